This design comes from an exercise in tuning for a short achievable clock period and few clock cycles on the open sky130 flow, not from production work. In this exercise RTL edits were held to simulation tests only and were not proved equivalent to the original. The runs stand in the order in which they began. Some may have run side by side, so a run need not build on the results above it, and the first need not be the original design. Not every run is shown, and edits may drop behaviour that the tests do not exercise. No activity file was given, so power comes from the tool's default toggle rates.

==> constraint.sdc <==
create_clock -name core_clock -period 13.0 [get_ports {clk}]
set_input_delay 2.6000 -clock core_clock [delete_from_list [all_inputs] [get_ports {clk}]]
set_output_delay 2.6000 -clock core_clock [all_outputs]
set_load 0.01 [all_outputs]
==> config.mk <==
export PLATFORM = sky130hd
export DESIGN_NAME = raster2d
export DESIGN_NICKNAME = raster2d
export VERILOG_FILES = /design/flow/design.v
export SDC_FILE = /design/flow/constraint.sdc
export NUM_CORES = 4
export LEC_CHECK = 0
export CAP_MARGIN = 20
export CORE_MARGIN = 2
export CORE_UTILIZATION = 40
export SLEW_MARGIN = 20
==> run.sh <==
#!/bin/bash
# synth_recipe.tcl (not shown) runs the flow's synth.tcl, then flattens the netlist and writes it again
# the make line also repeats each setting of config.mk as NAME=value (left out here)
make -C /OpenROAD-flow-scripts/flow DESIGN_CONFIG=/design/flow/config.mk WORK_HOME=/design/flow/orfs CLKGATE_MAP_FILE= SYNTH_SCRIPT=/design/flow/synth_recipe.tcl finish
==> design.v <==
module raster2d (
    input  wire        clk,
    input  wire        rst,
    input  wire        host_valid,
    output wire        host_ready,
    input  wire [4:0]  host_slot,      
    input  wire [3:0]  host_be,        
    input  wire [31:0] host_data,
    input  wire [15:0] cfg_base,
    input  wire [15:0] cfg_pitch,
    output reg         mem_req,
    output reg         mem_we,
    output reg  [15:0] mem_addr,
    output reg  [7:0]  mem_wdata,
    input  wire        mem_ready,
    input  wire [7:0]  mem_rdata,
    output wire        idle
);
    localparam QDEPTH = 4;
    reg [40:0] q_mem [0:QDEPTH-1];
    reg [1:0]  q_rd, q_wr;
    reg [2:0]  q_cnt;
    wire       q_push = host_valid && host_ready;
    wire       q_pop;
    wire [40:0] q_head = q_mem[q_rd];
    assign host_ready = (q_cnt != QDEPTH);
    always @(posedge clk) begin
        if (q_push)
            q_mem[q_wr] <= {host_slot, host_be, host_data};
    end
    always @(posedge clk) begin
        if (rst) begin
            q_rd  <= 2'd0;
            q_wr  <= 2'd0;
            q_cnt <= 3'd0;
        end else begin
            if (q_push) q_wr <= q_wr + 2'd1;
            if (q_pop)  q_rd <= q_rd + 2'd1;
            q_cnt <= q_cnt + (q_push ? 3'd1 : 3'd0) - (q_pop ? 3'd1 : 3'd0);
        end
    end
    reg [15:0] cur_x, cur_y, dest_x, dest_y, err_term, maj_cnt, cmd;
    reg [7:0]  bkgd_color, frgd_color, wrt_mask, rd_mask, color_cmp;
    reg [7:0]  bkgd_mix, frgd_mix;
    reg [11:0] mf_height;                        
    reg [11:0] clip_t, clip_l, clip_b, clip_r;   
    reg [1:0]  mixsel;                           
    reg        cmp_en, cmp_ne;                   
    reg [7:0]  mf_latch_lo;                      
    localparam S_IDLE     = 3'd0;
    localparam S_START    = 3'd1;
    localparam S_RD_SRC   = 3'd2;
    localparam S_WAIT_SRC = 3'd3;
    localparam S_RD_DST   = 3'd4;
    localparam S_WAIT_DST = 3'd5;
    localparam S_WRITE    = 3'd6;
    localparam T_LINE   = 3'd1;
    localparam T_RECT   = 3'd2;
    localparam T_BITBLT = 3'd6;
    localparam T_PATF   = 3'd7;
    reg [2:0]  state;
    reg [15:0] pix_i;      
    reg [11:0] pix_j;      
    reg [15:0] ln_x, ln_y;
    reg [33:0] ln_e;
    reg [7:0]  sv, dv;     
    assign q_pop = (state == S_IDLE) && (q_cnt != 3'd0);
    assign idle  = (state == S_IDLE) && (q_cnt == 3'd0);
    wire [2:0] ctype  = cmd[15:13];
    wire       pcdata = cmd[8];
    wire       ypos   = cmd[7];
    wire       ymaj   = cmd[6];
    wire       xpos   = cmd[5];
    wire       radial = cmd[3];
    wire [15:0] off_i = xpos ? pix_i : (16'd0 - pix_i);
    wire [15:0] off_j = ypos ? {4'd0, pix_j} : (16'd0 - {4'd0, pix_j});
    reg [15:0] dst_x, dst_y, src_x, src_y;
    always @(*) begin
        case (ctype)
            T_LINE: begin
                dst_x = ln_x;            dst_y = ln_y;
                src_x = ln_x;            src_y = ln_y;
            end
            T_BITBLT: begin
                dst_x = dest_x + off_i;  dst_y = dest_y + off_j;
                src_x = cur_x + off_i;   src_y = cur_y + off_j;
            end
            T_PATF: begin
                dst_x = dest_x + off_i;  dst_y = dest_y + off_j;
                src_x = cur_x + {13'd0, off_i[2:0]};
                src_y = cur_y + {13'd0, off_j[2:0]};
            end
            default: begin  
                dst_x = cur_x + off_i;   dst_y = cur_y + off_j;
                src_x = cur_x + off_i;   src_y = cur_y + off_j;
            end
        endcase
    end
    wire        use_src = (state == S_RD_SRC);
    wire [15:0] a_x = use_src ? src_x : dst_x;
    wire [15:0] a_y = use_src ? src_y : dst_y;
    wire [15:0] pix_addr = cfg_base + a_y * cfg_pitch + a_x;
    function [7:0] rop;
        input [3:0] mode;
        input [7:0] d;
        input [7:0] s;
        begin
            case (mode)
                4'd0:  rop = ~d;
                4'd1:  rop = 8'h00;
                4'd2:  rop = 8'hFF;
                4'd3:  rop = d;
                4'd4:  rop = ~s;
                4'd5:  rop = s ^ d;
                4'd6:  rop = ~(s ^ d);
                4'd7:  rop = s;
                4'd8:  rop = ~s | ~d;
                4'd9:  rop = d | ~s;
                4'd10: rop = ~d | s;
                4'd11: rop = s | d;
                4'd12: rop = s & d;
                4'd13: rop = s & ~d;
                4'd14: rop = ~s & d;
                default: rop = ~s & ~d;
            endcase
        end
    endfunction
    wire       fg      = (mixsel == 2'd3) ? ((sv & rd_mask) != 8'd0) : 1'b1;
    wire [7:0] mix     = fg ? frgd_mix : bkgd_mix;
    reg  [7:0] s_val;
    always @(*) begin
        case (mix[6:5])
            2'd0:    s_val = bkgd_color;
            2'd1:    s_val = frgd_color;
            2'd2:    s_val = 8'h00;       
            default: s_val = sv;
        endcase
    end
    wire [7:0] mixed   = (rop(mix[3:0], dv, s_val) & wrt_mask) | (dv & ~wrt_mask);
    wire       cmp_eq  = ((s_val ^ color_cmp) & rd_mask) == 8'd0;
    wire       skip    = cmp_en && (cmp_ne ? !cmp_eq : cmp_eq);
    wire       in_clip = !dst_x[15] && !dst_y[15] &&
                         ({4'd0, clip_l} <= dst_x) && (dst_x <= {4'd0, clip_r}) &&
                         ({4'd0, clip_t} <= dst_y) && (dst_y <= {4'd0, clip_b});
    wire       do_write = !skip && in_clip;
    wire [15:0] sx_step = xpos ? 16'd1 : 16'hFFFF;
    wire [15:0] sy_step = ypos ? 16'd1 : 16'hFFFF;
    wire [33:0] e_acc   = ln_e + {{18{dest_y[15]}}, dest_y};
    wire        e_ge    = $signed(e_acc) >= $signed({18'd0, maj_cnt});
    reg  [15:0] ln_x_nx, ln_y_nx;
    reg  [33:0] ln_e_nx;
    always @(*) begin
        ln_e_nx = e_acc;
        if (radial) begin
            case (cmd[7:5])
                3'd0: begin ln_x_nx = ln_x + 16'd1; ln_y_nx = ln_y;          end
                3'd1: begin ln_x_nx = ln_x + 16'd1; ln_y_nx = ln_y - 16'd1;  end
                3'd2: begin ln_x_nx = ln_x;         ln_y_nx = ln_y - 16'd1;  end
                3'd3: begin ln_x_nx = ln_x - 16'd1; ln_y_nx = ln_y - 16'd1;  end
                3'd4: begin ln_x_nx = ln_x - 16'd1; ln_y_nx = ln_y;          end
                3'd5: begin ln_x_nx = ln_x - 16'd1; ln_y_nx = ln_y + 16'd1;  end
                3'd6: begin ln_x_nx = ln_x;         ln_y_nx = ln_y + 16'd1;  end
                default: begin ln_x_nx = ln_x + 16'd1; ln_y_nx = ln_y + 16'd1; end
            endcase
        end else begin
            ln_x_nx = ln_x;
            ln_y_nx = ln_y;
            if (ymaj) ln_y_nx = ln_y + sy_step;
            else      ln_x_nx = ln_x + sx_step;
            if (e_ge) begin
                ln_e_nx = e_acc - {18'd0, maj_cnt};
                if (ymaj) ln_x_nx = ln_x + sx_step;
                else      ln_y_nx = ln_y + sy_step;
            end
        end
    end
    wire last_col = (pix_i == maj_cnt - 16'd1);
    wire last_row = (pix_j == mf_height - 12'd1);
    wire line_end = (pix_i == maj_cnt);
    wire [15:0] rows_h = ypos ? {4'd0, mf_height} : (16'd0 - {4'd0, mf_height});
    always @(*) begin
        mem_req   = 1'b0;
        mem_we    = 1'b0;
        mem_addr  = pix_addr;
        mem_wdata = mixed;
        case (state)
            S_RD_SRC: mem_req = 1'b1;
            S_RD_DST: mem_req = 1'b1;
            S_WRITE: begin
                mem_req = do_write;
                mem_we  = do_write;
            end
            default: ;
        endcase
    end
    wire [4:0]  e_slot = q_head[40:36];
    wire [3:0]  e_be   = q_head[35:32];
    wire [31:0] e_data = q_head[31:0];
    always @(posedge clk) begin
        if (rst) begin
            cur_x <= 16'd0; cur_y <= 16'd0; dest_x <= 16'd0; dest_y <= 16'd0;
            err_term <= 16'd0; maj_cnt <= 16'd0; cmd <= 16'd0;
            bkgd_color <= 8'd0; frgd_color <= 8'd0; wrt_mask <= 8'd0;
            rd_mask <= 8'd0; color_cmp <= 8'd0; bkgd_mix <= 8'd0; frgd_mix <= 8'd0;
            mf_height <= 12'd0; clip_t <= 12'd0; clip_l <= 12'd0;
            clip_b <= 12'd0; clip_r <= 12'd0; mixsel <= 2'd0;
            cmp_en <= 1'b0; cmp_ne <= 1'b0; mf_latch_lo <= 8'd0;
            state <= S_IDLE;
            pix_i <= 16'd0; pix_j <= 12'd0;
            ln_x <= 16'd0; ln_y <= 16'd0; ln_e <= 34'd0;
            sv <= 8'd0; dv <= 8'd0;
        end else begin
            case (state)
                S_IDLE: if (q_cnt != 3'd0) begin
                    case (e_slot)
                        5'd0: begin
                            if (e_be[0]) cur_x[7:0]  <= e_data[7:0];
                            if (e_be[1]) cur_x[15:8] <= e_data[15:8];
                        end
                        5'd1: begin
                            if (e_be[0]) cur_y[7:0]  <= e_data[7:0];
                            if (e_be[1]) cur_y[15:8] <= e_data[15:8];
                        end
                        5'd2: begin
                            if (e_be[0]) dest_x[7:0]  <= e_data[7:0];
                            if (e_be[1]) dest_x[15:8] <= e_data[15:8];
                        end
                        5'd3: begin
                            if (e_be[0]) dest_y[7:0]  <= e_data[7:0];
                            if (e_be[1]) dest_y[15:8] <= e_data[15:8];
                        end
                        5'd4: begin
                            if (e_be[0]) err_term[7:0]  <= e_data[7:0];
                            if (e_be[1]) err_term[15:8] <= e_data[15:8];
                        end
                        5'd5: begin
                            if (e_be[0]) maj_cnt[7:0]  <= e_data[7:0];
                            if (e_be[1]) maj_cnt[15:8] <= e_data[15:8];
                        end
                        5'd6: begin
                            if (e_be[0]) cmd[7:0]  <= e_data[7:0];
                            if (e_be[1]) begin
                                cmd[15:8] <= e_data[15:8];
                                state <= S_START;    
                            end
                        end
                        5'd8:  if (e_be[0]) bkgd_color <= e_data[7:0];
                        5'd9:  if (e_be[0]) frgd_color <= e_data[7:0];
                        5'd10: if (e_be[0]) wrt_mask   <= e_data[7:0];
                        5'd11: if (e_be[0]) rd_mask    <= e_data[7:0];
                        5'd12: if (e_be[0]) color_cmp  <= e_data[7:0];
                        5'd13: if (e_be[0]) bkgd_mix   <= e_data[7:0];
                        5'd14: if (e_be[0]) frgd_mix   <= e_data[7:0];
                        5'd15: begin
                            if (e_be[0]) mf_latch_lo <= e_data[7:0];
                            if (e_be[1]) begin
                                case (e_data[15:12])
                                    4'h0: mf_height <= {e_data[11:8], e_be[0] ? e_data[7:0] : mf_latch_lo};
                                    4'h1: clip_t    <= {e_data[11:8], e_be[0] ? e_data[7:0] : mf_latch_lo};
                                    4'h2: clip_l    <= {e_data[11:8], e_be[0] ? e_data[7:0] : mf_latch_lo};
                                    4'h3: clip_b    <= {e_data[11:8], e_be[0] ? e_data[7:0] : mf_latch_lo};
                                    4'h4: clip_r    <= {e_data[11:8], e_be[0] ? e_data[7:0] : mf_latch_lo};
                                    4'hA: mixsel    <= e_be[0] ? e_data[7:6] : mf_latch_lo[7:6];
                                    4'hE: begin
                                        cmp_en <= e_data[8];
                                        cmp_ne <= e_be[0] ? e_data[7] : mf_latch_lo[7];
                                    end
                                    default: ;
                                endcase
                            end
                        end
                        default: ;
                    endcase
                end
                S_START: begin
                    pix_i <= 16'd0;
                    pix_j <= 12'd0;
                    ln_x  <= cur_x;
                    ln_y  <= cur_y;
                    ln_e  <= {{18{err_term[15]}}, err_term};
                    state <= S_IDLE;
                    if (!pcdata) begin
                        case (ctype)
                            T_LINE:
                                if (maj_cnt != 16'd0) state <= S_RD_SRC;
                            T_RECT, T_BITBLT, T_PATF:
                                if (maj_cnt != 16'd0 && mf_height != 12'd0) state <= S_RD_SRC;
                            default: ;
                        endcase
                    end
                end
                S_RD_SRC:   if (mem_ready) state <= S_WAIT_SRC;
                S_WAIT_SRC: begin sv <= mem_rdata; state <= S_RD_DST; end
                S_RD_DST:   if (mem_ready) state <= S_WAIT_DST;
                S_WAIT_DST: begin dv <= mem_rdata; state <= S_WRITE; end
                S_WRITE: if (!do_write || mem_ready) begin
                    state <= S_RD_SRC;
                    if (ctype == T_LINE) begin
                        ln_x  <= ln_x_nx;
                        ln_y  <= ln_y_nx;
                        ln_e  <= ln_e_nx;
                        pix_i <= pix_i + 16'd1;
                        if (line_end) begin
                            cur_x <= ln_x_nx;
                            cur_y <= ln_y_nx;
                            if (!radial) err_term <= ln_e_nx[15:0];
                            state <= S_IDLE;
                        end
                    end else if (last_col) begin
                        pix_i <= 16'd0;
                        pix_j <= pix_j + 12'd1;
                        if (last_row) begin
                            cur_y <= cur_y + rows_h;
                            if (ctype != T_RECT) dest_y <= dest_y + rows_h;
                            state <= S_IDLE;
                        end
                    end else begin
                        pix_i <= pix_i + 16'd1;
                    end
                end
                default: state <= S_IDLE;
            endcase
        end
    end
endmodule
==> results of run 1 <==
placed cells by master, fill, tap and decap left out, types with 92 or more instances in the layout:
master,count
nor2_1,527
nand2_1,433
dfxtp_1,349
a21oi_1,343
ha_1,314
inv_1,309
xnor2_1,226
mux2i_1,184
o21ai_0,177
xor2_1,130
fa_1,121
and2_1,111
nand3_1,102
nor3_1,94
clkdlybuf4s50_1,92
edfxtp_1,92
worst max-delay path by stage:
stage / from / to / slack (ps) / depth (start not counted)
2_1_floorplan: pix_j[0] / mem_addr[15] / 1740 / 35
3_5_place_dp: pix_j[1] / mem_addr[15] / 310 / 34
5_1_grt: pix_j[1] / mem_addr[15] / -70 / 34
4_1_cts: pix_j[1] / mem_addr[15] / 180 / 34
3_3_place_gp: pix_j[1] / mem_addr[15] / 400 / 34
6_report: pix_j[1] / mem_addr[15] / 390 / 34
flip-flops by register name, summed over array words and instances, names as in the netlist, 16 cells and up, named ones only:
name,flops
dest_x,16
maj_cnt,16
pix_i,16
cur_x,16
ln_x,16
q_mem,92
ln_y,16
cur_y,16
ln_e,34
dest_y,16
err_term,16
per-layer routing:
metal	share of wire	wire, um
met2	0.45	59600
met4	0.036	4790
met1	0.45	60000
met3	0.067	8880
met5	0	0
worst max-delay path, delay by kind of cell (launching register included):
family / cells / cell delay [ps]
AND/OR/NAND/NOR: 6 / 1550
adder cells (fa/ha/maj): 8 / 3580
XOR/XNOR: 12 / 2350
flip-flops: 1 / 310
buffers and inverters: 3 / 550
AO/OA/AOI/OAI: 5 / 1040
layout make-up:
class,count,share of cell area
Multi-Input combinational cell,3754,0.634
Inverter,312,0.0271
Clock buffer,65,0.0319
Tap cell,1276,0.0370
Clock inverter,27,0.00759
Timing Repair Buffer,175,0.0359
Sequential cell,442,0.226
Yosys cell counts, types with 16 or more instances:
cell type | instances | area (sq um)
a22o_1 | 20 | 175
nand4_1 | 46 | 288
nor3_1 | 94 | 470
a2111oi_0 | 19 | 166
buf_2 | 16 | 80.1
o22ai_1 | 20 | 125
mux4_2 | 23 | 518
clkbuf_1 | 194 | 728
and3_1 | 61 | 382
a31oi_1 | 28 | 175
ha_1 | 314 | 3930
a21o_1 | 80 | 601
o21a_1 | 34 | 255
nand2b_1 | 28 | 175
xor2_1 | 132 | 1160
mux2i_1 | 184 | 1840
o21ai_0 | 179 | 896
nand3b_1 | 16 | 120
a311oi_1 | 29 | 254
o21bai_1 | 33 | 248
dfxtp_1 | 350 | 7010
o211ai_1 | 51 | 383
and2_1 | 111 | 694
o31ai_1 | 16 | 120
mux2_2 | 30 | 338
nand3_1 | 102 | 510
xnor2_1 | 228 | 2000
nor2_1 | 531 | 1990
nor2b_1 | 29 | 181
or2_2 | 24 | 150
a221oi_1 | 23 | 201
inv_1 | 309 | 1160
edfxtp_1 | 92 | 2760
or3_1 | 32 | 200
a21oi_1 | 345 | 1730
o2111ai_1 | 22 | 193
nor4_1 | 25 | 156
fa_1 | 121 | 2420
nand2_1 | 433 | 1630
a211oi_1 | 64 | 480
through the flow:
step           hold slack (ps)  total power, mW  utilization  setup TNS (ps)  std cells
4_1_cts                    454             6.43        0.445               0       6047
3_5_place_dp               445             4.92        0.428               0       5955
3_3_place_gp               438             4.89        0.428               0       5955
6_report                   453             6.44        0.447               0       6051
2_1_floorplan              432             3.71            -               0       4733
5_1_grt                    468             6.83        0.447           -70.0       6051
cells by family (layout without fill, tap and decap cells):
family / Yosys count / in the layout / share of synthesized area
AO/OA/AOI/OAI: 1137 / 1137 / 0.195
XOR/XNOR: 362 / 362 / 0.0818
adder cells (fa/ha/maj): 435 / 435 / 0.162
buffers and inverters: 537 / 579 / 0.0530
flip-flops: 442 / 442 / 0.250
multiplexers: 237 / 237 / 0.0690
AND/OR/NAND/NOR: 1583 / 1583 / 0.189
where the power goes:
group / leakage [nW] / internal, mW / switching [mW] / total, mW
Combinational: 13.7 / 1.34 / 2.05 / 3.39
Clock: 0.827 / 0.873 / 0.632 / 1.51
Sequential: 3.66 / 1.48 / 0.0712 / 1.55
timing repair:
item	in CTS	in global routing
gates resized for setup	7	16
setup buffers	0	1
hold buffers	0	0
setup endpoints to repair	1	1
pin swaps	1	1
==> impl_summary.txt, run 1 <==
----------------------------------------------------
[Routing]
  Iteration-0 DRC count of the detailed router ... 3098
  Total iterations of the first detailed-routing run ... 7
  Antenna-violating nets left ... 0
  Total number of vias ... 35354
  Via density per instance ... just under 6
  Wire length per cell after detailed routing ... 22.0 um
  Number of DRC violations after detailed routing ... 0
  Aggregate routed wire length ... 133 mm

[Yosys]
  Dominant register cell in the synthesized netlist ... dfxtp_1
  Synthesized area per cell ... 8.26 sq um
  Instance count of the mapped netlist ... 4733
  Synth warn ... 1
  Number of nets produced by synthesis ... about 5300
  Cell area after technology mapping ... roughly 0.039 sq mm
  Post-synth ARST share ... 0
  Unique cell type count in the Yosys netlist ... 94
  Count of flip-flops with a built-in enable after synthesis ... 92
  FF+latch count, synth ... 442
  Sequential cell area fraction in the yosys report ... 0.250

[Clock network]
  Clock root buffer master ... clkbuf_16
  Clock Tree Buf Depth ... 3
  TritonCTS clock tree ... built
  Clock latency of the later-clocked register in the worst-skew pair ... 610 ps
  Cts bufs inserted ... 50
  Clock slew at the register clock pins of the worst setup and hold paths ... 70 ps
  Clock H-tree levels ... 2
  Clk sink count ... 442

[STA]
  Setup-violating endpoint count in the final report ... 0
  Number of hold-slack violations in the final timing report ... 0
  Final setup skew ... about 24 ps
  Final setup margin ... 389 ps
  Pin slew with the least headroom to its limit ... 1130 ps
  Relative max-transition margin ... 0.246
  Number of pins with negative max-slew slack in the final report ... 0
  Share of the cycle needed by the critical path after routing ... 0.970
  Final min period ... 12610 ps
  Maximum operating frequency ... slightly below 0.08 GHz

[Placement]
  Worst setup slack before clock tree synthesis ... 313 ps
  Weighted congestion at the end of routability-driven global placement ... 0.948
  Port Buf Inserts ... 94
  Half-perimeter wire length after placement ... just over 100 mm
  Cell Area, Placed ... between 0.04 and 0.05 sq mm

[Cells and area]
  Register cell area after layout ... ~0.01 sq mm
  Signed area change from the synthesized netlist to the final layout ... 10.5%
  Filler cell count ... 9689
  Count of nets after finishing ... ~5300
  Share of final-layout standard cells stronger than drive strength 1 ... 0.0624
  Area of combinational cells with multiple inputs ... around 0.027 sq mm
  Final instance area ... 0.0432 sq mm
  Antenna diode instance count ... 0

[Critical path]
  Worst flop-to-flop path endpoint ... ln_y[5]
  Highest-delay cell along the critical path ... fa_1
  Critical path peak fanout ... 3
  Nature of the critical path endpoint ... output pin
  Signal arrival time at the worst endpoint ... around 10000 ps
  Register-to-Register Path Depth ... 27
  WP data required ... 10400 ps
  Critical path launch point type ... flop
  Kind of critical path ... flop to output pin
  Crit path largest cell delay ... 580 ps
  R2R Path Start ... pix_i[3]
  Worst reg2reg setup slack ... 4250 ps

[GRT]
  Total routing resource utilization after global routing ... 0.260
  Vias in the first global route ... 33276
  First-pass GRT wire length ... 203 mm
  Gr ovfl total ... 0
  Antenna violations before repair ... 0
  Met3 track demand over resource ... 0.0366
  Global-route track usage on met1 ... 0.360
  Met2 track demand over resource ... 0.417
  Most crowded layer after global routing ... met2
  Maximum number of pins on one net before global-route repair ... 87

[Floorplan]
  Total Die Area ... 0.100 sq mm
  Number of primary I/O pins ... 113
  Die boundary width ... 317 um
  Starting utilization of the core area ... 0.404
  Core Region ... 0.0967 sq mm
  Row count ... 114
  Die Y-Extent ... 317 um

[Worst hold path]
  Capture endpoint of the worst hold path ... clip_b[8]
  Hold Startpoint ... clip_b[8]
  Count of cells along the worst hold path ... 2
  Worst hold-check path type ... flop to flop

[Power]
  Leakage component of the power ... 18.2 nW
  Power per standard cell area ... 149 mW/mm^2
  VDD IR max ... about 0.16 mV

[Run]
  # Max-Cap Violations ... 0

[Status]
  Run status ... finished clean

----------------------------------------------------
Testbench counts, summed over its fixed seeds: cycles 382,862.
==> run 2, diff against run 1 <==
==> design.v (replaced) <==
module raster2d (
    input  wire        clk,
    input  wire        rst,
    input  wire        host_valid,
    output wire        host_ready,
    input  wire [4:0]  host_slot,
    input  wire [3:0]  host_be,
    input  wire [31:0] host_data,
    input  wire [15:0] cfg_base,
    input  wire [15:0] cfg_pitch,
    output wire        mem_req,
    output wire        mem_we,
    output wire [15:0] mem_addr,
    output wire [7:0]  mem_wdata,
    input  wire        mem_ready,
    input  wire [7:0]  mem_rdata,
    output wire        idle
);
    reg [15:0] base_q, pitch_q, pitch7_q;
    always @(posedge clk) begin
        base_q   <= cfg_base;
        pitch_q  <= cfg_pitch;
        pitch7_q <= {pitch_q[12:0], 3'd0} - pitch_q;
    end
    reg [40:0] q_mem [0:3];
    reg [1:0]  q_rd, q_wr;
    reg [2:0]  q_cnt;
    wire       q_push = host_valid && !q_cnt[2];
    wire       q_pop;
    assign host_ready = !q_cnt[2];
    always @(posedge clk) begin
        if (q_push)
            q_mem[q_wr] <= {host_slot, host_be, host_data};
    end
    always @(posedge clk) begin
        if (rst) begin
            q_rd  <= 2'd0;
            q_wr  <= 2'd0;
            q_cnt <= 3'd0;
        end else begin
            if (q_push) q_wr <= q_wr + 2'd1;
            if (q_pop)  q_rd <= q_rd + 2'd1;
            q_cnt <= q_cnt + (q_push ? 3'd1 : 3'd0) - (q_pop ? 3'd1 : 3'd0);
        end
    end
    wire [40:0] q_head = q_mem[q_rd];
    wire [4:0]  e_slot = q_head[40:36];
    wire [3:0]  e_be   = q_head[35:32];
    wire [31:0] e_data = q_head[31:0];
    reg [15:0] cur_x, cur_y, dest_x, dest_y, err_term, maj_cnt, cmd;
    reg [7:0]  bkgd_color, frgd_color, wrt_mask, rd_mask, color_cmp;
    reg [7:0]  bkgd_mix, frgd_mix;
    reg [11:0] mf_height;
    reg [11:0] clip_t, clip_l, clip_b, clip_r;
    reg [1:0]  mixsel;
    reg        cmp_en, cmp_ne;
    reg [7:0]  mf_latch_lo;
    function [31:0] csa;     
        input [15:0] a, b, c;
        reg   [15:0] s, k;
        begin
            s = a ^ b ^ c;
            k = (a & b) | (a & c) | (b & c);
            csa = {s, k[14:0], 1'b0};
        end
    endfunction
    function [63:0] red18;   
        input [15:0] y;
        input [15:0] p;
        input [15:0] b;
        input [15:0] x;
        reg [287:0] t;
        reg [191:0] l1;
        reg [127:0] l2;
        reg [95:0]  l3;
        reg [63:0]  l4;
        reg [31:0]  r;
        integer n;
        begin
            for (n = 0; n < 16; n = n + 1)
                t[16*n +: 16] = y[n] ? (p << n) : 16'd0;
            t[16*16 +: 16] = b;
            t[16*17 +: 16] = x;
            for (n = 0; n < 6; n = n + 1) begin
                r = csa(t[16*(3*n) +: 16], t[16*(3*n+1) +: 16], t[16*(3*n+2) +: 16]);
                l1[32*n +: 32] = r;
            end
            for (n = 0; n < 4; n = n + 1) begin
                r = csa(l1[16*(3*n) +: 16], l1[16*(3*n+1) +: 16], l1[16*(3*n+2) +: 16]);
                l2[32*n +: 32] = r;
            end
            for (n = 0; n < 2; n = n + 1) begin
                r = csa(l2[16*(3*n) +: 16], l2[16*(3*n+1) +: 16], l2[16*(3*n+2) +: 16]);
                l3[32*n +: 32] = r;
            end
            l3[64 +: 32] = l2[96 +: 32];
            for (n = 0; n < 2; n = n + 1) begin
                r = csa(l3[16*(3*n) +: 16], l3[16*(3*n+1) +: 16], l3[16*(3*n+2) +: 16]);
                l4[32*n +: 32] = r;
            end
            red18 = l4;
        end
    endfunction
    reg [63:0] pc_s1, pd_s1;
    reg [15:0] a_cur, a_dst;
    wire [31:0] pc_r = csa(pc_s1[63:48], pc_s1[47:32], pc_s1[31:16]);
    wire [31:0] pc_r2 = csa(pc_r[31:16], pc_r[15:0], pc_s1[15:0]);
    wire [31:0] pd_r = csa(pd_s1[63:48], pd_s1[47:32], pd_s1[31:16]);
    wire [31:0] pd_r2 = csa(pd_r[31:16], pd_r[15:0], pd_s1[15:0]);
    always @(posedge clk) begin
        pc_s1 <= red18(cur_y, pitch_q, base_q, cur_x);
        pd_s1 <= red18(dest_y, pitch_q, base_q, dest_x);
        a_cur <= pc_r2[31:16] + pc_r2[15:0];
        a_dst <= pd_r2[31:16] + pd_r2[15:0];
    end
    reg  [1:0] stale;      
    wire       fresh = (stale == 2'd0);
    reg        coord_chg;  
    localparam E_IDLE = 2'd0;
    localparam E_PREP = 2'd1;
    localparam E_RUN  = 2'd2;
    reg [1:0]  e_st;
    reg [2:0]  w_cnt;
    wire       eng_free = (e_st == E_IDLE) && (w_cnt == 3'd0);
    reg        k_line, k_rect, k_blt, k_pat, k_radial;
    reg        k_xpos, k_ypos, k_ymaj;
    reg [2:0]  k_dir;
    reg [7:0]  k_bcol, k_fcol, k_wmask, k_rmask, k_ccmp;
    reg [6:0]  k_bmix, k_fmix;
    reg        k_msel3, k_cen, k_cne;
    reg [11:0] k_clt, k_cll, k_clb, k_clr;
    reg        k_needS, k_needD;    
    reg        k_same;              
    reg [15:0] gx, gy, gd, gs, gd_row, gs_row, x0;
    reg [15:0] colm1, col_left;
    reg [11:0] row_left;
    reg [2:0]  ii, jj;
    reg [15:0] k_dp, k_dwrap;
    reg [33:0] lg, k_a, k_am;
    reg [15:0] le, k_err, lcnt;
    reg [15:0] ln_dm, ln_db, ln_xm, ln_xb, ln_ym, ln_yb;
    wire       q_nonempty = (q_cnt != 3'd0);
    wire       is_trig    = (e_slot == 5'd6) && e_be[1];
    wire       fe_ok      = !is_trig || (eng_free && fresh);
    assign     q_pop      = q_nonempty && fe_ok;
    wire       apply      = q_pop;
    wire [15:0] ncmd   = {e_data[15:8], e_be[0] ? e_data[7:0] : cmd[7:0]};
    wire [2:0]  ntype  = ncmd[15:13];
    wire        n_line = (ntype == 3'd1);
    wire        n_rfam = (ntype == 3'd2) || (ntype == 3'd6) || (ntype == 3'd7);
    wire        cmd_go = apply && is_trig && !ncmd[8] &&
                         ((n_line && maj_cnt != 16'd0) ||
                          (n_rfam && maj_cnt != 16'd0 && mf_height != 12'd0));
    function rop_d;    
        input [3:0] m;
        begin
            rop_d = !(m == 4'd1 || m == 4'd2 || m == 4'd4 || m == 4'd7);
        end
    endfunction
    wire n_msel3 = (mixsel == 2'd3);
    wire n_needS = n_msel3 || (frgd_mix[6:5] == 2'd3);
    wire n_needD = (wrt_mask != 8'hFF) || rop_d(frgd_mix[3:0]) ||
                   (n_msel3 && rop_d(bkgd_mix[3:0]));
    wire [15:0] n_hs = ncmd[7] ? {4'd0, mf_height} : (16'd0 - {4'd0, mf_height});
    reg        line_act;
    reg [5:0]  dirty;    
    wire        ge      = !k_radial && !lg[33];
    wire [15:0] sx16    = k_xpos ? 16'd1 : 16'hFFFF;
    wire [15:0] sy16    = k_ypos ? 16'd1 : 16'hFFFF;
    wire        in_clip = !gx[15] && !gy[15] &&
                          ({4'd0, k_cll} <= gx) && (gx <= {4'd0, k_clr}) &&
                          ({4'd0, k_clt} <= gy) && (gy <= {4'd0, k_clb});
    wire        gen_adv = (e_st == E_RUN) && (w_cnt != 3'd4);
    wire        alloc   = gen_adv && in_clip;
    wire        l_last  = (lcnt == 16'd0);
    wire        c_last  = (col_left == 16'd0);
    wire        r_last  = (row_left == 12'd0);
    wire        g_last  = k_line ? l_last : (c_last && r_last);
    wire        iwrap   = k_xpos ? (ii == 3'd7) : (ii == 3'd0);
    wire        jwrap   = k_ypos ? (jj == 3'd7) : (jj == 3'd0);
    wire [15:0] l_x_nx  = gx + (ge ? ln_xb : ln_xm);
    wire [15:0] l_y_nx  = gy + (ge ? ln_yb : ln_ym);
    wire [15:0] l_e_nx  = ge ? lg[15:0] : (le + k_a[15:0]);
    wire        wb_line = gen_adv && k_line && l_last;
    wire [15:0] p_dst = gd;
    wire [15:0] p_src = (k_line || k_rect) ? gd : gs;
    reg [3:0]  w_v;         
    reg [3:0]  w_is, w_id;  
    reg [3:0]  w_ws, w_wd;  
    reg [3:0]  w_hz;        
    reg [15:0] w_dst [0:3];
    reg [15:0] w_src [0:3];
    reg [7:0]  w_sv  [0:3];
    reg [7:0]  w_dv  [0:3];
    reg [1:0]  ap, hp, rp;
    reg        rt_v, rt_fs, rt_fd;
    reg [1:0]  rt_idx;
    wire n_rs = k_needS && !k_same;
    wire n_rd = k_needD || (k_same && k_needS);
    reg  n_hz;
    integer hk;
    always @(*) begin
        n_hz = 1'b0;
        for (hk = 0; hk < 4; hk = hk + 1)
            if (w_v[hk] && ((n_rs && w_dst[hk] == p_src) || (n_rd && w_dst[hk] == p_dst)))
                n_hz = 1'b1;
    end
    wire [7:0] h_sv  = w_sv[hp];
    wire [7:0] h_dv  = w_dv[hp];
    wire       h_fg  = k_msel3 ? ((h_sv & k_rmask) != 8'd0) : 1'b1;
    wire [6:0] h_mix = h_fg ? k_fmix : k_bmix;
    reg  [7:0] h_s;
    always @(*) begin
        case (h_mix[6:5])
            2'd0:    h_s = k_bcol;
            2'd1:    h_s = k_fcol;
            2'd2:    h_s = 8'h00;
            default: h_s = h_sv;
        endcase
    end
    function [7:0] rop;
        input [3:0] mode;
        input [7:0] d;
        input [7:0] s;
        begin
            case (mode)
                4'd0:  rop = ~d;
                4'd1:  rop = 8'h00;
                4'd2:  rop = 8'hFF;
                4'd3:  rop = d;
                4'd4:  rop = ~s;
                4'd5:  rop = s ^ d;
                4'd6:  rop = ~(s ^ d);
                4'd7:  rop = s;
                4'd8:  rop = ~s | ~d;
                4'd9:  rop = d | ~s;
                4'd10: rop = ~d | s;
                4'd11: rop = s | d;
                4'd12: rop = s & d;
                4'd13: rop = s & ~d;
                4'd14: rop = ~s & d;
                default: rop = ~s & ~d;
            endcase
        end
    endfunction
    wire [7:0] h_val  = (rop(h_mix[3:0], h_dv, h_s) & k_wmask) | (h_dv & ~k_wmask);
    wire       h_eq   = ((h_s ^ k_ccmp) & k_rmask) == 8'd0;
    wire       h_skip = k_cen && (k_cne ? !h_eq : h_eq);
    wire       h_rdy  = w_v[hp] && !w_ws[hp] && !w_wd[hp];
    reg        o_v, o_we, o_fs, o_fd;
    reg [15:0] o_addr;
    reg [7:0]  o_wd;
    reg [1:0]  o_idx;
    reg        s_v, s_we, s_fs, s_fd;
    reg [15:0] s_addr;
    reg [7:0]  s_wd;
    reg [1:0]  s_idx;
    wire push_ok = !s_v;
    wire do_wr   = h_rdy && !h_skip && push_ok;
    wire retire  = h_rdy && (h_skip || push_ok);
    wire r_pend  = w_is[rp] || w_id[rp];
    wire rd_av   = w_v[rp] && r_pend && (!w_hz[rp] || rp == hp);
    wire do_rd   = rd_av && push_ok && !do_wr;
    wire rd_src  = w_is[rp];
    wire rp_adv  = w_v[rp] && (!r_pend || (do_rd && !(w_is[rp] && w_id[rp])));
    wire        n_v    = do_wr || do_rd;
    wire        n_we   = do_wr;
    wire [15:0] n_addr = do_wr ? w_dst[hp] : (rd_src ? w_src[rp] : w_dst[rp]);
    wire [7:0]  n_wd   = h_val;
    wire [1:0]  n_idx  = rp;
    wire        n_fs   = rd_src || k_same;
    wire        n_fd   = !rd_src;
    wire pop = o_v && mem_ready;
    wire o_load = !o_v || pop;
    assign mem_req   = o_v;
    assign mem_we    = o_we;
    assign mem_addr  = o_addr;
    assign mem_wdata = o_wd;
    always @(posedge clk) begin
        if (rst) begin
            o_v <= 1'b0;
            s_v <= 1'b0;
            rt_v <= 1'b0;
        end else begin
            rt_v <= pop && !o_we;
            if (o_load) begin
                if (s_v) begin
                    o_v <= 1'b1;
                    s_v <= 1'b0;
                end else begin
                    o_v <= n_v;
                end
            end else if (n_v) begin
                s_v <= 1'b1;
            end
        end
        rt_idx <= o_idx;
        rt_fs  <= o_fs;
        rt_fd  <= o_fd;
        if (o_load) begin
            if (s_v) begin
                o_we <= s_we; o_addr <= s_addr; o_wd <= s_wd;
                o_idx <= s_idx; o_fs <= s_fs; o_fd <= s_fd;
            end else begin
                o_we <= n_we; o_addr <= n_addr; o_wd <= n_wd;
                o_idx <= n_idx; o_fs <= n_fs; o_fd <= n_fd;
            end
        end
        if (!s_v) begin
            s_we <= n_we; s_addr <= n_addr; s_wd <= n_wd;
            s_idx <= n_idx; s_fs <= n_fs; s_fd <= n_fd;
        end
    end
    always @(posedge clk) begin
        if (alloc) begin
            w_dst[ap] <= p_dst;
            w_src[ap] <= p_src;
        end
        if (rt_v) begin
            if (rt_fs) w_sv[rt_idx] <= mem_rdata;
            if (rt_fd) w_dv[rt_idx] <= mem_rdata;
        end
    end
    always @(posedge clk) begin
        if (rst) begin
            w_v <= 4'd0; w_is <= 4'd0; w_id <= 4'd0; w_ws <= 4'd0; w_wd <= 4'd0;
            w_hz <= 4'd0;
            ap <= 2'd0; hp <= 2'd0; rp <= 2'd0;
            w_cnt <= 3'd0;
        end else begin
            w_cnt <= w_cnt + (alloc ? 3'd1 : 3'd0) - (retire ? 3'd1 : 3'd0);
            if (retire) begin
                w_v[hp] <= 1'b0;
                hp <= hp + 2'd1;
            end
            if (do_rd) begin
                if (rd_src) w_is[rp] <= 1'b0;
                else        w_id[rp] <= 1'b0;
            end
            if (rp_adv) rp <= rp + 2'd1;
            if (rt_v) begin
                if (rt_fs) w_ws[rt_idx] <= 1'b0;
                if (rt_fd) w_wd[rt_idx] <= 1'b0;
            end
            if (alloc) begin
                w_v[ap]  <= 1'b1;
                w_is[ap] <= n_rs;
                w_id[ap] <= n_rd;
                w_ws[ap] <= k_needS;
                w_wd[ap] <= k_needD || (k_same && k_needS);
                w_hz[ap] <= n_hz;
                ap <= ap + 2'd1;
            end
        end
    end
    always @(*) begin
        coord_chg = wb_line || (cmd_go && n_rfam) ||
                    (apply && (e_slot == 5'd0 || e_slot == 5'd1 ||
                               e_slot == 5'd2 || e_slot == 5'd3));
    end
    wire [15:0] radial_uy_p = (k_dir == 3'd0 || k_dir == 3'd4) ? 16'd0 : k_dp;
    reg  [15:0] radial_ux;
    always @(*) begin
        case (k_dir)
            3'd0, 3'd1, 3'd7: radial_ux = 16'd1;
            3'd2, 3'd6:       radial_ux = 16'd0;
            default:          radial_ux = 16'hFFFF;
        endcase
    end
    wire [15:0] radial_uy = (k_dir == 3'd0 || k_dir == 3'd4) ? 16'd0 : sy16;
    always @(posedge clk) begin
        if (rst) begin
            cur_x <= 16'd0; cur_y <= 16'd0; dest_x <= 16'd0; dest_y <= 16'd0;
            err_term <= 16'd0; maj_cnt <= 16'd0; cmd <= 16'd0;
            bkgd_color <= 8'd0; frgd_color <= 8'd0; wrt_mask <= 8'd0;
            rd_mask <= 8'd0; color_cmp <= 8'd0; bkgd_mix <= 8'd0; frgd_mix <= 8'd0;
            mf_height <= 12'd0; clip_t <= 12'd0; clip_l <= 12'd0;
            clip_b <= 12'd0; clip_r <= 12'd0; mixsel <= 2'd0;
            cmp_en <= 1'b0; cmp_ne <= 1'b0; mf_latch_lo <= 8'd0;
            e_st <= E_IDLE;
            line_act <= 1'b0;
            dirty <= 6'd0;
            stale <= 2'b11;
        end else begin
            stale <= {stale[0], coord_chg};
            case (e_st)
                E_PREP: begin
                    lg <= {{18{k_err[15]}}, k_err} + k_am;
                    le <= k_err;
                    if (k_radial) begin
                        ln_xm <= radial_ux;  ln_xb <= radial_ux;
                        ln_ym <= radial_uy;  ln_yb <= radial_uy;
                        ln_dm <= radial_ux + radial_uy_p;
                        ln_db <= radial_ux + radial_uy_p;
                    end else begin
                        ln_xm <= k_ymaj ? 16'd0 : sx16;
                        ln_ym <= k_ymaj ? sy16 : 16'd0;
                        ln_xb <= sx16;
                        ln_yb <= sy16;
                        ln_dm <= k_ymaj ? k_dp : sx16;
                        ln_db <= k_dp + sx16;
                    end
                    k_dwrap <= k_ypos ? (16'd0 - pitch7_q) : pitch7_q;
                    e_st <= E_RUN;
                end
                E_RUN: if (gen_adv) begin
                    if (k_line) begin
                        gx   <= l_x_nx;
                        gy   <= l_y_nx;
                        gd   <= gd + (ge ? ln_db : ln_dm);
                        lg   <= lg + (ge ? k_am : k_a);
                        le   <= l_e_nx;
                        lcnt <= lcnt - 16'd1;
                        if (l_last) e_st <= E_IDLE;
                    end else if (c_last) begin
                        col_left <= colm1;
                        row_left <= row_left - 12'd1;
                        gx     <= x0;
                        gy     <= gy + sy16;
                        gd     <= gd_row + k_dp;
                        gd_row <= gd_row + k_dp;
                        ii     <= 3'd0;
                        jj     <= jj + sy16[2:0];
                        if (k_pat) begin
                            gs     <= gs_row + (jwrap ? k_dwrap : k_dp);
                            gs_row <= gs_row + (jwrap ? k_dwrap : k_dp);
                        end else begin
                            gs     <= gs_row + k_dp;
                            gs_row <= gs_row + k_dp;
                        end
                        if (r_last) e_st <= E_IDLE;
                    end else begin
                        col_left <= col_left - 16'd1;
                        gx <= gx + sx16;
                        gd <= gd + sx16;
                        ii <= ii + sx16[2:0];
                        if (k_pat && iwrap)
                            gs <= gs + (k_xpos ? 16'hFFF9 : 16'd7);
                        else
                            gs <= gs + sx16;
                    end
                end
                default: ;
            endcase
            if (cmd_go) begin
                k_line   <= n_line;
                k_rect   <= (ntype == 3'd2);
                k_blt    <= (ntype == 3'd6);
                k_pat    <= (ntype == 3'd7);
                k_radial <= ncmd[3];
                k_xpos   <= ncmd[5];
                k_ypos   <= ncmd[7];
                k_ymaj   <= ncmd[6];
                k_dir    <= ncmd[7:5];
                k_bcol   <= bkgd_color;
                k_fcol   <= frgd_color;
                k_wmask  <= wrt_mask;
                k_rmask  <= rd_mask;
                k_ccmp   <= color_cmp;
                k_bmix   <= bkgd_mix[6:0];
                k_fmix   <= frgd_mix[6:0];
                k_msel3  <= n_msel3;
                k_cen    <= cmp_en;
                k_cne    <= cmp_ne;
                k_clt    <= clip_t;
                k_cll    <= clip_l;
                k_clb    <= clip_b;
                k_clr    <= clip_r;
                k_needS  <= n_needS;
                k_needD  <= n_needD;
                k_same   <= n_line || (ntype == 3'd2);
                k_dp     <= ncmd[7] ? pitch_q : (16'd0 - pitch_q);
                k_err    <= err_term;
                k_a      <= {{18{dest_y[15]}}, dest_y};
                k_am     <= {{18{dest_y[15]}}, dest_y} - {18'd0, maj_cnt};
                lcnt     <= maj_cnt;
                colm1    <= maj_cnt - 16'd1;
                col_left <= maj_cnt - 16'd1;
                row_left <= mf_height - 12'd1;
                ii       <= 3'd0;
                jj       <= 3'd0;
                if (n_line || ntype == 3'd2) begin
                    gx <= cur_x; gy <= cur_y; x0 <= cur_x;
                    gd <= a_cur; gd_row <= a_cur;
                end else begin
                    gx <= dest_x; gy <= dest_y; x0 <= dest_x;
                    gd <= a_dst; gd_row <= a_dst;
                end
                gs <= a_cur; gs_row <= a_cur;
                e_st <= E_PREP;
                line_act <= n_line;
                dirty <= 6'd0;
            end
            if (wb_line) begin
                line_act <= 1'b0;
                if (!dirty[0]) cur_x[7:0]  <= l_x_nx[7:0];
                if (!dirty[1]) cur_x[15:8] <= l_x_nx[15:8];
                if (!dirty[2]) cur_y[7:0]  <= l_y_nx[7:0];
                if (!dirty[3]) cur_y[15:8] <= l_y_nx[15:8];
                if (!k_radial) begin
                    if (!dirty[4]) err_term[7:0]  <= l_e_nx[7:0];
                    if (!dirty[5]) err_term[15:8] <= l_e_nx[15:8];
                end
            end
            if (cmd_go && n_rfam) begin
                cur_y <= cur_y + n_hs;
                if (ntype != 3'd2) dest_y <= dest_y + n_hs;
            end
            if (apply) begin
                if (line_act && !wb_line) begin
                    if (e_slot == 5'd0) dirty[1:0] <= dirty[1:0] | e_be[1:0];
                    if (e_slot == 5'd1) dirty[3:2] <= dirty[3:2] | e_be[1:0];
                    if (e_slot == 5'd4) dirty[5:4] <= dirty[5:4] | e_be[1:0];
                end
                case (e_slot)
                    5'd0: begin
                        if (e_be[0]) cur_x[7:0]  <= e_data[7:0];
                        if (e_be[1]) cur_x[15:8] <= e_data[15:8];
                    end
                    5'd1: begin
                        if (e_be[0]) cur_y[7:0]  <= e_data[7:0];
                        if (e_be[1]) cur_y[15:8] <= e_data[15:8];
                    end
                    5'd2: begin
                        if (e_be[0]) dest_x[7:0]  <= e_data[7:0];
                        if (e_be[1]) dest_x[15:8] <= e_data[15:8];
                    end
                    5'd3: begin
                        if (e_be[0]) dest_y[7:0]  <= e_data[7:0];
                        if (e_be[1]) dest_y[15:8] <= e_data[15:8];
                    end
                    5'd4: begin
                        if (e_be[0]) err_term[7:0]  <= e_data[7:0];
                        if (e_be[1]) err_term[15:8] <= e_data[15:8];
                    end
                    5'd5: begin
                        if (e_be[0]) maj_cnt[7:0]  <= e_data[7:0];
                        if (e_be[1]) maj_cnt[15:8] <= e_data[15:8];
                    end
                    5'd6: begin
                        if (e_be[0]) cmd[7:0]  <= e_data[7:0];
                        if (e_be[1]) cmd[15:8] <= e_data[15:8];
                    end
                    5'd8:  if (e_be[0]) bkgd_color <= e_data[7:0];
                    5'd9:  if (e_be[0]) frgd_color <= e_data[7:0];
                    5'd10: if (e_be[0]) wrt_mask   <= e_data[7:0];
                    5'd11: if (e_be[0]) rd_mask    <= e_data[7:0];
                    5'd12: if (e_be[0]) color_cmp  <= e_data[7:0];
                    5'd13: if (e_be[0]) bkgd_mix   <= e_data[7:0];
                    5'd14: if (e_be[0]) frgd_mix   <= e_data[7:0];
                    5'd15: begin
                        if (e_be[0]) mf_latch_lo <= e_data[7:0];
                        if (e_be[1]) begin
                            case (e_data[15:12])
                                4'h0: mf_height <= {e_data[11:8], e_be[0] ? e_data[7:0] : mf_latch_lo};
                                4'h1: clip_t    <= {e_data[11:8], e_be[0] ? e_data[7:0] : mf_latch_lo};
                                4'h2: clip_l    <= {e_data[11:8], e_be[0] ? e_data[7:0] : mf_latch_lo};
                                4'h3: clip_b    <= {e_data[11:8], e_be[0] ? e_data[7:0] : mf_latch_lo};
                                4'h4: clip_r    <= {e_data[11:8], e_be[0] ? e_data[7:0] : mf_latch_lo};
                                4'hA: mixsel    <= e_be[0] ? e_data[7:6] : mf_latch_lo[7:6];
                                4'hE: begin
                                    cmp_en <= e_data[8];
                                    cmp_ne <= e_be[0] ? e_data[7] : mf_latch_lo[7];
                                end
                                default: ;
                            endcase
                        end
                    end
                    default: ;
                endcase
            end
        end
    end
    assign idle = !q_nonempty && (e_st == E_IDLE) && (w_cnt == 3'd0) && !o_v && !s_v;
endmodule
==> impl_summary.txt, run 2 <==
----------------------------------------------------
[Routing]
  Via density per instance ... 5.47 (was 5.84)
  Wire length per cell after detailed routing ... 22.0 um (about the same)
  Aggregate routed wire length ... 215 mm (was 133 mm)
  Antenna-violating nets left ... 0 (unchanged)
  Total iterations of the first detailed-routing run ... 6 (was 7)
  Total number of vias ... 53357 (was 35354)
  Number of DRC violations after detailed routing ... 0 (unchanged)
  Iteration-0 DRC count of the detailed router ... 4156 (was 3098)

[Yosys]
  Cell area after technology mapping ... 0.0751 sq mm (was 0.0391 sq mm)
  Post-synth ARST share ... 0 (unchanged)
  Most common cell in the synthesized netlist ... edfxtp_1 (was nor2_1)
  Instance count of the mapped netlist ... 7076 (was 4733)
  Most area-consuming cells after synthesis ... edfxtp_1 (31%), dfxtp_1 (14%), ha_1 (8.5%), fa_1 (6.3%), xnor2_1 (4.9%) (was dfxtp_1 (18%), ha_1 (10%), edfxtp_1 (7.1%), fa_1 (6.2%), xnor2_1 (5.1%))
  FF+latch count, synth ... 1285 (was 442)
  Cell types with the highest counts after synthesis ... edfxtp_1 (776), nand2_1 (685), nor2_1 (626) (was nor2_1 (531), nand2_1 (433), dfxtp_1 (350))
  Synth warn ... 1 (unchanged)
  Number of nets produced by synthesis ... 7905 (was 5253)
  Synthesized area per cell ... 10.6 sq um (was 8.26 sq um)
  Dominant register cell in the synthesized netlist ... edfxtp_1 (was dfxtp_1)
  Largest area contributor in the netlist ... edfxtp_1 (was dfxtp_1)
  Unique cell type count in the Yosys netlist ... 96 (was 94)
  Count of flip-flops with a built-in enable after synthesis ... 776 (was 92)
  Sequential cell area fraction in the yosys report ... 0.446 (was 0.250)
  Synth top area share ... 0.310 (was 0.179)

[STA]
  Sum Neg Setup Slack ... 0 ps (unchanged)
  Number of hold-slack violations in the final timing report ... 0 (unchanged)
  Final min period ... 6920 ps (was 12610 ps)
  Final setup margin ... 6080 ps (was 389 ps)
  Number of pins with negative max-slew slack in the final report ... 0 (unchanged)
  Setup-violating endpoint count in the final report ... 0 (unchanged)
  Final setup skew ... 32.3 ps (was 24.2 ps)
  Maximum operating frequency ... 0.145 GHz (was 0.0793 GHz)
  Share of the cycle needed by the critical path after routing ... 0.532 (was 0.970)
  Pin slew with the least headroom to its limit ... 1190 ps (was 1130 ps)
  Relative max-transition margin ... 0.186 (was 0.246)
  RSZ-0062 raised after global routing ... false

[Clock network]
  Cts bufs inserted ... 149 (was 50)
  Clock H-tree levels ... 4 (was 2)
  Clock Tree Buf Depth ... 3 (unchanged)
  Clock root buffer master ... clkbuf_16 (unchanged)
  Number of buffers added to fix hold violations after cts ... 0 (unchanged)
  Clock slew at the register clock pins of the worst setup and hold paths ... 60 ps (was 70 ps)
  Number of instances resized during post-cts repair ... 0 (was 7)
  Post-CTS setup buffer count ... 0 (unchanged)
  Clk sink count ... 1285 (was 442)
  Clock latency of the later-clocked register in the worst-skew pair ... 810 ps (was 610 ps)
  TritonCTS clock tree ... built (unchanged)

[Placement]
  Half-perimeter wire length after placement ... 153 mm (was 101 mm)
  Worst setup slack before clock tree synthesis ... 6140 ps (was 313 ps)
  Weighted congestion at the end of routability-driven global placement ... 0.899 (was 0.948)
  Port Buf Inserts ... 94 (unchanged)

[Status]
  Run status ... finished clean (unchanged)

[Critical path]
  Cell-by-cell trace of the critical path ... buf_4, mux4_2, nand2_1, o21a_1, buf_4, clkinv_1, nor2_1, xor2_1, ha_1, a21o_1, a21oi_1, o21bai_1, a21oi_1, nor2b_1, o21a_1, o21a_1, o21a_1, o41ai_1, o211ai_1, xnor2_1, a221o_1, a21oi_1
  Signal arrival time at the worst endpoint ... 7630 ps (was 10010 ps)
  Critical path peak fanout ... 24 (was 3)
  Critical path launch point type ... flop (unchanged)
  Register-to-Register Path Depth ... 22 (was 27)
  WP data required ... 13710 ps (was 10400 ps)
  Worst flop-to-flop path endpoint ... cur_y[14] (was ln_y[5])
  Crit path largest cell delay ... 900 ps (was 580 ps)
  Worst reg2reg setup slack ... 6080 ps (was 4250 ps)
  Nature of the critical path endpoint ... flop (was output pin)
  Highest-delay cell along the critical path ... mux4_2 (was fa_1)
  Most common cell on crit path ... o21a_1
  Kind of critical path ... flop to flop (was flop to output pin)

[Worst hold path]
  Worst hold-check path type ... flop to flop (unchanged)
  Count of cells along the worst hold path ... 0 (was 2)
  Hold Startpoint ... o_fs (was clip_b[8])
  Capture endpoint of the worst hold path ... rt_fs (was clip_b[8])

[Cells and area]
  Signed area change from the synthesized netlist to the final layout ... 12.0% (was 10.5%)
  Most frequent cells in the layout ... edfxtp_1 (776), nand2_1 (683), nor2_1 (618) (was nor2_1 (527), nand2_1 (433), dfxtp_1 (349))
  Register name with the most flops ... q_mem (unchanged)
  Registers with the highest flip-flop counts ... q_mem (92), w_dst (64), w_src (64) (was q_mem (92), ln_e (34))
  Count of nets after finishing ... 7956 (was 5255)
  Share of final-layout standard cells stronger than drive strength 1 ... 0.0775 (was 0.0624)
  Final standard cell utilization of the core ... 0.449 (was 0.447)
  Commonest non-fill, non-tap cell in the layout ... edfxtp_1 (was nor2_1)
  Number of flip-flops under the largest register name ... 92 (unchanged)

[Floorplan]
  Core Region ... 0.187 sq mm (was 0.0967 sq mm)
  Die Y-Extent ... 437 um (was 317 um)
  Die boundary width ... 437 um (was 317 um)
  Number of primary I/O pins ... 113 (unchanged)
  Row count ... 159 (was 114)
  Starting utilization of the core area ... 0.401 (was 0.404)
  Total Die Area ... 0.191 sq mm (was 0.100 sq mm)

[GRT]
  First-pass GRT wire length ... 326 mm (was 203 mm)
  Antenna violations before repair ... 2 (was 0)
  Maximum number of pins on one net before global-route repair ... 171 (was 87)
  Vias in the first global route ... 53099 (was 33276)
  Total routing resource utilization after global routing ... 0.223 (was 0.260)
  Gr ovfl total ... 0 (unchanged)

[Power]
  VDD IR max ... 0.192 mV (was 0.161 mV)
  Power per standard cell area ... 130 mW/mm^2 (was 149 mW/mm^2)
  Leakage component of the power ... 32.6 nW (was 18.2 nW)

[Run]
  # Max-Cap Violations ... 0 (unchanged)

----------------------------------------------------
## run 2: cell types whose count changed after synthesis, sizes merged, moves of 42 or more
cell    delta
a21oi     +76
clkbuf    +65
inv      +137
fa       +114
nand3     -42
dfxtp    +159
edfxtp   +684
nand2    +252
o21ai    +141
nor2      +95
mux4      +67
xnor2    +189
ha       +195
## run 2: critical path, delay by kind of cell, from the launching register on
kind	cells	cell delay (ps)
buffers and inverters	3	1570
AO/OA/AOI/OAI	12	2610
multiplexers	1	900
flip-flops	1	310
AND/OR/NAND/NOR	3	670
adder cells (fa/ha/maj)	1	310
XOR/XNOR	2	400
## run 2: metal layers
metal,up-vias,global-route usage,part of all wire
met5,-,0,0
met2,1609,0.367,0.47
met4,0,0.0811,0.037
met1,26171,0.299,0.44
li1,25231,-,-
met3,346,0.0300,0.058
## run 2: final cells by class
class                   count  area (sq um)
fillers                 17412        103000
multi-input cells        5038         38900
flip-flops and latches   1285         33500
clock buffers             198          4230
well taps                2495          3120
repair buffers            203          1810
inverters                 450          1690
clock inverters            77           835
diodes                      1          2.50
## run 2: power breakdown
part / internal, mW / leakage (nW) / switching, mW
combinational: 0.623 / 18.9 / 1.30
clock: 2.56 / 2.46 / 1.78
sequential: 4.53 / 11.2 / 0.166
## run 2: how the worst max path moves through the flow
| stage | startpoint | cells past startpoint | slack, ps | to |
|---|---|---|---|---|
| after floorplan | rst | 5 | 110 | colm1[0] |
| after CTS | flop | 22 | 6110 | cur_y[14] |
| after detailed placement | flop | 22 | 6140 | cur_y[14] |
| after global placement | flop | 22 | 6230 | cur_y[14] |
| final | flop | 22 | 6080 | cur_y[14] |
| after global routing | flop | 21 | 5770 | dest_y[15] |
## run 2: per-stage QoR
stage	power [mW]	std cells	hold WS (ps)	cell area, sq um
floorplan	5.85	7076	323	75100
global placement	6.67	9468	325	78900
detailed placement	6.69	9471	328	79000
CTS	11.0	9746	330	84000
global route	11.4	9747	349	84000
finish	11.0	9747	325	84000
## run 2: logic make-up (layout without fill, tap and decap cells)
logic type	Yosys count	after routing	synth area share
and+or+nand+nor	1990	1990	0.122
other	0	1	0
adders and majority gates	745	745	0.148
muxes	344	344	0.0620
AOI/OAI and AO/OA	1378	1378	0.116
DFF	1285	1285	0.446
buffers and inverters	753	928	0.0380
xor gates and xnor gates	581	581	0.0680
Testbench counts for the RTL of run 2, summed over its fixed seeds: cycles 136,847.
==> run 3, diff against run 2 <==
==> design.v (replaced) <==
module raster2d (
    input  wire        clk,
    input  wire        rst,
    input  wire        host_valid,
    output wire        host_ready,
    input  wire [4:0]  host_slot,
    input  wire [3:0]  host_be,
    input  wire [31:0] host_data,
    input  wire [15:0] cfg_base,
    input  wire [15:0] cfg_pitch,
    output wire        mem_req,
    output wire        mem_we,
    output wire [15:0] mem_addr,
    output wire [7:0]  mem_wdata,
    input  wire        mem_ready,
    input  wire [7:0]  mem_rdata,
    output wire        idle
);
    reg [15:0] base_q, pitch_q;
    reg [15:0] pitch_n, pitch7_p, pitch7_n, pitch_pp, pitch_pm, pitch_np, pitch_nm;
    reg [18:0] tile_span;    
    always @(posedge clk) begin
        base_q    <= cfg_base;
        pitch_q   <= cfg_pitch;
        pitch_n   <= 16'd0 - pitch_q;
        pitch7_p  <= {pitch_q[12:0], 3'd0} - pitch_q;
        pitch7_n  <= pitch_q - {pitch_q[12:0], 3'd0};
        pitch_pp  <= pitch_q + 16'd1;
        pitch_pm  <= pitch_q - 16'd1;
        pitch_np  <= 16'd1 - pitch_q;
        pitch_nm  <= ~pitch_q;
        tile_span <= {pitch_q, 3'd0} - {3'd0, pitch_q} + 19'd7;
    end
    reg [40:0] q_mem [0:3];
    reg [1:0]  q_rd, q_wr;
    reg [2:0]  q_cnt;
    assign host_ready = !q_cnt[2];
    reg        fh_v;           
    reg [15:0] fh_oh;          
    reg [3:0]  fh_be;
    reg [31:0] fh_data;
    reg        fh_trig;        
    wire       fe_pop;         
    wire       fh_load = !fh_v || fe_pop;
    wire       q_ne    = (q_cnt != 3'd0);
    wire       q_deq   = fh_load && q_ne;
    wire       h_bypass = fh_load && !q_ne;                  
    wire       q_push  = host_valid && !q_cnt[2] && !h_bypass;
    wire [40:0] q_out  = q_mem[q_rd];
    wire [40:0] f_src  = q_ne ? q_out : {host_slot, host_be, host_data};
    wire [4:0]  f_slot = f_src[40:36];
    always @(posedge clk) begin
        if (q_push)
            q_mem[q_wr] <= {host_slot, host_be, host_data};
        if (fh_load) begin
            fh_oh   <= f_slot[4] ? 16'd0 : (16'd1 << f_slot[3:0]);
            fh_be   <= f_src[35:32];
            fh_data <= f_src[31:0];
            fh_trig <= (f_slot == 5'd6) && f_src[33];
        end
    end
    always @(posedge clk) begin
        if (rst) begin
            q_rd  <= 2'd0;
            q_wr  <= 2'd0;
            q_cnt <= 3'd0;
            fh_v  <= 1'b0;
        end else begin
            if (q_push) q_wr <= q_wr + 2'd1;
            if (q_deq)  q_rd <= q_rd + 2'd1;
            q_cnt <= q_cnt + (q_push ? 3'd1 : 3'd0) - (q_deq ? 3'd1 : 3'd0);
            if (fh_load) fh_v <= q_ne || host_valid;
        end
    end
    reg [15:0] cur_x, cur_y, dest_x, dest_y, err_term, maj_cnt, cmd;
    reg [7:0]  bkgd_color, frgd_color, wrt_mask, rd_mask, color_cmp;
    reg [7:0]  bkgd_mix, frgd_mix;
    reg [11:0] mf_height;
    reg [11:0] clip_t, clip_l, clip_b, clip_r;
    reg [1:0]  mixsel;
    reg        cmp_en, cmp_ne;
    reg [7:0]  mf_latch_lo;
    function [31:0] csa;     
        input [15:0] a, b, c;
        reg   [15:0] s, k;
        begin
            s = a ^ b ^ c;
            k = (a & b) | (a & c) | (b & c);
            csa = {s, k[14:0], 1'b0};
        end
    endfunction
    function [63:0] red18;   
        input [15:0] y;
        input [15:0] p;
        input [15:0] b;
        input [15:0] x;
        reg [287:0] t;
        reg [191:0] l1;
        reg [127:0] l2;
        reg [95:0]  l3;
        reg [63:0]  l4;
        reg [31:0]  r;
        integer n;
        begin
            for (n = 0; n < 16; n = n + 1)
                t[16*n +: 16] = y[n] ? (p << n) : 16'd0;
            t[16*16 +: 16] = b;
            t[16*17 +: 16] = x;
            for (n = 0; n < 6; n = n + 1) begin
                r = csa(t[16*(3*n) +: 16], t[16*(3*n+1) +: 16], t[16*(3*n+2) +: 16]);
                l1[32*n +: 32] = r;
            end
            for (n = 0; n < 4; n = n + 1) begin
                r = csa(l1[16*(3*n) +: 16], l1[16*(3*n+1) +: 16], l1[16*(3*n+2) +: 16]);
                l2[32*n +: 32] = r;
            end
            for (n = 0; n < 2; n = n + 1) begin
                r = csa(l2[16*(3*n) +: 16], l2[16*(3*n+1) +: 16], l2[16*(3*n+2) +: 16]);
                l3[32*n +: 32] = r;
            end
            l3[64 +: 32] = l2[96 +: 32];
            for (n = 0; n < 2; n = n + 1) begin
                r = csa(l3[16*(3*n) +: 16], l3[16*(3*n+1) +: 16], l3[16*(3*n+2) +: 16]);
                l4[32*n +: 32] = r;
            end
            red18 = l4;
        end
    endfunction
    reg [63:0] pc_s1, pd_s1;
    reg [15:0] a_cur, a_dst;
    wire [31:0] pc_r  = csa(pc_s1[63:48], pc_s1[47:32], pc_s1[31:16]);
    wire [31:0] pc_r2 = csa(pc_r[31:16], pc_r[15:0], pc_s1[15:0]);
    wire [31:0] pd_r  = csa(pd_s1[63:48], pd_s1[47:32], pd_s1[31:16]);
    wire [31:0] pd_r2 = csa(pd_r[31:16], pd_r[15:0], pd_s1[15:0]);
    always @(posedge clk) begin
        pc_s1 <= red18(cur_y, pitch_q, base_q, cur_x);
        pd_s1 <= red18(dest_y, pitch_q, base_q, dest_x);
        a_cur <= pc_r2[31:16] + pc_r2[15:0];
        a_dst <= pd_r2[31:16] + pd_r2[15:0];
    end
    reg [33:0] pre_am, pre_g;
    always @(posedge clk) begin
        pre_am <= {{18{dest_y[15]}}, dest_y} - {18'd0, maj_cnt};
        pre_g  <= {{18{dest_y[15]}}, dest_y} - {18'd0, maj_cnt} + {{18{err_term[15]}}, err_term};
    end
    reg  [1:0] stale;      
    wire       fresh = (stale == 2'd0);
    wire       coord_chg;
    reg        e_run;        
    reg        kb;           
    reg [3:0]  w_bk;         
    reg [3:0]  w_v;          
    wire       w_empty = (w_v == 4'd0);
    wire       w_full  = (w_v == 4'hF);
    wire       bank_busy = |(w_v & (kb ? ~w_bk : w_bk));
    reg        k_line, k_rect, k_pat, k_radial;
    reg        k_xpos, k_ypos;
    reg [11:0] k_clt, k_cll, k_clb, k_clr;
    reg        k_needS, k_needD;    
    reg        k_same;              
    reg [56:0] kp0, kp1;
    reg [15:0] gx, gy, gd, gs, gd_row, gs_row, x0;
    reg [15:0] colm1, col_left;
    reg [11:0] row_left;
    reg [2:0]  ii, jj;
    reg [15:0] k_dp, k_dwrap;
    reg [33:0] lg, k_a, k_am;
    reg [15:0] le, lcnt;
    reg [15:0] ln_dm, ln_db, ln_xm, ln_xb, ln_ym, ln_yb;
    wire [15:0] ncmd   = {fh_data[15:8], fh_be[0] ? fh_data[7:0] : cmd[7:0]};
    wire [2:0]  ntype  = fh_data[15:13];
    wire        n_line = (ntype == 3'd1);
    wire        n_rfam = (ntype == 3'd2) || (ntype == 3'd6) || (ntype == 3'd7);
    wire        fe_ok  = !fh_trig ||
                         (!e_run && fresh && !bank_busy && (ntype != 3'd7 || w_empty));
    wire        apply  = fh_v && fe_ok;
    assign      fe_pop = apply;
    wire        maj_nz = (maj_cnt != 16'd0);
    wire        cmd_go = apply && fh_trig && !fh_data[8] &&
                         ((n_line && maj_nz) ||
                          (n_rfam && maj_nz && mf_height != 12'd0));
    function rop_d;    
        input [3:0] m;
        begin
            rop_d = !(m == 4'd1 || m == 4'd2 || m == 4'd4 || m == 4'd7);
        end
    endfunction
    wire n_msel3 = (mixsel == 2'd3);
    wire [56:0] n_kp = {bkgd_color, frgd_color, wrt_mask, rd_mask, color_cmp,
                        bkgd_mix[6:0], frgd_mix[6:0], n_msel3, cmp_en, cmp_ne};
    wire n_needS = n_msel3 || (frgd_mix[6:5] == 2'd3);
    wire n_needD = (wrt_mask != 8'hFF) || rop_d(frgd_mix[3:0]) ||
                   (n_msel3 && rop_d(bkgd_mix[3:0]));
    wire [15:0] n_hs = ncmd[7] ? {4'd0, mf_height} : (16'd0 - {4'd0, mf_height});
    reg        line_act;
    reg [5:0]  dirty;    
    wire        ge      = !k_radial && !lg[33];
    wire [15:0] sx16    = k_xpos ? 16'd1 : 16'hFFFF;
    wire [15:0] sy16    = k_ypos ? 16'd1 : 16'hFFFF;
    wire        cx_in   = !gx[15] && ({4'd0, k_cll} <= gx) && (gx <= {4'd0, k_clr});
    wire        cy_in   = !gy[15] && ({4'd0, k_clt} <= gy) && (gy <= {4'd0, k_clb});
    wire        in_clip = cx_in && cy_in;
    wire        x_away  = k_xpos ? (!gx[15] && gx > {4'd0, k_clr})
                                 : (gx[15] || gx < {4'd0, k_cll});
    wire        y_away  = k_ypos ? (!gy[15] && gy > {4'd0, k_clb})
                                 : (gy[15] || gy < {4'd0, k_clt});
    wire        row_skip = !k_line && x_away && (col_left[15:14] == 2'b00);
    wire        rect_out = !k_line && y_away;
    wire        gen_adv = e_run && !w_full && !rect_out;
    wire        alloc   = gen_adv && in_clip;
    wire        l_last  = (lcnt == 16'd0);
    wire        c_last  = (col_left == 16'd0);
    wire        r_last  = (row_left == 12'd0);
    wire        iwrap   = k_xpos ? (ii == 3'd7) : (ii == 3'd0);
    wire        jwrap   = k_ypos ? (jj == 3'd7) : (jj == 3'd0);
    wire [15:0] l_x_nx  = gx + (ge ? ln_xb : ln_xm);
    wire [15:0] l_y_nx  = gy + (ge ? ln_yb : ln_ym);
    wire [15:0] l_e_nx  = ge ? lg[15:0] : (le + k_a[15:0]);
    wire        wb_line = gen_adv && k_line && l_last;
    wire [15:0] p_dst = gd;
    wire [15:0] p_src = (k_line || k_rect) ? gd : gs;
    reg [3:0]  w_is, w_id;  
    reg [3:0]  w_ws, w_wd;  
    reg [3:0]  w_hz;        
    reg [3:0]  w_fb;        
    reg [15:0] w_dst [0:3];
    reg [15:0] w_src [0:3];
    reg [7:0]  w_sv  [0:3];
    reg [7:0]  w_dv  [0:3];
    reg [3:0]  ap, hp, rp;  
    function [15:0] sel16;
        input [3:0]  oh;
        input [15:0] a0, a1, a2, a3;
        begin
            sel16 = ({16{oh[0]}} & a0) | ({16{oh[1]}} & a1) |
                    ({16{oh[2]}} & a2) | ({16{oh[3]}} & a3);
        end
    endfunction
    function [7:0] sel8;
        input [3:0] oh;
        input [7:0] a0, a1, a2, a3;
        begin
            sel8 = ({8{oh[0]}} & a0) | ({8{oh[1]}} & a1) |
                   ({8{oh[2]}} & a2) | ({8{oh[3]}} & a3);
        end
    endfunction
    function [3:0] rot;
        input [3:0] oh;
        begin
            rot = {oh[2:0], oh[3]};
        end
    endfunction
    reg        rt_v, rt_fs, rt_fd;
    reg [3:0]  rt_oh;
    wire n_rs = k_needS && !k_same;
    wire n_rd = k_needD || (k_same && k_needS);
    reg  n_hzs, n_hzd;
    integer hk;
    always @(*) begin
        n_hzs = 1'b0;
        n_hzd = 1'b0;
        for (hk = 0; hk < 4; hk = hk + 1) begin
            if (w_v[hk] && w_dst[hk] == p_src) n_hzs = 1'b1;
            if (w_v[hk] && w_dst[hk] == p_dst) n_hzd = 1'b1;
        end
    end
    reg  [7:0]  pc_data [0:63];
    reg  [63:0] pc_val;
    reg  [15:0] k_tb;                  
    reg  [5:0]  w_tix [0:3];           
    reg  [3:0]  w_inr;                 
    reg         fp_v;                  
    reg  [3:0]  fp_oh;
    wire [5:0]  p_tix  = {jj, ii};
    wire        n_hit  = k_pat && pc_val[p_tix] && !n_hzs;
    wire [15:0] p_rel  = p_dst - k_tb;
    wire        p_inr  = ({3'd0, p_rel} <= tile_span);
    wire        n_rs2  = n_rs && !n_hit;
    wire        n_hz   = (n_rs2 && n_hzs) || (n_rd && n_hzd);
    wire [5:0]  fp_tix = w_tix[0] & {6{fp_oh[0]}} | w_tix[1] & {6{fp_oh[1]}} |
                         w_tix[2] & {6{fp_oh[2]}} | w_tix[3] & {6{fp_oh[3]}};
    wire        h_bk    = |(hp & w_bk);
    wire [56:0] hpar    = h_bk ? kp1 : kp0;
    wire [7:0]  q_bcol  = hpar[56:49];
    wire [7:0]  q_fcol  = hpar[48:41];
    wire [7:0]  q_wmask = hpar[40:33];
    wire [7:0]  q_rmask = hpar[32:25];
    wire [7:0]  q_ccmp  = hpar[24:17];
    wire [6:0]  q_bmix  = hpar[16:10];
    wire [6:0]  q_fmix  = hpar[9:3];
    wire        q_msel3 = hpar[2];
    wire        q_cen   = hpar[1];
    wire        q_cne   = hpar[0];
    wire [7:0]  h_sv  = sel8(hp, w_sv[0], w_sv[1], w_sv[2], w_sv[3]);
    wire [7:0]  h_dv  = sel8(hp, w_dv[0], w_dv[1], w_dv[2], w_dv[3]);
    wire        h_fg  = q_msel3 ? ((h_sv & q_rmask) != 8'd0) : 1'b1;
    wire [6:0]  h_mix = h_fg ? q_fmix : q_bmix;
    reg  [7:0]  h_s;
    always @(*) begin
        case (h_mix[6:5])
            2'd0:    h_s = q_bcol;
            2'd1:    h_s = q_fcol;
            2'd2:    h_s = 8'h00;
            default: h_s = h_sv;
        endcase
    end
    function [7:0] rop;
        input [3:0] mode;
        input [7:0] d;
        input [7:0] s;
        begin
            case (mode)
                4'd0:  rop = ~d;
                4'd1:  rop = 8'h00;
                4'd2:  rop = 8'hFF;
                4'd3:  rop = d;
                4'd4:  rop = ~s;
                4'd5:  rop = s ^ d;
                4'd6:  rop = ~(s ^ d);
                4'd7:  rop = s;
                4'd8:  rop = ~s | ~d;
                4'd9:  rop = d | ~s;
                4'd10: rop = ~d | s;
                4'd11: rop = s | d;
                4'd12: rop = s & d;
                4'd13: rop = s & ~d;
                4'd14: rop = ~s & d;
                default: rop = ~s & ~d;
            endcase
        end
    endfunction
    wire [7:0] h_val  = (rop(h_mix[3:0], h_dv, h_s) & q_wmask) | (h_dv & ~q_wmask);
    wire       h_eq   = ((h_s ^ q_ccmp) & q_rmask) == 8'd0;
    wire       h_skip = q_cne ? !h_eq : h_eq;
    wire       h_rdy  = |(hp & w_v & ~w_ws & ~w_wd);
    reg        skq_v, skq;
    reg        o_v, o_we, o_fs, o_fd;
    reg [15:0] o_addr;
    reg [7:0]  o_wd;
    reg [3:0]  o_oh;
    reg        s_v, s_we, s_fs, s_fd;
    reg [15:0] s_addr;
    reg [7:0]  s_wd;
    reg [3:0]  s_oh;
    wire push_ok = !s_v;
    wire do_wr   = h_rdy && push_ok && (!q_cen || (skq_v && !skq));
    wire retire  = h_rdy && (q_cen ? (skq_v && (skq || push_ok)) : push_ok);
    wire r_v     = |(rp & w_v);
    wire r_is    = |(rp & w_is);
    wire r_id    = |(rp & w_id);
    wire r_hz    = |(rp & w_hz);
    wire r_fb    = |(rp & w_fb);
    wire r_pend  = r_is || r_id;
    wire rd_av   = r_v && r_pend && (!r_hz || (rp == hp));
    wire do_rd   = rd_av && push_ok && !do_wr;
    wire rp_adv  = r_v && (!r_pend || (do_rd && !(r_is && r_id)));
    wire        n_v    = do_wr || do_rd;
    wire [15:0] h_dst  = sel16(hp, w_dst[0], w_dst[1], w_dst[2], w_dst[3]);
    wire [15:0] r_dst  = sel16(rp, w_dst[0], w_dst[1], w_dst[2], w_dst[3]);
    wire [15:0] r_src  = sel16(rp, w_src[0], w_src[1], w_src[2], w_src[3]);
    wire [15:0] n_addr = do_wr ? h_dst : (r_is ? r_src : r_dst);
    wire [7:0]  n_wd   = h_val;
    wire        n_fs   = r_is || r_fb;
    wire        n_fd   = !r_is;
    wire pop    = o_v && mem_ready;
    wire o_load = !o_v || pop;
    assign mem_req   = o_v;
    assign mem_we    = o_we;
    assign mem_addr  = o_addr;
    assign mem_wdata = o_wd;
    always @(posedge clk) begin
        if (rst) begin
            o_v <= 1'b0;
            s_v <= 1'b0;
            rt_v <= 1'b0;
            skq_v <= 1'b0;
        end else begin
            rt_v <= pop && !o_we;
            skq_v <= h_rdy && !retire;
            if (o_load) begin
                if (s_v) begin
                    o_v <= 1'b1;
                    s_v <= 1'b0;
                end else begin
                    o_v <= n_v;
                end
            end else if (n_v) begin
                s_v <= 1'b1;
            end
        end
        skq    <= h_skip;
        rt_oh  <= o_oh;
        rt_fs  <= o_fs;
        rt_fd  <= o_fd;
        if (o_load) begin
            if (s_v) begin
                o_we <= s_we; o_addr <= s_addr; o_wd <= s_wd;
                o_oh <= s_oh; o_fs <= s_fs; o_fd <= s_fd;
            end else begin
                o_we <= do_wr; o_addr <= n_addr; o_wd <= n_wd;
                o_oh <= rp; o_fs <= n_fs; o_fd <= n_fd;
            end
        end
        if (!s_v) begin
            s_we <= do_wr; s_addr <= n_addr; s_wd <= n_wd;
            s_oh <= rp; s_fs <= n_fs; s_fd <= n_fd;
        end
    end
    integer wi;
    always @(posedge clk) begin
        for (wi = 0; wi < 4; wi = wi + 1) begin
            if (alloc && ap[wi]) begin
                w_dst[wi] <= p_dst;
                w_src[wi] <= p_src;
                w_tix[wi] <= p_tix;
                if (n_hit) w_sv[wi] <= pc_data[p_tix];
            end
            if (rt_v && rt_oh[wi]) begin
                if (rt_fs) w_sv[wi] <= mem_rdata;
                if (rt_fd) w_dv[wi] <= mem_rdata;
            end
        end
        fp_oh <= rt_oh;
        if (fp_v) pc_data[fp_tix] <= sel8(fp_oh, w_sv[0], w_sv[1], w_sv[2], w_sv[3]);
    end
    always @(posedge clk) begin
        if (rst) begin
            fp_v   <= 1'b0;
            pc_val <= 64'd0;
        end else begin
            fp_v <= rt_v && rt_fs && k_pat;
            if (fp_v) pc_val[fp_tix] <= 1'b1;
            if ((cmd_go && ntype == 3'd7) || (do_wr && |(hp & w_inr)))
                pc_val <= 64'd0;
        end
    end
    always @(posedge clk) begin
        if (rst) begin
            w_v <= 4'd0; w_is <= 4'd0; w_id <= 4'd0; w_ws <= 4'd0; w_wd <= 4'd0;
            ap <= 4'd1; hp <= 4'd1; rp <= 4'd1;
        end else begin
            if (retire) begin
                w_v <= w_v & ~hp;
                hp <= rot(hp);
            end
            if (do_rd) begin
                if (r_is) w_is <= w_is & ~rp;
                else      w_id <= w_id & ~rp;
            end
            if (rp_adv) rp <= rot(rp);
            if (rt_v) begin
                if (rt_fs) w_ws <= w_ws & ~rt_oh;
                if (rt_fd) w_wd <= w_wd & ~rt_oh;
            end
            if (alloc) begin
                for (wi = 0; wi < 4; wi = wi + 1) begin
                    if (ap[wi]) begin
                        w_v[wi]   <= 1'b1;
                        w_is[wi]  <= n_rs2;
                        w_id[wi]  <= n_rd;
                        w_ws[wi]  <= k_needS && !n_hit;
                        w_wd[wi]  <= k_needD || (k_same && k_needS);
                        w_inr[wi] <= p_inr;
                        w_hz[wi]  <= n_hz;
                        w_fb[wi]  <= k_same;
                        w_bk[wi]  <= kb;
                    end
                end
                ap <= rot(ap);
            end
        end
    end
    assign coord_chg = wb_line || (cmd_go && n_rfam) ||
                       (apply && (|fh_oh[5:0]));
    wire [15:0] n_sx = ncmd[5] ? 16'd1 : 16'hFFFF;
    wire [15:0] n_sy = ncmd[7] ? 16'd1 : 16'hFFFF;
    wire [15:0] n_dp = ncmd[7] ? pitch_q : pitch_n;
    reg  [15:0] n_ux, n_uy, n_ud;    
    always @(*) begin
        case (ncmd[7:5])
            3'd0: begin n_ux = 16'd1;    n_uy = 16'd0;    n_ud = 16'd1;    end
            3'd1: begin n_ux = 16'd1;    n_uy = 16'hFFFF; n_ud = pitch_np; end
            3'd2: begin n_ux = 16'd0;    n_uy = 16'hFFFF; n_ud = pitch_n;  end
            3'd3: begin n_ux = 16'hFFFF; n_uy = 16'hFFFF; n_ud = pitch_nm; end
            3'd4: begin n_ux = 16'hFFFF; n_uy = 16'd0;    n_ud = 16'hFFFF; end
            3'd5: begin n_ux = 16'hFFFF; n_uy = 16'd1;    n_ud = pitch_pm; end
            3'd6: begin n_ux = 16'd0;    n_uy = 16'd1;    n_ud = pitch_q;  end
            default: begin n_ux = 16'd1; n_uy = 16'd1;    n_ud = pitch_pp; end
        endcase
    end
    always @(posedge clk) begin
        if (rst) begin
            cur_x <= 16'd0; cur_y <= 16'd0; dest_x <= 16'd0; dest_y <= 16'd0;
            err_term <= 16'd0; maj_cnt <= 16'd0; cmd <= 16'd0;
            bkgd_color <= 8'd0; frgd_color <= 8'd0; wrt_mask <= 8'd0;
            rd_mask <= 8'd0; color_cmp <= 8'd0; bkgd_mix <= 8'd0; frgd_mix <= 8'd0;
            mf_height <= 12'd0; clip_t <= 12'd0; clip_l <= 12'd0;
            clip_b <= 12'd0; clip_r <= 12'd0; mixsel <= 2'd0;
            cmp_en <= 1'b0; cmp_ne <= 1'b0; mf_latch_lo <= 8'd0;
            e_run <= 1'b0;
            kb <= 1'b0;
            line_act <= 1'b0;
            dirty <= 6'd0;
            stale <= 2'b11;
        end else begin
            stale <= {stale[0], coord_chg};
            if (rect_out && e_run) begin
                e_run <= 1'b0;
            end else if (gen_adv) begin
                if (k_line) begin
                    gx   <= l_x_nx;
                    gy   <= l_y_nx;
                    gd   <= gd + (ge ? ln_db : ln_dm);
                    lg   <= lg + (ge ? k_am : k_a);
                    le   <= l_e_nx;
                    lcnt <= lcnt - 16'd1;
                    if (l_last) e_run <= 1'b0;
                end else if (c_last || row_skip) begin
                    col_left <= colm1;
                    row_left <= row_left - 12'd1;
                    gx     <= x0;
                    gy     <= gy + sy16;
                    gd     <= gd_row + k_dp;
                    gd_row <= gd_row + k_dp;
                    ii     <= 3'd0;
                    jj     <= jj + sy16[2:0];
                    if (k_pat) begin
                        gs     <= gs_row + (jwrap ? k_dwrap : k_dp);
                        gs_row <= gs_row + (jwrap ? k_dwrap : k_dp);
                    end else begin
                        gs     <= gs_row + k_dp;
                        gs_row <= gs_row + k_dp;
                    end
                    if (r_last) e_run <= 1'b0;
                end else begin
                    col_left <= col_left - 16'd1;
                    gx <= gx + sx16;
                    gd <= gd + sx16;
                    ii <= ii + sx16[2:0];
                    if (k_pat && iwrap)
                        gs <= gs + (k_xpos ? 16'hFFF9 : 16'd7);
                    else
                        gs <= gs + sx16;
                end
            end
            if (cmd_go) begin
                k_line   <= n_line;
                k_rect   <= (ntype == 3'd2);
                k_pat    <= (ntype == 3'd7);
                k_radial <= ncmd[3];
                k_xpos   <= ncmd[5];
                k_ypos   <= ncmd[7];
                if (kb) kp0 <= n_kp;
                else    kp1 <= n_kp;
                kb       <= !kb;
                k_clt    <= clip_t;
                k_cll    <= clip_l;
                k_clb    <= clip_b;
                k_clr    <= clip_r;
                k_needS  <= n_needS;
                k_needD  <= n_needD;
                k_same   <= n_line || (ntype == 3'd2);
                k_dp     <= n_dp;
                k_a      <= {{18{dest_y[15]}}, dest_y};
                k_am     <= pre_am;
                lg       <= pre_g;
                le       <= err_term;
                k_dwrap  <= ncmd[7] ? pitch7_n : pitch7_p;
                if (ncmd[3]) begin
                    ln_xm <= n_ux; ln_xb <= n_ux;
                    ln_ym <= n_uy; ln_yb <= n_uy;
                    ln_dm <= n_ud; ln_db <= n_ud;
                end else begin
                    ln_xm <= ncmd[6] ? 16'd0 : n_sx;
                    ln_ym <= ncmd[6] ? n_sy : 16'd0;
                    ln_xb <= n_sx;
                    ln_yb <= n_sy;
                    ln_dm <= ncmd[6] ? n_dp : n_sx;
                    ln_db <= ncmd[7] ? (ncmd[5] ? pitch_pp : pitch_pm)
                                     : (ncmd[5] ? pitch_np : pitch_nm);
                end
                lcnt     <= maj_cnt;
                colm1    <= maj_cnt - 16'd1;
                col_left <= maj_cnt - 16'd1;
                row_left <= mf_height - 12'd1;
                ii       <= 3'd0;
                jj       <= 3'd0;
                if (n_line || ntype == 3'd2) begin
                    gx <= cur_x; gy <= cur_y; x0 <= cur_x;
                    gd <= a_cur; gd_row <= a_cur;
                end else begin
                    gx <= dest_x; gy <= dest_y; x0 <= dest_x;
                    gd <= a_dst; gd_row <= a_dst;
                end
                gs <= a_cur; gs_row <= a_cur; k_tb <= a_cur;
                e_run <= 1'b1;
                line_act <= n_line;
                dirty <= 6'd0;
            end
            if (wb_line) begin
                line_act <= 1'b0;
                if (!dirty[0]) cur_x[7:0]  <= l_x_nx[7:0];
                if (!dirty[1]) cur_x[15:8] <= l_x_nx[15:8];
                if (!dirty[2]) cur_y[7:0]  <= l_y_nx[7:0];
                if (!dirty[3]) cur_y[15:8] <= l_y_nx[15:8];
                if (!k_radial) begin
                    if (!dirty[4]) err_term[7:0]  <= l_e_nx[7:0];
                    if (!dirty[5]) err_term[15:8] <= l_e_nx[15:8];
                end
            end
            if (cmd_go && n_rfam) begin
                cur_y <= cur_y + n_hs;
                if (ntype != 3'd2) dest_y <= dest_y + n_hs;
            end
            if (apply) begin
                if (line_act && !wb_line) begin
                    if (fh_oh[0]) dirty[1:0] <= dirty[1:0] | fh_be[1:0];
                    if (fh_oh[1]) dirty[3:2] <= dirty[3:2] | fh_be[1:0];
                    if (fh_oh[4]) dirty[5:4] <= dirty[5:4] | fh_be[1:0];
                end
                if (fh_oh[0]) begin
                    if (fh_be[0]) cur_x[7:0]  <= fh_data[7:0];
                    if (fh_be[1]) cur_x[15:8] <= fh_data[15:8];
                end
                if (fh_oh[1]) begin
                    if (fh_be[0]) cur_y[7:0]  <= fh_data[7:0];
                    if (fh_be[1]) cur_y[15:8] <= fh_data[15:8];
                end
                if (fh_oh[2]) begin
                    if (fh_be[0]) dest_x[7:0]  <= fh_data[7:0];
                    if (fh_be[1]) dest_x[15:8] <= fh_data[15:8];
                end
                if (fh_oh[3]) begin
                    if (fh_be[0]) dest_y[7:0]  <= fh_data[7:0];
                    if (fh_be[1]) dest_y[15:8] <= fh_data[15:8];
                end
                if (fh_oh[4]) begin
                    if (fh_be[0]) err_term[7:0]  <= fh_data[7:0];
                    if (fh_be[1]) err_term[15:8] <= fh_data[15:8];
                end
                if (fh_oh[5]) begin
                    if (fh_be[0]) maj_cnt[7:0]  <= fh_data[7:0];
                    if (fh_be[1]) maj_cnt[15:8] <= fh_data[15:8];
                end
                if (fh_oh[6]) begin
                    if (fh_be[0]) cmd[7:0]  <= fh_data[7:0];
                    if (fh_be[1]) cmd[15:8] <= fh_data[15:8];
                end
                if (fh_oh[8]  && fh_be[0]) bkgd_color <= fh_data[7:0];
                if (fh_oh[9]  && fh_be[0]) frgd_color <= fh_data[7:0];
                if (fh_oh[10] && fh_be[0]) wrt_mask   <= fh_data[7:0];
                if (fh_oh[11] && fh_be[0]) rd_mask    <= fh_data[7:0];
                if (fh_oh[12] && fh_be[0]) color_cmp  <= fh_data[7:0];
                if (fh_oh[13] && fh_be[0]) bkgd_mix   <= fh_data[7:0];
                if (fh_oh[14] && fh_be[0]) frgd_mix   <= fh_data[7:0];
                if (fh_oh[15]) begin
                    if (fh_be[0]) mf_latch_lo <= fh_data[7:0];
                    if (fh_be[1]) begin
                        case (fh_data[15:12])
                            4'h0: mf_height <= {fh_data[11:8], fh_be[0] ? fh_data[7:0] : mf_latch_lo};
                            4'h1: clip_t    <= {fh_data[11:8], fh_be[0] ? fh_data[7:0] : mf_latch_lo};
                            4'h2: clip_l    <= {fh_data[11:8], fh_be[0] ? fh_data[7:0] : mf_latch_lo};
                            4'h3: clip_b    <= {fh_data[11:8], fh_be[0] ? fh_data[7:0] : mf_latch_lo};
                            4'h4: clip_r    <= {fh_data[11:8], fh_be[0] ? fh_data[7:0] : mf_latch_lo};
                            4'hA: mixsel    <= fh_be[0] ? fh_data[7:6] : mf_latch_lo[7:6];
                            4'hE: begin
                                cmp_en <= fh_data[8];
                                cmp_ne <= fh_be[0] ? fh_data[7] : mf_latch_lo[7];
                            end
                            default: ;
                        endcase
                    end
                end
            end
        end
    end
    assign idle = !fh_v && !q_ne && !e_run && w_empty && !o_v && !s_v;
endmodule
==> impl_summary.txt, run 3 <==
----------------------------------------------------
[Run]
  # Max-Cap Violations ... 0 (unchanged)

[Routing]
  Total number of vias ... 74279 (was 53357)
  Antenna-violating nets left ... 0 (unchanged)
  Number of DRC violations after detailed routing ... 0 (unchanged)
  Aggregate routed wire length ... 307 mm (was 215 mm)
  Via density per instance ... 5.59 (was 5.47)
  Iteration-0 DRC count of the detailed router ... 6853 (was 4156)
  Wire length per cell after detailed routing ... 23.1 um (was 22.0 um)
  Total iterations of the first detailed-routing run ... 5 (was 6)

[Power]
  Clock network power share ... 0.392 (was 0.396)
  Net Sw Frac ... 0.280 (was 0.296)
  VDD IR max ... 0.122 mV (was 0.192 mV)
  Total internal power ... 12.5 mW (was 7.72 mW)
  Leakage component of the power ... 44.9 nW (was 32.6 nW)
  Power spent charging and discharging nets ... 4.85 mW (was 3.25 mW)
  Power per standard cell area ... 143 mW/mm^2 (was 130 mW/mm^2)
  Share of power burned in combinational logic ... 0.151 (was 0.176)
  Register share of total power ... 0.456 (was 0.429)
  Overall Power ... 17.3 mW (was 11.0 mW)

[Placement]
  Port Buf Inserts ... 94 (unchanged)
  Inst Count DP ... 12858 (was 9471)
  Cell Area, Placed ... 0.113 sq mm (was 0.0790 sq mm)
  Half-perimeter wire length after placement ... 209 mm (was 153 mm)
  Weighted congestion at the end of routability-driven global placement ... 0.899 (about the same)

[STA]
  Share of the cycle needed by the critical path after routing ... 0.470 (was 0.532)
  Sum Neg Setup Slack ... 0 ps (unchanged)
  Number of pins with negative max-slew slack in the final report ... 0 (unchanged)
  Pin slew with the least headroom to its limit ... 1240 ps (was 1190 ps)
  Setup-violating endpoint count in the final report ... 0 (unchanged)
  Relative max-transition margin ... 0.172 (was 0.186)
  Final setup skew ... 86.4 ps (was 32.3 ps)
  Maximum operating frequency ... 0.164 GHz (was 0.145 GHz)
  RSZ-0062 raised after global routing ... false (unchanged)
  Number of hold-slack violations in the final timing report ... 0 (unchanged)
  Final min period ... 6110 ps (was 6920 ps)

[Clock network]
  Clock root buffer master ... clkbuf_16 (unchanged)
  Clock H-tree levels ... 4 (unchanged)
  Cts bufs inserted ... 234 (was 149)
  Number of buffers added to fix hold violations after cts ... 0 (unchanged)
  Clock latency of the later-clocked register in the worst-skew pair ... 920 ps (was 810 ps)
  Number of instances resized during post-cts repair ... 0 (unchanged)
  Clock slew at the register clock pins of the worst setup and hold paths ... 60 ps (about the same)
  Clk sink count ... 2137 (was 1285)
  Clock Tree Buf Depth ... 4 (was 3)
  TritonCTS clock tree ... built (unchanged)
  Post-CTS setup buffer count ... 0 (unchanged)

[Critical path]
  Worst reg2reg setup slack ... 6890 ps (was 6080 ps)
  R2R Path Start ... hp[2]
  WP data required ... 13530 ps (was 13710 ps)
  Register-to-Register Path Depth ... 12 (was 22)
  Cell-by-cell trace of the critical path ... a22oi_4, nand2_2, buf_4, mux2_2, a2111oi_4, nand3_4, and3_1, a311o_1, and2_1, nand2b_1, nor2_1, a2111oi_0 (was buf_4, mux4_2, nand2_1, o21a_1, buf_4, clkinv_1, nor2_1, xor2_1, ha_1, a21o_1, a21oi_1, o21bai_1, a21oi_1, nor2b_1, o21a_1, o21a_1, o21a_1, o41ai_1, o211ai_1, xnor2_1, a221o_1, a21oi_1)
  Highest-delay cell along the critical path ... dfxtp_1 (was mux4_2)
  Critical path launch point type ... flop (unchanged)
  Crit path largest cell delay ... 930 ps (was 900 ps)
  Nature of the critical path endpoint ... flop (unchanged)
  Critical path peak fanout ... 44 (was 24)
  Kind of critical path ... flop to flop (unchanged)
  Signal arrival time at the worst endpoint ... 6640 ps (was 7630 ps)
  Worst flop-to-flop path endpoint ... o_wd[1] (was cur_y[14])

[Yosys]
  Instance count of the mapped netlist ... 9513 (was 7076)
  Count of flip-flops with a built-in enable after synthesis ... 1386 (was 776)
  Compound-Gate Fraction of Synth Area ... 0.115 (was 0.116)
  Post-synth ARST share ... 0 (unchanged)
  Sequential cell area fraction in the yosys report ... 0.523 (was 0.446)
  Synth warn ... 6 (was 1)
  Most common cell in the synthesized netlist ... edfxtp_1 (unchanged)
  Main combinational cell family by area after synthesis ... compound AO/OA/AOI/OAI gates (was adder cells)
  Unique cell type count in the Yosys netlist ... 99 (was 96)
  Synthesized-area fraction occupied by and/or/nand/nor cells ... 0.107 (was 0.122)
  Number of nets produced by synthesis ... 10373 (was 7905)
  Area share of fa/ha/maj cells after synthesis ... 0.107 (was 0.148)
  FF+latch count, synth ... 2137 (was 1285)
  Cell area after technology mapping ... 0.108 sq mm (was 0.0751 sq mm)
  Synthesized area per cell ... 11.4 sq um (was 10.6 sq um)
  Synth top area share ... 0.384 (was 0.310)
  Parity-gate share of the synthesized area counting xor and xnor cells ... 0.0509 (was 0.0680)
  Largest area contributor in the netlist ... edfxtp_1 (unchanged)
  Mux cell area share after synthesis ... 0.0634 (was 0.0620)
  Dominant register cell in the synthesized netlist ... edfxtp_1 (unchanged)
  Most area-consuming cells after synthesis ... edfxtp_1 (38%), dfxtp_1 (14%), ha_1 (6.1%), fa_1 (4.5%), xnor2_1 (3.3%) (was edfxtp_1 (31%), dfxtp_1 (14%), ha_1 (8.5%), fa_1 (6.3%), xnor2_1 (4.9%))
  Cell types with the highest counts after synthesis ... edfxtp_1 (1386), nand2_1 (933), dfxtp_1 (751) (was edfxtp_1 (776), nand2_1 (685), nor2_1 (626))

[Cells and area]
  Count of nets after finishing ... 10386 (was 7956)
  Register name with the most flops ... pc_data (was q_mem)
  Final instance area ... 0.121 sq mm (was 0.0840 sq mm)
  Share of final-layout standard cells stronger than drive strength 1 ... 0.0861 (was 0.0775)
  Area of combinational cells with multiple inputs ... 0.0481 sq mm (was 0.0389 sq mm)
  Most frequent cells in the layout ... edfxtp_1 (1386), nand2_1 (924), dfxtp_1 (747) (was edfxtp_1 (776), nand2_1 (683), nor2_1 (618))
  Commonest non-fill, non-tap cell in the layout ... edfxtp_1 (unchanged)
  Register cell area after layout ... 0.0567 sq mm (was 0.0335 sq mm)
  Number of flip-flops under the largest register name ... 512 (was 92)
  Signed area change from the synthesized netlist to the final layout ... 11.8% (was 12.0%)
  Final standard cell utilization of the core ... 0.448 (was 0.449)
  Filler cell count ... 24596 (was 17412)
  Final cell count without fillers ... 13297 (was 9747)
  Registers with the highest flip-flop counts ... pc_data (512), q_mem (92) (was q_mem (92), w_dst (64), w_src (64))

[GRT]
  Vias in the first global route ... 74063 (was 53099)
  Total routing resource utilization after global routing ... 0.219 (was 0.223)
  Gr ovfl total ... 0 (unchanged)
  Antenna violations before repair ... 12 (was 2)
  Maximum number of pins on one net before global-route repair ... 89 (was 171)
  First-pass GRT wire length ... 461 mm (was 326 mm)

[Floorplan]
  Die boundary width ... 524 um (was 437 um)
  Row count ... 191 (was 159)
  Die Y-Extent ... 524 um (was 437 um)
  Total Die Area ... 0.275 sq mm (was 0.191 sq mm)
  Starting utilization of the core area ... 0.401 (about the same)
  Core Region ... 0.270 sq mm (was 0.187 sq mm)
  Number of primary I/O pins ... 113 (unchanged)

[Worst hold path]
  Capture endpoint of the worst hold path ... rt_oh[0] (was rt_fs)
  Worst hold-check path type ... flop to flop (unchanged)
  Count of cells along the worst hold path ... 0 (unchanged)
  Hold Startpoint ... o_oh[0] (was o_fs)

[Status]
  Run status ... finished clean (unchanged)

----------------------------------------------------
run 3: cell families (layout without fill, tap and decap cells):
kind of cell / after synthesis / count (layout)
AO/OA/AOI/OAI: 1933 / 1933
multiplexers: 522 / 522
XOR/XNOR: 629 / 629
adder cells (fa/ha/maj): 775 / 775
buffers and inverters: 954 / 1161
flip-flops: 2137 / 2137
other: 0 / 7
AND/OR/NAND/NOR: 2563 / 2563
run 3: how the worst max path moves through the flow:
stage | startpoint | endpoint | slack [ps]
detailed placement | hp[2] | o_wd[1] | 6970
global placement | hp[2] | o_wd[1] | 6970
CTS | hp[2] | o_wd[1] | 6870
finish | hp[2] | o_wd[1] | 6890
global route | hp[2] | o_wd[1] | 6470
floorplan | rst | colm1[0] | 240
run 3: layout make-up:
class                   count  share of cell area
clock buffers             315              0.0542
inverters                 483              0.0150
clock inverters           115              0.0106
diodes                      7            0.000145
multi-input cells        6422               0.398
well taps                3570              0.0369
repair buffers            248              0.0174
flip-flops and latches   2137               0.468
run 3: worst max-delay path, delay by kind of cell (launching register included):
kind	cells	cell delay (ps)
AOI/OAI and AO/OA	4	2270
buffers and inverters	1	410
DFF	1	930
muxes	1	430
and+or+nand+nor	6	1660
run 3: metrics by stage:
| step | worst slack [ps] | hold slack (ps) |
|---|---|---|
| 2_1_floorplan | 239 | 323 |
| 3_3_place_gp | 6970 | 329 |
| 3_5_place_dp | 6970 | 327 |
| 4_1_cts | 6870 | 346 |
| 5_1_grt | 6470 | 351 |
| 6_report | 6890 | 343 |
run 3: per-layer routing:
layer / vias to the layer above / part of all wire / track usage
met5: - / 0 / 0
met4: 0 / 0.037 / 0.0754
met3: 548 / 0.058 / 0.0279
met2: 2412 / 0.47 / 0.359
met1: 36909 / 0.44 / 0.300
li1: 34410 / - / -
run 3: power by group through the flow:
stage / Sequential [mW] / Combinational (mW) / Clock [mW]
after floorplan: 7.84 / 1.67 / 0
after global placement: 8.03 / 2.56 / 0
after detailed placement: 8.04 / 2.59 / 0
after CTS: 7.90 / 2.61 / 6.90
after global routing: 7.91 / 2.83 / 7.17
final: 7.90 / 2.62 / 6.79
Testbench counts for the RTL of run 3, summed over its fixed seeds: cycles 125,221.
==> run 4, diff against run 3 <==
==> flow/run.sh (new file) <==
#!/bin/bash
# Standard synthesis and layout (standard.sh), with the timing
# repair steps aiming at a shorter period than the clock's (setup margin).
set -euo pipefail
export SETUP_SLACK_MARGIN=9
bash standard.sh synth > synth.log 2>&1
bash standard.sh > layout.log 2>&1
==> standard.sh (new file) <==
#!/bin/bash
# synth_recipe.tcl (not shown) runs the flow's synth.tcl, then flattens the netlist and writes it again
# the make line also repeats each setting of config.mk as NAME=value (left out here)
make -C /OpenROAD-flow-scripts/flow DESIGN_CONFIG=/design/flow/config.mk WORK_HOME=/design/flow/orfs CLKGATE_MAP_FILE= SYNTH_SCRIPT=/design/flow/synth_recipe.tcl "${@:-finish}"
--- a/config.mk
+++ b/config.mk
@@ -7,2 +7,3 @@
 export LEC_CHECK = 0
+export ABC_CLOCK_PERIOD_IN_PS = 3500
 export CAP_MARGIN = 20
removed: run.sh
==> impl_summary.txt, run 4 <==
----------------------------------------------------
[Critical path]
  Signal arrival time at the worst endpoint ... 2020 ps (was 6640 ps)
  Critical path launch point type ... flop (unchanged)
  Worst flop-to-flop path endpoint ... lg[28] (was o_wd[1])
  WP data required ... 10400 ps (was 13530 ps)
  Register-to-Register Path Depth ... 23 (was 12)
  Nature of the critical path endpoint ... output pin (was flop)
  Crit path largest cell delay ... 350 ps (was 930 ps)
  R2R Path Start ... k_radial (was hp[2])
  Highest-delay cell along the critical path ... dfxtp_4 (was dfxtp_1)
  Crit path buf inv count ... 2 (was 1)
  Cell-by-cell trace of the critical path ... nor4_4, buf_4, and3_4, buf_6 (was a22oi_4, nand2_2, buf_4, mux2_2, a2111oi_4, nand3_4, and3_1, a311o_1, and2_1, nand2b_1, nor2_1, a2111oi_0)
  Kind of critical path ... flop to output pin (was flop to flop)
  Worst reg2reg setup slack ... 8520 ps (was 6890 ps)
  Crit path max-delay family ... simple AND/OR/NAND/NOR gates (was compound AO/OA/AOI/OAI gates)
  Critical path peak fanout ... 2 (was 44)

[Yosys]
  Post-synth ARST share ... 0 (unchanged)
  Number of nets produced by synthesis ... 10373 (unchanged)
  Largest area contributor in the netlist ... edfxtp_1 (unchanged)
  Most common cell in the synthesized netlist ... edfxtp_1 (unchanged)
  Synth top area share ... 0.384 (unchanged)
  Cell types with the highest counts after synthesis ... edfxtp_1 (1386), nand2_1 (933), dfxtp_1 (751) (unchanged)
  Most area-consuming cells after synthesis ... edfxtp_1 (38%), dfxtp_1 (14%), ha_1 (6.1%), fa_1 (4.5%), xnor2_1 (3.3%) (unchanged)
  Dominant register cell in the synthesized netlist ... edfxtp_1 (unchanged)
  Sequential cell area fraction in the yosys report ... 0.523 (unchanged)
  Cell area after technology mapping ... 0.108 sq mm (unchanged)
  FF+latch count, synth ... 2137 (unchanged)
  Instance count of the mapped netlist ... 9513 (unchanged)
  Unique cell type count in the Yosys netlist ... 99 (unchanged)
  Count of flip-flops with a built-in enable after synthesis ... 1386 (unchanged)
  Synth warn ... 6 (unchanged)
  Synthesized area per cell ... 11.4 sq um (unchanged)

[Floorplan]
  Starting utilization of the core area ... 0.401 (unchanged)
  Total Die Area ... 0.275 sq mm (unchanged)
  Die boundary width ... 524 um (unchanged)
  Row count ... 191 (unchanged)
  Die Y-Extent ... 524 um (unchanged)
  Number of primary I/O pins ... 113 (unchanged)
  Core Region ... 0.270 sq mm (unchanged)

[STA]
  Final setup skew ... 110 ps (was 86.4 ps)
  RSZ-0062 raised after global routing ... true (was false)
  Sum Neg Setup Slack ... 0 ps (unchanged)
  Final setup margin ... 8380 ps (was 6890 ps)
  Share of the cycle needed by the critical path after routing ... 0.356 (was 0.470)
  Maximum operating frequency ... 0.216 GHz (was 0.164 GHz)
  Relative max-transition margin ... 0.196 (was 0.172)
  Number of hold-slack violations in the final timing report ... 0 (unchanged)
  Pin slew with the least headroom to its limit ... 1200 ps (was 1240 ps)
  Final min period ... 4620 ps (was 6110 ps)
  Number of pins with negative max-slew slack in the final report ... 0 (unchanged)
  Setup-violating endpoint count in the final report ... 0 (unchanged)

[Placement]
  Port Buf Inserts ... 94 (unchanged)
  Worst setup slack before clock tree synthesis ... 7300 ps (was 6970 ps)
  Weighted congestion at the end of routability-driven global placement ... 0.924 (was 0.899)
  Half-perimeter wire length after placement ... 211 mm (was 209 mm)

[Power]
  Power spent charging and discharging nets ... 5.02 mW (was 4.85 mW)
  VDD IR max ... 0.122 mV (about the same)
  Total internal power ... 12.7 mW (was 12.5 mW)
  Register share of total power ... 0.448 (was 0.456)
  Share of power burned in combinational logic ... 0.164 (was 0.151)
  Leakage component of the power ... 47.5 nW (was 44.9 nW)
  Clock network power share ... 0.388 (was 0.392)
  Overall Power ... 17.7 mW (was 17.3 mW)
  Net Sw Frac ... 0.284 (was 0.280)
  Power per standard cell area ... 138 mW/mm^2 (was 143 mW/mm^2)

[Cells and area]
  Number of flip-flops under the largest register name ... 512 (unchanged)
  Count of nets after finishing ... 10714 (was 10386)
  Commonest non-fill, non-tap cell in the layout ... edfxtp_1 (unchanged)
  Signed area change from the synthesized netlist to the final layout ... 18.1% (was 11.8%)
  Register name with the most flops ... pc_data (unchanged)
  Filler cell count ... 24013 (was 24596)
  Share of final-layout standard cells stronger than drive strength 1 ... 0.158 (was 0.0861)
  Most frequent cells in the layout ... edfxtp_1 (1386), nand2_1 (916), dfxtp_1 (736) (was edfxtp_1 (1386), nand2_1 (924), dfxtp_1 (747))
  Registers with the highest flip-flop counts ... pc_data (512), q_mem (92) (unchanged)
  Final standard cell utilization of the core ... 0.474 (was 0.448)

[Clock network]
  Number of buffers added to fix hold violations after cts ... 0 (unchanged)
  Clk sink count ... 2137 (unchanged)
  TritonCTS clock tree ... built (unchanged)
  Clock H-tree levels ... 4 (unchanged)
  Clock latency of the later-clocked register in the worst-skew pair ... 930 ps (was 920 ps)
  Clock root buffer master ... clkbuf_16 (unchanged)
  Cts bufs inserted ... 236 (was 234)
  Clock slew at the register clock pins of the worst setup and hold paths ... 60 ps (about the same)
  Clock Tree Buf Depth ... 4 (unchanged)

[GRT]
  Vias in the first global route ... 76332 (was 74063)
  First-pass GRT wire length ... 484 mm (was 461 mm)
  Gr ovfl total ... 0 (unchanged)
  Total routing resource utilization after global routing ... 0.232 (was 0.219)
  Antenna violations before repair ... 9 (was 12)
  Maximum number of pins on one net before global-route repair ... 86 (was 89)

[Routing]
  Number of DRC violations after detailed routing ... 0 (unchanged)
  Antenna-violating nets left ... 0 (unchanged)
  Total iterations of the first detailed-routing run ... 6 (was 5)
  Via density per instance ... 5.65 (was 5.59)
  Wire length per cell after detailed routing ... 24.3 um (was 23.1 um)
  Total number of vias ... 77026 (was 74279)
  Iteration-0 DRC count of the detailed router ... 7206 (was 6853)
  Aggregate routed wire length ... 332 mm (was 307 mm)

[Worst hold path]
  Count of cells along the worst hold path ... 0 (unchanged)
  Worst hold-check path type ... flop to flop (unchanged)
  Hold Startpoint ... o_oh[2] (was o_oh[0])
  Capture endpoint of the worst hold path ... rt_oh[2] (was rt_oh[0])

[Run]
  # Max-Cap Violations ... 0 (unchanged)

[Status]
  Run status ... finished clean (unchanged)

----------------------------------------------------
## run 4: cell counts after synthesis
No cell type changed its count.
## run 4: stage by stage
step	hold WS, ps	area [sq um]	std cells
floorplan	323	109000	9513
global placement	326	113000	12855
detailed placement	333	113000	12855
CTS	341	125000	13506
global route	346	128000	13623
finish	337	128000	13630
## run 4: worst max-delay path by stage
stage | start | to | cells past startpoint
floorplan | rst | colm1[0] | 4
global placement | k_line | w_sv[2][2] | 12
detailed placement | w_v[1] | lg[20] | 10
CTS | w_v[1] | idle | 4
global route | w_v[2] | idle | 4
finish | w_v[2] | idle | 4
## run 4: cells by family after synthesis
group / after synthesis / share of synthesized area
DFF: 2137 / 0.523
buffers and inverters: 954 / 0.0339
xor gates and xnor gates: 629 / 0.0509
AOI/OAI and AO/OA: 1933 / 0.115
and+or+nand+nor: 2563 / 0.107
adders and majority gates: 775 / 0.107
muxes: 522 / 0.0634
## run 4: layout make-up
class	count	area [sq um]	area share
tap	3570	4470	0.0349
timing repair inverter	1	5.00	0.0000391
multi-input combinational	6433	51100	0.400
inverter	483	1880	0.0147
clock buffer	319	6700	0.0524
antenna	10	25.0	0.000196
timing repair buffer	562	5750	0.0450
sequential	2137	56700	0.443
clock inverter	115	1260	0.00982
## run 4: power groups by stage
stage	registers, mW	logic [mW]	clock network (mW)
6_report	7.92	2.91	6.87
5_1_grt	7.93	3.12	7.23
4_1_cts	7.92	2.81	6.96
3_5_place_dp	8.06	2.60	0
3_3_place_gp	8.06	2.56	0
2_1_floorplan	7.85	1.70	0
## run 4: per-layer routing
layer  vias up  wire length, um  GRT usage
met5         -                0          0
met4         0            14400     0.0892
met3       652            22100     0.0309
met2      2803           156000      0.382
met1     38467           139000      0.310
li1      35104                -          -
## run 4: repair_timing
action / 4_1_cts / 5_1_grt
resized for setup: 510 / 350
endpoints found under the hold margin: 0 / 0
setup buffers: 193 / 102
gates cloned: 24 / 12
endpoints found under the setup margin: 1253 / 662
pin swaps: 149 / 181
==> run 5, diff against run 4 <==
--- a/design.v
+++ b/design.v
@@ -36,3 +36,4 @@
     reg [2:0]  q_cnt;
-    assign host_ready = !q_cnt[2];
+    reg        hr_q;           
+    assign host_ready = hr_q;
     reg        fh_v;           
@@ -47,3 +48,4 @@
     wire       h_bypass = fh_load && !q_ne;                  
-    wire       q_push  = host_valid && !q_cnt[2] && !h_bypass;
+    wire       q_push  = host_valid && hr_q && !h_bypass;
+    wire [2:0] q_cnt_nx = q_cnt + (q_push ? 3'd1 : 3'd0) - (q_deq ? 3'd1 : 3'd0);
     wire [40:0] q_out  = q_mem[q_rd];
@@ -66,2 +68,3 @@
             q_cnt <= 3'd0;
+            hr_q  <= 1'b1;
             fh_v  <= 1'b0;
@@ -70,3 +73,4 @@
             if (q_deq)  q_rd <= q_rd + 2'd1;
-            q_cnt <= q_cnt + (q_push ? 3'd1 : 3'd0) - (q_deq ? 3'd1 : 3'd0);
+            q_cnt <= q_cnt_nx;
+            hr_q  <= !q_cnt_nx[2];
             if (fh_load) fh_v <= q_ne || host_valid;
@@ -141,9 +145,13 @@
     reg [33:0] pre_am, pre_g;
+    wire [33:0] pg_a = {{18{dest_y[15]}}, dest_y};
+    wire [33:0] pg_b = {{18{err_term[15]}}, err_term};
+    wire [33:0] pg_c = ~{18'd0, maj_cnt};
+    wire [67:0] pg_cs = {pg_a ^ pg_b ^ pg_c, (pg_a & pg_b) | (pg_a & pg_c) | (pg_b & pg_c)};
     always @(posedge clk) begin
         pre_am <= {{18{dest_y[15]}}, dest_y} - {18'd0, maj_cnt};
-        pre_g  <= {{18{dest_y[15]}}, dest_y} - {18'd0, maj_cnt} + {{18{err_term[15]}}, err_term};
+        pre_g  <= pg_cs[67:34] + {pg_cs[32:0], 1'b1};
     end
     reg  [1:0] stale;      
-    wire       fresh = (stale == 2'd0);
-    wire       coord_chg;
+    reg        stale_l;    
+    wire       coord_chg, line_chg;
     reg        e_run;        
@@ -160,3 +168,3 @@
     reg        k_same;              
-    reg [56:0] kp0, kp1;
+    reg [86:0] kp0, kp1;
     reg [15:0] gx, gy, gd, gs, gd_row, gs_row, x0;
@@ -174,3 +182,4 @@
     wire        fe_ok  = !fh_trig ||
-                         (!e_run && fresh && !bank_busy && (ntype != 3'd7 || w_empty));
+                         (!e_run && !e_pre && stale == 2'd0 && (ntype != 3'd1 || !stale_l) &&
+                          !bank_busy && (ntype != 3'd7 || w_empty));
     wire        apply  = fh_v && fe_ok;
@@ -188,4 +197,9 @@
     wire n_msel3 = (mixsel == 2'd3);
-    wire [56:0] n_kp = {bkgd_color, frgd_color, wrt_mask, rd_mask, color_cmp,
-                        bkgd_mix[6:0], frgd_mix[6:0], n_msel3, cmp_en, cmp_ne};
+    wire [86:0] n_kp = {mixtab(frgd_mix[6:0], bkgd_color, frgd_color, wrt_mask),
+                        mixtab(bkgd_mix[6:0], bkgd_color, frgd_color, wrt_mask),
+                        color_cmp, rd_mask, n_msel3,
+                        frgd_mix[6:5] == 2'd3, bkgd_mix[6:5] == 2'd3,
+                        cskip(frgd_mix[6:5], bkgd_color, frgd_color, color_cmp, rd_mask, cmp_en, cmp_ne),
+                        cskip(bkgd_mix[6:5], bkgd_color, frgd_color, color_cmp, rd_mask, cmp_en, cmp_ne),
+                        cmp_en, cmp_ne};
     wire n_needS = n_msel3 || (frgd_mix[6:5] == 2'd3);
@@ -215,4 +229,14 @@
     wire        jwrap   = k_ypos ? (jj == 3'd7) : (jj == 3'd0);
-    wire [15:0] l_x_nx  = gx + (ge ? ln_xb : ln_xm);
-    wire [15:0] l_y_nx  = gy + (ge ? ln_yb : ln_ym);
+    wire [15:0] l_xb = gx + ln_xb;
+    wire [15:0] l_xm = gx + ln_xm;
+    wire [15:0] l_yb = gy + ln_yb;
+    wire [15:0] l_ym = gy + ln_ym;
+    wire [15:0] l_db = gd + ln_db;
+    wire [15:0] l_dm = gd + ln_dm;
+    wire [33:0] l_gm = lg + k_am;
+    wire [33:0] l_ga = lg + k_a;
+    wire [15:0] gs_rp = gs_row + k_dp;       
+    wire [15:0] gs_rw = gs_row + k_dwrap;    
+    wire [15:0] l_x_nx  = ge ? l_xb : l_xm;
+    wire [15:0] l_y_nx  = ge ? l_yb : l_ym;
     wire [15:0] l_e_nx  = ge ? lg[15:0] : (le + k_a[15:0]);
@@ -228,3 +252,2 @@
     reg [7:0]  w_sv  [0:3];
-    reg [7:0]  w_dv  [0:3];
     reg [3:0]  ap, hp, rp;  
@@ -252,3 +275,9 @@
     endfunction
-    reg        rt_v, rt_fs, rt_fd;
+    reg        rt1_v, rt1_fs, rt1_fd, rt1_pl;
+    reg  [5:0] rt1_tix;
+    reg  [3:0] rt1_oh;
+    reg        rt_v, rt_fs, rt_fd, rt_pl;
+    reg  [5:0] rt_tix;
+    reg  [7:0] rd_q;
+    wire       rt_e = rt_v && !rt_pl;      
     reg [3:0]  rt_oh;
@@ -271,37 +300,19 @@
     reg  [3:0]  w_inr;                 
-    reg         fp_v;                  
-    reg  [3:0]  fp_oh;
+    reg         f_v, f_pl;             
+    reg  [5:0]  f_tix;
+    reg  [7:0]  f_d;
+    reg         e_pre;
+    reg  [2:0]  pl_cl, pl_rl, pl_cm1;
+    reg  [3:0]  pl_out;                
+    reg         pl_zero;
     wire [5:0]  p_tix  = {jj, ii};
     wire        n_hit  = k_pat && pc_val[p_tix] && !n_hzs;
-    wire [15:0] p_rel  = p_dst - k_tb;
-    wire        p_inr  = ({3'd0, p_rel} <= tile_span);
+    reg         pa_v;                  
+    reg  [3:0]  pa_oh;
+    reg  [15:0] g_rel, g_rel_row;
+    wire        p_inr  = ({3'd0, g_rel} <= tile_span);
     wire        n_rs2  = n_rs && !n_hit;
     wire        n_hz   = (n_rs2 && n_hzs) || (n_rd && n_hzd);
-    wire [5:0]  fp_tix = w_tix[0] & {6{fp_oh[0]}} | w_tix[1] & {6{fp_oh[1]}} |
-                         w_tix[2] & {6{fp_oh[2]}} | w_tix[3] & {6{fp_oh[3]}};
-    wire        h_bk    = |(hp & w_bk);
-    wire [56:0] hpar    = h_bk ? kp1 : kp0;
-    wire [7:0]  q_bcol  = hpar[56:49];
-    wire [7:0]  q_fcol  = hpar[48:41];
-    wire [7:0]  q_wmask = hpar[40:33];
-    wire [7:0]  q_rmask = hpar[32:25];
-    wire [7:0]  q_ccmp  = hpar[24:17];
-    wire [6:0]  q_bmix  = hpar[16:10];
-    wire [6:0]  q_fmix  = hpar[9:3];
-    wire        q_msel3 = hpar[2];
-    wire        q_cen   = hpar[1];
-    wire        q_cne   = hpar[0];
-    wire [7:0]  h_sv  = sel8(hp, w_sv[0], w_sv[1], w_sv[2], w_sv[3]);
-    wire [7:0]  h_dv  = sel8(hp, w_dv[0], w_dv[1], w_dv[2], w_dv[3]);
-    wire        h_fg  = q_msel3 ? ((h_sv & q_rmask) != 8'd0) : 1'b1;
-    wire [6:0]  h_mix = h_fg ? q_fmix : q_bmix;
-    reg  [7:0]  h_s;
-    always @(*) begin
-        case (h_mix[6:5])
-            2'd0:    h_s = q_bcol;
-            2'd1:    h_s = q_fcol;
-            2'd2:    h_s = 8'h00;
-            default: h_s = h_sv;
-        endcase
-    end
+    wire [5:0]  rt_wtix = w_tix[0] & {6{rt_oh[0]}} | w_tix[1] & {6{rt_oh[1]}} |
+                          w_tix[2] & {6{rt_oh[2]}} | w_tix[3] & {6{rt_oh[3]}};
     function [7:0] rop;
@@ -331,8 +342,80 @@
     endfunction
-    wire [7:0] h_val  = (rop(h_mix[3:0], h_dv, h_s) & q_wmask) | (h_dv & ~q_wmask);
-    wire       h_eq   = ((h_s ^ q_ccmp) & q_rmask) == 8'd0;
-    wire       h_skip = q_cne ? !h_eq : h_eq;
-    wire       h_rdy  = |(hp & w_v & ~w_ws & ~w_wd);
-    reg        skq_v, skq;
-    reg        o_v, o_we, o_fs, o_fd;
+    function rop1;
+        input [3:0] mode;
+        input       s, d;
+        reg   [7:0] r;
+        begin
+            r = rop(mode, {8{d}}, {8{s}});
+            rop1 = r[0];
+        end
+    endfunction
+    function [31:0] mixtab;
+        input [6:0] mix;
+        input [7:0] bcol, fcol, wmask;
+        integer b, i;
+        reg sb;
+        begin
+            for (b = 0; b < 8; b = b + 1)
+                for (i = 0; i < 4; i = i + 1) begin
+                    case (mix[6:5])
+                        2'd0:    sb = bcol[b];
+                        2'd1:    sb = fcol[b];
+                        2'd2:    sb = 1'b0;
+                        default: sb = (i >= 2);
+                    endcase
+                    mixtab[4*b+i] = wmask[b] ? rop1(mix[3:0], sb, i[0]) : i[0];
+                end
+        end
+    endfunction
+    function cskip;
+        input [1:0] sel;
+        input [7:0] bcol, fcol, ccmp, rmask;
+        input       cen, cne;
+        reg   [7:0] sv;
+        reg         eq;
+        begin
+            sv = (sel == 2'd0) ? bcol : (sel == 2'd1) ? fcol : 8'h00;
+            eq = ((sv ^ ccmp) & rmask) == 8'd0;
+            cskip = cen && (cne ^ eq);
+        end
+    endfunction
+    function [8:0] pixval;
+        input [86:0] k;
+        input [7:0]  sv;
+        input [7:0]  d;
+        reg   [7:0]  vf, vb;
+        reg   [3:0]  t;
+        reg          fg, eq, sk;
+        integer b;
+        begin
+            for (b = 0; b < 8; b = b + 1) begin
+                t = k[55+4*b +: 4];
+                vf[b] = t[{sv[b], d[b]}];
+                t = k[23+4*b +: 4];
+                vb[b] = t[{sv[b], d[b]}];
+            end
+            fg = k[6] ? ((sv & k[14:7]) != 8'd0) : 1'b1;
+            eq = ((sv ^ k[22:15]) & k[14:7]) == 8'd0;
+            sk = k[1] && (k[0] ^ eq);
+            pixval = fg ? {k[5] ? sk : k[3], vf} : {k[4] ? sk : k[2], vb};
+        end
+    endfunction
+    reg  [3:0]  w_pend;
+    wire        pa_bk = |(pa_oh & w_bk);
+    wire [86:0] a_par = pa_bk ? kp1 : kp0;
+    wire [8:0]  pv_a  = pixval(a_par, sel8(pa_oh, w_sv[0], w_sv[1], w_sv[2], w_sv[3]), 8'h00);
+    wire        r_bk  = |(rt_oh & w_bk);
+    wire [86:0] r_par = r_bk ? kp1 : kp0;
+    wire [7:0]  r_sv  = rt_fs ? rd_q : sel8(rt_oh, w_sv[0], w_sv[1], w_sv[2], w_sv[3]);
+    wire [8:0]  pv_r  = pixval(r_par, r_sv, rd_q);
+    reg  [7:0]  w_val [0:3];
+    reg  [3:0]  w_skp;
+    wire        h_rdy = |(hp & w_v & ~w_ws & ~w_wd & ~w_pend);
+    wire        h_skp = |(hp & w_skp);
+    wire [7:0]  h_val = sel8(hp, w_val[0], w_val[1], w_val[2], w_val[3]);
+    reg        o_v, o_we, o_fs, o_fd, o_pl;
+    reg        on_we;
+    reg [15:0] on_addr;
+    reg [7:0]  on_wd;
+    reg [5:0]  o_tix;
     reg [15:0] o_addr;
@@ -340,3 +423,4 @@
     reg [3:0]  o_oh;
-    reg        s_v, s_we, s_fs, s_fd;
+    reg        s_v, s_we, s_fs, s_fd, s_pl;
+    reg [5:0]  s_tix;
     reg [15:0] s_addr;
@@ -345,4 +429,6 @@
     wire push_ok = !s_v;
-    wire do_wr   = h_rdy && push_ok && (!q_cen || (skq_v && !skq));
-    wire retire  = h_rdy && (q_cen ? (skq_v && (skq || push_ok)) : push_ok);
+    wire h_inr   = |(hp & w_inr);
+    wire wr_ok   = pl_zero || !h_inr;
+    wire do_wr   = h_rdy && push_ok && !h_skp && wr_ok;
+    wire retire  = h_rdy && (h_skp || (push_ok && wr_ok));
     wire r_v     = |(rp & w_v);
@@ -356,3 +442,4 @@
     wire rp_adv  = r_v && (!r_pend || (do_rd && !(r_is && r_id)));
-    wire        n_v    = do_wr || do_rd;
+    wire        do_pl  = e_pre && push_ok;
+    wire        n_v    = do_wr || do_rd || do_pl;
     wire [15:0] h_dst  = sel16(hp, w_dst[0], w_dst[1], w_dst[2], w_dst[3]);
@@ -360,3 +447,3 @@
     wire [15:0] r_src  = sel16(rp, w_src[0], w_src[1], w_src[2], w_src[3]);
-    wire [15:0] n_addr = do_wr ? h_dst : (r_is ? r_src : r_dst);
+    wire [15:0] n_addr = do_wr ? h_dst : do_pl ? gs : (r_is ? r_src : r_dst);
     wire [7:0]  n_wd   = h_val;
@@ -374,7 +461,7 @@
             s_v <= 1'b0;
+            rt1_v <= 1'b0;
             rt_v <= 1'b0;
-            skq_v <= 1'b0;
         end else begin
-            rt_v <= pop && !o_we;
-            skq_v <= h_rdy && !retire;
+            rt1_v <= pop && !o_we;
+            rt_v  <= rt1_v;
             if (o_load) begin
@@ -390,6 +477,13 @@
         end
-        skq    <= h_skip;
-        rt_oh  <= o_oh;
-        rt_fs  <= o_fs;
-        rt_fd  <= o_fd;
+        rt1_oh  <= o_oh;
+        rt1_fs  <= o_fs;
+        rt1_fd  <= o_fd;
+        rt1_pl  <= o_pl;
+        rt1_tix <= o_tix;
+        rt_oh   <= rt1_oh;
+        rt_fs   <= rt1_fs;
+        rt_fd   <= rt1_fd;
+        rt_pl   <= rt1_pl;
+        rt_tix  <= rt1_tix;
+        rd_q    <= mem_rdata;
         if (o_load) begin
@@ -397,7 +491,13 @@
                 o_we <= s_we; o_addr <= s_addr; o_wd <= s_wd;
+                on_we <= !s_we; on_addr <= ~s_addr; on_wd <= ~s_wd;
                 o_oh <= s_oh; o_fs <= s_fs; o_fd <= s_fd;
+                o_pl <= s_pl; o_tix <= s_tix;
             end else begin
                 o_we <= do_wr; o_addr <= n_addr; o_wd <= n_wd;
+                on_we <= !do_wr; on_addr <= ~n_addr; on_wd <= ~n_wd;
                 o_oh <= rp; o_fs <= n_fs; o_fd <= n_fd;
+                o_pl <= do_pl; o_tix <= p_tix;
             end
+        end else begin
+            o_we <= !on_we; o_addr <= ~on_addr; o_wd <= ~on_wd;
         end
@@ -406,2 +506,3 @@
             s_oh <= rp; s_fs <= n_fs; s_fd <= n_fd;
+            s_pl <= do_pl; s_tix <= p_tix;
         end
@@ -417,9 +518,17 @@
             end
-            if (rt_v && rt_oh[wi]) begin
-                if (rt_fs) w_sv[wi] <= mem_rdata;
-                if (rt_fd) w_dv[wi] <= mem_rdata;
+            if (pa_v && pa_oh[wi]) begin
+                w_val[wi] <= pv_a[7:0];
+                w_skp[wi] <= pv_a[8];
+            end
+            if (rt_e && rt_oh[wi]) begin
+                if (rt_fs) w_sv[wi] <= rd_q;
+                w_val[wi] <= pv_r[7:0];
+                w_skp[wi] <= pv_r[8];
             end
         end
-        fp_oh <= rt_oh;
-        if (fp_v) pc_data[fp_tix] <= sel8(fp_oh, w_sv[0], w_sv[1], w_sv[2], w_sv[3]);
+        f_d   <= rd_q;
+        f_tix <= rt_pl ? rt_tix : rt_wtix;
+        f_pl  <= rt_pl;
+        pa_oh <= ap;
+        if (f_v) pc_data[f_tix] <= f_d;
     end
@@ -427,8 +536,14 @@
         if (rst) begin
-            fp_v   <= 1'b0;
+            f_v    <= 1'b0;
+            pl_out <= 4'd0;
+            pl_zero <= 1'b1;
+            pa_v   <= 1'b0;
             pc_val <= 64'd0;
         end else begin
-            fp_v <= rt_v && rt_fs && k_pat;
-            if (fp_v) pc_val[fp_tix] <= 1'b1;
-            if ((cmd_go && ntype == 3'd7) || (do_wr && |(hp & w_inr)))
+            f_v <= rt_v && (rt_pl || (rt_fs && k_pat));
+            pl_out  <= pl_out + (do_pl ? 4'd1 : 4'd0) - ((f_v && f_pl) ? 4'd1 : 4'd0);
+            pl_zero <= (pl_out + (do_pl ? 4'd1 : 4'd0) - ((f_v && f_pl) ? 4'd1 : 4'd0)) == 4'd0;
+            pa_v <= alloc;
+            if (f_v) pc_val[f_tix] <= 1'b1;
+            if ((cmd_go && ntype == 3'd7) || (do_wr && h_inr))
                 pc_val <= 64'd0;
@@ -439,2 +554,3 @@
             w_v <= 4'd0; w_is <= 4'd0; w_id <= 4'd0; w_ws <= 4'd0; w_wd <= 4'd0;
+            w_pend <= 4'd0;
             ap <= 4'd1; hp <= 4'd1; rp <= 4'd1;
@@ -450,3 +566,4 @@
             if (rp_adv) rp <= rot(rp);
-            if (rt_v) begin
+            if (pa_v) w_pend <= w_pend & ~pa_oh;
+            if (rt_e) begin
                 if (rt_fs) w_ws <= w_ws & ~rt_oh;
@@ -462,3 +579,4 @@
                         w_wd[wi]  <= k_needD || (k_same && k_needS);
-                        w_inr[wi] <= p_inr;
+                        w_pend[wi] <= 1'b1;
+                        w_inr[wi]  <= p_inr;
                         w_hz[wi]  <= n_hz;
@@ -472,4 +590,5 @@
     end
+    assign line_chg  = wb_line || (apply && (|fh_oh[5:3]));
     assign coord_chg = wb_line || (cmd_go && n_rfam) ||
-                       (apply && (|fh_oh[5:0]));
+                       (apply && (|fh_oh[3:0]));
     wire [15:0] n_sx = ncmd[5] ? 16'd1 : 16'hFFFF;
@@ -500,2 +619,3 @@
             e_run <= 1'b0;
+            e_pre <= 1'b0;
             kb <= 1'b0;
@@ -504,5 +624,29 @@
             stale <= 2'b11;
+            stale_l <= 1'b1;
         end else begin
             stale <= {stale[0], coord_chg};
-            if (rect_out && e_run) begin
+            stale_l <= line_chg;
+            if (e_pre) begin
+                if (do_pl) begin
+                    if (pl_cl == 3'd0) begin
+                        pl_cl <= pl_cm1;
+                        ii    <= 3'd0;
+                        jj    <= jj + sy16[2:0];
+                        gs     <= jwrap ? gs_rw : gs_rp;
+                        gs_row <= jwrap ? gs_rw : gs_rp;
+                        pl_rl <= pl_rl - 3'd1;
+                        if (pl_rl == 3'd0) begin
+                            e_pre  <= 1'b0;
+                            e_run  <= 1'b1;
+                            jj     <= 3'd0;
+                            gs     <= k_tb;
+                            gs_row <= k_tb;
+                        end
+                    end else begin
+                        pl_cl <= pl_cl - 3'd1;
+                        ii    <= ii + sx16[2:0];
+                        gs    <= iwrap ? gs + (k_xpos ? 16'hFFF9 : 16'd7) : gs + sx16;
+                    end
+                end
+            end else if (rect_out && e_run) begin
                 e_run <= 1'b0;
@@ -512,4 +656,4 @@
                     gy   <= l_y_nx;
-                    gd   <= gd + (ge ? ln_db : ln_dm);
-                    lg   <= lg + (ge ? k_am : k_a);
+                    gd   <= ge ? l_db : l_dm;
+                    lg   <= ge ? l_gm : l_ga;
                     le   <= l_e_nx;
@@ -524,10 +668,12 @@
                     gd_row <= gd_row + k_dp;
+                    g_rel     <= g_rel_row + k_dp;
+                    g_rel_row <= g_rel_row + k_dp;
                     ii     <= 3'd0;
                     jj     <= jj + sy16[2:0];
-                    if (k_pat) begin
-                        gs     <= gs_row + (jwrap ? k_dwrap : k_dp);
-                        gs_row <= gs_row + (jwrap ? k_dwrap : k_dp);
+                    if (k_pat && jwrap) begin
+                        gs     <= gs_rw;
+                        gs_row <= gs_rw;
                     end else begin
-                        gs     <= gs_row + k_dp;
-                        gs_row <= gs_row + k_dp;
+                        gs     <= gs_rp;
+                        gs_row <= gs_rp;
                     end
@@ -538,2 +684,3 @@
                     gd <= gd + sx16;
+                    g_rel <= g_rel + sx16;
                     ii <= ii + sx16[2:0];
@@ -593,5 +740,13 @@
                     gd <= a_dst; gd_row <= a_dst;
+                    g_rel <= a_dst - a_cur; g_rel_row <= a_dst - a_cur;
                 end
                 gs <= a_cur; gs_row <= a_cur; k_tb <= a_cur;
-                e_run <= 1'b1;
+                if (ntype == 3'd7 && n_needS) begin
+                    e_pre <= 1'b1;
+                    pl_cm1 <= (maj_cnt[15:3] != 13'd0) ? 3'd7 : (maj_cnt[2:0] - 3'd1);
+                    pl_cl  <= (maj_cnt[15:3] != 13'd0) ? 3'd7 : (maj_cnt[2:0] - 3'd1);
+                    pl_rl  <= (mf_height[11:3] != 9'd0) ? 3'd7 : (mf_height[2:0] - 3'd1);
+                end else begin
+                    e_run <= 1'b1;
+                end
                 line_act <= n_line;
@@ -676,3 +831,9 @@
     end
-    assign idle = !fh_v && !q_ne && !e_run && w_empty && !o_v && !s_v;
+    reg idle_q;
+    always @(posedge clk) begin
+        if (rst) idle_q <= 1'b0;
+        else     idle_q <= !fh_v && !q_ne && !e_run && !e_pre && w_empty && !o_v && !s_v &&
+                           !(host_valid && host_ready);
+    end
+    assign idle = idle_q;
 endmodule
--- a/flow/run.sh
+++ b/flow/run.sh
@@ -4,3 +4,3 @@
 set -euo pipefail
-export SETUP_SLACK_MARGIN=9
+export SETUP_SLACK_MARGIN=9.3
 bash standard.sh synth > synth.log 2>&1
--- a/config.mk
+++ b/config.mk
@@ -8,3 +8,3 @@
 export ABC_CLOCK_PERIOD_IN_PS = 3500
-export CAP_MARGIN = 20
+export CAP_MARGIN = 30
 export CORE_MARGIN = 2
==> impl_summary.txt, run 5 <==
----------------------------------------------------
[Clock network]
  Clock H-tree levels ... 5 (was 4)
  Clk sink count ... 2356 (was 2137)
  Clock latency of the later-clocked register in the worst-skew pair ... 930 ps (about the same)
  Clock slew at the register clock pins of the worst setup and hold paths ... 60 ps (about the same)
  Clock root buffer master ... clkbuf_16 (unchanged)
  Clock Tree Buf Depth ... 4 (unchanged)
  Number of buffers added to fix hold violations after cts ... 0 (unchanged)
  TritonCTS clock tree ... built (unchanged)
  Cts bufs inserted ... 270 (was 236)

[Cells and area]
  Commonest non-fill, non-tap cell in the layout ... edfxtp_1 (unchanged)
  Registers with the highest flip-flop counts ... pc_data (512), q_mem (92) (unchanged)
  Register name with the most flops ... pc_data (unchanged)
  Count of nets after finishing ... 12687 (was 10714)
  Number of flip-flops under the largest register name ... 512 (unchanged)
  Final standard cell utilization of the core ... 0.469 (was 0.474)
  Filler cell count ... 27800 (was 24013)
  Most frequent cells in the layout ... edfxtp_1 (1502), nand2_1 (1238), nor2_1 (885) (was edfxtp_1 (1386), nand2_1 (916), dfxtp_1 (736))
  Share of final-layout standard cells stronger than drive strength 1 ... 0.153 (was 0.158)
  Signed area change from the synthesized netlist to the final layout ... 16.9% (was 18.1%)

[GRT]
  Total routing resource utilization after global routing ... 0.247 (was 0.232)
  Gr ovfl total ... 0 (unchanged)
  Antenna violations before repair ... 10 (was 9)
  Maximum number of pins on one net before global-route repair ... 138 (was 86)
  Vias in the first global route ... 90750 (was 76332)
  First-pass GRT wire length ... 592 mm (was 484 mm)

[Floorplan]
  Row count ... 205 (was 191)
  Total Die Area ... 0.317 sq mm (was 0.275 sq mm)
  Starting utilization of the core area ... 0.401 (about the same)
  Die Y-Extent ... 563 um (was 524 um)
  Number of primary I/O pins ... 113 (unchanged)
  Die boundary width ... 563 um (was 524 um)
  Core Region ... 0.312 sq mm (was 0.270 sq mm)

[Routing]
  Wire length per cell after detailed routing ... 25.5 um (was 24.3 um)
  Via density per instance ... 5.86 (was 5.65)
  Iteration-0 DRC count of the detailed router ... 10319 (was 7206)
  Total number of vias ... 94411 (was 77026)
  Number of DRC violations after detailed routing ... 0 (unchanged)
  Antenna-violating nets left ... 0 (unchanged)
  Aggregate routed wire length ... 410 mm (was 332 mm)
  Total iterations of the first detailed-routing run ... 7 (was 6)

[Critical path]
  Critical path launch point type ... flop (unchanged)
  WP data required ... 13610 ps (was 10400 ps)
  Crit path max-delay family ... compound AO/OA/AOI/OAI gates (was simple AND/OR/NAND/NOR gates)
  Highest-delay cell along the critical path ... edfxtp_1 (was dfxtp_4)
  Cell-by-cell trace of the critical path ... nor2_4, buf_12, buf_6, mux2i_4, clkinvlp_4, buf_6, ha_4, a211o_1, a21oi_2, o21ai_2, a41oi_2, a211o_1, o21ai_2, buf_4, nand3_1, nand3_4, a221o_1 (was nor4_4, buf_4, and3_4, buf_6)
  Register-to-Register Path Depth ... 17 (was 23)
  Worst reg2reg setup slack ... 8920 ps (was 8520 ps)
  Total number of cells along the worst setup path ... 17 (was 4)
  Crit path largest cell delay ... 520 ps (was 350 ps)
  Signal arrival time at the worst endpoint ... 4690 ps (was 2020 ps)
  Kind of critical path ... flop to flop (was flop to output pin)
  Nature of the critical path endpoint ... flop (was output pin)
  Crit path buf inv count ... 5 (was 2)
  Critical path peak fanout ... 6 (was 2)

[STA]
  Number of pins with negative max-slew slack in the final report ... 0 (unchanged)
  Final setup skew ... 88.6 ps (was 110 ps)
  Pin slew with the least headroom to its limit ... 1100 ps (was 1200 ps)
  Relative max-transition margin ... 0.264 (was 0.196)
  Maximum operating frequency ... 0.245 GHz (was 0.216 GHz)
  Sum Neg Setup Slack ... 0 ps (unchanged)
  Number of hold-slack violations in the final timing report ... 0 (unchanged)
  Final min period ... 4080 ps (was 4620 ps)
  RSZ-0062 raised after global routing ... true (unchanged)
  Setup-violating endpoint count in the final report ... 0 (unchanged)
  Share of the cycle needed by the critical path after routing ... 0.314 (was 0.356)

[Yosys]
  Instance count of the mapped netlist ... 11457 (was 9513)
  Number of nets produced by synthesis ... 12401 (was 10373)
  Count of flip-flops with a built-in enable after synthesis ... 1502 (was 1386)
  Largest area contributor in the netlist ... edfxtp_1 (unchanged)
  Most common cell in the synthesized netlist ... edfxtp_1 (unchanged)
  Sequential cell area fraction in the yosys report ... 0.497 (was 0.523)
  Unique cell type count in the Yosys netlist ... 105 (was 99)
  Synth top area share ... 0.361 (was 0.384)
  Synth warn ... 6 (unchanged)
  Cell types with the highest counts after synthesis ... edfxtp_1 (1502), nand2_1 (1248), nor2_1 (909) (was edfxtp_1 (1386), nand2_1 (933), dfxtp_1 (751))
  Most area-consuming cells after synthesis ... edfxtp_1 (36%), dfxtp_1 (14%), ha_1 (5.9%), fa_1 (4.3%), mux4_2 (4.0%) (was edfxtp_1 (38%), dfxtp_1 (14%), ha_1 (6.1%), fa_1 (4.5%), xnor2_1 (3.3%))
  Cell area after technology mapping ... 0.125 sq mm (was 0.108 sq mm)
  FF+latch count, synth ... 2356 (was 2137)
  Synthesized area per cell ... 10.9 sq um (was 11.4 sq um)
  Dominant register cell in the synthesized netlist ... edfxtp_1 (unchanged)
  Post-synth ARST share ... 0 (unchanged)

[Power]
  Power per standard cell area ... 139 mW/mm^2 (was 138 mW/mm^2)
  Leakage component of the power ... 54.8 nW (was 47.5 nW)
  VDD IR max ... 0.106 mV (was 0.122 mV)

[Placement]
  Half-perimeter wire length after placement ... 269 mm (was 211 mm)
  Weighted congestion at the end of routability-driven global placement ... 0.925 (was 0.924)
  Port Buf Inserts ... 94 (unchanged)

[Worst hold path]
  Worst hold-check path type ... flop to flop (unchanged)
  Count of cells along the worst hold path ... 0 (unchanged)

[Run]
  # Max-Cap Violations ... 0 (unchanged)

[Status]
  Run status ... finished clean (unchanged)

----------------------------------------------------
-- run 5: cell count changes in the layout (fill, tap and decap cells not counted), moves of 48 or more --
cell	previous run	this run
edfxtp_1	1386	1502
nor2_1	645	885
mux2i_1	288	224
inv_1	453	531
mux4_2	122	220
o21ai_0	251	407
xnor2_1	393	465
and3_1	41	124
ha_1	485	533
nand2_1	916	1238
a21oi_1	586	736
and2_1	168	108
dfxtp_1	736	816
o221ai_1	79	19
-- run 5: layer usage --
layer	GRT usage	part of all wire
met1	0.346	0.42
met2	0.386	0.45
met3	0.0350	0.088
met4	0.0967	0.044
met5	0	0.000032
-- run 5: kinds of logic after synthesis --
family,share of synthesized area
and+or+nand+nor,0.118
AOI/OAI and AO/OA,0.130
DFF,0.497
buffers and inverters,0.0374
adders and majority gates,0.102
xor gates and xnor gates,0.0488
muxes,0.0663
-- run 5: final timing paths --
| check | startpoint | to |
|---|---|---|
| setup / recovery | lg[33] | gy[15] |
| hold reg to reg | o_pl | rt1_pl |
| setup reg to reg | lg[33] | gy[15] |
| hold / removal | o_pl | rt1_pl |
-- run 5: area by class of cell --
class                   count  area, sq um  share of cell area
flip-flops and latches   2356        62300               0.426
multi-input cells        7912        61200               0.418
diodes                      7         17.5            0.000120
inverters                 562         2230              0.0152
repair buffers            637         6600              0.0451
repair inverters            4         47.5            0.000325
clock buffers             368         7570              0.0517
clock inverters           123         1240             0.00848
well taps                4140         5180              0.0354
-- run 5: report_power, final --
part / total (mW) / leakage, nW / internal (mW) / switching, mW
Clock: 7.64 / 4.32 / 4.48 / 3.16
Combinational: 4.03 / 29.8 / 1.48 / 2.54
Sequential: 8.71 / 20.7 / 8.36 / 0.353
-- run 5: what timing repair did --
item	CTS	global route
setup buffers	138	151
setup endpoints to repair	1515	725
resized for setup	500	250
pin swaps	107	130
gates cloned	28	16
-- run 5: stage by stage --
step | std cells | hold WS [ps] | setup WS (ps) | total power [mW] | cell area, sq um
2_1_floorplan | 11457 | 310 | 6460 | 11.0 | 126000
3_3_place_gp | 15245 | 311 | 7240 | 12.4 | 131000
3_5_place_dp | 15263 | 312 | 7240 | 12.4 | 131000
4_1_cts | 15920 | 294 | 8950 | 20.2 | 143000
5_1_grt | 16105 | 307 | 8860 | 21.0 | 146000
6_report | 16109 | 293 | 8920 | 20.4 | 146000
Testbench counts for the RTL of run 5, summed over its fixed seeds: cycles 125,438.
==> run 6, diff against run 5 <==
--- a/design.v
+++ b/design.v
@@ -610,20 +610,2 @@
     always @(posedge clk) begin
-        if (rst) begin
-            cur_x <= 16'd0; cur_y <= 16'd0; dest_x <= 16'd0; dest_y <= 16'd0;
-            err_term <= 16'd0; maj_cnt <= 16'd0; cmd <= 16'd0;
-            bkgd_color <= 8'd0; frgd_color <= 8'd0; wrt_mask <= 8'd0;
-            rd_mask <= 8'd0; color_cmp <= 8'd0; bkgd_mix <= 8'd0; frgd_mix <= 8'd0;
-            mf_height <= 12'd0; clip_t <= 12'd0; clip_l <= 12'd0;
-            clip_b <= 12'd0; clip_r <= 12'd0; mixsel <= 2'd0;
-            cmp_en <= 1'b0; cmp_ne <= 1'b0; mf_latch_lo <= 8'd0;
-            e_run <= 1'b0;
-            e_pre <= 1'b0;
-            kb <= 1'b0;
-            line_act <= 1'b0;
-            dirty <= 6'd0;
-            stale <= 2'b11;
-            stale_l <= 1'b1;
-        end else begin
-            stale <= {stale[0], coord_chg};
-            stale_l <= line_chg;
             if (e_pre) begin
@@ -638,4 +620,2 @@
                         if (pl_rl == 3'd0) begin
-                            e_pre  <= 1'b0;
-                            e_run  <= 1'b1;
                             jj     <= 3'd0;
@@ -650,4 +630,2 @@
                 end
-            end else if (rect_out && e_run) begin
-                e_run <= 1'b0;
             end else if (gen_adv) begin
@@ -660,3 +638,2 @@
                     lcnt <= lcnt - 16'd1;
-                    if (l_last) e_run <= 1'b0;
                 end else if (c_last || row_skip) begin
@@ -679,3 +656,2 @@
                     end
-                    if (r_last) e_run <= 1'b0;
                 end else begin
@@ -701,3 +677,2 @@
                 else    kp1 <= n_kp;
-                kb       <= !kb;
                 k_clt    <= clip_t;
@@ -743,4 +718,3 @@
                 gs <= a_cur; gs_row <= a_cur; k_tb <= a_cur;
-                if (ntype == 3'd7 && n_needS) begin
-                    e_pre <= 1'b1;
+                begin
                     pl_cm1 <= (maj_cnt[15:3] != 13'd0) ? 3'd7 : (maj_cnt[2:0] - 3'd1);
@@ -748,5 +722,39 @@
                     pl_rl  <= (mf_height[11:3] != 9'd0) ? 3'd7 : (mf_height[2:0] - 3'd1);
-                end else begin
+                end
+            end
+    end
+    always @(posedge clk) begin
+        if (rst) begin
+            cur_x <= 16'd0; cur_y <= 16'd0; dest_x <= 16'd0; dest_y <= 16'd0;
+            err_term <= 16'd0; maj_cnt <= 16'd0; cmd <= 16'd0;
+            bkgd_color <= 8'd0; frgd_color <= 8'd0; wrt_mask <= 8'd0;
+            rd_mask <= 8'd0; color_cmp <= 8'd0; bkgd_mix <= 8'd0; frgd_mix <= 8'd0;
+            mf_height <= 12'd0; clip_t <= 12'd0; clip_l <= 12'd0;
+            clip_b <= 12'd0; clip_r <= 12'd0; mixsel <= 2'd0;
+            cmp_en <= 1'b0; cmp_ne <= 1'b0; mf_latch_lo <= 8'd0;
+            e_run <= 1'b0;
+            e_pre <= 1'b0;
+            kb <= 1'b0;
+            line_act <= 1'b0;
+            dirty <= 6'd0;
+            stale <= 2'b11;
+            stale_l <= 1'b1;
+        end else begin
+            stale <= {stale[0], coord_chg};
+            stale_l <= line_chg;
+            if (e_pre) begin
+                if (do_pl && pl_cl == 3'd0 && pl_rl == 3'd0) begin
+                    e_pre <= 1'b0;
                     e_run <= 1'b1;
                 end
+            end else if (rect_out && e_run) begin
+                e_run <= 1'b0;
+            end else if (gen_adv) begin
+                if (k_line ? l_last : ((c_last || row_skip) && r_last))
+                    e_run <= 1'b0;
+            end
+            if (cmd_go) begin
+                kb <= !kb;
+                if (ntype == 3'd7 && n_needS) e_pre <= 1'b1;
+                else                          e_run <= 1'b1;
                 line_act <= n_line;
--- a/config.mk
+++ b/config.mk
@@ -11,2 +11,4 @@
 export CORE_UTILIZATION = 40
+export CTS_CLUSTER_DIAMETER = 90
+export CTS_CLUSTER_SIZE = 25
 export SLEW_MARGIN = 20
==> impl_summary.txt, run 6 <==
----------------------------------------------------
[Routing]
  Number of DRC violations after detailed routing ... 0 (unchanged)
  Wire length per cell after detailed routing ... 25.1 um (was 25.5 um)
  Antenna-violating nets left ... 0 (unchanged)
  Iteration-0 DRC count of the detailed router ... 10065 (was 10319)
  Total iterations of the first detailed-routing run ... 7 (unchanged)
  Via density per instance ... 5.82 (was 5.86)
  Total number of vias ... 90764 (was 94411)
  Aggregate routed wire length ... 391 mm (was 410 mm)

[Power]
  Net Sw Frac ... 0.323 (was 0.297)
  Leakage component of the power ... 52.3 nW (was 54.8 nW)
  Overall Power ... 17.8 mW (was 20.4 mW)
  Power spent charging and discharging nets ... 5.75 mW (was 6.06 mW)
  VDD IR max ... 0.103 mV (was 0.106 mV)
  Power per standard cell area ... 126 mW/mm^2 (was 139 mW/mm^2)
  Share of power burned in combinational logic ... 0.234 (was 0.198)
  Clock network power share ... 0.276 (was 0.375)
  Register share of total power ... 0.490 (was 0.427)
  Total internal power ... 12.0 mW (was 14.3 mW)

[Cells and area]
  Commonest non-fill, non-tap cell in the layout ... edfxtp_1 (unchanged)
  Number of flip-flops under the largest register name ... 512 (unchanged)
  Registers with the highest flip-flop counts ... pc_data (512), q_mem (92) (unchanged)
  Filler cell count ... 27683 (was 27800)
  Final instance area ... 0.141 sq mm (was 0.146 sq mm)
  Count of nets after finishing ... 12296 (was 12687)
  Share of final-layout standard cells stronger than drive strength 1 ... 0.142 (was 0.153)
  Most frequent cells in the layout ... edfxtp_1 (1464), nand2_1 (1100), dfxtp_1 (839) (was edfxtp_1 (1502), nand2_1 (1238), nor2_1 (885))
  Register name with the most flops ... pc_data (unchanged)
  Signed area change from the synthesized netlist to the final layout ... 13.6% (was 16.9%)

[Critical path]
  WP data required ... 13590 ps (was 13610 ps)
  Most common cell on crit path ... buf_6
  R2R Path Start ... k_radial (was lg[33])
  Critical path peak fanout ... 5 (was 6)
  Crit path largest cell delay ... 410 ps (was 520 ps)
  Highest-delay cell along the critical path ... edfxtp_1 (unchanged)
  Crit path max-delay family ... compound AO/OA/AOI/OAI gates (unchanged)
  Cell-by-cell trace of the critical path ... buf_6, nor2_4, buf_12, mux2_4, ha_4, fa_2, a21o_1, a21oi_4, o21bai_4, a2111oi_4, o31ai_2, buf_4, a31oi_4, buf_6, o311ai_1, a31oi_1, xor2_1, o21ai_1 (was nor2_4, buf_12, buf_6, mux2i_4, clkinvlp_4, buf_6, ha_4, a211o_1, a21oi_2, o21ai_2, a41oi_2, a211o_1, o21ai_2, buf_4, nand3_1, nand3_4, a221o_1)
  Worst reg2reg setup slack ... 8920 ps (about the same)
  Critical path launch point type ... flop (unchanged)
  Nature of the critical path endpoint ... flop (unchanged)
  Register-to-Register Path Depth ... 18 (was 17)
  Worst flop-to-flop path endpoint ... lg[30] (was gy[15])
  Crit path buf inv count ... 4 (was 5)
  Kind of critical path ... flop to flop (unchanged)
  Signal arrival time at the worst endpoint ... 4670 ps (was 4690 ps)

[GRT]
  Vias in the first global route ... 88067 (was 90750)
  Antenna violations before repair ... 9 (was 10)
  Maximum number of pins on one net before global-route repair ... 99 (was 138)
  First-pass GRT wire length ... 572 mm (was 592 mm)
  Total routing resource utilization after global routing ... 0.238 (was 0.247)
  Gr ovfl total ... 0 (unchanged)

[Floorplan]
  Die Y-Extent ... 561 um (was 563 um)
  Row count ... 204 (was 205)
  Number of primary I/O pins ... 113 (unchanged)
  Starting utilization of the core area ... 0.402 (was 0.401)
  Die boundary width ... 561 um (was 563 um)
  Total Die Area ... 0.314 sq mm (was 0.317 sq mm)
  Core Region ... 0.309 sq mm (was 0.312 sq mm)

[Worst hold path]
  Worst hold-check path type ... flop to flop (unchanged)
  Hold Startpoint ... o_fd (was o_pl)
  Count of cells along the worst hold path ... 0 (unchanged)
  Capture endpoint of the worst hold path ... rt1_fd (was rt1_pl)

[Clock network]
  TritonCTS clock tree ... built (unchanged)
  Clock slew at the register clock pins of the worst setup and hold paths ... 100 ps (was 60 ps)
  Number of buffers added to fix hold violations after cts ... 0 (unchanged)
  Clk sink count ... 2356 (unchanged)
  Clock Tree Buf Depth ... 4 (unchanged)
  Clock H-tree levels ... 4 (was 5)
  Cts bufs inserted ... 138 (was 270)
  Clock root buffer master ... clkbuf_16 (unchanged)
  Clock latency of the later-clocked register in the worst-skew pair ... 910 ps (was 930 ps)

[Yosys]
  Instance count of the mapped netlist ... 11208 (was 11457)
  Largest area contributor in the netlist ... edfxtp_1 (unchanged)
  Cell types with the highest counts after synthesis ... edfxtp_1 (1464), nand2_1 (1117), dfxtp_1 (892) (was edfxtp_1 (1502), nand2_1 (1248), nor2_1 (909))
  Synthesized area per cell ... 11.1 sq um (was 10.9 sq um)
  Unique cell type count in the Yosys netlist ... 103 (was 105)
  Synth top area share ... 0.355 (was 0.361)
  Number of nets produced by synthesis ... 12152 (was 12401)
  Most area-consuming cells after synthesis ... edfxtp_1 (35%), dfxtp_1 (14%), ha_1 (6.0%), fa_1 (4.3%), mux4_2 (4.2%) (was edfxtp_1 (36%), dfxtp_1 (14%), ha_1 (5.9%), fa_1 (4.3%), mux4_2 (4.0%))
  Count of flip-flops with a built-in enable after synthesis ... 1464 (was 1502)
  FF+latch count, synth ... 2356 (unchanged)
  Synth warn ... 6 (unchanged)
  Sequential cell area fraction in the yosys report ... 0.499 (was 0.497)
  Most common cell in the synthesized netlist ... edfxtp_1 (unchanged)
  Dominant register cell in the synthesized netlist ... edfxtp_1 (unchanged)
  Cell area after technology mapping ... 0.124 sq mm (was 0.125 sq mm)
  Post-synth ARST share ... 0 (unchanged)

[STA]
  RSZ-0062 raised after global routing ... true (unchanged)
  Final setup skew ... 86.0 ps (was 88.6 ps)
  Number of pins with negative max-slew slack in the final report ... 0 (unchanged)
  Hold Worst Slack ... 306 ps (was 293 ps)
  Setup-violating endpoint count in the final report ... 0 (unchanged)
  Number of hold-slack violations in the final timing report ... 0 (unchanged)
  Share of the cycle needed by the critical path after routing ... 0.314 (about the same)
  Pin slew with the least headroom to its limit ... 1170 ps (was 1100 ps)
  Final setup margin ... 8920 ps (about the same)
  Relative max-transition margin ... 0.222 (was 0.264)
  Final min period ... 4080 ps (about the same)
  Maximum operating frequency ... 0.245 GHz (about the same)
  Sum Neg Setup Slack ... 0 ps (unchanged)

[Placement]
  Port Buf Inserts ... 94 (unchanged)
  Half-perimeter wire length after placement ... 264 mm (was 269 mm)
  Cell Area, Placed ... 0.130 sq mm (was 0.131 sq mm)
  Worst setup slack before clock tree synthesis ... 7250 ps (was 7240 ps)
  Weighted congestion at the end of routability-driven global placement ... 0.934 (was 0.925)

[Run]
  # Max-Cap Violations ... 0 (unchanged)

[Status]
  Run status ... finished clean (unchanged)

----------------------------------------------------
==> run 6: cell types whose count changed after synthesis, moves of 34 or more <==
cell	previous run	this run
a21oi_1	783	745
and3_1	126	63
dfxtp_1	854	892
edfxtp_1	1502	1464
mux2_2	86	121
mux2i_1	232	266
nand2_1	1248	1117
nor2_1	909	846
o21ai_1	48	11
==> run 6: per-layer routing <==
| metal | vias up | global-route usage | part of all wire |
|---|---|---|---|
| li1 | 40911 | - | - |
| met3 | 674 | 0.0314 | 0.077 |
| met5 | - | 0 | 0 |
| met2 | 3949 | 0.381 | 0.46 |
| met4 | 0 | 0.0687 | 0.034 |
| met1 | 45230 | 0.336 | 0.43 |
==> run 6: stage by stage <==
step	cells	utilization
2_1_floorplan	11208	-
3_3_place_gp	14994	0.420
3_5_place_dp	15013	0.421
4_1_cts	15470	0.449
5_1_grt	15583	0.456
6_report	15586	0.456
==> run 6: worst reg2reg max path: cells and delay by family (launching register included) <==
family / cells / cell delay, ps
adders and majority gates: 2 / 530
DFF: 1 / 410
buffers and inverters: 4 / 670
and+or+nand+nor: 1 / 150
AOI/OAI and AO/OA: 9 / 1580
muxes: 1 / 330
xor gates and xnor gates: 1 / 160
==> run 6: final cells by class <==
type	instances	area, sq um	share of cell area
timing repair buffer	601	6310	0.0448
inverter	566	2210	0.0157
antenna	5	12.5	0.0000888
clock inverter	60	706	0.00501
sequential	2356	61900	0.440
tap	4120	5150	0.0366
multi-input combinational	7687	60800	0.432
clock buffer	189	3750	0.0266
timing repair inverter	2	16.3	0.000115
==> run 6: how the worst max path moves through the flow <==
stage / start / end / slack [ps] / cells after the start
after floorplan: k_xpos / gs[14] / 8590 / 12
after global placement: k_radial / lg[33] / 7240 / 14
after detailed placement: k_radial / lg[29] / 7250 / 14
after CTS: k_radial / lg[32] / 8870 / 18
after global routing: k_radial / lg[26] / 8780 / 17
final: k_radial / lg[30] / 8920 / 18
==> run 6: power groups by stage <==
stage | Clock [mW] | Combinational [mW] | Sequential, mW
after global placement | 0 | 3.66 | 8.91
after CTS | 5.00 | 4.01 | 8.72
after floorplan | 0 | 2.48 | 8.65
final | 4.91 | 4.16 | 8.71
after global routing | 5.24 | 4.42 | 8.74
after detailed placement | 0 | 3.75 | 8.90
==> run 6: cells by family (layout without fill, tap and decap cells) <==
family / Yosys count / in the layout / share of synthesized area
other: 0 / 5 / 0
DFF: 2356 / 2356 / 0.499
and+or+nand+nor: 3044 / 3049 / 0.111
adders and majority gates: 860 / 860 / 0.103
xor gates and xnor gates: 701 / 701 / 0.0497
muxes: 623 / 623 / 0.0747
buffers and inverters: 1172 / 1418 / 0.0363
AOI/OAI and AO/OA: 2452 / 2454 / 0.127
==> run 6: what timing repair did <==
item | 4_1_cts | 5_1_grt
endpoints found under the setup margin | 1490 | 759
gates cloned | 22 | 10
pin swaps | 118 | 159
resized for setup | 552 | 308
setup buffers | 186 | 90
Testbench counts for the RTL of run 6, summed over its fixed seeds: cycles 125,438.
==> run 7, diff against run 6 <==
--- a/design.v
+++ b/design.v
@@ -176,3 +176,7 @@
     reg [15:0] le, lcnt;
-    reg [15:0] ln_dm, ln_db, ln_xm, ln_xb, ln_ym, ln_yb;
+    reg [15:0] ln_dm, ln_db;
+    reg [15:0] k_lsx, k_lsy;
+    reg        k_xall, k_xge, k_yall, k_yge;
+    reg [15:0] gdn;
+    reg [33:0] lgn;
     wire [15:0] ncmd   = {fh_data[15:8], fh_be[0] ? fh_data[7:0] : cmd[7:0]};
@@ -229,14 +233,14 @@
     wire        jwrap   = k_ypos ? (jj == 3'd7) : (jj == 3'd0);
-    wire [15:0] l_xb = gx + ln_xb;
-    wire [15:0] l_xm = gx + ln_xm;
-    wire [15:0] l_yb = gy + ln_yb;
-    wire [15:0] l_ym = gy + ln_ym;
+    wire [15:0] l_xs = gx + k_lsx;
+    wire [15:0] l_ys = gy + k_lsy;
     wire [15:0] l_db = gd + ln_db;
-    wire [15:0] l_dm = gd + ln_dm;
+    wire [15:0] l_dm = ~gdn + ln_dm;
     wire [33:0] l_gm = lg + k_am;
-    wire [33:0] l_ga = lg + k_a;
+    wire [33:0] l_ga = ~lgn + k_a;
+    wire [15:0] l_d_nx = ge ? l_db : l_dm;
+    wire [33:0] l_g_nx = ge ? l_gm : l_ga;
     wire [15:0] gs_rp = gs_row + k_dp;       
     wire [15:0] gs_rw = gs_row + k_dwrap;    
-    wire [15:0] l_x_nx  = ge ? l_xb : l_xm;
-    wire [15:0] l_y_nx  = ge ? l_yb : l_ym;
+    wire [15:0] l_x_nx  = (k_xall || (k_xge && ge)) ? l_xs : gx;
+    wire [15:0] l_y_nx  = (k_yall || (k_yge && ge)) ? l_ys : gy;
     wire [15:0] l_e_nx  = ge ? lg[15:0] : (le + k_a[15:0]);
@@ -634,4 +638,6 @@
                     gy   <= l_y_nx;
-                    gd   <= ge ? l_db : l_dm;
-                    lg   <= ge ? l_gm : l_ga;
+                    gd   <= l_d_nx;
+                    gdn  <= ~l_d_nx;
+                    lg   <= l_g_nx;
+                    lgn  <= ~l_g_nx;
                     le   <= l_e_nx;
@@ -688,2 +694,4 @@
                 lg       <= pre_g;
+                lgn      <= ~pre_g;
+                gdn      <= ~a_cur;
                 le       <= err_term;
@@ -691,10 +699,8 @@
                 if (ncmd[3]) begin
-                    ln_xm <= n_ux; ln_xb <= n_ux;
-                    ln_ym <= n_uy; ln_yb <= n_uy;
+                    k_lsx <= n_ux; k_xall <= (n_ux != 16'd0); k_xge <= 1'b0;
+                    k_lsy <= n_uy; k_yall <= (n_uy != 16'd0); k_yge <= 1'b0;
                     ln_dm <= n_ud; ln_db <= n_ud;
                 end else begin
-                    ln_xm <= ncmd[6] ? 16'd0 : n_sx;
-                    ln_ym <= ncmd[6] ? n_sy : 16'd0;
-                    ln_xb <= n_sx;
-                    ln_yb <= n_sy;
+                    k_lsx <= n_sx; k_xall <= !ncmd[6]; k_xge <= ncmd[6];
+                    k_lsy <= n_sy; k_yall <= ncmd[6];  k_yge <= !ncmd[6];
                     ln_dm <= ncmd[6] ? n_dp : n_sx;
--- a/flow/run.sh
+++ b/flow/run.sh
@@ -4,3 +4,3 @@
 set -euo pipefail
-export SETUP_SLACK_MARGIN=9.3
+export SETUP_SLACK_MARGIN=9.4
 bash standard.sh synth > synth.log 2>&1
==> impl_summary.txt, run 7 <==
----------------------------------------------------
[Status]
  Run status ... finished clean (unchanged)

[GRT]
  Gr ovfl total ... 0 (unchanged)
  First-pass GRT wire length ... 595 mm (was 572 mm)
  Maximum number of pins on one net before global-route repair ... 76 (was 99)
  Antenna violations before repair ... 14 (was 9)
  Vias in the first global route ... 92175 (was 88067)
  Total routing resource utilization after global routing ... 0.242 (was 0.238)

[STA]
  Number of pins with negative max-slew slack in the final report ... 0 (unchanged)
  Relative max-transition margin ... 0.265 (was 0.222)
  Number of hold-slack violations in the final timing report ... 0 (unchanged)
  RSZ-0062 raised after global routing ... true (unchanged)
  Share of the cycle needed by the critical path after routing ... 0.316 (was 0.314)
  Maximum operating frequency ... 0.243 GHz (was 0.245 GHz)
  Final setup skew ... 86.0 ps (about the same)
  Setup-violating endpoint count in the final report ... 0 (unchanged)
  Final min period ... 4110 ps (was 4080 ps)
  Pin slew with the least headroom to its limit ... 1090 ps (was 1170 ps)
  Sum Neg Setup Slack ... 0 ps (unchanged)
  Hold Worst Slack ... 326 ps (was 306 ps)

[Yosys]
  Synth top area share ... 0.354 (was 0.355)
  Synth warn ... 6 (unchanged)
  FF+latch count, synth ... 2406 (was 2356)
  Number of nets produced by synthesis ... 12827 (was 12152)
  Cell types with the highest counts after synthesis ... edfxtp_1 (1514), nor2_1 (1124), nand2_1 (1113) (was edfxtp_1 (1464), nand2_1 (1117), dfxtp_1 (892))
  Dominant register cell in the synthesized netlist ... edfxtp_1 (unchanged)
  Post-synth ARST share ... 0 (unchanged)
  Instance count of the mapped netlist ... 11833 (was 11208)
  Cell area after technology mapping ... 0.129 sq mm (was 0.124 sq mm)
  Most area-consuming cells after synthesis ... edfxtp_1 (35%), dfxtp_1 (14%), ha_1 (6.2%), fa_1 (4.2%), mux4_2 (3.8%) (was edfxtp_1 (35%), dfxtp_1 (14%), ha_1 (6.0%), fa_1 (4.3%), mux4_2 (4.2%))
  Largest area contributor in the netlist ... edfxtp_1 (unchanged)
  Synthesized area per cell ... 10.9 sq um (was 11.1 sq um)
  Unique cell type count in the Yosys netlist ... 105 (was 103)
  Sequential cell area fraction in the yosys report ... 0.493 (was 0.499)
  Count of flip-flops with a built-in enable after synthesis ... 1514 (was 1464)
  Most common cell in the synthesized netlist ... edfxtp_1 (unchanged)

[Routing]
  Number of DRC violations after detailed routing ... 0 (unchanged)
  Aggregate routed wire length ... 418 mm (was 391 mm)
  Via density per instance ... 5.81 (was 5.82)
  Iteration-0 DRC count of the detailed router ... 10399 (was 10065)
  Wire length per cell after detailed routing ... 25.3 um (was 25.1 um)
  Total number of vias ... 96175 (was 90764)
  Total iterations of the first detailed-routing run ... 7 (unchanged)
  Antenna-violating nets left ... 0 (unchanged)

[Cells and area]
  Count of nets after finishing ... 13131 (was 12296)
  Register name with the most flops ... pc_data (unchanged)
  Register cell area after layout ... 0.0634 sq mm (was 0.0619 sq mm)
  Area of combinational cells with multiple inputs ... 0.0632 sq mm (was 0.0608 sq mm)
  Share of final-layout standard cells stronger than drive strength 1 ... 0.151 (was 0.142)
  Filler cell count ... 28968 (was 27683)
  Registers with the highest flip-flop counts ... pc_data (512), q_mem (92) (unchanged)
  Commonest non-fill, non-tap cell in the layout ... edfxtp_1 (unchanged)
  Final instance area ... 0.148 sq mm (was 0.141 sq mm)
  Final cell count without fillers ... 16550 (was 15586)
  Number of flip-flops under the largest register name ... 512 (unchanged)
  Most frequent cells in the layout ... edfxtp_1 (1514), nor2_1 (1085), nand2_1 (1070) (was edfxtp_1 (1464), nand2_1 (1100), dfxtp_1 (839))
  Signed area change from the synthesized netlist to the final layout ... 14.9% (was 13.6%)

[Worst hold path]
  Worst hold-check path type ... flop to flop (unchanged)
  Hold Startpoint ... rt1_tix[5] (was o_fd)

[Critical path]
  Register-to-Register Path Depth ... 16 (was 18)
  Signal arrival time at the worst endpoint ... 4870 ps (was 4670 ps)
  Worst setup path startpoint ... dest_y[0] (was k_radial)
  WP data required ... 13760 ps (was 13590 ps)
  Worst reg2reg setup slack ... 8890 ps (was 8920 ps)
  Critical path launch point type ... flop (unchanged)
  Nature of the critical path endpoint ... flop (unchanged)
  Critical path peak fanout ... 8 (was 5)
  Worst flop-to-flop path endpoint ... pre_g[18] (was lg[30])
  Crit path capture ... pre_g[18] (was lg[30])
  Kind of critical path ... flop to flop (unchanged)
  R2R Path Start ... dest_y[0] (was k_radial)

[Power]
  Leakage component of the power ... 56.6 nW (was 52.3 nW)
  Power per standard cell area ... 123 mW/mm^2 (was 126 mW/mm^2)
  Overall Power ... 18.2 mW (was 17.8 mW)
  VDD IR max ... 0.120 mV (was 0.103 mV)

[Placement]
  Port Buf Inserts ... 94 (unchanged)
  Cell Area, Placed ... 0.135 sq mm (was 0.130 sq mm)
  Weighted congestion at the end of routability-driven global placement ... 0.925 (was 0.934)
  Inst Count DP ... 15822 (was 15013)
  Half-perimeter wire length after placement ... 277 mm (was 264 mm)

[Clock network]
  TritonCTS clock tree ... built (unchanged)
  Number of buffers added to fix hold violations after cts ... 0 (unchanged)
  Clk sink count ... 2406 (was 2356)
  Clock latency of the later-clocked register in the worst-skew pair ... 910 ps (about the same)
  Clock Tree Buf Depth ... 4 (unchanged)
  Clock root buffer master ... clkbuf_16 (unchanged)
  Cts bufs inserted ... 134 (was 138)
  Clock H-tree levels ... 4 (unchanged)
  Clock slew at the register clock pins of the worst setup and hold paths ... 100 ps (about the same)

[Floorplan]
  Starting utilization of the core area ... 0.401 (was 0.402)
  Die boundary width ... 571 um (was 561 um)
  Die Y-Extent ... 571 um (was 561 um)
  Core Region ... 0.320 sq mm (was 0.309 sq mm)
  Row count ... 208 (was 204)
  Total Die Area ... 0.326 sq mm (was 0.314 sq mm)
  Number of primary I/O pins ... 113 (unchanged)

[Run]
  # Max-Cap Violations ... 0 (unchanged)

----------------------------------------------------
## run 7: changes by cell type after synthesis, moves of 33 or more
| cell | previous run | this run |
|---|---|---|
| nor2_1 | 846 | 1124 |
| o21ai_0 | 489 | 609 |
| inv_1 | 545 | 662 |
| nand3_1 | 307 | 214 |
| xor2_1 | 237 | 325 |
| a21o_1 | 98 | 151 |
| mux2i_1 | 266 | 317 |
| edfxtp_1 | 1464 | 1514 |
| ha_1 | 593 | 641 |
| o31ai_1 | 58 | 17 |
| a211oi_1 | 132 | 165 |
| buf_2 | 35 | 68 |
## run 7: through the flow
stage | util | setup slack, ps
3_3_place_gp | 0.419 | 7320
3_5_place_dp | 0.420 | 7260
4_1_cts | 0.447 | 8900
5_1_grt | 0.461 | 8820
6_report | 0.461 | 8890
2_1_floorplan | - | 8450
## run 7: kinds of logic after synthesis
| logic type | count (synthesis) | share of synthesized area |
|---|---|---|
| xor+xnor | 772 | 0.0527 |
| mux | 652 | 0.0736 |
| buf+inv | 1298 | 0.0392 |
| simple gates | 3194 | 0.110 |
| flops | 2406 | 0.493 |
| fa+ha+maj | 910 | 0.104 |
| compound gates | 2601 | 0.128 |
## run 7: worst min-delay path by stage
stage / to / slack [ps] / depth (start not counted)
floorplan: rt_fd / 310 / 0
global route: rt1_oh[0] / 330 / 0
detailed placement: rt_tix[3] / 310 / 0
CTS: rt_tix[5] / 330 / 0
finish: rt_tix[5] / 330 / 0
global placement: rt_tix[3] / 310 / 0
## run 7: final cells by class
class / instances / share of cell area
repair buffers: 779 / 0.0579
clock inverters: 47 / 0.00396
repair inverters: 3 / 0.000169
well taps: 4305 / 0.0365
inverters: 678 / 0.0182
multi-input cells: 8135 / 0.428
clock buffers: 186 / 0.0257
flip-flops and latches: 2406 / 0.430
diodes: 11 / 0.000186
## run 7: power breakdown
| group | switching [mW] | internal [mW] | leakage, nW | total [mW] |
|---|---|---|---|---|
| Sequential | 0.409 | 8.50 | 21.1 | 8.91 |
| Combinational | 2.70 | 1.69 | 33.3 | 4.39 |
| Clock | 2.74 | 2.18 | 2.12 | 4.93 |
| Total | 5.85 | 12.4 | 56.6 | 18.2 |
## run 7: routing by layer
| metal | up-vias | global-route usage | wire length [um] |
|---|---|---|---|
| met4 | 10 | 0.0959 | 20700 |
| met2 | 4376 | 0.396 | 193000 |
| met5 | - | 0 | 118 |
| met1 | 47882 | 0.324 | 170000 |
| met3 | 886 | 0.0332 | 34300 |
| li1 | 43021 | - | - |
## run 7: what timing repair did
action	CTS	global route
setup buffers	190	225
endpoints found under the setup margin	1532	1006
gates cloned	29	37
endpoints found under the hold margin	0	0
pin swaps	146	263
gates resized for setup	633	457
## run 7: worst max-delay path, cell delays in order (launching register included)
cell and delay (ps):
dfxtp_4 480, inv_8 80, fa_2 570, inv_2 50, fa_2 330, a21o_1 180, a21oi_2 160, o21bai_1 100
a21oi_2 160, o21bai_2 100, a31o_2 270, o41ai_4 370, o21ai_2 120, o21a_1 190, o21a_1 210, nor2_4 270
mux2_4 330
Testbench counts for the RTL of run 7, summed over its fixed seeds: cycles 125,438.
==> run 8, diff against run 7 <==
--- a/design.v
+++ b/design.v
@@ -37,2 +37,3 @@
     reg        hr_q;           
+    reg        hrn_q;          
     assign host_ready = hr_q;
@@ -48,3 +49,3 @@
     wire       h_bypass = fh_load && !q_ne;                  
-    wire       q_push  = host_valid && hr_q && !h_bypass;
+    wire       q_push  = host_valid && !hrn_q && !h_bypass;
     wire [2:0] q_cnt_nx = q_cnt + (q_push ? 3'd1 : 3'd0) - (q_deq ? 3'd1 : 3'd0);
@@ -69,2 +70,3 @@
             hr_q  <= 1'b1;
+            hrn_q <= 1'b0;
             fh_v  <= 1'b0;
@@ -75,2 +77,3 @@
             hr_q  <= !q_cnt_nx[2];
+            hrn_q <= q_cnt_nx[2];
             if (fh_load) fh_v <= q_ne || host_valid;
@@ -420,2 +423,3 @@
     reg        o_v, o_we, o_fs, o_fd, o_pl;
+    reg        on_v;       
     reg        on_we;
@@ -455,4 +459,4 @@
     wire        n_fd   = !r_is;
-    wire pop    = o_v && mem_ready;
-    wire o_load = !o_v || pop;
+    wire pop    = !on_v && mem_ready;
+    wire o_load = on_v || pop;
     assign mem_req   = o_v;
@@ -464,2 +468,3 @@
             o_v <= 1'b0;
+            on_v <= 1'b1;
             s_v <= 1'b0;
@@ -468,3 +473,3 @@
         end else begin
-            rt1_v <= pop && !o_we;
+            rt1_v <= pop && on_we;
             rt_v  <= rt1_v;
@@ -473,2 +478,3 @@
                     o_v <= 1'b1;
+                    on_v <= 1'b0;
                     s_v <= 1'b0;
@@ -476,2 +482,3 @@
                     o_v <= n_v;
+                    on_v <= !n_v;
                 end
@@ -848,4 +855,4 @@
         if (rst) idle_q <= 1'b0;
-        else     idle_q <= !fh_v && !q_ne && !e_run && !e_pre && w_empty && !o_v && !s_v &&
-                           !(host_valid && host_ready);
+        else     idle_q <= !fh_v && !q_ne && !e_run && !e_pre && w_empty && on_v && !s_v &&
+                           !(host_valid && !hrn_q);
     end
==> impl_summary.txt, run 8 <==
----------------------------------------------------
[Yosys]
  Synthesized area per cell ... 10.9 sq um (about the same)
  Instance count of the mapped netlist ... 11852 (was 11833)
  Most common cell in the synthesized netlist ... edfxtp_1 (unchanged)
  Cell area after technology mapping ... 0.129 sq mm (about the same)
  Most area-consuming cells after synthesis ... edfxtp_1 (35%), dfxtp_1 (14%), ha_1 (6.2%), fa_1 (4.2%), mux4_2 (4.0%) (was edfxtp_1 (35%), dfxtp_1 (14%), ha_1 (6.2%), fa_1 (4.2%), mux4_2 (3.8%))
  Number of nets produced by synthesis ... 12847 (was 12827)
  Count of flip-flops with a built-in enable after synthesis ... 1514 (unchanged)
  Largest area contributor in the netlist ... edfxtp_1 (unchanged)
  Synth warn ... 6 (unchanged)
  Dominant register cell in the synthesized netlist ... edfxtp_1 (unchanged)
  FF+latch count, synth ... 2407 (was 2406)
  Unique cell type count in the Yosys netlist ... 100 (was 105)
  Post-synth ARST share ... 0 (unchanged)
  Cell types with the highest counts after synthesis ... edfxtp_1 (1514), nand2_1 (1115), nor2_1 (991) (was edfxtp_1 (1514), nor2_1 (1124), nand2_1 (1113))
  Sequential cell area fraction in the yosys report ... 0.490 (was 0.493)
  Synth top area share ... 0.352 (was 0.354)

[Power]
  Overall Power ... 18.7 mW (was 18.2 mW)
  Register share of total power ... 0.478 (was 0.489)
  Power per standard cell area ... 127 mW/mm^2 (was 123 mW/mm^2)
  VDD IR max ... 0.116 mV (was 0.120 mV)
  Power spent charging and discharging nets ... 6.18 mW (was 5.85 mW)
  Share of power burned in combinational logic ... 0.244 (was 0.241)
  Clock network power share ... 0.279 (was 0.270)
  Net Sw Frac ... 0.330 (was 0.321)
  Leakage component of the power ... 56.7 nW (was 56.6 nW)
  Total internal power ... 12.6 mW (was 12.4 mW)

[Routing]
  Iteration-0 DRC count of the detailed router ... 10255 (was 10399)
  Wire length per cell after detailed routing ... 25.4 um (was 25.3 um)
  Antenna-violating nets left ... 0 (unchanged)
  Number of DRC violations after detailed routing ... 0 (unchanged)
  Total iterations of the first detailed-routing run ... 8 (was 7)
  Via density per instance ... 5.83 (was 5.81)
  Aggregate routed wire length ... 419 mm (was 418 mm)
  Total number of vias ... 96032 (was 96175)

[Clock network]
  Clock Tree Buf Depth ... 4 (unchanged)
  TritonCTS clock tree ... built (unchanged)
  Number of buffers added to fix hold violations after cts ... 0 (unchanged)
  Clock root buffer master ... clkbuf_16 (unchanged)
  Clock H-tree levels ... 4 (unchanged)
  Clk sink count ... 2407 (was 2406)
  Clock slew at the register clock pins of the worst setup and hold paths ... 100 ps (about the same)
  Clock latency of the later-clocked register in the worst-skew pair ... 920 ps (was 910 ps)
  Cts bufs inserted ... 142 (was 134)

[Cells and area]
  Number of flip-flops under the largest register name ... 512 (unchanged)
  Final instance area ... 0.148 sq mm (about the same)
  Count of nets after finishing ... 13049 (was 13131)
  Register name with the most flops ... pc_data (unchanged)
  Most frequent cells in the layout ... edfxtp_1 (1514), nand2_1 (1089), nor2_1 (966) (was edfxtp_1 (1514), nor2_1 (1085), nand2_1 (1070))
  Signed area change from the synthesized netlist to the final layout ... 14.3% (was 14.9%)
  Final standard cell utilization of the core ... 0.460 (was 0.461)
  Filler cell count ... 29129 (was 28968)
  Registers with the highest flip-flop counts ... pc_data (512), q_mem (92) (unchanged)
  Commonest non-fill, non-tap cell in the layout ... edfxtp_1 (unchanged)
  Share of final-layout standard cells stronger than drive strength 1 ... 0.145 (was 0.151)

[Critical path]
  Kind of critical path ... flop to output pin (was flop to flop)
  Crit path max-delay family ... flip-flops (was compound AO/OA/AOI/OAI gates)
  Critical path launch point type ... flop (unchanged)
  WP data required ... 10400 ps (was 13760 ps)
  Highest-delay cell along the critical path ... dfxtp_4 (was fa_2)
  Cell-by-cell trace of the critical path ... buf_6 (was inv_8, fa_2, inv_2, fa_2, a21o_1, a21oi_2, o21bai_1, a21oi_2, o21bai_2, a31o_2, o41ai_4, o21ai_2, o21a_1, o21a_1, nor2_4, mux2_4)
  Critical path peak fanout ... 1 (was 8)
  Crit path buf inv count ... 1 (was 2)
  Nature of the critical path endpoint ... output pin (was flop)
  Crit path largest cell delay ... 440 ps (was 570 ps)
  Signal arrival time at the worst endpoint ... 1440 ps (was 4870 ps)

[Placement]
  Weighted congestion at the end of routability-driven global placement ... 0.917 (was 0.925)
  Cell Area, Placed ... 0.135 sq mm (about the same)
  Worst setup slack before clock tree synthesis ... 7380 ps (was 7260 ps)
  Half-perimeter wire length after placement ... 277 mm (about the same)
  Port Buf Inserts ... 94 (unchanged)

[STA]
  Final setup skew ... 98.7 ps (was 86.0 ps)
  Number of pins with negative max-slew slack in the final report ... 0 (unchanged)
  Sum Neg Setup Slack ... 0 ps (unchanged)
  Pin slew with the least headroom to its limit ... 1120 ps (was 1090 ps)
  Relative max-transition margin ... 0.254 (was 0.265)
  Maximum operating frequency ... 0.248 GHz (was 0.243 GHz)
  Share of the cycle needed by the critical path after routing ... 0.311 (was 0.316)
  Number of hold-slack violations in the final timing report ... 0 (unchanged)
  Final setup margin ... 8960 ps (was 8890 ps)
  RSZ-0062 raised after global routing ... true (unchanged)
  Setup-violating endpoint count in the final report ... 0 (unchanged)
  Final min period ... 4040 ps (was 4110 ps)

[Status]
  Run status ... finished clean (unchanged)

[Run]
  # Max-Cap Violations ... 0 (unchanged)

[Floorplan]
  Die Y-Extent ... 572 um (was 571 um)
  Die boundary width ... 572 um (was 571 um)
  Starting utilization of the core area ... 0.402 (was 0.401)
  Total Die Area ... 0.328 sq mm (was 0.326 sq mm)
  Core Region ... 0.321 sq mm (was 0.320 sq mm)
  Row count ... 208 (unchanged)
  Number of primary I/O pins ... 113 (unchanged)

[Worst hold path]
  Worst hold-check path type ... flop to flop (unchanged)

[GRT]
  Total routing resource utilization after global routing ... 0.246 (was 0.242)
  Antenna violations before repair ... 16 (was 14)
  Gr ovfl total ... 0 (unchanged)
  First-pass GRT wire length ... 606 mm (was 595 mm)
  Vias in the first global route ... 93295 (was 92175)
  Maximum number of pins on one net before global-route repair ... 80 (was 76)

----------------------------------------------------
## run 8: cell types whose count changed after synthesis, moves of 23 or more
cell      previous run  this run
nand4_1             46        69
a21oi_1            757       785
o21ai_0            609       559
mux2i_1            317       369
and3_1              52        76
xnor2_1            446       476
o211ai_1           113        81
nand3_1            214       279
xor2_1             325       296
nor2_1            1124       991
## run 8: power by group through the flow
stage	combinational, mW	sequential (mW)	clock, mW
final	4.57	8.95	5.23
after global routing	4.82	8.97	5.56
after CTS	4.35	8.94	5.32
after detailed placement	3.98	9.15	0
after global placement	3.87	9.16	0
after floorplan	2.54	8.84	0
## run 8: what timing repair did
item / in CTS / in global routing
pin swaps: 119 / 154
setup buffers: 183 / 126
resized for setup: 627 / 342
cloned: 45 / 18
endpoints found under the setup margin: 1636 / 676
## run 8: stage by stage
stage | cells | hold slack, ps
floorplan | 11852 | 310
global placement | 15820 | 310
detailed placement | 15835 | 312
CTS | 16320 | 319
global route | 16476 | 330
finish | 16480 | 318
## run 8: cell type report
| type | instances | area, sq um | area share |
|---|---|---|---|
| diodes | 8 | 20.0 | 0.000135 |
| clock buffers | 193 | 3920 | 0.0266 |
| clock inverters | 64 | 898 | 0.00608 |
| inverters | 659 | 2550 | 0.0173 |
| multi-input cells | 8155 | 63800 | 0.431 |
| flip-flops and latches | 2407 | 63500 | 0.430 |
| well taps | 4305 | 5390 | 0.0365 |
| repair buffers | 685 | 7720 | 0.0523 |
| repair inverters | 4 | 33.8 | 0.000229 |
## run 8: path summary, 6_finish.rpt
kind,from,endpoint,slack [ps],cells past startpoint
min,rt1_tix[2],rt_tix[2],320,0
min reg2reg,rt1_tix[2],rt_tix[2],320,0
max reg2reg,w_bk[3],w_val[3][0],9060,16
max,idle_q,idle,8960,1
## run 8: cell families (layout without fill, tap and decap cells)
family,count (synthesis),after routing,synth area share
simple gates,3206,3208,0.112
compound gates,2580,2583,0.128
flops,2407,2407,0.490
buf+inv,1295,1605,0.0389
fa+ha+maj,911,911,0.104
xor+xnor,772,772,0.0523
mux,681,681,0.0757
other cells,0,8,0
## run 8: metal layers
layer	GRT usage	vias to the layer above	part of all wire
met4	0.104	2	0.049
met5	0	-	0.000031
met3	0.0337	865	0.079
met1	0.331	47719	0.41
met2	0.398	4236	0.46
li1	-	43210	-
Testbench counts for the RTL of run 8, summed over its fixed seeds: cycles 125,438.
==> run 9, diff against run 8 <==
--- a/design.v
+++ b/design.v
@@ -148,12 +148,12 @@
     reg [33:0] pre_am, pre_g;
-    wire [33:0] pg_a = {{18{dest_y[15]}}, dest_y};
-    wire [33:0] pg_b = {{18{err_term[15]}}, err_term};
-    wire [33:0] pg_c = ~{18'd0, maj_cnt};
-    wire [67:0] pg_cs = {pg_a ^ pg_b ^ pg_c, (pg_a & pg_b) | (pg_a & pg_c) | (pg_b & pg_c)};
+    reg  [16:0] pg_ae;     
+    reg  [15:0] pg_m;      
     always @(posedge clk) begin
         pre_am <= {{18{dest_y[15]}}, dest_y} - {18'd0, maj_cnt};
-        pre_g  <= pg_cs[67:34] + {pg_cs[32:0], 1'b1};
+        pg_ae  <= {dest_y[15], dest_y} + {err_term[15], err_term};
+        pg_m   <= maj_cnt;
+        pre_g  <= {{17{pg_ae[16]}}, pg_ae} - {18'd0, pg_m};
     end
     reg  [1:0] stale;      
-    reg        stale_l;    
+    reg  [1:0] stale_l;    
     wire       coord_chg, line_chg;
@@ -189,3 +189,3 @@
     wire        fe_ok  = !fh_trig ||
-                         (!e_run && !e_pre && stale == 2'd0 && (ntype != 3'd1 || !stale_l) &&
+                         (!e_run && !e_pre && stale == 2'd0 && (ntype != 3'd1 || stale_l == 2'd0) &&
                           !bank_busy && (ntype != 3'd7 || w_empty));
@@ -753,6 +753,6 @@
             stale <= 2'b11;
-            stale_l <= 1'b1;
+            stale_l <= 2'b11;
         end else begin
             stale <= {stale[0], coord_chg};
-            stale_l <= line_chg;
+            stale_l <= {stale_l[0], line_chg};
             if (e_pre) begin
==> impl_summary.txt, run 9 <==
----------------------------------------------------
[Yosys]
  Dominant register cell in the synthesized netlist ... edfxtp_1 (unchanged)
  Most common cell in the synthesized netlist ... edfxtp_1 (unchanged)
  Instance count of the mapped netlist ... 11902 (was 11852)
  Synth warn ... 6 (unchanged)
  Post-synth ARST share ... 0 (unchanged)
  FF+latch count, synth ... 2425 (was 2407)
  Number of nets produced by synthesis ... 12894 (was 12847)
  Count of flip-flops with a built-in enable after synthesis ... 1514 (unchanged)
  Sequential cell area fraction in the yosys report ... 0.490 (about the same)
  Unique cell type count in the Yosys netlist ... 113 (was 100)
  Cell area after technology mapping ... 0.130 sq mm (was 0.129 sq mm)
  Largest area contributor in the netlist ... edfxtp_1 (unchanged)
  Cell types with the highest counts after synthesis ... edfxtp_1 (1514), nand2_1 (1135), nor2_1 (947) (was edfxtp_1 (1514), nand2_1 (1115), nor2_1 (991))
  Synthesized area per cell ... 10.9 sq um (about the same)
  Synth top area share ... 0.350 (was 0.352)
  Most area-consuming cells after synthesis ... edfxtp_1 (35%), dfxtp_1 (14%), ha_1 (6.3%), mux4_2 (4.0%), fa_1 (3.9%) (was edfxtp_1 (35%), dfxtp_1 (14%), ha_1 (6.2%), fa_1 (4.2%), mux4_2 (4.0%))

[STA]
  Maximum operating frequency ... 0.249 GHz (was 0.248 GHz)
  Final min period ... 4020 ps (was 4040 ps)
  Pin slew with the least headroom to its limit ... 1180 ps (was 1120 ps)
  Share of the cycle needed by the critical path after routing ... 0.309 (was 0.311)
  Final setup margin ... 8980 ps (was 8960 ps)
  Final setup skew ... 67.1 ps (was 98.7 ps)
  Hold Worst Slack ... 297 ps (was 318 ps)
  Relative max-transition margin ... 0.214 (was 0.254)
  RSZ-0062 raised after global routing ... true (unchanged)
  Number of hold-slack violations in the final timing report ... 0 (unchanged)
  Setup-violating endpoint count in the final report ... 0 (unchanged)
  Sum Neg Setup Slack ... 0 ps (unchanged)
  Number of pins with negative max-slew slack in the final report ... 0 (unchanged)

[Cells and area]
  Filler cell count ... 29568 (was 29129)
  Number of flip-flops under the largest register name ... 512 (unchanged)
  Register name with the most flops ... pc_data (unchanged)
  Signed area change from the synthesized netlist to the final layout ... 12.7% (was 14.3%)
  Commonest non-fill, non-tap cell in the layout ... edfxtp_1 (unchanged)
  Final cell count without fillers ... 16457 (was 16480)
  Most frequent cells in the layout ... edfxtp_1 (1514), nand2_1 (1113), nor2_1 (925) (was edfxtp_1 (1514), nand2_1 (1089), nor2_1 (966))
  Register cell area after layout ... 0.0638 sq mm (was 0.0635 sq mm)
  Final standard cell utilization of the core ... 0.452 (was 0.460)
  Count of nets after finishing ... 13007 (was 13049)
  Share of final-layout standard cells stronger than drive strength 1 ... 0.132 (was 0.145)
  Area of combinational cells with multiple inputs ... 0.0638 sq mm (about the same)
  Registers with the highest flip-flop counts ... pc_data (512), q_mem (92) (unchanged)

[Routing]
  Total iterations of the first detailed-routing run ... 7 (was 8)
  Antenna-violating nets left ... 0 (unchanged)
  Total number of vias ... 95758 (was 96032)
  Iteration-0 DRC count of the detailed router ... 10125 (was 10255)
  Aggregate routed wire length ... 414 mm (was 419 mm)
  Number of DRC violations after detailed routing ... 0 (unchanged)
  Wire length per cell after detailed routing ... 25.1 um (was 25.4 um)
  Via density per instance ... 5.82 (was 5.83)

[Critical path]
  Critical path launch point type ... flop (unchanged)
  Worst reg2reg setup slack ... 9200 ps (was 9060 ps)
  Highest-delay cell along the critical path ... dfxtp_4 (unchanged)
  Signal arrival time at the worst endpoint ... 1420 ps (was 1440 ps)
  Crit path max-delay family ... flip-flops (unchanged)
  Crit path largest cell delay ... 400 ps (was 440 ps)
  Nature of the critical path endpoint ... output pin (unchanged)
  WP data required ... 10400 ps (about the same)
  Kind of critical path ... flop to output pin (unchanged)
  Crit path buf inv count ... 1 (unchanged)
  Cell-by-cell trace of the critical path ... buf_6 (unchanged)
  Critical path peak fanout ... 1 (unchanged)

[Floorplan]
  Core Region ... 0.324 sq mm (was 0.321 sq mm)
  Die Y-Extent ... 574 um (was 572 um)
  Row count ... 209 (was 208)
  Number of primary I/O pins ... 113 (unchanged)
  Total Die Area ... 0.329 sq mm (was 0.328 sq mm)
  Starting utilization of the core area ... 0.401 (was 0.402)
  Die boundary width ... 574 um (was 572 um)

[Power]
  Leakage component of the power ... 55.3 nW (was 56.7 nW)
  VDD IR max ... 0.124 mV (was 0.116 mV)
  Power per standard cell area ... 126 mW/mm^2 (was 127 mW/mm^2)

[Run]
  # Max-Cap Violations ... 0 (unchanged)

[Clock network]
  Clock Tree Buf Depth ... 4 (unchanged)
  Clock H-tree levels ... 4 (unchanged)
  Number of buffers added to fix hold violations after cts ... 0 (unchanged)
  Cts bufs inserted ... 144 (was 142)
  Clock slew at the register clock pins of the worst setup and hold paths ... 100 ps (about the same)
  TritonCTS clock tree ... built (unchanged)
  Clock root buffer master ... clkbuf_16 (unchanged)
  Clk sink count ... 2425 (was 2407)
  Clock latency of the later-clocked register in the worst-skew pair ... 910 ps (was 920 ps)

[GRT]
  Antenna violations before repair ... 17 (was 16)
  Vias in the first global route ... 92285 (was 93295)
  Total routing resource utilization after global routing ... 0.240 (was 0.246)
  Maximum number of pins on one net before global-route repair ... 91 (was 80)
  First-pass GRT wire length ... 602 mm (was 606 mm)
  Gr ovfl total ... 0 (unchanged)

[Placement]
  Worst setup slack before clock tree synthesis ... 7190 ps (was 7380 ps)
  Port Buf Inserts ... 94 (unchanged)
  Weighted congestion at the end of routability-driven global placement ... 0.937 (was 0.917)
  Inst Count DP ... 15911 (was 15835)
  Half-perimeter wire length after placement ... 280 mm (was 277 mm)

[Status]
  Run status ... finished clean (unchanged)

[Worst hold path]
  Worst hold-check path type ... flop to flop (unchanged)

----------------------------------------------------
run 9: cell count changes in the layout (fill, tap and decap cells not counted), moves of 28 or more:
cell     change
or3_1       +38
nand3_1     +28
nor2_1      -41
a22o_1      -35
inv_1       -29
and2_1      +67
xor2_1      -36
o31ai_1     +55
a21o_1      -36
buf_4       -53
run 9: cell type report:
class | instances | area share
Clock buffer | 187 | 0.0262
Multi-Input combinational cell | 8231 | 0.436
Timing Repair inverter | 2 | 0.000145
Antenna cell | 8 | 0.000137
Clock inverter | 68 | 0.00640
Tap cell | 4325 | 0.0370
Timing Repair Buffer | 584 | 0.0418
Inverter | 627 | 0.0167
Sequential cell | 2425 | 0.436
run 9: layer usage:
metal,up-vias,wire (um),global-route usage
met5,-,39,0
met4,6,16400,0.0803
met3,702,31900,0.0324
li1,43383,-,-
met2,4078,188000,0.383
met1,47589,177000,0.335
run 9: logic make-up (layout without fill, tap and decap cells):
group / count (synthesis) / count (layout) / synth area share
simple gates: 3326 / 3335 / 0.117
compound gates: 2582 / 2583 / 0.128
flops: 2425 / 2425 / 0.490
buf+inv: 1256 / 1468 / 0.0378
fa+ha+maj: 908 / 908 / 0.102
xor+xnor: 724 / 724 / 0.0489
mux: 681 / 681 / 0.0761
other cells: 0 / 8 / 0
run 9: power by group:
| part | total, mW | leakage [nW] | internal, mW | switching, mW |
|---|---|---|---|---|
| clock | 5.20 | 2.31 | 2.28 | 2.92 |
| sequential | 8.99 | 21.3 | 8.55 | 0.439 |
| combinational | 4.33 | 31.6 | 1.59 | 2.73 |
run 9: repair_timing:
action                     4_1_cts  5_1_grt
resized for setup              493      259
setup endpoints to repair     1668      508
setup buffers                  115      121
cloned                          20       17
pin swaps                       63      107
run 9: worst paths after layout:
check / startpoint / end / cells after the start
worst max-delay path: o_addr[8] / mem_addr[8] / 1
worst min-delay path: o_oh[1] / rt1_oh[1] / 0
worst max register to register: fh_be[0] / cur_y[14] / 19
worst min register to register: o_oh[1] / rt1_oh[1] / 0
run 9: stage by stage:
step | total power [mW] | instance area [sq um]
finish | 18.5 | 146000
CTS | 18.4 | 144000
floorplan | 11.5 | 131000
global placement | 13.0 | 136000
detailed placement | 13.2 | 136000
global route | 19.2 | 146000
Testbench counts for the RTL of run 9, summed over its fixed seeds: cycles 125,449.
==> run 10, diff against run 9 <==
--- a/config.mk
+++ b/config.mk
@@ -10,3 +10,3 @@
 export CORE_MARGIN = 2
-export CORE_UTILIZATION = 40
+export CORE_UTILIZATION = 55
 export CTS_CLUSTER_DIAMETER = 90
==> impl_summary.txt, run 10 <==
----------------------------------------------------
[Clock network]
  Clock root buffer master ... clkbuf_16 (unchanged)
  Clock latency of the later-clocked register in the worst-skew pair ... 850 ps (was 910 ps)
  TritonCTS clock tree ... built (unchanged)
  Clk sink count ... 2425 (unchanged)
  Clock H-tree levels ... 4 (unchanged)
  Cts bufs inserted ... 139 (was 144)
  Clock slew at the register clock pins of the worst setup and hold paths ... 100 ps (about the same)
  Number of buffers added to fix hold violations after cts ... 0 (unchanged)
  Clock Tree Buf Depth ... 3 (was 4)

[Floorplan]
  Number of primary I/O pins ... 113 (unchanged)
  Total Die Area ... 0.240 sq mm (was 0.329 sq mm)
  Core Region ... 0.235 sq mm (was 0.324 sq mm)
  Starting utilization of the core area ... 0.553 (was 0.401)
  Die boundary width ... 490 um (was 574 um)
  Die Y-Extent ... 490 um (was 574 um)
  Row count ... 178 (was 209)

[Critical path]
  Nature of the critical path endpoint ... output pin (unchanged)
  Worst setup path startpoint ... o_addr[11] (was o_addr[8])
  Cell-by-cell trace of the critical path ... buf_6 (unchanged)
  WP data required ... 10400 ps (about the same)
  Worst flop-to-flop path endpoint ... cur_y[15] (was cur_y[14])
  Crit path max-delay family ... flip-flops (unchanged)
  Critical path launch point type ... flop (unchanged)
  R2R Path Start ... fh_be[0] (unchanged)
  Signal arrival time at the worst endpoint ... 1380 ps (was 1420 ps)
  Crit path largest cell delay ... 420 ps (was 400 ps)
  Crit path buf inv count ... 1 (unchanged)
  Critical path peak fanout ... 1 (unchanged)
  Register-to-Register Path Depth ... 16 (was 19)
  Kind of critical path ... flop to output pin (unchanged)
  Highest-delay cell along the critical path ... dfxtp_4 (unchanged)
  Worst reg2reg setup slack ... 9230 ps (was 9200 ps)

[STA]
  Sum Neg Setup Slack ... 0 ps (unchanged)
  Relative max-transition margin ... 0.271 (was 0.214)
  Pin slew with the least headroom to its limit ... 1080 ps (was 1180 ps)
  Maximum operating frequency ... 0.251 GHz (was 0.249 GHz)
  Number of pins with negative max-slew slack in the final report ... 0 (unchanged)
  RSZ-0062 raised after global routing ... true (unchanged)
  Number of hold-slack violations in the final timing report ... 0 (unchanged)
  Setup-violating endpoint count in the final report ... 0 (unchanged)
  Final setup skew ... 38.7 ps (was 67.1 ps)
  Share of the cycle needed by the critical path after routing ... 0.306 (was 0.309)
  Hold Worst Slack ... 330 ps (was 297 ps)
  Final min period ... 3980 ps (was 4020 ps)

[Yosys]
  Number of nets produced by synthesis ... 12894 (unchanged)
  FF+latch count, synth ... 2425 (unchanged)
  Most common cell in the synthesized netlist ... edfxtp_1 (unchanged)
  Most area-consuming cells after synthesis ... edfxtp_1 (35%), dfxtp_1 (14%), ha_1 (6.3%), mux4_2 (4.0%), fa_1 (3.9%) (unchanged)
  Count of flip-flops with a built-in enable after synthesis ... 1514 (unchanged)
  Cell types with the highest counts after synthesis ... edfxtp_1 (1514), nand2_1 (1135), nor2_1 (947) (unchanged)
  Synth top area share ... 0.350 (unchanged)
  Cell area after technology mapping ... 0.130 sq mm (unchanged)
  Largest area contributor in the netlist ... edfxtp_1 (unchanged)
  Synth warn ... 6 (unchanged)
  Sequential cell area fraction in the yosys report ... 0.490 (unchanged)
  Instance count of the mapped netlist ... 11902 (unchanged)
  Synthesized area per cell ... 10.9 sq um (unchanged)
  Unique cell type count in the Yosys netlist ... 113 (unchanged)
  Post-synth ARST share ... 0 (unchanged)
  Dominant register cell in the synthesized netlist ... edfxtp_1 (unchanged)

[GRT]
  Vias in the first global route ... 91786 (was 92285)
  Gr ovfl total ... 0 (unchanged)
  First-pass GRT wire length ... 600 mm (was 602 mm)
  Antenna violations before repair ... 18 (was 17)
  Maximum number of pins on one net before global-route repair ... 93 (was 91)
  Total routing resource utilization after global routing ... 0.332 (was 0.240)

[Routing]
  Aggregate routed wire length ... 415 mm (was 414 mm)
  Antenna-violating nets left ... 0 (unchanged)
  Total number of vias ... 96424 (was 95758)
  Iteration-0 DRC count of the detailed router ... 10756 (was 10125)
  Via density per instance ... 6.31 (was 5.82)
  Total iterations of the first detailed-routing run ... 9 (was 7)
  Number of DRC violations after detailed routing ... 0 (unchanged)
  Wire length per cell after detailed routing ... 27.1 um (was 25.1 um)

[Placement]
  Cell Area, Placed ... 0.135 sq mm (was 0.136 sq mm)
  Port Buf Inserts ... 94 (unchanged)
  Half-perimeter wire length after placement ... 286 mm (was 280 mm)
  Weighted congestion at the end of routability-driven global placement ... 0.934 (was 0.937)

[Worst hold path]
  Capture endpoint of the worst hold path ... rt_oh[2] (was rt1_oh[1])
  Worst hold-check path type ... flop to flop (unchanged)
  Count of cells along the worst hold path ... 0 (unchanged)
  Hold Startpoint ... rt1_oh[2] (was o_oh[1])

[Run]
  # Max-Cap Violations ... 0 (unchanged)

[Power]
  Leakage component of the power ... 55.2 nW (was 55.3 nW)
  Power per standard cell area ... 128 mW/mm^2 (was 126 mW/mm^2)
  Overall Power ... 18.5 mW (about the same)
  VDD IR max ... 0.120 mV (was 0.124 mV)

[Cells and area]
  Signed area change from the synthesized netlist to the final layout ... 11.4% (was 12.7%)
  Final instance area ... 0.145 sq mm (was 0.146 sq mm)
  Commonest non-fill, non-tap cell in the layout ... edfxtp_1 (unchanged)
  Share of final-layout standard cells stronger than drive strength 1 ... 0.130 (was 0.132)
  Registers with the highest flip-flop counts ... pc_data (512), q_mem (92) (unchanged)
  Register name with the most flops ... pc_data (unchanged)
  Most frequent cells in the layout ... edfxtp_1 (1514), nand2_1 (1114), nor2_1 (919) (was edfxtp_1 (1514), nand2_1 (1113), nor2_1 (925))
  Count of nets after finishing ... 12991 (was 13007)
  Number of flip-flops under the largest register name ... 512 (unchanged)

[Status]
  Run status ... finished clean (unchanged)

----------------------------------------------------
[run 10: cell counts after synthesis]
No cell type changed its count.
[run 10: cells by family after synthesis]
group	Yosys count	share of synthesized area
XOR/XNOR	724	0.0489
adder cells (fa/ha/maj)	908	0.102
multiplexers	681	0.0761
buffers and inverters	1256	0.0378
AO/OA/AOI/OAI	2582	0.128
flip-flops	2425	0.490
AND/OR/NAND/NOR	3326	0.117
[run 10: worst max-delay path by stage]
stage,to,depth (start not counted),slack (ps)
after floorplan,gdn[0],10,8530
after global placement,gs_row[15],10,7650
after detailed placement,gy[11],12,7680
after CTS,mem_addr[11],1,8980
after global routing,mem_addr[11],1,8990
final,mem_addr[11],1,9020
[run 10: per-stage QoR]
step                instances  utilization  setup slack (ps)
global route            15266        0.616              8990
CTS                     15138        0.606              8980
global placement        14719        0.572              7650
detailed placement      14747        0.574              7680
floorplan               11902            -              8530
finish                  15282        0.616              9020
[run 10: repair_timing]
item	in CTS	in global routing
cloned	23	10
resized for setup	493	253
setup endpoints to repair	1475	620
setup buffers	111	102
pin swaps	43	94
[run 10: metal layers]
layer	track usage	vias to the layer above	part of all wire
met3	0.0471	680	0.082
met2	0.525	4099	0.46
met5	0	-	0.000077
li1	-	43368	-
met4	0.110	4	0.037
met1	0.472	48273	0.42
[run 10: power breakdown]
part,internal [mW],switching [mW],total [mW],leakage (nW)
clock network,2.24,2.85,5.09,2.27
registers,8.55,0.435,8.99,21.3
logic,1.60,2.80,4.39,31.6
[run 10: cell type report]
cell class | count | area (sq um)
fill | 19001 | 90400
sequential | 2425 | 63800
multi-input combinational | 8225 | 63600
timing repair buffer | 576 | 6180
tap | 3150 | 3940
clock buffer | 184 | 3760
inverter | 627 | 2460
clock inverter | 73 | 943
timing repair inverter | 5 | 55.1
antenna | 17 | 42.5
==> run 11, diff against run 10 <==
--- a/config.mk
+++ b/config.mk
@@ -10,5 +10,5 @@
 export CORE_MARGIN = 2
-export CORE_UTILIZATION = 55
-export CTS_CLUSTER_DIAMETER = 90
-export CTS_CLUSTER_SIZE = 25
+export CORE_UTILIZATION = 62
+export CTS_CLUSTER_DIAMETER = 80
+export CTS_CLUSTER_SIZE = 22
 export SLEW_MARGIN = 20
==> impl_summary.txt, run 11 <==
----------------------------------------------------
[GRT]
  Antenna violations before repair ... 20 (was 18)
  Maximum number of pins on one net before global-route repair ... 109 (was 93)
  Gr ovfl total ... 0 (unchanged)
  First-pass GRT wire length ... 589 mm (was 600 mm)
  Total routing resource utilization after global routing ... 0.370 (was 0.332)
  Vias in the first global route ... 93323 (was 91786)

[Critical path]
  Critical path peak fanout ... 1 (unchanged)
  Worst reg2reg setup slack ... 9280 ps (was 9230 ps)
  Nature of the critical path endpoint ... output pin (unchanged)
  Crit path max-delay family ... flip-flops (unchanged)
  Register-to-Register Path Depth ... 17 (was 16)
  Crit path largest cell delay ... 420 ps (about the same)
  Cell-by-cell trace of the critical path ... buf_6 (unchanged)
  Signal arrival time at the worst endpoint ... 1410 ps (was 1380 ps)
  Total number of cells along the worst setup path ... 1 (unchanged)
  Crit path buf inv count ... 1 (unchanged)
  Kind of critical path ... flop to output pin (unchanged)
  WP data required ... 10400 ps (about the same)
  Critical path launch point type ... flop (unchanged)
  Highest-delay cell along the critical path ... dfxtp_4 (unchanged)

[Yosys]
  Synthesized area per cell ... 10.9 sq um (unchanged)
  Dominant register cell in the synthesized netlist ... edfxtp_1 (unchanged)
  Instance count of the mapped netlist ... 11902 (unchanged)
  FF+latch count, synth ... 2425 (unchanged)
  Most common cell in the synthesized netlist ... edfxtp_1 (unchanged)
  Largest area contributor in the netlist ... edfxtp_1 (unchanged)
  Most area-consuming cells after synthesis ... edfxtp_1 (35%), dfxtp_1 (14%), ha_1 (6.3%), mux4_2 (4.0%), fa_1 (3.9%) (unchanged)
  Number of nets produced by synthesis ... 12894 (unchanged)
  Unique cell type count in the Yosys netlist ... 113 (unchanged)
  Sequential cell area fraction in the yosys report ... 0.490 (unchanged)
  Post-synth ARST share ... 0 (unchanged)
  Cell types with the highest counts after synthesis ... edfxtp_1 (1514), nand2_1 (1135), nor2_1 (947) (unchanged)
  Count of flip-flops with a built-in enable after synthesis ... 1514 (unchanged)
  Synth warn ... 6 (unchanged)
  Synth top area share ... 0.350 (unchanged)
  Cell area after technology mapping ... 0.130 sq mm (unchanged)

[Power]
  Net Sw Frac ... 0.323 (was 0.329)
  Total internal power ... 12.5 mW (was 12.4 mW)
  Share of power burned in combinational logic ... 0.237 (was 0.238)
  Clock network power share ... 0.274 (was 0.276)
  Power per standard cell area ... 127 mW/mm^2 (was 128 mW/mm^2)
  Power spent charging and discharging nets ... 5.95 mW (was 6.08 mW)
  VDD IR max ... 0.163 mV (was 0.120 mV)
  Overall Power ... 18.4 mW (was 18.5 mW)
  Register share of total power ... 0.490 (was 0.487)
  Leakage component of the power ... 55.6 nW (was 55.2 nW)

[Status]
  Run status ... finished clean (unchanged)

[Floorplan]
  Total Die Area ... 0.213 sq mm (was 0.240 sq mm)
  Number of primary I/O pins ... 113 (unchanged)
  Core Region ... 0.209 sq mm (was 0.235 sq mm)
  Die Y-Extent ... 462 um (was 490 um)
  Starting utilization of the core area ... 0.622 (was 0.553)
  Row count ... 168 (was 178)
  Die boundary width ... 462 um (was 490 um)

[Routing]
  Total number of vias ... 97413 (was 96424)
  Number of DRC violations after detailed routing ... 0 (unchanged)
  Antenna-violating nets left ... 0 (unchanged)
  Aggregate routed wire length ... 407 mm (was 415 mm)
  Iteration-0 DRC count of the detailed router ... 11695 (was 10756)
  Total iterations of the first detailed-routing run ... 9 (unchanged)
  Wire length per cell after detailed routing ... 27.2 um (was 27.1 um)
  Via density per instance ... 6.50 (was 6.31)

[STA]
  Setup-violating endpoint count in the final report ... 0 (unchanged)
  Final setup skew ... 41.0 ps (was 38.7 ps)
  RSZ-0062 raised after global routing ... true (unchanged)
  Hold Worst Slack ... 321 ps (was 330 ps)
  Share of the cycle needed by the critical path after routing ... 0.309 (was 0.306)
  Final setup margin ... 8990 ps (was 9020 ps)
  Number of hold-slack violations in the final timing report ... 0 (unchanged)
  Maximum operating frequency ... 0.249 GHz (was 0.251 GHz)
  Relative max-transition margin ... 0.271 (about the same)
  Sum Neg Setup Slack ... 0 ps (unchanged)
  Final min period ... 4010 ps (was 3980 ps)
  Pin slew with the least headroom to its limit ... 1090 ps (was 1080 ps)
  Number of pins with negative max-slew slack in the final report ... 0 (unchanged)

[Cells and area]
  Final standard cell utilization of the core ... 0.695 (was 0.616)
  Share of final-layout standard cells stronger than drive strength 1 ... 0.135 (was 0.130)
  Area of combinational cells with multiple inputs ... 0.0640 sq mm (was 0.0636 sq mm)
  Register cell area after layout ... 0.0638 sq mm (about the same)
  Most frequent cells in the layout ... edfxtp_1 (1514), nand2_1 (1114), nor2_1 (924) (was edfxtp_1 (1514), nand2_1 (1114), nor2_1 (919))
  Signed area change from the synthesized netlist to the final layout ... 11.8% (was 11.4%)
  Commonest non-fill, non-tap cell in the layout ... edfxtp_1 (unchanged)
  Count of nets after finishing ... 13040 (was 12991)
  Register name with the most flops ... pc_data (unchanged)
  Registers with the highest flip-flop counts ... pc_data (512), q_mem (92) (unchanged)
  Filler cell count ... 15322 (was 19001)
  Number of flip-flops under the largest register name ... 512 (unchanged)

[Clock network]
  Clock slew at the register clock pins of the worst setup and hold paths ... 90 ps (was 100 ps)
  Clock H-tree levels ... 4 (unchanged)
  Clk sink count ... 2425 (unchanged)
  TritonCTS clock tree ... built (unchanged)
  Cts bufs inserted ... 143 (was 139)
  Clock latency of the later-clocked register in the worst-skew pair ... 880 ps (was 850 ps)
  Number of buffers added to fix hold violations after cts ... 0 (unchanged)
  Clock Tree Buf Depth ... 3 (unchanged)
  Clock root buffer master ... clkbuf_16 (unchanged)

[Placement]
  Weighted congestion at the end of routability-driven global placement ... 0.963 (was 0.934)
  Half-perimeter wire length after placement ... 274 mm (was 286 mm)
  Port Buf Inserts ... 94 (unchanged)
  Worst setup slack before clock tree synthesis ... 7170 ps (was 7680 ps)

[Worst hold path]
  Count of cells along the worst hold path ... 0 (unchanged)
  Worst hold-check path type ... flop to flop (unchanged)

[Run]
  # Max-Cap Violations ... 0 (unchanged)

----------------------------------------------------
-- run 11: changes by cell type in the layout (fill, tap and decap cells not counted), moves of 7 or more --
cell and change:
a21oi_1 -9, inv_6 -15, clkbuf_1 +19, nor2_2 -8
a21oi_2 +10, ha_1 -14, ha_4 +12, bufbuf_16 +7
diode_2 -12, buf_4 +29
-- run 11: kinds of logic (layout without fill, tap and decap cells) --
group / count (synthesis) / after routing / synth area share
buf+inv: 1256 / 1512 / 0.0378
mux: 681 / 681 / 0.0761
fa+ha+maj: 908 / 908 / 0.102
xor+xnor: 724 / 724 / 0.0489
other cells: 0 / 5 / 0
compound gates: 2582 / 2584 / 0.128
flops: 2425 / 2425 / 0.490
simple gates: 3326 / 3333 / 0.117
-- run 11: worst paths after layout --
kind	start	end
setup / recovery	idle_q	idle
hold / removal	rt1_oh[3]	rt_oh[3]
setup reg to reg	fh_be[0]	dest_y[14]
hold reg to reg	rt1_oh[3]	rt_oh[3]
-- run 11: metrics by stage --
step | cell area, sq um | std cells
floorplan | 131000 | 11902
global placement | 134000 | 14350
detailed placement | 134000 | 14377
CTS | 142000 | 14823
global route | 145000 | 14973
finish | 145000 | 14977
-- run 11: final cells by class --
type	count	area share
Antenna cell	5	0.0000861
Clock buffer	208	0.0270
Clock inverter	56	0.00526
Inverter	627	0.0169
Multi-Input combinational cell	8230	0.440
Sequential cell	2425	0.439
Tap cell	2805	0.0242
Timing Repair Buffer	616	0.0463
Timing Repair inverter	5	0.000560
-- run 11: layer usage --
metal,global-route usage,routed length [um],vias to the layer above
li1,-,-,43457
met1,0.505,159000,47907
met2,0.575,185000,5086
met3,0.0583,39200,963
met4,0.191,23600,0
met5,0,0,-
-- run 11: power groups by stage --
stage               logic, mW  registers [mW]  clock network, mW
floorplan                2.56            8.89                  0
global placement         3.74            9.21                  0
detailed placement       3.86            9.20                  0
CTS                      4.13            9.01               5.08
global route             4.59            9.03               5.34
finish                   4.36            9.02               5.04
-- run 11: what timing repair did --
| action | in CTS | in global routing |
|---|---|---|
| gates cloned | 35 | 15 |
| resized for setup | 461 | 318 |
| pin swaps | 67 | 145 |
| setup buffers | 147 | 122 |
| endpoints found under the setup margin | 1547 | 673 |

[what the ideal ports hide]
The results above use ideal ports. As a check the final layouts listed here were re-extracted and re-timed, cells and wires unchanged. Step 1 sets driving cells, clkbuf_16 on the clock port and buf_2 on the other inputs (assumed; they add their load-dependent delay and slew). Step 2 moves the port delays by t, midway between the first and last clock arrival at a register: inputs arrive t later, outputs are due t later. That takes back most of the time a late clock gives input paths. a / b / c = ideal ports / drivers / drivers and shift; a / b = the first two.
run	shift t [ns]	setup slack, ns	pins driven straight from the clock port
run 1	0.668	0.389 / 0.323 / 0.991	1
run 2	0.881	6.084 / 6.084 / 6.084	1
run 3	0.968	6.892 / 6.892 / 6.892	1
run 4	0.973	8.378 / 8.287 / 8.226	1
run 5	0.993	8.921 / 8.905 / 8.385	1
run 6	0.969	8.918 / 8.867 / 8.399	1
run 7	0.970	8.890 / 8.876 / 8.476	1
run 8	0.977	8.961 / 8.858 / 8.559	1
run 9	0.976	8.982 / 8.881 / 8.554	1
run 10	0.928	9.020 / 8.921 / 8.465	1
run 11	0.957	8.989 / 8.890 / 8.369	1
After both steps every run listed still meets setup and hold. For run 11, which loses most, drivers alone change the setup slack by -0.099 ns; drivers and shift together by -0.620 ns.
